Background: an optimization exercise with open tools, aiming at small area. Do not read the settings as production practice.
At most, simulation tests tie the RTL to the original design; equivalence was not proved.
The runs stand in the order in which they began. Some may have run side by side, so a run need not build on the results above it, and the first need not be the original design.
Not every run is shown, and edits may drop behaviour that the tests do not exercise.
No functional check of the RTL was part of runs 3, 6 and 7.
Power is estimated from default activity; no workload was simulated.

==> flow/design.v <==
module tm1628_bus #(
    parameter SETTLE = 8
) (
    input  wire       clk,
    input  wire       rst,
    input  wire       start,
    input  wire [2:0] kind,
    input  wire [7:0] b0,
    input  wire [7:0] b1,
    output wire       busy,
    output reg        rd_strobe,
    output reg  [7:0] rd_byte,
    output reg        stb,
    output reg        sclk,
    output reg        dio_out,
    output reg        dio_oe,
    input  wire       dio_in
);
    localparam K_SB = 3'd0, K_RB = 3'd1, K_CMD = 3'd2, K_WR = 3'd3, K_SCAN = 3'd4;
    localparam ST_IDLE    = 4'd0,
               ST_WAIT    = 4'd1,
               ST_STB_LO  = 4'd2,
               ST_W_CLKLO = 4'd3,
               ST_W_DIO   = 4'd4,
               ST_W_CLKHI = 4'd5,
               ST_R_CLKLO = 4'd6,
               ST_R_CLKHI = 4'd7,
               ST_DIR_IN  = 4'd8,
               ST_END_W   = 4'd9,
               ST_STB_HI  = 4'd10,
               ST_RESTORE = 4'd11;
    reg [3:0] state, ret;
    reg [7:0] wcnt;
    reg [2:0] k;
    reg [7:0] sh;
    reg [7:0] b1_r;
    reg [2:0] bitn;
    reg [2:0] bytn;
    reg       smp, last_bit;
    assign busy = (state != ST_IDLE);
    always @(posedge clk) begin
        rd_strobe <= 1'b0;
        if (rst) begin
            state    <= ST_IDLE;
            ret      <= ST_IDLE;
            wcnt     <= 8'd0;
            k        <= K_SB;
            sh       <= 8'd0;
            b1_r     <= 8'd0;
            bitn     <= 3'd0;
            bytn     <= 3'd0;
            smp      <= 1'b0;
            last_bit <= 1'b0;
            rd_byte  <= 8'd0;
            stb      <= 1'b1;
            sclk     <= 1'b1;
            dio_out  <= 1'b1;
            dio_oe   <= 1'b1;
        end else begin
            case (state)
                ST_IDLE: begin
                    if (start) begin
                        k    <= kind;
                        sh   <= b0;
                        b1_r <= b1;
                        bitn <= 3'd0;
                        bytn <= 3'd0;
                        case (kind)
                            K_SB:    state <= ST_W_CLKLO;
                            K_RB:    state <= ST_R_CLKLO;
                            default: state <= ST_STB_LO;
                        endcase
                    end
                end
                ST_WAIT: begin
                    if (wcnt == 8'd0) begin
                        if (smp) begin
                            sh <= {dio_in, sh[7:1]};
                            if (last_bit) begin
                                rd_byte   <= {dio_in, sh[7:1]};
                                rd_strobe <= 1'b1;
                            end
                        end
                        smp   <= 1'b0;
                        state <= ret;
                    end else begin
                        wcnt <= wcnt - 8'd1;
                    end
                end
                ST_STB_LO: begin
                    stb <= 1'b0;
                    begin wcnt <= SETTLE - 2; ret <= ST_W_CLKLO; state <= ST_WAIT; end
                end
                ST_W_CLKLO: begin
                    sclk <= 1'b0;
                    begin wcnt <= SETTLE - 2; ret <= ST_W_DIO; state <= ST_WAIT; end
                end
                ST_W_DIO: begin
                    dio_out <= sh[0];
                    begin wcnt <= SETTLE - 2; ret <= ST_W_CLKHI; state <= ST_WAIT; end
                end
                ST_W_CLKHI: begin
                    sclk <= 1'b1;
                    sh   <= {1'b0, sh[7:1]};
                    bitn <= bitn + 3'd1;
                    if (bitn != 3'd7) begin
                        begin wcnt <= SETTLE - 2; ret <= ST_W_CLKLO; state <= ST_WAIT; end
                    end else begin
                        case (k)
                            K_SB:  begin wcnt <= SETTLE - 2; ret <= ST_IDLE; state <= ST_WAIT; end
                            K_CMD: begin wcnt <= SETTLE - 2; ret <= ST_END_W; state <= ST_WAIT; end
                            K_WR: begin
                                if (bytn == 3'd0) begin
                                    sh   <= b1_r;
                                    bytn <= 3'd1;
                                    begin wcnt <= SETTLE - 2; ret <= ST_W_CLKLO; state <= ST_WAIT; end
                                end else begin
                                    begin wcnt <= SETTLE - 2; ret <= ST_END_W; state <= ST_WAIT; end
                                end
                            end
                            default: begin wcnt <= SETTLE - 2; ret <= ST_DIR_IN; state <= ST_WAIT; end
                        endcase
                    end
                end
                ST_DIR_IN: begin
                    dio_oe <= 1'b0;
                    bytn   <= 3'd0;
                    begin wcnt <= SETTLE - 2; ret <= ST_R_CLKLO; state <= ST_WAIT; end
                end
                ST_R_CLKLO: begin
                    sclk <= 1'b0;
                    begin wcnt <= SETTLE - 2; ret <= ST_R_CLKHI; state <= ST_WAIT; end
                end
                ST_R_CLKHI: begin
                    sclk     <= 1'b1;
                    smp      <= 1'b1;
                    last_bit <= (bitn == 3'd7);
                    bitn     <= bitn + 3'd1;
                    if (bitn != 3'd7) begin
                        begin wcnt <= SETTLE - 2; ret <= ST_R_CLKLO; state <= ST_WAIT; end
                    end else if (k == K_RB) begin
                        begin wcnt <= SETTLE - 2; ret <= ST_IDLE; state <= ST_WAIT; end
                    end else if (bytn == 3'd4) begin
                        begin wcnt <= SETTLE - 2; ret <= ST_STB_HI; state <= ST_WAIT; end
                    end else begin
                        bytn <= bytn + 3'd1;
                        begin wcnt <= SETTLE - 2; ret <= ST_R_CLKLO; state <= ST_WAIT; end
                    end
                end
                ST_END_W: begin
                    begin wcnt <= SETTLE - 2; ret <= ST_STB_HI; state <= ST_WAIT; end
                end
                ST_STB_HI: begin
                    stb <= 1'b1;
                    if (k == K_SCAN) begin wcnt <= SETTLE - 2; ret <= ST_RESTORE; state <= ST_WAIT; end
                    else             begin wcnt <= SETTLE - 2; ret <= ST_IDLE; state <= ST_WAIT; end
                end
                ST_RESTORE: begin
                    dio_oe  <= 1'b1;
                    dio_out <= 1'b1;
                    state   <= ST_IDLE;
                end
                default: state <= ST_IDLE;
            endcase
        end
    end
endmodule
module tm1628_ctrl (
    input  wire       clk,
    input  wire       rst,
    input  wire       req_valid,
    output wire       req_ready,
    input  wire [7:0] req_data,
    output wire       rsp_valid,
    input  wire       rsp_ready,
    output reg  [7:0] rsp_data,
    output wire       stb,
    output wire       sclk,
    output wire       dio_out,
    output wire       dio_oe,
    input  wire       dio_in
);
    localparam SETTLE    = 8;
    localparam QUEUE_CAP = 16;
    localparam T_SENDBYTE = 8'h01, T_SENDCMD = 8'h02, T_READBYTE = 8'h03,
               T_CHAR2SEG = 8'h10, T_RENDER  = 8'h11, T_WRREG    = 8'h12,
               T_WRGRID   = 8'h13, T_WRRAWB  = 8'h14, T_INITSEQ  = 8'h15,
               T_SCANKEYS = 8'h20, T_DECODE  = 8'h21, T_PUSHKEY  = 8'h22,
               T_GETBRT   = 8'h40, T_SETBRT  = 8'h41, T_SETTXT   = 8'h45,
               T_GETMODE  = 8'h46, T_SETMODE = 8'h47, T_POPKEY   = 8'h48,
               T_CLRKEYS  = 8'h49, T_SHOWKEYS = 8'h4A, T_WRRAW   = 8'h4B;
    localparam S_OK = 8'h00, S_MALFORMED = 8'h01;
    localparam K_SB = 3'd0, K_RB = 3'd1, K_CMD = 3'd2, K_WR = 3'd3, K_SCAN = 3'd4;
    localparam BASE_ADDR   = 8'hC0;
    localparam CMD_DATA    = 8'h40;
    localparam CMD_BRIGHT  = 8'h80;
    localparam CMD_READKEY = 8'h42;
    localparam M_TAG   = 3'd0,
               M_ARG   = 3'd1,
               M_LEN0  = 3'd2,
               M_LEN1  = 3'd3,
               M_STR   = 3'd4,
               M_EXEC  = 3'd5,
               M_XFER  = 3'd6,
               M_RSP   = 3'd7;
    function [7:0] char2seg(input [7:0] c);
        reg [7:0] u;
        begin
            u = (c >= 8'h61 && c <= 8'h7A) ? c - 8'h20 : c;
            case (u)
                "0": char2seg = 8'h3F;  "1": char2seg = 8'h06;
                "2": char2seg = 8'h5B;  "3": char2seg = 8'h4F;
                "4": char2seg = 8'h66;  "5": char2seg = 8'h6D;
                "6": char2seg = 8'h7D;  "7": char2seg = 8'h07;
                "8": char2seg = 8'h7F;  "9": char2seg = 8'h6F;
                "A": char2seg = 8'h77;  "B": char2seg = 8'h7C;
                "C": char2seg = 8'h39;  "D": char2seg = 8'h5E;
                "E": char2seg = 8'h79;  "F": char2seg = 8'h71;
                "G": char2seg = 8'h3D;  "H": char2seg = 8'h76;
                "I": char2seg = 8'h30;  "J": char2seg = 8'h1E;
                "K": char2seg = 8'h75;  "L": char2seg = 8'h38;
                "M": char2seg = 8'h15;  "N": char2seg = 8'h37;
                "O": char2seg = 8'h3F;  "P": char2seg = 8'h73;
                "Q": char2seg = 8'h6B;  "R": char2seg = 8'h33;
                "S": char2seg = 8'h6D;  "T": char2seg = 8'h78;
                "U": char2seg = 8'h3E;  "V": char2seg = 8'h3E;
                "W": char2seg = 8'h2A;  "X": char2seg = 8'h76;
                "Y": char2seg = 8'h6E;  "Z": char2seg = 8'h5B;
                default: char2seg = 8'h00;
            endcase
        end
    endfunction
    function is_hex(input [7:0] c);
        is_hex = (c >= "0" && c <= "9") || (c >= "A" && c <= "F") ||
                 (c >= "a" && c <= "f");
    endfunction
    function [3:0] hex_val(input [7:0] c);
        if (c >= "0" && c <= "9")      hex_val = c[3:0];
        else if (c >= "A" && c <= "F") hex_val = c[3:0] + 4'd9;
        else                           hex_val = c[3:0] + 4'd9;
    endfunction
    reg [2:0]  mstate;
    reg [7:0]  op;
    reg [7:0]  status;
    reg [3:0]  acnt;           
    reg [3:0]  anum;           
    reg [7:0]  abuf [0:13];    
    reg [15:0] slen;           
    reg [15:0] sidx;           
    reg        hex_ok;
    reg [7:0]  rbuf [0:6];     
    reg [2:0]  rn;             
    reg        pend;           
    reg [7:0]  pseg;
    reg [7:0]  grid [0:6];
    reg [7:0]  kbuf [0:4];     
    reg [2:0]  kidx;
    reg [1:0]  mode;
    reg [3:0]  brt;
    reg [7:0]  queue [0:QUEUE_CAP-1];
    reg [3:0]  qhead;
    reg [4:0]  qcnt;
    reg        key_hit;        
    reg [7:0]  key_chr;
    reg [4:0]  xi;             
    reg [4:0]  xn;             
    reg        xstarted;
    reg [4:0]  ri;             
    reg [4:0]  rlen;           
    wire [2:0] ngrids = {1'b0, mode} + 3'd4;
    reg  [2:0] bus_kind;
    reg  [7:0] bus_b0, bus_b1;
    wire       bus_start = (mstate == M_XFER) && (xi != xn) && !xstarted && !bus_busy;
    wire       bus_busy;
    wire       bus_rd_strobe;
    wire [7:0] bus_rd_byte;
    tm1628_bus #(.SETTLE(SETTLE)) u_bus (
        .clk       (clk),
        .rst       (rst),
        .start     (bus_start),
        .kind      (bus_kind),
        .b0        (bus_b0),
        .b1        (bus_b1),
        .busy      (bus_busy),
        .rd_strobe (bus_rd_strobe),
        .rd_byte   (bus_rd_byte),
        .stb       (stb),
        .sclk      (sclk),
        .dio_out   (dio_out),
        .dio_oe    (dio_oe),
        .dio_in    (dio_in)
    );
    always @(*) begin
        bus_kind = K_WR;
        bus_b0   = 8'h00;
        bus_b1   = 8'h00;
        case (op)
            T_SENDBYTE: begin bus_kind = K_SB;  bus_b0 = abuf[0]; end
            T_SENDCMD:  begin bus_kind = K_CMD; bus_b0 = abuf[0]; end
            T_READBYTE: begin bus_kind = K_RB; end
            T_WRREG:    begin bus_kind = K_WR;  bus_b0 = abuf[0]; bus_b1 = abuf[1]; end
            T_SCANKEYS: begin bus_kind = K_SCAN; bus_b0 = CMD_READKEY; end
            T_WRGRID, T_SETTXT, T_CLRKEYS: begin
                bus_kind = K_WR;
                bus_b0   = BASE_ADDR + {4'b0000, xi[2:0], 1'b0};
                bus_b1   = grid[xi[2:0]];
            end
            T_WRRAWB, T_WRRAW: begin
                bus_kind = K_WR;
                bus_b0   = BASE_ADDR + {3'b000, xi};
                bus_b1   = abuf[xi[3:0]];
            end
            default: begin   
                bus_kind = K_CMD;
                case (xi[1:0])
                    2'd0:    bus_b0 = {6'b000000, mode};
                    2'd1:    bus_b0 = CMD_DATA;
                    default: bus_b0 = CMD_BRIGHT | {4'b0000, brt};
                endcase
            end
        endcase
    end
    reg       dec_hit;
    reg [7:0] dec_chr;
    always @(*) begin
        dec_hit = 1'b1;
        if      (abuf[0][0]) dec_chr = "1";
        else if (abuf[0][1]) dec_chr = "2";
        else if (abuf[0][3]) dec_chr = "3";
        else if (abuf[0][4]) dec_chr = "4";
        else if (abuf[1][0]) dec_chr = "5";
        else if (abuf[1][1]) dec_chr = "6";
        else if (abuf[1][3]) dec_chr = "7";
        else if (abuf[1][4]) dec_chr = "8";
        else if (abuf[2][0]) dec_chr = "9";
        else if (abuf[2][1]) dec_chr = "0";
        else if (abuf[2][3]) dec_chr = "A";
        else if (abuf[2][4]) dec_chr = "B";
        else if (abuf[3][0]) dec_chr = "C";
        else if (abuf[3][1]) dec_chr = "D";
        else if (abuf[3][3]) dec_chr = "E";
        else if (abuf[3][4]) dec_chr = "F";
        else if (abuf[4][0]) dec_chr = "G";
        else if (abuf[4][1]) dec_chr = "H";
        else if (abuf[4][3]) dec_chr = "I";
        else if (abuf[4][4]) dec_chr = "J";
        else begin
            dec_hit = 1'b0;
            dec_chr = 8'h00;
        end
    end
    reg       tag_known;
    reg       tag_str;
    reg [3:0] tag_args;
    always @(*) begin
        tag_known = 1'b1;
        tag_str   = 1'b0;
        tag_args  = 4'd0;
        case (req_data)
            T_SENDBYTE, T_SENDCMD, T_CHAR2SEG, T_PUSHKEY, T_SETMODE: tag_args = 4'd1;
            T_WRREG:    tag_args = 4'd2;
            T_SETBRT:   tag_args = 4'd4;
            T_DECODE:   tag_args = 4'd5;
            T_WRRAWB:   tag_args = 4'd14;
            T_RENDER, T_SETTXT, T_WRRAW: tag_str = 1'b1;
            T_READBYTE, T_WRGRID, T_INITSEQ, T_SCANKEYS, T_GETBRT,
            T_GETMODE, T_POPKEY, T_CLRKEYS, T_SHOWKEYS: tag_args = 4'd0;
            default:    tag_known = 1'b0;
        endcase
    end
    assign req_ready = (mstate == M_TAG) || (mstate == M_ARG) || (mstate == M_LEN0) ||
                       (mstate == M_LEN1) || (mstate == M_STR);
    wire req_fire = req_valid && req_ready;
    assign rsp_valid = (mstate == M_RSP);
    wire rsp_fire = rsp_valid && rsp_ready;
    wire [31:0] brt_arg = {abuf[3], abuf[2], abuf[1], abuf[0]};
    wire [3:0]  qtail   = qhead + qcnt[3:0];
    integer i;
    task render_char(input [7:0] c);
        begin
            if (pend) begin
                if (c == ".") begin
                    rbuf[rn] <= pseg | 8'h80;
                    rn       <= rn + 3'd1;
                    pend     <= 1'b0;
                end else begin
                    rbuf[rn] <= pseg;
                    rn       <= rn + 3'd1;
                    if (rn + 3'd1 < ngrids) begin
                        pend <= 1'b1;
                        pseg <= char2seg(c);
                    end else begin
                        pend <= 1'b0;
                    end
                end
            end else if (rn < ngrids && c != ".") begin
                pend <= 1'b1;
                pseg <= char2seg(c);
            end
        end
    endtask
    always @(posedge clk) begin
        if (rst) begin
            mstate   <= M_TAG;
            op       <= 8'h00;
            status   <= S_OK;
            acnt     <= 4'd0;
            anum     <= 4'd0;
            slen     <= 16'd0;
            sidx     <= 16'd0;
            hex_ok   <= 1'b0;
            rn       <= 3'd0;
            pend     <= 1'b0;
            pseg     <= 8'h00;
            kidx     <= 3'd0;
            mode     <= 2'd2;
            brt      <= 4'd10;
            qhead    <= 4'd0;
            qcnt     <= 5'd0;
            key_hit  <= 1'b0;
            key_chr  <= 8'h00;
            xi       <= 5'd0;
            xn       <= 5'd0;
            xstarted <= 1'b0;
            ri       <= 5'd0;
            rlen     <= 5'd0;
            for (i = 0; i < 7; i = i + 1) grid[i] <= 8'h00;
        end else begin
            if (bus_rd_strobe && op == T_SCANKEYS) begin
                kbuf[kidx] <= bus_rd_byte;
                kidx       <= kidx + 3'd1;
            end
            case (mstate)
                M_TAG: if (req_fire) begin
                    op     <= req_data;
                    status <= S_OK;
                    acnt   <= 4'd0;
                    anum   <= tag_args;
                    sidx   <= 16'd0;
                    hex_ok <= 1'b1;
                    rn     <= 3'd0;
                    pend   <= 1'b0;
                    for (i = 0; i < 7; i = i + 1) rbuf[i] <= 8'h00;
                    if (!tag_known) begin
                        status <= S_MALFORMED;
                        rlen   <= 5'd1;
                        ri     <= 5'd0;
                        mstate <= M_RSP;
                    end else if (tag_str) begin
                        mstate <= M_LEN0;
                    end else if (tag_args != 4'd0) begin
                        mstate <= M_ARG;
                    end else begin
                        mstate <= M_EXEC;
                    end
                end
                M_ARG: if (req_fire) begin
                    abuf[acnt] <= req_data;
                    acnt       <= acnt + 4'd1;
                    if (acnt + 4'd1 == anum) mstate <= M_EXEC;
                end
                M_LEN0: if (req_fire) begin
                    slen[7:0] <= req_data;
                    mstate    <= M_LEN1;
                end
                M_LEN1: if (req_fire) begin
                    slen[15:8] <= req_data;
                    if ({req_data, slen[7:0]} == 16'd0) mstate <= M_EXEC;
                    else                                mstate <= M_STR;
                end
                M_STR: if (req_fire) begin
                    if (op == T_WRRAW) begin
                        if (sidx < 16'd28) begin
                            if (!is_hex(req_data)) hex_ok <= 1'b0;
                            if (sidx[0] == 1'b0)
                                abuf[sidx[4:1]][7:4] <= hex_val(req_data);
                            else
                                abuf[sidx[4:1]][3:0] <= hex_val(req_data);
                        end
                    end else begin
                        render_char(req_data);
                    end
                    sidx <= sidx + 16'd1;
                    if (sidx + 16'd1 == slen) mstate <= M_EXEC;
                end
                M_EXEC: begin
                    xi       <= 5'd0;
                    xn       <= 5'd0;
                    xstarted <= 1'b0;
                    ri       <= 5'd0;
                    rlen     <= 5'd1;
                    kidx     <= 3'd0;
                    mstate   <= M_XFER;
                    case (op)
                        T_SENDBYTE, T_SENDCMD, T_WRREG: xn <= 5'd1;
                        T_READBYTE: begin xn <= 5'd1; rlen <= 5'd2; end
                        T_CHAR2SEG: rlen <= 5'd2;
                        T_RENDER: begin
                            if (pend) rbuf[rn] <= pseg;
                            rlen <= 5'd8;
                        end
                        T_SETTXT: begin
                            for (i = 0; i < 7; i = i + 1) grid[i] <= rbuf[i];
                            if (pend) grid[rn] <= pseg;
                            xn <= {2'b00, ngrids};
                        end
                        T_WRGRID: xn <= {2'b00, ngrids};
                        T_WRRAWB: xn <= 5'd14;
                        T_WRRAW: begin
                            if (hex_ok && slen == 16'd28) xn <= 5'd14;
                            else                          status <= S_MALFORMED;
                        end
                        T_INITSEQ: xn <= 5'd3;
                        T_SCANKEYS: begin xn <= 5'd1; rlen <= 5'd6; end
                        T_DECODE: begin
                            key_hit <= dec_hit;
                            key_chr <= dec_chr;
                            rlen    <= dec_hit ? 5'd3 : 5'd2;
                        end
                        T_PUSHKEY: begin
                            if (qcnt < QUEUE_CAP) begin
                                queue[qtail] <= abuf[0];
                                qcnt         <= qcnt + 5'd1;
                            end
                        end
                        T_GETBRT, T_GETMODE: rlen <= 5'd2;
                        T_SETBRT: begin
                            if (brt_arg[31])              brt <= 4'd0;
                            else if (brt_arg > 32'd15)    brt <= 4'd15;
                            else                          brt <= brt_arg[3:0];
                            xn <= 5'd3;
                        end
                        T_SETMODE: begin
                            if (abuf[0] > 8'd3) begin
                                status <= S_MALFORMED;
                            end else begin
                                mode <= abuf[0][1:0];
                                xn   <= 5'd3;
                            end
                        end
                        T_POPKEY: begin
                            if (qcnt != 5'd0) begin
                                key_hit <= 1'b1;
                                key_chr <= queue[qhead];
                                qhead   <= qhead + 4'd1;
                                qcnt    <= qcnt - 5'd1;
                                rlen    <= 5'd3;
                            end else begin
                                key_hit <= 1'b0;
                                key_chr <= 8'h00;
                                rlen    <= 5'd2;
                            end
                        end
                        T_CLRKEYS: begin
                            qhead <= 4'd0;
                            qcnt  <= 5'd0;
                            for (i = 0; i < 7; i = i + 1) grid[i] <= 8'h00;
                            xn <= {2'b00, ngrids};
                        end
                        T_SHOWKEYS: rlen <= qcnt + 5'd3;
                        default: ;
                    endcase
                end
                M_XFER: begin
                    if (xi == xn) begin
                        mstate <= M_RSP;
                    end else if (!xstarted) begin
                        if (!bus_busy) xstarted <= 1'b1;
                    end else if (!bus_busy) begin
                        xstarted <= 1'b0;
                        xi       <= xi + 5'd1;
                    end
                end
                M_RSP: if (rsp_fire) begin
                    ri <= ri + 5'd1;
                    if (ri + 5'd1 == rlen) mstate <= M_TAG;
                end
                default: mstate <= M_TAG;
            endcase
        end
    end
    always @(*) begin
        rsp_data = 8'h00;
        if (ri == 5'd0) begin
            rsp_data = status;
        end else begin
            case (op)
                T_READBYTE: rsp_data = bus_rd_byte;
                T_CHAR2SEG: rsp_data = char2seg(abuf[0]);
                T_RENDER:   rsp_data = rbuf[ri[2:0] - 3'd1];
                T_SCANKEYS: rsp_data = kbuf[ri[2:0] - 3'd1];
                T_DECODE, T_POPKEY: rsp_data = (ri == 5'd1) ? {7'd0, key_hit} : key_chr;
                T_GETBRT:   rsp_data = {4'd0, brt};
                T_GETMODE:  rsp_data = {6'd0, mode};
                T_SHOWKEYS: begin
                    if (ri == 5'd1)      rsp_data = {3'd0, qcnt};
                    else if (ri == 5'd2) rsp_data = 8'h00;
                    else                 rsp_data = queue[qhead + ri[3:0] - 4'd3];
                end
                default: rsp_data = 8'h00;
            endcase
        end
    end
endmodule
==> flow/run.sh <==
#!/bin/bash
# synth_recipe.tcl (not shown) runs the flow's synth.tcl, then flattens the netlist and writes it again
# the make line also repeats each setting of config.mk as NAME=value (left out here)
make -C /OpenROAD-flow-scripts/flow DESIGN_CONFIG=/design/flow/config.mk WORK_HOME=/design/flow/orfs CLKGATE_MAP_FILE= SYNTH_SCRIPT=/design/flow/synth_recipe.tcl finish
==> flow/config.mk <==
export PLATFORM = sky130hd
export DESIGN_NAME = tm1628_ctrl
export DESIGN_NICKNAME = tm1628_ctrl
export VERILOG_FILES = /design/flow/design.v
export SDC_FILE = /design/flow/constraint.sdc
export NUM_CORES = 4
export LEC_CHECK = 0
export CAP_MARGIN = 20
export CORE_MARGIN = 2
export CORE_UTILIZATION = 40
export SLEW_MARGIN = 20
==> flow/constraint.sdc <==
create_clock -name core_clock -period 10.0 [get_ports {clk}]
set_input_delay 2.0000 -clock core_clock [delete_from_list [all_inputs] [get_ports {clk}]]
set_output_delay 2.0000 -clock core_clock [all_outputs]
set_load 0.01 [all_outputs]
==> impl_metrics.yaml, run 1 <==
synth:
  synth-edff-count: 407
  synthTopCellsByCount: "407 x edfxtp_1, 307 x nor2_1, 257 x nand2_1"
  synth-adder-area-share: 0.0227
  synthFlopType: "edfxtp_1"
  synth.distinct_cells: 86
  ys_seq_area_frac: 0.531
  synthXorXnorAreaFrac: 0.0229
  synth.most_common_cell: "edfxtp_1"
  netlist_area_mm2: 0.0302
  postSynthCellCount: 2628
  ys_ff_latch: 598
  syn_nets: 2694
  synth.area.top_cells: "edfxtp_1 40%, dfxtp_1 13%, mux4_2 11%"
  yosys_warnings: 2
  yosysTopAreaCell: "edfxtp_1"
  synth_top_area_frac: 0.405
  synth_compound_area_frac: 0.111
  async_flop_share: 0
  synth_comb_area_leader: "simple AND/OR/NAND/NOR gates"
  syn_area_per_cell_um2: 11.5
  muxShareOfSynthArea: 0.140
  synthSimpleGateAreaFrac: 0.141
power:
  total_power_mw: 5.79
  peakVddDrop_v: 0.000110
  power_density_mw_per_mm2: 172
  leakage_nw: 10.9
timing:
  fmax_mhz: 157
  clock_skew_ns: 0.0406
  worst_slew_pin_slew_ns: 1.20
  setup_violations: 0
  tns_ns: 0
  finalCritPeriodShare: 0.637
  fin_ws_ns: 3.63
  rsz0062_at_grt: "no"
  hold_viol_final: 0
  period_needed_ns: 6.37
  drv_slew: 0
  whs_ns: 0.465
  slew_headroom: 0.191
drt:
  vias: 22300
  drtAntennaViolNets: 0
  initialDrtViolationCount: 2614
  wirelength_um: 90900
  drc_errors: 0
  via_per_inst: 6.14
  wl_per_cell_um: 25.0
  drt_first_pass_iters: 6
place:
  preCtsSetupSlack_ns: 3.91
  dp_cells: 3505
  gp_congestion: 0.968
  port_buffers: 26
  dp_hpwl_um: 64900
grt:
  grt_overflow: 0
  grt_pass1_vias: 21700
  grt_max_degree: 72
  grtUsageTotal: 0.233
  grt_pass1_wl_um: 138000
  antenna_found_initial: 1
final_layout:
  drive_gt1_frac: 0.136
  diodes: 0
  nets: 2674
  syn2layout_area_growth_pct: 11.3
  nFillCells: 6742
  fin_cells: 3632
critical_path:
  cp-end-kind: "output pin"
  critPathMaxFanout: 26
  rrSetupSlack_ns: 5.55
  cp-start-kind: "register"
  r2r-start: "op[0]"
  arrival_ns: 4.37
  cp.required_ns: 8.00
  worstReg2RegEnd: "rbuf[2][3]"
  critPathKind: "reg2out"
  ff2ff_path_depth: 6
floorplan:
  fp.dieH_um: 279
  die_x_um: 279
  initial_core_util: 0.405
  dieArea_mm2: 0.0777
  core_area_mm2: 0.0746
  boundaryPins: 27
  rows: 100
hold_path:
  hold_depth: 2
  worstHoldEndpoint: "u_bus.last_bit"
  min-delay-path-class: "reg2reg"
  min_from: "u_bus.last_bit"
clock_tree:
  clock-sinks: 598
  clock-root-buffer: "clkbuf_16"
  post-cts-setup-buffer-count: 0
  clkTransAtPathRegs_ns: 0.05
  cts_tree: "built"
  cts_buffer_depth: 3
  worstSkewPairLatency_ns: 0.65
  cts_resized: 0
  numCtsBuffers: 68
  hold_buffers: 0
  cts_htree_levels: 3
run:
  drv_cap: 0
run_status:
  outcome: "no timing/DRC/antenna violations"
==> registers in the layout, indices dropped and copies added, names as in the netlist, 8 cells and up, named ones only <==
name           cells
op                 8
slen              16
grid              63
kbuf              40
u_bus.sh           8
u_bus.rd_byte      8
u_bus.b1_r         8
queue            128
abuf             128
u_bus.wcnt         8
rbuf              64
sidx              16
key_chr            8
==> metal layers <==
metal / GRT usage / part of all wire
met2: 0.378 / 0.47
met3: 0.0353 / 0.076
met1: 0.325 / 0.42
met4: 0.0631 / 0.024
met5: 0 / 0.00011
==> worst max-delay path by stage <==
| stage | to | slack [ns] | depth (start not counted) | from |
|---|---|---|---|---|
| after floorplan | rsp_data[6] | 3.48 | 14 | ri[0] |
| after global placement | rsp_data[1] | 3.93 | 8 | ri[1] |
| after detailed placement | rsp_data[1] | 3.91 | 8 | ri[1] |
| after CTS | rsp_data[1] | 3.25 | 8 | ri[1] |
| after global routing | rsp_data[2] | 3.47 | 11 | abuf[0][0] |
| final | rsp_data[3] | 3.63 | 8 | ri[1] |
==> critical path, cell delays in order (launching register included) <==
cell	delay [ns]
dfxtp_1	0.45
inv_1	0.12
ha_1	0.29
buf_4	0.39
mux4_2	0.57
a221oi_1	0.69
o21ai_0	0.24
o311a_1	0.46
clkdlybuf4s50_1	0.50
==> power breakdown <==
| group | total [mW] | switching [mW] | internal [mW] |
|---|---|---|---|
| clock network | 2.44 | 1.06 | 1.38 |
| logic | 0.582 | 0.392 | 0.189 |
| registers | 2.77 | 0.0684 | 2.70 |
==> through the flow <==
| stage | cell area, µm² | utilization |
|---|---|---|
| 2_1_floorplan | 30200 | - |
| 5_1_grt | 33600 | 0.451 |
| 3_3_place_gp | 31400 | 0.421 |
| 4_1_cts | 33600 | 0.450 |
| 3_5_place_dp | 31400 | 0.421 |
| 6_report | 33600 | 0.451 |
==> layout make-up <==
cell class,instances,area (µm²),area share
Tap cell,969,1210,0.0360
Inverter,79,297,0.00882
Clock inverter,28,307,0.00911
Timing Repair Buffer,73,611,0.0182
Multi-Input combinational cell,1788,13300,0.395
Sequential cell,598,16100,0.477
Clock buffer,97,1870,0.0556
==> cells by family (layout without fill, tap and decap cells) <==
group | Yosys count | in the layout
compound gates | 517 | 517
simple gates | 911 | 911
buf+inv | 242 | 277
mux | 228 | 228
xor+xnor | 79 | 79
flops | 598 | 598
fa+ha+maj | 53 | 53
==> placed cells by master (no fill, tap or decap), drive strengths merged, types with 21 or more instances in the layout <==
cell type      synthesis  layout
edfxtp               407     407
nor2                 308     308
nand2                258     258
dfxtp                191     191
a21oi                161     161
mux4                 154     154
o21ai                105     105
clkbuf               122      98
nand3                 90      90
inv                   73      79
nor3                  55      55
mux2i                 52      52
a211oi                51      51
xnor2                 51      51
ha                    50      50
buf                   41      47
xor2                  28      28
clkdlybuf4s50          0      25
nor4                  24      24
clkinv                 6      24
mux2                  22      22
a31oi                 21      21
==> run 2, diff against run 1 <==
==> flow/design.v (replaced) <==
module tm1628_bus (
    input  wire       clk,
    input  wire       rst,
    input  wire       start,
    input  wire [2:0] kind,
    input  wire       wbit,
    output reg  [5:0] bc,         
    output wire       idle,
    output wire       done,       
    output wire       sample,     
    output reg        stb,
    output reg        sclk,
    output reg        dio_out,
    output reg        dio_oe
);
    localparam K_SB = 3'd0, K_RB = 3'd1, K_CMD = 3'd2, K_WR = 3'd3, K_SCAN = 3'd4;
    localparam B_IDLE  = 4'd0,
               B_DONE  = 4'd1,
               B_STBLO = 4'd2,
               B_WLO   = 4'd3,
               B_WDIO  = 4'd4,
               B_WHI   = 4'd5,
               B_ENDW  = 4'd6,
               B_STBHI = 4'd7,
               B_DIRIN = 4'd8,
               B_RLO   = 4'd9,
               B_RHI   = 4'd10,
               B_REST  = 4'd11;
    reg [3:0] bs;
    reg [2:0] ph;
    assign idle   = (bs == B_IDLE);
    assign done   = (bs == B_DONE);
    assign sample = (bs == B_RHI) && (ph == 3'd7);
    wire wlast = (bc[2:0] == 3'd7) && (kind != K_WR || bc[3]);
    wire rlast = (bc[2:0] == 3'd7) && (kind == K_RB || bc[5:3] == 3'd4);
    always @(posedge clk) begin
        ph <= ph + 3'd1;
        if (rst) begin
            bs      <= B_IDLE;
            stb     <= 1'b1;
            sclk    <= 1'b1;
            dio_out <= 1'b1;
            dio_oe  <= 1'b1;
        end else begin
            case (bs)
                B_IDLE: if (start) begin
                    ph <= 3'd0;
                    bc <= 6'd0;
                    case (kind)
                        K_SB:    bs <= B_WLO;
                        K_RB:    bs <= B_RLO;
                        default: bs <= B_STBLO;
                    endcase
                end
                B_DONE: bs <= B_IDLE;
                B_REST: begin
                    dio_oe  <= 1'b1;
                    dio_out <= 1'b1;
                    bs      <= B_DONE;
                end
                default: begin
                    if (ph == 3'd0) begin
                        case (bs)
                            B_STBLO:      stb     <= 1'b0;
                            B_WLO, B_RLO: sclk    <= 1'b0;
                            B_WDIO:       dio_out <= wbit;
                            B_WHI, B_RHI: sclk    <= 1'b1;
                            B_STBHI:      stb     <= 1'b1;
                            B_DIRIN:      dio_oe  <= 1'b0;
                            default: ;
                        endcase
                    end
                    if (ph == 3'd7) begin
                        case (bs)
                            B_STBLO: bs <= B_WLO;
                            B_WLO:   bs <= B_WDIO;
                            B_WDIO:  bs <= B_WHI;
                            B_WHI: begin
                                bc <= bc + 6'd1;
                                if (!wlast)              bs <= B_WLO;
                                else if (kind == K_SB)   bs <= B_DONE;
                                else if (kind == K_SCAN) bs <= B_DIRIN;
                                else                     bs <= B_ENDW;
                            end
                            B_ENDW:  bs <= B_STBHI;
                            B_STBHI: bs <= (kind == K_SCAN) ? B_REST : B_DONE;
                            B_DIRIN: begin bs <= B_RLO; bc <= 6'd0; end
                            B_RLO:   bs <= B_RHI;
                            B_RHI: begin
                                bc <= bc + 6'd1;
                                if (!rlast)            bs <= B_RLO;
                                else if (kind == K_RB) bs <= B_DONE;
                                else                   bs <= B_STBHI;
                            end
                            default: bs <= B_IDLE;
                        endcase
                    end
                end
            endcase
        end
    end
endmodule
module tm1628_ctrl (
    input  wire       clk,
    input  wire       rst,
    input  wire       req_valid,
    output wire       req_ready,
    input  wire [7:0] req_data,
    output wire       rsp_valid,
    input  wire       rsp_ready,
    output reg  [7:0] rsp_data,
    output wire       stb,
    output wire       sclk,
    output wire       dio_out,
    output wire       dio_oe,
    input  wire       dio_in
);
    localparam O_SENDBYTE = 5'd0,  O_SENDCMD = 5'd1,  O_READBYTE = 5'd2,
               O_CHAR2SEG = 5'd3,  O_RENDER  = 5'd4,  O_WRREG    = 5'd5,
               O_WRGRID   = 5'd6,  O_WRRAWB  = 5'd7,  O_INITSEQ  = 5'd8,
               O_SCANKEYS = 5'd9,  O_DECODE  = 5'd10, O_PUSHKEY  = 5'd11,
               O_GETBRT   = 5'd12, O_SETBRT  = 5'd13, O_SETTXT   = 5'd14,
               O_GETMODE  = 5'd15, O_SETMODE = 5'd16, O_POPKEY   = 5'd17,
               O_CLRKEYS  = 5'd18, O_SHOWKEYS = 5'd19, O_WRRAW   = 5'd20,
               O_UNKNOWN  = 5'd31;
    localparam K_SB = 3'd0, K_RB = 3'd1, K_CMD = 3'd2, K_WR = 3'd3, K_SCAN = 3'd4;
    localparam M_TAG  = 3'd0, M_ARG  = 3'd1, M_LEN0 = 3'd2, M_LEN1 = 3'd3,
               M_STR  = 3'd4, M_EXEC = 3'd5, M_XFER = 3'd6, M_RSP  = 3'd7;
    function [7:0] char2seg(input [7:0] c);
        reg [7:0] u;
        begin
            u = (c >= 8'h61 && c <= 8'h7A) ? c - 8'h20 : c;
            case (u)
                "0": char2seg = 8'h3F;  "1": char2seg = 8'h06;
                "2": char2seg = 8'h5B;  "3": char2seg = 8'h4F;
                "4": char2seg = 8'h66;  "5": char2seg = 8'h6D;
                "6": char2seg = 8'h7D;  "7": char2seg = 8'h07;
                "8": char2seg = 8'h7F;  "9": char2seg = 8'h6F;
                "A": char2seg = 8'h77;  "B": char2seg = 8'h7C;
                "C": char2seg = 8'h39;  "D": char2seg = 8'h5E;
                "E": char2seg = 8'h79;  "F": char2seg = 8'h71;
                "G": char2seg = 8'h3D;  "H": char2seg = 8'h76;
                "I": char2seg = 8'h30;  "J": char2seg = 8'h1E;
                "K": char2seg = 8'h75;  "L": char2seg = 8'h38;
                "M": char2seg = 8'h15;  "N": char2seg = 8'h37;
                "O": char2seg = 8'h3F;  "P": char2seg = 8'h73;
                "Q": char2seg = 8'h6B;  "R": char2seg = 8'h33;
                "S": char2seg = 8'h6D;  "T": char2seg = 8'h78;
                "U": char2seg = 8'h3E;  "V": char2seg = 8'h3E;
                "W": char2seg = 8'h2A;  "X": char2seg = 8'h76;
                "Y": char2seg = 8'h6E;  "Z": char2seg = 8'h5B;
                default: char2seg = 8'h00;
            endcase
        end
    endfunction
    reg  [2:0]  mst;
    reg  [4:0]  op;
    reg         bad;           
    reg  [4:0]  cnt;           
    reg  [15:0] rem;           
    reg         flag;          
    reg  [1:0]  mode;
    reg  [3:0]  brt;
    reg  [7:0]  A [0:13];      
    reg  [7:0]  G [0:6];       
    reg  [2:0]  rc;
    reg  [7:0]  Q [0:15];      
    reg  [3:0]  hp;            
    reg  [4:0]  qn;            
    reg         qw;            
    wire [2:0] ngrids = {1'b0, mode} + 3'd4;
    reg [2:0] kind;
    reg [4:0] xn;
    reg       gridop;
    always @(*) begin
        kind   = K_WR;
        xn     = 5'd0;
        gridop = 1'b0;
        case (op)
            O_SENDBYTE: begin kind = K_SB;   xn = 5'd1; end
            O_SENDCMD:  begin kind = K_CMD;  xn = 5'd1; end
            O_READBYTE: begin kind = K_RB;   xn = 5'd1; end
            O_WRREG:    begin kind = K_WR;   xn = 5'd1; end
            O_SCANKEYS: begin kind = K_SCAN; xn = 5'd1; end
            O_WRGRID, O_SETTXT, O_CLRKEYS: begin
                kind = K_WR; xn = {2'b00, ngrids}; gridop = 1'b1;
            end
            O_WRRAWB:   begin kind = K_WR; xn = 5'd14; end
            O_WRRAW:    begin kind = K_WR; xn = bad ? 5'd0 : 5'd14; end
            O_INITSEQ, O_SETBRT: begin kind = K_CMD; xn = 5'd3; end
            O_SETMODE:  begin kind = K_CMD; xn = bad ? 5'd0 : 5'd3; end
            default: ;
        endcase
    end
    wire [5:0] bc;
    wire       bus_idle, bus_done, bus_sample;
    wire       bus_start = (mst == M_XFER) && bus_idle && (cnt != xn);
    reg [7:0] b0, b1;
    always @(*) begin
        case (op)
            O_SENDBYTE, O_SENDCMD: b0 = A[13];
            O_WRREG:               b0 = A[12];
            O_SCANKEYS:            b0 = 8'h42;
            O_WRGRID, O_SETTXT, O_CLRKEYS: b0 = {4'hC, cnt[2:0], 1'b0};
            O_WRRAWB, O_WRRAW:     b0 = {4'hC, cnt[3:0]};
            default: begin
                case (cnt[1:0])
                    2'd0:    b0 = {6'd0, mode};
                    2'd1:    b0 = 8'h40;
                    default: b0 = {4'h8, brt};
                endcase
            end
        endcase
        case (op)
            O_WRREG:               b1 = A[13];
            O_WRRAWB, O_WRRAW:     b1 = A[0];
            default:               b1 = G[0];
        endcase
    end
    wire [7:0] wbyte = (kind == K_WR && bc[3]) ? b1 : b0;
    wire       wbit  = wbyte[bc[2:0]];
    tm1628_bus u_bus (
        .clk     (clk),
        .rst     (rst),
        .start   (bus_start),
        .kind    (kind),
        .wbit    (wbit),
        .bc      (bc),
        .idle    (bus_idle),
        .done    (bus_done),
        .sample  (bus_sample),
        .stb     (stb),
        .sclk    (sclk),
        .dio_out (dio_out),
        .dio_oe  (dio_oe)
    );
    reg [4:0] top;
    always @(*) begin
        case (req_data)
            8'h01: top = O_SENDBYTE;  8'h02: top = O_SENDCMD;
            8'h03: top = O_READBYTE;  8'h10: top = O_CHAR2SEG;
            8'h11: top = O_RENDER;    8'h12: top = O_WRREG;
            8'h13: top = O_WRGRID;    8'h14: top = O_WRRAWB;
            8'h15: top = O_INITSEQ;   8'h20: top = O_SCANKEYS;
            8'h21: top = O_DECODE;    8'h22: top = O_PUSHKEY;
            8'h40: top = O_GETBRT;    8'h41: top = O_SETBRT;
            8'h45: top = O_SETTXT;    8'h46: top = O_GETMODE;
            8'h47: top = O_SETMODE;   8'h48: top = O_POPKEY;
            8'h49: top = O_CLRKEYS;   8'h4A: top = O_SHOWKEYS;
            8'h4B: top = O_WRRAW;
            default: top = O_UNKNOWN;
        endcase
    end
    reg arg_last;
    always @(*) begin
        case (op)
            O_WRREG:  arg_last = (cnt[3:0] == 4'd1);
            O_SETBRT: arg_last = (cnt[3:0] == 4'd3);
            O_DECODE: arg_last = (cnt[3:0] == 4'd4);
            O_WRRAWB: arg_last = (cnt[3:0] == 4'd13);
            default:  arg_last = 1'b1;
        endcase
    end
    assign req_ready = (mst == M_TAG) || (mst == M_ARG) || (mst == M_LEN0) ||
                       (mst == M_LEN1) || (mst == M_STR);
    wire req_fire = req_valid && req_ready;
    assign rsp_valid = (mst == M_RSP);
    wire rsp_fire = rsp_valid && rsp_ready;
    reg       dec_hit;
    reg [7:0] dec_chr;
    always @(*) begin
        dec_hit = 1'b1;
        if      (A[9][0])  dec_chr = "1";
        else if (A[9][1])  dec_chr = "2";
        else if (A[9][3])  dec_chr = "3";
        else if (A[9][4])  dec_chr = "4";
        else if (A[10][0]) dec_chr = "5";
        else if (A[10][1]) dec_chr = "6";
        else if (A[10][3]) dec_chr = "7";
        else if (A[10][4]) dec_chr = "8";
        else if (A[11][0]) dec_chr = "9";
        else if (A[11][1]) dec_chr = "0";
        else if (A[11][3]) dec_chr = "A";
        else if (A[11][4]) dec_chr = "B";
        else if (A[12][0]) dec_chr = "C";
        else if (A[12][1]) dec_chr = "D";
        else if (A[12][3]) dec_chr = "E";
        else if (A[12][4]) dec_chr = "F";
        else if (A[13][0]) dec_chr = "G";
        else if (A[13][1]) dec_chr = "H";
        else if (A[13][3]) dec_chr = "I";
        else if (A[13][4]) dec_chr = "J";
        else begin
            dec_hit = 1'b0;
            dec_chr = 8'h00;
        end
    end
    wire [7:0] cs     = char2seg(req_data);
    wire       is_dot = (req_data == 8'h2E);
    wire [7:0] lc     = req_data | 8'h20;
    wire       is_hex = (req_data >= "0" && req_data <= "9") || (lc >= "a" && lc <= "f");
    wire [3:0] hv     = req_data[6] ? req_data[3:0] + 4'd9 : req_data[3:0];
    wire str_fire   = (mst == M_STR) && req_valid;
    wire rnd_new    = str_fire && !is_dot && (cnt[2:0] < ngrids);   
    wire rnd_dot    = str_fire && is_dot && flag;                   
    wire hex_take   = str_fire && (op == O_WRRAW) && (cnt < 5'd28);
    wire [3:0] qidx = hp + ((op == O_SHOWKEYS) ? (cnt[3:0] - 4'd3) : 4'd0);
    wire [7:0] qr   = Q[qidx];
    reg [7:0] rnd_byte;
    always @(*) begin
        case (rem[2:0])
            3'd1: rnd_byte = A[13];
            3'd2: rnd_byte = A[12];
            3'd3: rnd_byte = A[11];
            3'd4: rnd_byte = A[10];
            3'd5: rnd_byte = A[9];
            3'd6: rnd_byte = A[8];
            3'd7: rnd_byte = A[7];
            default: rnd_byte = 8'h00;
        endcase
    end
    always @(*) begin
        if (cnt == 5'd0) begin
            rsp_data = {7'd0, bad};
        end else begin
            case (op)
                O_READBYTE, O_CHAR2SEG: rsp_data = A[13];
                O_RENDER:   rsp_data = rnd_byte;
                O_SCANKEYS: rsp_data = A[9];
                O_DECODE:   rsp_data = (cnt == 5'd1) ? {7'd0, dec_hit} : dec_chr;
                O_POPKEY:   rsp_data = (cnt == 5'd1) ? {7'd0, qn != 5'd0} : qr;
                O_GETBRT:   rsp_data = {4'd0, brt};
                O_GETMODE:  rsp_data = {6'd0, mode};
                O_SHOWKEYS: begin
                    if (cnt == 5'd1)      rsp_data = {3'd0, qn};
                    else if (cnt == 5'd2) rsp_data = 8'h00;
                    else                  rsp_data = qr;
                end
                default:    rsp_data = 8'h00;
            endcase
        end
    end
    reg rsp_last;
    always @(*) begin
        if (bad) rsp_last = (cnt == 5'd0);
        else begin
            case (op)
                O_READBYTE, O_CHAR2SEG, O_GETBRT, O_GETMODE: rsp_last = (cnt == 5'd1);
                O_RENDER:   rsp_last = (cnt == 5'd7);
                O_SCANKEYS: rsp_last = (cnt == 5'd5);
                O_DECODE:   rsp_last = (cnt == (dec_hit ? 5'd2 : 5'd1));
                O_POPKEY:   rsp_last = (cnt == ((qn != 5'd0) ? 5'd2 : 5'd1));
                O_SHOWKEYS: rsp_last = (cnt == qn + 5'd2);
                default:    rsp_last = (cnt == 5'd0);
            endcase
        end
    end
    wire xfer_shift = bus_done && (op == O_WRRAWB || op == O_WRRAW);
    wire rsp_shift  = rsp_fire && (cnt != 5'd0) && (op == O_RENDER || op == O_SCANKEYS);
    wire arg_fire   = (mst == M_ARG) && req_valid;
    wire rnd_a      = (op == O_RENDER);
    wire a_shift = arg_fire || (rnd_new && rnd_a) || (hex_take && !cnt[0]) ||
                   (bus_sample && bc[2:0] == 3'd0) || xfer_shift || rsp_shift;
    integer i;
    always @(posedge clk) begin
        if (a_shift)
            for (i = 0; i < 13; i = i + 1) A[i] <= A[i + 1];
        if (arg_fire)
            A[13] <= (op == O_CHAR2SEG) ? cs : req_data;
        else if (rnd_new && rnd_a)
            A[13] <= cs;
        else if (rnd_dot && rnd_a)
            A[13][7] <= 1'b1;
        else if (hex_take)
            if (!cnt[0]) A[13][7:4] <= hv;
            else         A[13][3:0] <= hv;
        else if (bus_sample)
            A[13] <= {dio_in, A[13][7:1]};
        else if (rsp_shift || xfer_shift)
            A[13] <= 8'h00;
    end
    wire       tag_fire = (mst == M_TAG) && req_valid;
    wire       g_clr    = rst || (tag_fire && top == O_SETTXT) ||
                          (mst == M_EXEC && op == O_CLRKEYS);
    wire       g_new    = rnd_new && (op == O_SETTXT);
    wire       g_dot    = rnd_dot && (op == O_SETTXT);
    wire [2:0] g_tgt    = (mst == M_XFER && gridop && cnt != xn) ? cnt[2:0] : 3'd0;
    wire       g_rot    = (rc != g_tgt) && !(mst == M_STR && op == O_SETTXT);
    wire [2:0] rc_inc   = (rc == 3'd6) ? 3'd0 : rc + 3'd1;
    always @(posedge clk) begin
        if (g_clr) begin
            for (i = 0; i < 7; i = i + 1) G[i] <= 8'h00;
            rc <= 3'd0;
        end else if (g_new || g_rot) begin
            for (i = 0; i < 6; i = i + 1) G[i] <= G[i + 1];
            G[6] <= g_new ? cs : G[0];
            rc   <= rc_inc;
        end else if (g_dot) begin
            G[6][7] <= 1'b1;
        end
    end
    wire [3:0] qwp   = hp + qn[3:0] - 4'd2;      
    wire       qport = qw && (qwp[1:0] == 2'd3);
    wire       q_pop = rsp_fire && rsp_last && op == O_POPKEY && qn != 5'd0;
    always @(posedge clk) begin
        for (i = 0; i < 16; i = i + 1) Q[i] <= Q[(i + 1) % 16];
        if (qport) Q[{qwp[3:2], 2'b11}] <= A[13];
        hp <= hp - 4'd1 + {3'd0, q_pop};
    end
    always @(posedge clk) begin
        if (qport) qw <= 1'b0;
        if (rst) begin
            mst  <= M_TAG;
            mode <= 2'd2;
            brt  <= 4'd10;
            qn   <= 5'd0;
            qw   <= 1'b0;
        end else begin
            if (q_pop) qn <= qn - 5'd1;
            case (mst)
                M_TAG: if (req_valid) begin
                    op   <= top;
                    bad  <= (top == O_UNKNOWN);
                    cnt  <= 5'd0;
                    flag <= (top == O_WRRAW);
                    case (top)
                        O_UNKNOWN: mst <= M_RSP;
                        O_RENDER, O_SETTXT, O_WRRAW: mst <= M_LEN0;
                        O_SENDBYTE, O_SENDCMD, O_CHAR2SEG, O_PUSHKEY, O_SETMODE,
                        O_WRREG, O_SETBRT, O_DECODE, O_WRRAWB: mst <= M_ARG;
                        default: mst <= M_EXEC;
                    endcase
                end
                M_ARG: if (req_valid) begin
                    cnt <= cnt + 5'd1;
                    if (arg_last) mst <= M_EXEC;
                end
                M_LEN0: if (req_valid) begin
                    rem[7:0] <= req_data;
                    mst      <= M_LEN1;
                end
                M_LEN1: if (req_valid) begin
                    rem[15:8] <= req_data;
                    if ({req_data, rem[7:0]} == 16'd0) mst <= M_EXEC;
                    else                               mst <= M_STR;
                end
                M_STR: if (req_valid) begin
                    rem <= rem - 16'd1;
                    if (rem == 16'd1) mst <= M_EXEC;
                    if (op == O_WRRAW) begin
                        if (hex_take && !is_hex) flag <= 1'b0;
                        if (cnt != 5'd29) cnt <= cnt + 5'd1;
                    end else if (is_dot) begin
                        flag <= 1'b0;
                    end else if (cnt[2:0] < ngrids) begin
                        cnt  <= cnt + 5'd1;
                        flag <= 1'b1;
                    end else begin
                        flag <= 1'b0;
                    end
                end
                M_EXEC: begin
                    cnt      <= 5'd0;
                    rem[2:0] <= cnt[2:0];
                    mst      <= M_XFER;
                    case (op)
                        O_WRRAW: bad <= !(flag && cnt == 5'd28);
                        O_CLRKEYS: qn <= 5'd0;
                        O_PUSHKEY: if (!qn[4]) begin
                            qn <= qn + 5'd1;
                            qw <= 1'b1;
                        end
                        O_SETBRT: begin
                            if (A[13][7])                            brt <= 4'd0;
                            else if (|{A[13], A[12], A[11], A[10][7:4]}) brt <= 4'd15;
                            else                                     brt <= A[10][3:0];
                        end
                        O_SETMODE: begin
                            if (|A[13][7:2]) bad  <= 1'b1;
                            else             mode <= A[13][1:0];
                        end
                        default: ;
                    endcase
                end
                M_XFER: begin
                    if (bus_done) cnt <= cnt + 5'd1;
                    if (bus_idle && cnt == xn) begin
                        mst <= M_RSP;
                        cnt <= 5'd0;
                    end
                end
                M_RSP: if (rsp_ready) begin
                    cnt <= cnt + 5'd1;
                    if (rsp_last) mst <= M_TAG;
                end
                default: mst <= M_TAG;
            endcase
        end
    end
endmodule
==> impl_metrics.yaml, run 2 <==
run_status:
  outcome: "no timing/DRC/antenna violations"
grt:
  grtUsageTotal: 0.204
  grt_pass1_wl_um: 75600
  grt_pass1_vias: 13000
  grt_overflow: 0
  grt_max_degree: 69
  antenna_found_initial: 1
synth:
  synthFlopType: "dfxtp_1"
  postSynthCellCount: 1745
  ys_seq_area_frac: 0.484
  synthSimpleGateAreaFrac: 0.158
  synthTopCellsByCount: "217 x dfxtp_1, 168 x nand2_1, 146 x edfxtp_1"
  synth.most_common_cell: "dfxtp_1"
  muxShareOfSynthArea: 0.117
  yosys_warnings: 4
  async_flop_share: 0
  synth_compound_area_frac: 0.150
  synth-edff-count: 146
  yosysTopAreaCell: "edfxtp_1"
  synth_comb_area_leader: "simple AND/OR/NAND/NOR gates"
  synth_top_area_frac: 0.243
  synth.area.top_cells: "edfxtp_1 24%, dfxtp_1 24%, mux4_2 4.2%"
  syn_nets: 1802
  synth-adder-area-share: 0.0313
  ys_ff_latch: 363
  synthXorXnorAreaFrac: 0.0223
  netlist_area_mm2: 0.0181
  synth.distinct_cells: 83
  syn_area_per_cell_um2: 10.3
drt:
  drc_errors: 0
  drt_first_pass_iters: 5
  wirelength_um: 47800
  drtAntennaViolNets: 0
  initialDrtViolationCount: 1276
  wl_per_cell_um: 20.4
  via_per_inst: 5.84
  vias: 13700
floorplan:
  dieArea_mm2: 0.0468
  rows: 77
  fp.dieH_um: 216
  boundaryPins: 27
  core_area_mm2: 0.0444
  die_x_um: 216
  initial_core_util: 0.406
power:
  leakage_nw: 6.98
  clkPwrFrac: 0.379
  pwr-share-seq: 0.462
  switchingPower_mw: 1.12
  power_density_mw_per_mm2: 192
  p_int_mw: 2.74
  total_power_mw: 3.86
  peakVddDrop_v: 0.000159
  p_sw_frac: 0.290
  comb_power_share: 0.160
clock_tree:
  clkTransAtPathRegs_ns: 0.06
  cts_buffer_depth: 3
  clock-sinks: 363
  hold_buffers: 0
  cts_tree: "built"
  clock-root-buffer: "clkbuf_16"
  numCtsBuffers: 39
  worstSkewPairLatency_ns: 0.58
  post-cts-setup-buffer-count: 0
  cts_htree_levels: 2
  cts_resized: 0
place:
  gp_congestion: 0.920
  port_buffers: 26
  dpl_cell_area_mm2: 0.0188
  dp_cells: 2272
  dp_hpwl_um: 33400
hold_path:
  min_from: "Q[9][3]"
  min-delay-path-class: "reg2reg"
  hold_depth: 0
  worstHoldEndpoint: "Q[8][3]"
critical_path:
  worstReg2RegEnd: "G[5][2]"
  cp-start-kind: "register"
  arrival_ns: 5.18
  max_stage_delay_ns: 0.85
  ff2ff_path_depth: 9
  path_cells: "nor3b_1, nand2_1, nor2_1, ha_4, inv_1, fa_1, buf_4, mux4_2, mux2i_1, mux2i_1, nand2_1, a21o_1, a31oi_1, clkdlybuf4s50_1"
  cp.required_ns: 8.00
  cp-end-kind: "output pin"
  critPathKind: "reg2out"
  rrSetupSlack_ns: 5.38
  slowest_stage: "edfxtp_1"
  r2r-start: "op[3]"
  critPathMaxFanout: 29
final_layout:
  fin_cells: 2343
  layout_commonest_cell: "dfxtp_1"
  diodes: 0
  syn2layout_area_growth_pct: 11.4
  nets: 1778
  nFillCells: 4123
  largest_reg_flops: 128
  largestRegisters: "Q x128, A x112, G x56"
  max_flop_register: "Q"
  final_cell_mix: "217 x dfxtp_1, 168 x nand2_1, 146 x edfxtp_1"
  design_area_mm2: 0.0201
  drive_gt1_frac: 0.116
timing:
  hold_viol_final: 0
  tns_ns: 0
  setup_violations: 0
  rsz0062_at_grt: "no"
  clock_skew_ns: 0.0190
  drv_slew: 0
  slew_headroom: 0.239
  period_needed_ns: 7.18
  fmax_mhz: 139
  finalCritPeriodShare: 0.718
  worst_slew_pin_slew_ns: 1.14
run:
  drv_cap: 0
## run 2: changes by cell type after synthesis, sizes merged, moves of 33 or more
cell,delta
o21ai,-33
clkbuf,-40
edfxtp,-261
nor2,-197
nand3,-37
mux4,-120
a21oi,-60
nand2,-90
## run 2: cell type report
cell class                 instances  area (µm²)  area share
sequential                       363        8730       0.434
multi-input combinational       1212        8690       0.432
clock buffer                      57        1120      0.0559
tap                              592         741      0.0368
timing repair buffer              49         433      0.0215
inverter                          56         210      0.0105
clock inverter                    14         183     0.00908
## run 2: cells by family after synthesis
group,Yosys count
AOI/OAI and AO/OA,400
xor gates and xnor gates,46
adders and majority gates,44
buffers and inverters,170
DFF,363
muxes,161
and+or+nand+nor,561
## run 2: worst max-delay path by stage
stage | cells past startpoint | end | startpoint | slack, ns
6_report | 14 | rsp_data[3] | op[4] | 2.82
5_1_grt | 14 | rsp_data[3] | op[4] | 2.44
4_1_cts | 9 | rsp_data[0] | op[4] | 2.81
3_5_place_dp | 11 | rsp_data[4] | op[4] | 3.44
3_3_place_gp | 9 | rsp_data[0] | op[4] | 3.54
2_1_floorplan | 13 | rsp_data[6] | op[1] | 4.26
## run 2: metal layers
layer,up-vias,routed length [µm],GRT usage
met3,91,2930,0.0323
met5,-,0,0
met2,443,21300,0.314
met4,0,1770,0.0822
met1,6662,21900,0.285
li1,6498,-,-
## run 2: stage by stage
stage / util / setup WS, ns / hold slack [ns]
floorplan: - / 4.26 / 0.326
global placement: 0.423 / 3.54 / 0.330
detailed placement: 0.423 / 3.44 / 0.333
CTS: 0.453 / 2.81 / 0.346
global route: 0.453 / 2.44 / 0.355
finish: 0.453 / 2.82 / 0.346
## run 2: power groups by stage
stage / logic, mW / clock network, mW / registers [mW]
6_report: 0.617 / 1.46 / 1.78
5_1_grt: 0.680 / 1.55 / 1.79
4_1_cts: 0.613 / 1.49 / 1.78
3_5_place_dp: 0.610 / 0 / 1.81
2_1_floorplan: 0.493 / 0 / 1.74
3_3_place_gp: 0.603 / 0 / 1.81
## run 2: critical path, delay by kind of cell, from the launching register on
kind                       cells  cell delay, ns
AOI/OAI and AO/OA              2            0.43
buffers and inverters          3            0.99
DFF                            1            0.85
and+or+nand+nor                4            1.07
adders and majority gates      2            0.64
muxes                          3            0.62
==> run 3, diff against run 2 <==
--- a/flow/design.v
+++ b/flow/design.v
@@ -115,14 +115,15 @@
     output wire       dio_oe,
     input  wire       dio_in
 );
-    localparam O_SENDBYTE = 5'd0,  O_SENDCMD = 5'd1,  O_READBYTE = 5'd2,
-               O_CHAR2SEG = 5'd3,  O_RENDER  = 5'd4,  O_WRREG    = 5'd5,
-               O_WRGRID   = 5'd6,  O_WRRAWB  = 5'd7,  O_INITSEQ  = 5'd8,
-               O_SCANKEYS = 5'd9,  O_DECODE  = 5'd10, O_PUSHKEY  = 5'd11,
-               O_GETBRT   = 5'd12, O_SETBRT  = 5'd13, O_SETTXT   = 5'd14,
-               O_GETMODE  = 5'd15, O_SETMODE = 5'd16, O_POPKEY   = 5'd17,
-               O_CLRKEYS  = 5'd18, O_SHOWKEYS = 5'd19, O_WRRAW   = 5'd20,
-               O_UNKNOWN  = 5'd31;
+    localparam O_CHAR2SEG = 5'b00000, O_RENDER   = 5'b00001, O_DECODE   = 5'b00010,
+               O_PUSHKEY  = 5'b00011, O_GETBRT   = 5'b00100, O_GETMODE  = 5'b00101,
+               O_POPKEY   = 5'b00110, O_SHOWKEYS = 5'b00111,
+               O_SENDCMD  = 5'b01000, O_SENDBYTE = 5'b01001, O_READBYTE = 5'b01010,
+               O_SCANKEYS = 5'b01011, O_INITSEQ  = 5'b01100, O_SETBRT   = 5'b01101,
+               O_SETMODE  = 5'b01110,
+               O_WRREG    = 5'b10000, O_WRRAWB   = 5'b10001, O_WRRAW    = 5'b10011,
+               O_WRGRID   = 5'b11000, O_SETTXT   = 5'b11001, O_CLRKEYS  = 5'b11010,
+               O_UNKNOWN  = 5'b11111;
     localparam K_SB = 3'd0, K_RB = 3'd1, K_CMD = 3'd2, K_WR = 3'd3, K_SCAN = 3'd4;
     localparam M_TAG  = 3'd0, M_ARG  = 3'd1, M_LEN0 = 3'd2, M_LEN1 = 3'd3,
                M_STR  = 3'd4, M_EXEC = 3'd5, M_XFER = 3'd6, M_RSP  = 3'd7;
@@ -163,7 +164,9 @@
     reg  [3:0]  brt;
     reg  [7:0]  A [0:13];      
     reg  [7:0]  G [0:6];       
-    reg  [2:0]  rc;
+    reg  [2:0]  gz;            
+    reg  [2:0]  gfc;           
+    reg         gsrc;          
     reg  [7:0]  Q [0:15];      
     reg  [3:0]  hp;            
     reg  [4:0]  qn;            
@@ -212,9 +215,8 @@
             end
         endcase
         case (op)
-            O_WRREG:               b1 = A[13];
             O_WRRAWB, O_WRRAW:     b1 = A[0];
-            default:               b1 = G[0];
+            default:               b1 = A[13];
         endcase
     end
     wire [7:0] wbyte = (kind == K_WR && bc[3]) ? b1 : b0;
@@ -301,8 +303,8 @@
     wire       is_hex = (req_data >= "0" && req_data <= "9") || (lc >= "a" && lc <= "f");
     wire [3:0] hv     = req_data[6] ? req_data[3:0] + 4'd9 : req_data[3:0];
     wire str_fire   = (mst == M_STR) && req_valid;
-    wire rnd_new    = str_fire && !is_dot && (cnt[2:0] < ngrids);   
-    wire rnd_dot    = str_fire && is_dot && flag;                   
+    wire rnd_new    = str_fire && (op != O_WRRAW) && !is_dot && (cnt[2:0] < ngrids);   
+    wire rnd_dot    = str_fire && (op != O_WRRAW) && is_dot && flag;                   
     wire hex_take   = str_fire && (op == O_WRRAW) && (cnt < 5'd28);
     wire [3:0] qidx = hp + ((op == O_SHOWKEYS) ? (cnt[3:0] - 4'd3) : 4'd0);
     wire [7:0] qr   = Q[qidx];
@@ -358,8 +360,9 @@
     wire xfer_shift = bus_done && (op == O_WRRAWB || op == O_WRRAW);
     wire rsp_shift  = rsp_fire && (cnt != 5'd0) && (op == O_RENDER || op == O_SCANKEYS);
     wire arg_fire   = (mst == M_ARG) && req_valid;
-    wire rnd_a      = (op == O_RENDER);
-    wire a_shift = arg_fire || (rnd_new && rnd_a) || (hex_take && !cnt[0]) ||
+    wire g_cap   = (mst == M_XFER) && gridop && !g_wr && !bc[3] && (gz == g_at);
+    wire g_copy  = g_wr && gsrc;
+    wire a_shift = arg_fire || rnd_new || g_copy || (hex_take && !cnt[0]) ||
                    (bus_sample && bc[2:0] == 3'd0) || xfer_shift || rsp_shift;
     integer i;
     always @(posedge clk) begin
@@ -367,36 +370,34 @@
             for (i = 0; i < 13; i = i + 1) A[i] <= A[i + 1];
         if (arg_fire)
             A[13] <= (op == O_CHAR2SEG) ? cs : req_data;
-        else if (rnd_new && rnd_a)
+        else if (rnd_new)
             A[13] <= cs;
-        else if (rnd_dot && rnd_a)
+        else if (rnd_dot)
             A[13][7] <= 1'b1;
         else if (hex_take)
             if (!cnt[0]) A[13][7:4] <= hv;
             else         A[13][3:0] <= hv;
         else if (bus_sample)
             A[13] <= {dio_in, A[13][7:1]};
-        else if (rsp_shift || xfer_shift)
+        else if (g_cap)
+            A[13] <= G[0];
+        else if (rsp_shift || xfer_shift || g_copy)
             A[13] <= 8'h00;
     end
-    wire       tag_fire = (mst == M_TAG) && req_valid;
-    wire       g_clr    = rst || (tag_fire && top == O_SETTXT) ||
-                          (mst == M_EXEC && op == O_CLRKEYS);
-    wire       g_new    = rnd_new && (op == O_SETTXT);
-    wire       g_dot    = rnd_dot && (op == O_SETTXT);
-    wire [2:0] g_tgt    = (mst == M_XFER && gridop && cnt != xn) ? cnt[2:0] : 3'd0;
-    wire       g_rot    = (rc != g_tgt) && !(mst == M_STR && op == O_SETTXT);
-    wire [2:0] rc_inc   = (rc == 3'd6) ? 3'd0 : rc + 3'd1;
+    wire       g_wr  = (gfc != 3'd0);
+    wire [2:0] g_at  = (cnt[2:0] == 3'd0) ? 3'd0 : 3'd7 - cnt[2:0];
     always @(posedge clk) begin
-        if (g_clr) begin
-            for (i = 0; i < 7; i = i + 1) G[i] <= 8'h00;
-            rc <= 3'd0;
-        end else if (g_new || g_rot) begin
-            for (i = 0; i < 6; i = i + 1) G[i] <= G[i + 1];
-            G[6] <= g_new ? cs : G[0];
-            rc   <= rc_inc;
-        end else if (g_dot) begin
-            G[6][7] <= 1'b1;
+        for (i = 0; i < 6; i = i + 1) G[i] <= G[i + 1];
+        G[6] <= g_wr ? (gsrc ? rnd_byte : 8'h00) : G[0];
+        gz   <= (gfc == 3'd7 || gz == 3'd0) ? 3'd6 : gz - 3'd1;
+        if (rst || (mst == M_EXEC && op == O_CLRKEYS)) begin
+            gfc  <= 3'd7;
+            gsrc <= 1'b0;
+        end else if (mst == M_EXEC && op == O_SETTXT) begin
+            gfc  <= 3'd7;
+            gsrc <= 1'b1;
+        end else if (g_wr) begin
+            gfc  <= gfc - 3'd1;
         end
     end
     wire [3:0] qwp   = hp + qn[3:0] - 4'd2;      
--- a/flow/config.mk
+++ b/flow/config.mk
@@ -5,7 +5,10 @@
 export SDC_FILE = /design/flow/constraint.sdc
 export NUM_CORES = 4
 export LEC_CHECK = 0
+export ABC_AREA = 1
 export CAP_MARGIN = 20
 export CORE_MARGIN = 2
-export CORE_UTILIZATION = 40
+export CORE_UTILIZATION = 60
+export CTS_BUF_LIST = sky130_fd_sc_hd__clkbuf_4
+export CTS_CLUSTER_SIZE = 20
 export SLEW_MARGIN = 20
==> impl_metrics.yaml, run 3 <==
critical_path:
  arrival_ns: 6.05
  max_stage_delay_ns: 0.89
  crit_end: "rsp_data[3]"
  rrSetupSlack_ns: 5.99
  cp-end-kind: "output pin"
  critPathKind: "reg2out"
  slowest_stage: "fa_1"
  cp.depth: 19
  critPathLaunch: "op[4]"
  cp_common_cell: "nand2_1"
  r2r-start: "op[2]"
  worstReg2RegEnd: "A[8][7]"
  path_cells: "inv_2, nand3_4, nor2_8, inv_2, nor2_1, ha_2, inv_1, fa_1, clkinv_1, buf_4, a32o_1, nand2_1, o21ai_0, nand2_1, nand3_1, o21ai_0, nand2_1, a21oi_1, clkdlybuf4s50_1"
  cp-start-kind: "register"
  ff2ff_path_depth: 11
  cp.required_ns: 8.00
  critical_path_buf_inv_count: 6
  cp_top_family: "buffers and inverters"
  critPathMaxFanout: 28
place:
  port_buffers: 26
  gp_congestion: 0.984
  dpl_cell_area_mm2: 0.0176
  dp_cells: 2340
  dp_hpwl_um: 34800
  preCtsSetupSlack_ns: 2.79
clock_tree:
  clock-sinks: 367
  worstSkewPairLatency_ns: 0.76
  numCtsBuffers: 91
  post-cts-setup-buffer-count: 0
  cts_htree_levels: 3
  cts_tree: "built"
  cts_buffer_depth: 3
  clock-root-buffer: "clkbuf_4"
  cts_resized: 0
  hold_buffers: 0
  clkTransAtPathRegs_ns: 0.06
synth:
  synth-edff-count: 146
  synth.distinct_cells: 66
  async_flop_share: 0
  netlist_area_mm2: 0.0170
  synthTopCellsByCount: "449 x nand2_1, 221 x dfxtp_1, 215 x inv_1"
  syn_nets: 2044
  synth.most_common_cell: "nand2_1"
  ys_seq_area_frac: 0.518
  synth_top_area_frac: 0.260
  yosysTopAreaCell: "dfxtp_1"
  postSynthCellCount: 1981
  ys_ff_latch: 367
  synthFlopType: "dfxtp_1"
  syn_area_per_cell_um2: 8.59
  yosys_warnings: 4
  synth.area.top_cells: "dfxtp_1 26%, edfxtp_1 26%, nand2_1 9.9%"
drt:
  drtAntennaViolNets: 0
  initialDrtViolationCount: 1729
  via_per_inst: 5.87
  wirelength_um: 48200
  vias: 14700
  wl_per_cell_um: 19.2
  drt_first_pass_iters: 7
  drc_errors: 0
timing:
  hold_viol_final: 0
  finalCritPeriodShare: 0.805
  setup_violations: 0
  clock_skew_ns: 0.0455
  whs_ns: 0.307
  slew_headroom: 0.271
  rsz0062_at_grt: "no"
  tns_ns: 0
  period_needed_ns: 8.05
  worst_slew_pin_slew_ns: 1.09
  fin_ws_ns: 1.95
  drv_slew: 0
  fmax_mhz: 124
power:
  clkPwrFrac: 0.305
  total_power_mw: 4.27
  p_sw_frac: 0.347
  comb_power_share: 0.231
  p_int_mw: 2.79
  power_density_mw_per_mm2: 227
  peakVddDrop_v: 0.000127
  pwr-share-seq: 0.464
  leakage_nw: 7.62
  switchingPower_mw: 1.48
floorplan:
  rows: 61
  die_x_um: 172
  initial_core_util: 0.611
  dieArea_mm2: 0.0297
  core_area_mm2: 0.0279
  boundaryPins: 27
  fp.dieH_um: 172
final_layout:
  nFillCells: 2380
  design_area_mm2: 0.0188
  final_core_utilization: 0.676
  layout_commonest_cell: "nand2_1"
  final_cell_mix: "449 x nand2_1, 221 x dfxtp_1, 215 x inv_1"
  largest_reg_flops: 128
  syn2layout_area_growth_pct: 10.7
  nets: 2118
  largestRegisters: "Q x128, A x112, G x56"
  fin_cells: 2510
  max_flop_register: "Q"
  drive_gt1_frac: 0.108
grt:
  grt_overflow: 0
  antenna_found_initial: 1
  grt_pass1_vias: 14100
  grtUsageTotal: 0.330
  grt_pass1_wl_um: 75600
  grt_max_degree: 66
run:
  drv_cap: 0
hold_path:
  hold_depth: 0
  min-delay-path-class: "reg2reg"
run_status:
  outcome: "no timing/DRC/antenna violations"
[run 3: cell types whose count changed in the layout (fill, tap and decap cells not counted), sizes merged, moves of 28 or more]
cell and change:
mux2i -74, o21ai +83, clkbuf +84, nand2 +296, mux2 -53, nor2 +73, inv +177, nand2b -28
nand3 +30, mux4 -34, nor2b -28
[run 3: worst min path at each step]
stage,from,to,slack [ns]
6_report,G[3][1],G[2][1],0.31
4_1_cts,G[5][4],G[4][4],0.29
2_1_floorplan,G[1][0],G[0][0],0.31
3_5_place_dp,G[1][3],G[0][3],0.31
3_3_place_gp,G[3][1],G[2][1],0.31
5_1_grt,G[5][4],G[4][4],0.31
[run 3: cell families (layout without fill, tap and decap cells)]
kind of cell             count (synthesis)  after routing  share of synthesized area
XOR/XNOR                                28             28                     0.0144
adder cells (fa/ha/maj)                 50             50                     0.0377
other                                    0              2                          0
AO/OA/AOI/OAI                          424            424                      0.154
flip-flops                             367            367                      0.518
AND/OR/NAND/NOR                        821            821                      0.210
buffers and inverters                  291            440                     0.0655
[run 3: final cells by class]
cell class | instances | area (µm²) | share of cell area
repair buffers | 35 | 328 | 0.0174
inverters | 237 | 890 | 0.0473
multi-input cells | 1323 | 7090 | 0.377
clock inverters | 27 | 170 | 0.00904
flip-flops and latches | 367 | 8810 | 0.468
clock buffers | 141 | 1060 | 0.0562
well taps | 378 | 473 | 0.0251
diodes | 2 | 5.00 | 0.000266
[run 3: routing by layer]
layer | part of all wire | wire length (µm) | up-vias | track usage
met5 | 0 | 0 | - | 0
met4 | 0.042 | 2010 | 0 | 0.157
met3 | 0.078 | 3770 | 138 | 0.0577
met2 | 0.45 | 21900 | 714 | 0.521
met1 | 0.43 | 20600 | 6928 | 0.443
li1 | - | - | 6964 | -
[run 3: power groups by stage]
| stage | Sequential, mW | Clock (mW) | Combinational [mW] |
|---|---|---|---|
| floorplan | 1.95 | 0 | 0.690 |
| detailed placement | 2.00 | 0 | 0.962 |
| global route | 1.99 | 1.40 | 1.09 |
| finish | 1.98 | 1.30 | 0.986 |
| global placement | 2.00 | 0 | 0.952 |
| CTS | 1.97 | 1.32 | 0.966 |
==> run 4, diff against run 3 <==
--- a/flow/design.v
+++ b/flow/design.v
@@ -326,9 +326,7 @@
             rsp_data = {7'd0, bad};
         end else begin
             case (op)
-                O_READBYTE, O_CHAR2SEG: rsp_data = A[13];
-                O_RENDER:   rsp_data = rnd_byte;
-                O_SCANKEYS: rsp_data = A[9];
+                O_READBYTE, O_CHAR2SEG, O_RENDER, O_SCANKEYS: rsp_data = rnd_byte;
                 O_DECODE:   rsp_data = (cnt == 5'd1) ? {7'd0, dec_hit} : dec_chr;
                 O_POPKEY:   rsp_data = (cnt == 5'd1) ? {7'd0, qn != 5'd0} : qr;
                 O_GETBRT:   rsp_data = {4'd0, brt};
@@ -375,8 +373,7 @@
         else if (rnd_dot)
             A[13][7] <= 1'b1;
         else if (hex_take)
-            if (!cnt[0]) A[13][7:4] <= hv;
-            else         A[13][3:0] <= hv;
+            A[13] <= {A[13][3:0], hv};
         else if (bus_sample)
             A[13] <= {dio_in, A[13][7:1]};
         else if (g_cap)
@@ -462,7 +459,12 @@
                 end
                 M_EXEC: begin
                     cnt      <= 5'd0;
-                    rem[2:0] <= cnt[2:0];
+                    case (op)
+                        O_SCANKEYS: rem[2:0] <= 3'd5;
+                        O_RENDER:   rem[2:0] <= cnt[2:0];
+                        O_SETTXT:   rem[2:0] <= cnt[2:0];
+                        default:    rem[2:0] <= 3'd1;
+                    endcase
                     mst      <= M_XFER;
                     case (op)
                         O_WRRAW: bad <= !(flag && cnt == 5'd28);
--- a/flow/config.mk
+++ b/flow/config.mk
@@ -8,7 +8,8 @@
 export ABC_AREA = 1
 export CAP_MARGIN = 20
 export CORE_MARGIN = 2
-export CORE_UTILIZATION = 60
-export CTS_BUF_LIST = sky130_fd_sc_hd__clkbuf_4
-export CTS_CLUSTER_SIZE = 20
+export CORE_UTILIZATION = 40
+export CTS_BUF_LIST = sky130_fd_sc_hd__clkbuf_8
+export CTS_CLUSTER_DIAMETER = 50
+export CTS_CLUSTER_SIZE = 16
 export SLEW_MARGIN = 20
==> impl_metrics.yaml, run 4 <==
synth:
  synth_top_area_frac: 0.262
  synthFlopType: "dfxtp_1"
  yosys_warnings: 4
  synthTopCellsByCount: "401 x nand2_1, 221 x dfxtp_1, 221 x inv_1"
  yosysTopAreaCell: "dfxtp_1"
  postSynthCellCount: 1960
  ys_seq_area_frac: 0.521
  synth.area.top_cells: "dfxtp_1 26%, edfxtp_1 26%, nand2_1 8.9%"
  netlist_area_mm2: 0.0169
  ys_ff_latch: 367
  synth.most_common_cell: "nand2_1"
  async_flop_share: 0
  synth.distinct_cells: 62
  syn_nets: 2023
  syn_area_per_cell_um2: 8.63
  synth-edff-count: 146
clock_tree:
  numCtsBuffers: 39
  cts_resized: 0
  post-cts-setup-buffer-count: 0
  cts_buffer_depth: 3
  hold_buffers: 0
  clock-sinks: 367
  worstSkewPairLatency_ns: 0.61
  cts_htree_levels: 2
  clock-root-buffer: "clkbuf_8"
  clkTransAtPathRegs_ns: 0.09
  cts_tree: "built"
run:
  drv_cap: 0
final_layout:
  multi_input_area_mm2: 0.00701
  nets: 2043
  nFillCells: 4136
  drive_gt1_frac: 0.0676
  layout_commonest_cell: "nand2_1"
  ff_latch_area_mm2: 0.00881
  final_cell_mix: "401 x nand2_1, 225 x inv_1, 221 x dfxtp_1"
  max_flop_register: "Q"
  largestRegisters: "Q x128, A x112, G x56"
  syn2layout_area_growth_pct: 10.1
  largest_reg_flops: 128
  design_area_mm2: 0.0186
timing:
  tns_ns: 0
  fin_ws_ns: 2.35
  worst_slew_pin_slew_ns: 1.19
  whs_ns: 0.319
  finalCritPeriodShare: 0.765
  hold_viol_final: 0
  drv_slew: 0
  rsz0062_at_grt: "no"
  slew_headroom: 0.196
  fmax_mhz: 131
  clock_skew_ns: 0.0413
  setup_violations: 0
  period_needed_ns: 7.65
critical_path:
  critPathMaxFanout: 46
  cp-end-kind: "output pin"
  arrival_ns: 5.65
  critPathKind: "reg2out"
  cp-start-kind: "register"
  cp.required_ns: 8.00
grt:
  antenna_found_initial: 2
  grtUsageTotal: 0.220
  grt_max_degree: 66
  grt_pass1_wl_um: 75800
  grt_pass1_vias: 13600
  grt_overflow: 0
power:
  power_density_mw_per_mm2: 221
  peakVddDrop_v: 0.000128
  leakage_nw: 7.40
drt:
  wl_per_cell_um: 18.9
  vias: 13900
  via_per_inst: 5.46
  drc_errors: 0
  initialDrtViolationCount: 1365
  wirelength_um: 48300
  drt_first_pass_iters: 8
  drtAntennaViolNets: 0
place:
  port_buffers: 26
  dpl_cell_area_mm2: 0.0177
  gp_congestion: 0.970
  preCtsSetupSlack_ns: 2.93
  dp_hpwl_um: 35400
floorplan:
  core_area_mm2: 0.0419
  dieArea_mm2: 0.0440
  initial_core_util: 0.404
  boundaryPins: 27
  rows: 75
  fp.dieH_um: 210
  die_x_um: 210
run_status:
  outcome: "no timing/DRC/antenna violations"
hold_path:
  min-delay-path-class: "reg2reg"
-- run 4: changes by cell type after synthesis, sizes merged, moves of 8 or more --
cell	before	now
nand3	83	112
nand2	464	409
a22oi	11	19
o21ai	155	141
nor3	43	34
nor2	184	205
-- run 4: layout make-up --
| cell class | count | share of cell area |
|---|---|---|
| antenna | 1 | 0.000134 |
| clock inverter | 32 | 0.0195 |
| inverter | 239 | 0.0482 |
| tap | 539 | 0.0362 |
| clock buffer | 40 | 0.0296 |
| timing repair buffer | 34 | 0.0172 |
| sequential | 367 | 0.473 |
| multi-input combinational | 1299 | 0.376 |
-- run 4: worst paths after layout --
path | end | cells after the start | slack [ns] | start
worst min-delay path | G[1][1] | 0 | 0.32 | G[2][1]
worst min register to register | G[1][1] | 0 | 0.32 | G[2][1]
worst max register to register | A[5][2] | 8 | 5.31 | mst[2]
worst max-delay path | rsp_data[0] | 17 | 2.35 | cnt[0]
-- run 4: report_power, final --
group	leakage, nW	total [mW]	internal (mW)	switching, mW
Combinational	3.81	1.02	0.294	0.724
Clock	0.471	1.11	0.523	0.589
Sequential	3.12	1.99	1.83	0.165
-- run 4: routing by layer --
metal  wire length, µm  global-route usage
met4              1990              0.0964
met2             20700               0.333
met1             22000               0.302
met5                13                   0
met3              3570              0.0485
-- run 4: through the flow --
step,total power [mW],utilization,cells
final,4.12,0.445,2551
after global routing,4.36,0.445,2550
after CTS,4.14,0.445,2550
after detailed placement,3.03,0.423,2478
after global placement,3.01,0.423,2478
after floorplan,2.66,-,1960
-- run 4: cell families after synthesis --
kind of cell,count (synthesis),share of synthesized area
compound gates,419,0.155
xor+xnor,29,0.0150
fa+ha+maj,50,0.0379
buf+inv,294,0.0663
flops,367,0.521
simple gates,801,0.205
-- run 4: worst max-delay path, stage by stage, from the launching register on --
cell and delay [ns]:
edfxtp_1 0.56, clkinv_1 0.34, ha_1 0.37, inv_1 0.06
nor2_1 0.15, inv_1 0.08, fa_1 1.10, inv_2 0.58
a32o_1 0.42, nand2_1 0.05, o21ai_0 0.07, nand2_1 0.07
nand2_1 0.09, a32o_1 0.24, nand3_1 0.09, nand2_1 0.05
o21ai_0 0.14, clkdlybuf4s50_1 0.60
==> run 5, diff against run 4 <==
==> flow/flow/run.sh (new file) <==
#!/bin/bash
# Standard layout, with two changes to how it is made: the ABC mapping script
# favours area over delay, and clock tree synthesis inserts no dummy loads.
set -euo pipefail
work=$(pwd)
rm -rf "$work/scripts"
cp -r "$FLOW_HOME/scripts" "$work/scripts"
cp "$work/flow/abc.script" "$work/scripts/abc_speed.script"
cts="-sink_clustering_enable -repair_clock_nets -sink_clustering_size 16 -sink_clustering_max_diameter 50 -buf_list sky130_fd_sc_hd__clkbuf_8 -dont_use_dummy_load"
bash "$work/standard.sh" "SCRIPTS_DIR=$work/scripts" "CTS_ARGS=$cts" finish > "$work/flow_make.log" 2>&1
==> flow/flow/abc.script (new file) <==
&get -n
&st
&dch -f
&nf -R 1000 -p
&put
mfs2
&get -n
&st
&dch -f
&nf -R 1000 -p
&put
topo
==> flow/standard.sh (new file) <==
#!/bin/bash
# synth_recipe.tcl (not shown) runs the flow's synth.tcl, then flattens the netlist and writes it again
# the make line also repeats each setting of config.mk as NAME=value (left out here)
make -C /OpenROAD-flow-scripts/flow DESIGN_CONFIG=/design/flow/config.mk WORK_HOME=/design/flow/orfs CLKGATE_MAP_FILE= SYNTH_SCRIPT=/design/flow/synth_recipe.tcl "${@:-finish}"
==> flow/config.mk (replaced) <==
export PLATFORM = sky130hd
export DESIGN_NAME = tm1628_ctrl
export DESIGN_NICKNAME = tm1628_ctrl
export VERILOG_FILES = /design/flow/design.v
export SDC_FILE = /design/flow/constraint.sdc
export NUM_CORES = 4
export LEC_CHECK = 0
export CAP_MARGIN = 20
export CORE_MARGIN = 2
export CORE_UTILIZATION = 40
export SLEW_MARGIN = 20
removed: flow/run.sh
==> impl_metrics.yaml, run 5 <==
timing:
  tns_ns: 0
  fmax_mhz: 138
  hold_viol_final: 0
  worst_slew_pin_slew_ns: 1.09
  finalCritPeriodShare: 0.725
  drv_slew: 0
  setup_violations: 0
  rsz0062_at_grt: "no"
  period_needed_ns: 7.25
  clock_skew_ns: 0.0636
  slew_headroom: 0.266
synth:
  async_flop_share: 0
  synth.most_common_cell: "dfxtp_1"
  synthTopCellsByCount: "221 x dfxtp_1, 175 x nor2_1, 146 x edfxtp_1"
  syn_area_per_cell_um2: 11.0
  synth.area.top_cells: "dfxtp_1 28%, edfxtp_1 28%, mux4_2 4.6%"
  postSynthCellCount: 1428
  synth-edff-count: 146
  ys_ff_latch: 367
  yosys_warnings: 4
  synth_top_area_frac: 0.282
  netlist_area_mm2: 0.0157
  syn_nets: 1491
  synthFlopType: "dfxtp_1"
  yosysTopAreaCell: "dfxtp_1"
  ys_seq_area_frac: 0.562
  synth.distinct_cells: 62
final_layout:
  layout_commonest_cell: "dfxtp_1"
  max_flop_register: "Q"
  largest_reg_flops: 128
  final_cell_mix: "221 x dfxtp_1, 175 x nor2_1, 146 x edfxtp_1"
  nets: 1572
  drive_gt1_frac: 0.0584
  largestRegisters: "Q x128, A x112, G x56"
  nFillCells: 3678
  diodes: 0
  syn2layout_area_growth_pct: 9.91
  final_core_utilization: 0.446
floorplan:
  die_x_um: 202
  boundaryPins: 27
  fp.dieH_um: 202
  dieArea_mm2: 0.0408
  initial_core_util: 0.406
  core_area_mm2: 0.0386
  rows: 72
grt:
  grt_max_degree: 66
  grtUsageTotal: 0.203
  grt_use_met2: 0.299
  grt_pass1_vias: 11000
  busiest_layer: "met1"
  antenna_found_initial: 0
  grtUsageMet1: 0.304
  grt_pass1_wl_um: 64400
  grt_overflow: 0
  gr-usage-met3: 0.0398
power:
  power_density_mw_per_mm2: 206
  peakVddDrop_v: 0.000135
  leakage_nw: 6.02
drt:
  via_per_inst: 5.78
  initialDrtViolationCount: 1451
  wl_per_cell_um: 20.4
  vias: 11700
  drtAntennaViolNets: 0
  wirelength_um: 41300
  drc_errors: 0
  drt_first_pass_iters: 8
critical_path:
  cp-end-kind: "output pin"
  arrival_ns: 5.25
  cp-start-kind: "register"
  path_cells: "clkinv_1, ha_1, nand2_1, fa_1, xor2_1, o21a_1, o21ai_0, a32oi_1, nor3_1, o21ai_0, clkdlybuf4s50_1"
  critPathKind: "reg2out"
  max_stage_delay_ns: 0.80
  cp_common_cell: "o21ai_0"
  cp_top_family: "compound AO/OA/AOI/OAI gates"
  critical_path_buf_inv_count: 2
  critPathMaxFanout: 13
  slowest_stage: "xor2_1"
  cp.required_ns: 8.00
run_status:
  outcome: "no timing/DRC/antenna violations"
clock_tree:
  cts_buffer_depth: 3
  clock-root-buffer: "clkbuf_8"
  hold_buffers: 0
  numCtsBuffers: 36
  worstSkewPairLatency_ns: 0.58
  clock-sinks: 367
  cts_tree: "built"
  clkTransAtPathRegs_ns: 0.09
  cts_resized: 0
  post-cts-setup-buffer-count: 0
  cts_htree_levels: 2
run:
  drv_cap: 0
place:
  port_buffers: 26
  dp_hpwl_um: 30000
  gp_congestion: 0.946
hold_path:
  min-delay-path-class: "reg2reg"
[run 5: cell count changes in the layout (fill, tap and decap cells not counted), sizes merged, moves of 32 or more]
cell   delta
nand3    -61
mux4     +32
a21oi    -36
o21ai    -53
nand2   -270
inv     -247
[run 5: where the power goes]
group | switching (mW) | internal [mW] | leakage, nW
clock network | 0.464 | 0.322 | 0.259
logic | 0.467 | 0.254 | 2.63
registers | 0.225 | 1.82 | 3.12
[run 5: final timing paths]
kind / depth (start not counted) / slack (ns) / end / start
setup reg to reg: 10 / 5.67 / A[0][0] / cnt[0]
setup / recovery: 11 / 2.75 / rsp_data[0] / cnt[0]
hold / removal: 0 / 0.30 / G[1][0] / G[2][0]
hold reg to reg: 0 / 0.30 / G[1][0] / G[2][0]
[run 5: logic make-up after synthesis]
logic type                 synth area share
adders and majority gates            0.0409
and+or+nand+nor                       0.155
xor gates and xnor gates             0.0285
DFF                                   0.562
AOI/OAI and AO/OA                     0.132
muxes                                0.0718
buffers and inverters                0.0103
[run 5: worst reg2reg max path, cell delays in order, from the launching register on]
cell	delay, ns
edfxtp_1	0.76
clkinv_1	0.36
ha_1	0.42
and2_0	0.45
nor2_1	0.23
a32oi_1	0.17
nand3_1	0.19
nor2_1	0.08
o21ai_4	0.07
buf_4	0.46
buf_4	0.72
[run 5: stage by stage]
stage	hold slack, ns	cells	instance area, µm²	worst slack (ns)	power, mW
2_1_floorplan	0.310	1428	15700	2.71	2.49
3_3_place_gp	0.310	1988	16700	3.46	2.77
3_5_place_dp	0.312	1988	16700	3.37	2.78
4_1_cts	0.299	2024	17200	2.77	3.56
5_1_grt	0.298	2025	17200	2.44	3.73
6_report	0.295	2025	17200	2.75	3.55
[run 5: area by class of cell]
cell class	instances	area, µm²	share of cell area
timing repair buffer	43	388	0.0225
multi-input combinational	1018	6720	0.390
inverter	43	161	0.00937
tap	518	648	0.0376
sequential	367	8810	0.511
clock buffer	36	495	0.0288
[run 5: per-layer routing]
layer | part of all wire | vias to the layer above | wire (µm)
met1 | 0.47 | 5655 | 19200
li1 | - | 5494 | -
met3 | 0.085 | 68 | 3510
met4 | 0.022 | 0 | 890
met2 | 0.43 | 480 | 17700
met5 | 0 | - | 0
==> run 6, diff against run 5 <==
--- a/flow/design.v
+++ b/flow/design.v
@@ -156,7 +156,6 @@
     endfunction
     reg  [2:0]  mst;
     reg  [4:0]  op;
-    reg         bad;           
     reg  [4:0]  cnt;           
     reg  [15:0] rem;           
     reg         flag;          
@@ -172,6 +171,7 @@
     reg  [4:0]  qn;            
     reg         qw;            
     wire [2:0] ngrids = {1'b0, mode} + 3'd4;
+    wire bad = (op == O_UNKNOWN) || (op == O_WRRAW && !flag) || (op == O_SETMODE && |A[13][7:2]);
     reg [2:0] kind;
     reg [4:0] xn;
     reg       gridop;
@@ -305,7 +305,7 @@
     wire str_fire   = (mst == M_STR) && req_valid;
     wire rnd_new    = str_fire && (op != O_WRRAW) && !is_dot && (cnt[2:0] < ngrids);   
     wire rnd_dot    = str_fire && (op != O_WRRAW) && is_dot && flag;                   
-    wire hex_take   = str_fire && (op == O_WRRAW) && (cnt < 5'd28);
+    wire hex_take   = str_fire && (op == O_WRRAW);
     wire [3:0] qidx = hp + ((op == O_SHOWKEYS) ? (cnt[3:0] - 4'd3) : 4'd0);
     wire [7:0] qr   = Q[qidx];
     reg [7:0] rnd_byte;
@@ -360,7 +360,7 @@
     wire arg_fire   = (mst == M_ARG) && req_valid;
     wire g_cap   = (mst == M_XFER) && gridop && !g_wr && !bc[3] && (gz == g_at);
     wire g_copy  = g_wr && gsrc;
-    wire a_shift = arg_fire || rnd_new || g_copy || (hex_take && !cnt[0]) ||
+    wire a_shift = arg_fire || rnd_new || g_copy || (hex_take && !rem[0]) ||
                    (bus_sample && bc[2:0] == 3'd0) || xfer_shift || rsp_shift;
     integer i;
     always @(posedge clk) begin
@@ -418,9 +418,8 @@
             case (mst)
                 M_TAG: if (req_valid) begin
                     op   <= top;
-                    bad  <= (top == O_UNKNOWN);
                     cnt  <= 5'd0;
-                    flag <= (top == O_WRRAW);
+                    flag <= 1'b0;
                     case (top)
                         O_UNKNOWN: mst <= M_RSP;
                         O_RENDER, O_SETTXT, O_WRRAW: mst <= M_LEN0;
@@ -439,6 +438,7 @@
                 end
                 M_LEN1: if (req_valid) begin
                     rem[15:8] <= req_data;
+                    flag      <= (op == O_WRRAW) && ({req_data, rem[7:0]} == 16'd28);
                     if ({req_data, rem[7:0]} == 16'd0) mst <= M_EXEC;
                     else                               mst <= M_STR;
                 end
@@ -446,8 +446,7 @@
                     rem <= rem - 16'd1;
                     if (rem == 16'd1) mst <= M_EXEC;
                     if (op == O_WRRAW) begin
-                        if (hex_take && !is_hex) flag <= 1'b0;
-                        if (cnt != 5'd29) cnt <= cnt + 5'd1;
+                        if (!is_hex) flag <= 1'b0;
                     end else if (is_dot) begin
                         flag <= 1'b0;
                     end else if (cnt[2:0] < ngrids) begin
@@ -467,7 +466,6 @@
                     endcase
                     mst      <= M_XFER;
                     case (op)
-                        O_WRRAW: bad <= !(flag && cnt == 5'd28);
                         O_CLRKEYS: qn <= 5'd0;
                         O_PUSHKEY: if (!qn[4]) begin
                             qn <= qn + 5'd1;
@@ -479,8 +477,7 @@
                             else                                     brt <= A[10][3:0];
                         end
                         O_SETMODE: begin
-                            if (|A[13][7:2]) bad  <= 1'b1;
-                            else             mode <= A[13][1:0];
+                            if (!(|A[13][7:2])) mode <= A[13][1:0];
                         end
                         default: ;
                     endcase
==> flow/flow/run.sh (replaced) <==
#!/bin/bash
# Standard layout, with these changes to how it is made: the ABC mapping
# script favours area over delay, the port buffers are buf_1, and clock tree
# synthesis inserts no dummy loads.
set -euo pipefail
work=$(pwd)
rm -rf "$work/scripts"
cp -r "$FLOW_HOME/scripts" "$work/scripts"
cp "$work/flow/abc.script" "$work/scripts/abc_speed.script"
cts="-sink_clustering_enable -repair_clock_nets -sink_clustering_size 20 -sink_clustering_max_diameter 60 -buf_list sky130_fd_sc_hd__clkbuf_8 -dont_use_dummy_load"
bash "$work/standard.sh" "SCRIPTS_DIR=$work/scripts" "CTS_ARGS=$cts" \
    "BUFFER_PORTS_ARGS=-inputs -outputs -buffer_cell sky130_fd_sc_hd__buf_1" finish > "$work/flow_make.log" 2>&1
--- a/flow/config.mk
+++ b/flow/config.mk
@@ -7,5 +7,5 @@
 export LEC_CHECK = 0
 export CAP_MARGIN = 20
 export CORE_MARGIN = 2
-export CORE_UTILIZATION = 40
+export CORE_UTILIZATION = 60
 export SLEW_MARGIN = 20
==> impl_metrics.yaml, run 6 <==
run_status:
  outcome: "no timing/DRC/antenna violations"
final_layout:
  nets: 1562
  largestRegisters: "Q x128, A x112, G x56"
  syn2layout_area_growth_pct: 6.62
  max_flop_register: "Q"
  diodes: 0
  largest_reg_flops: 128
  final_cell_mix: "221 x dfxtp_1, 155 x nor2_1, 145 x edfxtp_1"
  drive_gt1_frac: 0.0535
  layout_commonest_cell: "dfxtp_1"
timing:
  fmax_mhz: 153
  tns_ns: 0
  setup_violations: 0
  drv_slew: 0
  finalCritPeriodShare: 0.653
  worst_slew_pin_slew_ns: 0.996
  hold_viol_final: 0
  period_needed_ns: 6.53
  slew_headroom: 0.327
  clock_skew_ns: 0.0548
  rsz0062_at_grt: "no"
  fin_ws_ns: 3.47
synth:
  async_flop_share: 0
  yosys_warnings: 4
  synth_top_area_frac: 0.282
  ys_seq_area_frac: 0.560
  synth.distinct_cells: 59
  syn_area_per_cell_um2: 11.0
  postSynthCellCount: 1426
  synth.most_common_cell: "dfxtp_1"
  ys_ff_latch: 366
  yosysTopAreaCell: "dfxtp_1"
  synthFlopType: "dfxtp_1"
  synth.area.top_cells: "dfxtp_1 28%, edfxtp_1 28%, mux4_2 4.6%"
  syn_nets: 1490
  synth-edff-count: 145
  synthTopCellsByCount: "221 x dfxtp_1, 156 x nor2_1, 145 x edfxtp_1"
  netlist_area_mm2: 0.0157
floorplan:
  dieArea_mm2: 0.0274
  core_area_mm2: 0.0258
  initial_core_util: 0.607
  die_x_um: 166
  boundaryPins: 27
  fp.dieH_um: 166
  rows: 59
clock_tree:
  cts_htree_levels: 1
  worstSkewPairLatency_ns: 0.60
  clkTransAtPathRegs_ns: 0.10
  cts_buffer_depth: 3
  cts_resized: 0
  post-cts-setup-buffer-count: 0
  numCtsBuffers: 26
  clock-sinks: 366
  cts_tree: "built"
  hold_buffers: 0
  clock-root-buffer: "clkbuf_8"
drt:
  drtAntennaViolNets: 0
  met3WireLength_um: 3820
  drc_errors: 0
  initialDrtViolationCount: 1601
  drt_first_pass_iters: 9
  wl_met2_um: 17800
  vias: 11800
  wl_met1_um: 18600
  wl_per_cell_um: 22.6
  dr.max_layer_used: "met4"
  via_per_inst: 6.45
  wirelength_um: 41300
critical_path:
  cp.required_ns: 8.00
  rrSetupSlack_ns: 5.46
  arrival_ns: 4.53
  critPathMaxFanout: 32
  critPathKind: "reg2out"
  cp-end-kind: "output pin"
  cp-start-kind: "register"
grt:
  grt_pass1_wl_um: 63600
  antenna_found_initial: 0
  grtUsageTotal: 0.294
  grt_pass1_vias: 11200
  grt_max_degree: 76
  grt_overflow: 0
place:
  port_buffers: 26
  dp_hpwl_um: 30400
  gp_congestion: 0.962
  preCtsSetupSlack_ns: 3.93
power:
  pwr-share-seq: 0.586
  p_int_mw: 2.29
  p_sw_frac: 0.331
  switchingPower_mw: 1.14
  peakVddDrop_v: 0.000176
  clkPwrFrac: 0.193
  leakage_nw: 5.88
  power_density_mw_per_mm2: 205
  comb_power_share: 0.221
run:
  drv_cap: 0
hold_path:
  min-delay-path-class: "reg2reg"
[run 6: metal layers]
| metal | GRT usage | vias to the layer above |
|---|---|---|
| met5 | 0 | - |
| met4 | 0.0809 | 0 |
| li1 | - | 5458 |
| met2 | 0.443 | 568 |
| met3 | 0.0514 | 88 |
| met1 | 0.444 | 5689 |
[run 6: power groups by stage]
stage	sequential [mW]	combinational (mW)	clock, mW
final	2.01	0.756	0.663
after global routing	2.03	0.835	0.723
after CTS	2.00	0.744	0.670
after detailed placement	2.03	0.743	0
after global placement	2.03	0.733	0
after floorplan	1.98	0.521	0
[run 6: path summary, 6_finish.rpt]
| check | startpoint | end | cells after the start |
|---|---|---|---|
| max | op[0] | rsp_data[0] | 15 |
| max reg2reg | cnt[0] | A[3][7] | 7 |
| min reg2reg | G[2][2] | G[1][2] | 0 |
| min | G[2][2] | G[1][2] | 0 |
[run 6: per-stage QoR]
stage	std cells	util	hold slack (ns)	area (µm²)	total power, mW
final	1831	0.647	0.301	16700	3.43
after global routing	1831	0.647	0.304	16700	3.59
after CTS	1831	0.647	0.307	16700	3.42
after detailed placement	1805	0.633	0.312	16300	2.78
after global placement	1804	0.632	0.311	16300	2.77
after floorplan	1426	-	0.310	15700	2.50
[run 6: cell families after synthesis]
logic type | Yosys count | synth area share
multiplexers | 70 | 0.0726
buffers and inverters | 47 | 0.0113
adder cells (fa/ha/maj) | 51 | 0.0417
AO/OA/AOI/OAI | 325 | 0.131
AND/OR/NAND/NOR | 518 | 0.156
flip-flops | 366 | 0.560
XOR/XNOR | 49 | 0.0274
[run 6: critical path: stages, from the launching register on]
cell and delay (ns):
edfxtp_1 0.60, and2_0 0.32, nand3_1 0.25, nor2_1 0.21
ha_2 0.21, clkinv_1 0.07, fa_1 0.49, buf_4 0.40
mux4_2 0.37, nand2_1 0.08, nand2_1 0.05, o21ai_0 0.25
a32oi_1 0.10, nor4_1 0.27, a21oi_1 0.13, buf_1 0.18
[run 6: final cells by class]
type	count	area, µm²
tap	335	419
clock buffer	26	358
timing repair buffer	44	230
inverter	47	176
multi-input combinational	1013	6750
fill	2041	9120
sequential	366	8780
==> run 7, diff against run 6 <==
==> flow/flow/run.sh (replaced) <==
#!/bin/bash
# Standard layout, with these changes to how it is made: ABC maps the whole
# logic (adders included) with an area-oriented script, the port buffers are
# buf_1, and clock tree synthesis inserts no dummy loads.
set -euo pipefail
work=$(pwd)
rm -rf "$work/scripts"
cp -r "$FLOW_HOME/scripts" "$work/scripts"
cp "$work/flow/abc.script" "$work/scripts/abc_speed.script"
cts="-sink_clustering_enable -repair_clock_nets -sink_clustering_size 16 -sink_clustering_max_diameter 50 -buf_list sky130_fd_sc_hd__clkbuf_8 -dont_use_dummy_load"
bash "$work/standard.sh" "SCRIPTS_DIR=$work/scripts" "ADDER_MAP_FILE=" "CTS_ARGS=$cts" \
    "BUFFER_PORTS_ARGS=-inputs -outputs -buffer_cell sky130_fd_sc_hd__buf_1" finish > "$work/flow_make.log" 2>&1
==> flow/flow/abc.script (replaced) <==
&get -n
&st
&dch -f
&nf -R 1000 -p
&put
mfs2
&get -n
&st
&dch -f
&nf -R 1000 -p
&put
mfs2
&get -n
&st
&dch -f
&nf -R 1000 -p
&put
topo
--- a/flow/config.mk
+++ b/flow/config.mk
@@ -7,5 +7,5 @@
 export LEC_CHECK = 0
 export CAP_MARGIN = 20
 export CORE_MARGIN = 2
-export CORE_UTILIZATION = 60
+export CORE_UTILIZATION = 40
 export SLEW_MARGIN = 20
==> impl_metrics.yaml, run 7 <==
run_status:
  outcome: "no timing/DRC/antenna violations"
grt:
  grt_use_met2: 0.353
  grt_overflow: 0
  busiest_layer: "met2"
  grt_pass1_wl_um: 66200
  grt_pass1_vias: 11300
  grtUsageTotal: 0.220
  antenna_found_initial: 1
  gr-usage-met3: 0.0372
  grt_max_degree: 63
  grtUsageMet1: 0.298
floorplan:
  core_area_mm2: 0.0367
  dieArea_mm2: 0.0389
  die_x_um: 197
  rows: 70
  initial_core_util: 0.407
  fp.dieH_um: 197
  boundaryPins: 27
clock_tree:
  hold_buffers: 0
  cts_tree: "built"
  post-cts-setup-buffer-count: 0
  numCtsBuffers: 36
  clock-sinks: 366
  clock-root-buffer: "clkbuf_8"
  cts_htree_levels: 2
  cts_resized: 0
  worstSkewPairLatency_ns: 0.57
  clkTransAtPathRegs_ns: 0.09
  cts_buffer_depth: 3
timing:
  worst_slew_pin_slew_ns: 1.12
  rsz0062_at_grt: "no"
  fmax_mhz: 148
  finalCritPeriodShare: 0.674
  tns_ns: 0
  period_needed_ns: 6.74
  slew_headroom: 0.248
  drv_slew: 0
  hold_viol_final: 0
  clock_skew_ns: 0.0713
  setup_violations: 0
  whs_ns: 0.319
synth:
  yosys_warnings: 4
  async_flop_share: 0
  postSynthCellCount: 1431
  synth-edff-count: 145
  ys_seq_area_frac: 0.587
  netlist_area_mm2: 0.0150
  ys_ff_latch: 366
  synth.most_common_cell: "dfxtp_1"
  syn_area_per_cell_um2: 10.4
  yosysTopAreaCell: "dfxtp_1"
  synth.area.top_cells: "dfxtp_1 30%, edfxtp_1 29%, nor2_1 4.9%"
  synth.distinct_cells: 54
  synthFlopType: "dfxtp_1"
  synth_top_area_frac: 0.296
  synthTopCellsByCount: "221 x dfxtp_1, 196 x nor2_1, 145 x edfxtp_1"
  syn_nets: 1444
place:
  gp_congestion: 0.973
  dp_hpwl_um: 29800
  dp_cells: 1947
  port_buffers: 26
final_layout:
  nets: 1530
  largest_reg_flops: 128
  final_cell_mix: "221 x dfxtp_1, 194 x nor2_1, 145 x edfxtp_1"
  nFillCells: 3543
  layout_commonest_cell: "dfxtp_1"
  max_flop_register: "Q"
  largestRegisters: "Q x128, A x112, G x56"
  diodes: 0
  fin_cells: 1983
  syn2layout_area_growth_pct: 9.20
  drive_gt1_frac: 0.0449
power:
  leakage_nw: 5.65
  peakVddDrop_v: 0.000108
  power_density_mw_per_mm2: 213
drt:
  drc_errors: 0
  wirelength_um: 42900
  via_per_inst: 6.03
  initialDrtViolationCount: 1326
  drtAntennaViolNets: 0
  vias: 12000
  drt_first_pass_iters: 7
  wl_per_cell_um: 21.6
critical_path:
  worstReg2RegEnd: "A[1][3]"
  critPathMaxFanout: 62
  path_cells: "clkinv_1, nor2_1, nor3_1, xnor2_1, xnor2_2, buf_4, mux2i_1, o221ai_1, o21ai_0, a211oi_1, o21ai_0, a31oi_1, buf_1"
  cp-start-kind: "register"
  slowest_stage: "edfxtp_1"
  cp-end-kind: "output pin"
  arrival_ns: 4.74
  max_stage_delay_ns: 0.71
  critical_path_buf_inv_count: 3
  cp_common_cell: "o21ai_0"
  rrSetupSlack_ns: 5.21
  ff2ff_path_depth: 11
  r2r-start: "op[4]"
  cp.required_ns: 8.00
  critPathKind: "reg2out"
  cp_top_family: "buffers and inverters"
hold_path:
  hold_depth: 0
  min_from: "G[2][0]"
  min-delay-path-class: "reg2reg"
  worstHoldEndpoint: "G[1][0]"
run:
  drv_cap: 0
## run 7: cell count changes after synthesis, sizes merged, moves of 8 or more
| cell | before | now |
|---|---|---|
| o221ai | 3 | 12 |
| nand2b | 19 | 28 |
| o21ai | 90 | 142 |
| ha | 49 | 0 |
| nor2 | 156 | 196 |
| nor4 | 21 | 29 |
| mux4 | 32 | 5 |
| mux2i | 8 | 20 |
| nand2 | 130 | 103 |
| and2 | 19 | 10 |
| clkinv | 47 | 10 |
| nor3 | 42 | 60 |
## run 7: worst max-delay path by stage
stage                start           to  slack [ns]  cells past startpoint
5_1_grt             cnt[1]  rsp_data[0]        2.84                     15
4_1_cts             cnt[1]  rsp_data[0]        3.31                     15
2_1_floorplan        op[3]  rsp_data[1]        2.48                     11
6_report            cnt[1]  rsp_data[3]        3.26                     13
3_5_place_dp   req_data[1]      A[4][4]        3.75                     11
3_3_place_gp   req_data[1]      A[6][1]        3.91                     11
## run 7: logic make-up (layout without fill, tap and decap cells)
group | after synthesis | after routing | share of synthesized area
and+or+nand+nor | 553 | 553 | 0.174
xor gates and xnor gates | 52 | 52 | 0.0305
adders and majority gates | 1 | 1 | 0.000670
buffers and inverters | 10 | 94 | 0.00251
muxes | 53 | 53 | 0.0420
DFF | 366 | 366 | 0.587
AOI/OAI and AO/OA | 396 | 396 | 0.163
## run 7: final cells by class
class | instances | area [µm²] | share of cell area
flip-flops and latches | 366 | 8780 | 0.538
inverters | 10 | 37.5 | 0.00230
clock buffers | 36 | 495 | 0.0303
repair buffers | 48 | 263 | 0.0161
multi-input cells | 1055 | 6170 | 0.378
well taps | 468 | 586 | 0.0359
## run 7: routing by layer
| layer | vias up | part of all wire |
|---|---|---|
| li1 | 5567 | - |
| met1 | 5792 | 0.44 |
| met2 | 494 | 0.46 |
| met4 | 2 | 0.034 |
| met3 | 99 | 0.068 |
| met5 | - | 0.00030 |
## run 7: power by group
part	switching [mW]	internal (mW)	total [mW]
registers	0.225	1.80	2.02
clock network	0.464	0.322	0.786
logic	0.449	0.221	0.670
## run 7: per-stage QoR
step / utilization / setup slack [ns] / total power [mW] / area (µm²)
final: 0.445 / 3.26 / 3.48 / 16300
after global routing: 0.445 / 2.84 / 3.64 / 16300
after CTS: 0.445 / 3.31 / 3.49 / 16300
after detailed placement: 0.431 / 3.75 / 2.71 / 15800
after global placement: 0.431 / 3.91 / 2.70 / 15800
after floorplan: - / 2.48 / 2.42 / 15000
==> run 8, diff against run 7 <==
--- a/flow/design.v
+++ b/flow/design.v
@@ -201,8 +201,7 @@
     reg [7:0] b0, b1;
     always @(*) begin
         case (op)
-            O_SENDBYTE, O_SENDCMD: b0 = A[13];
-            O_WRREG:               b0 = A[12];
+            O_SENDBYTE, O_SENDCMD, O_WRREG: b0 = A[12];
             O_SCANKEYS:            b0 = 8'h42;
             O_WRGRID, O_SETTXT, O_CLRKEYS: b0 = {4'hC, cnt[2:0], 1'b0};
             O_WRRAWB, O_WRRAW:     b0 = {4'hC, cnt[3:0]};
@@ -214,10 +213,7 @@
                 endcase
             end
         endcase
-        case (op)
-            O_WRRAWB, O_WRRAW:     b1 = A[0];
-            default:               b1 = A[13];
-        endcase
+        b1 = A[13];
     end
     wire [7:0] wbyte = (kind == K_WR && bc[3]) ? b1 : b0;
     wire       wbit  = wbyte[bc[2:0]];
@@ -355,12 +351,13 @@
             endcase
         end
     end
-    wire xfer_shift = bus_done && (op == O_WRRAWB || op == O_WRRAW);
+    wire xfer_shift = (bus_done || mst == M_EXEC) && (op == O_WRRAWB || op == O_WRRAW);
     wire rsp_shift  = rsp_fire && (cnt != 5'd0) && (op == O_RENDER || op == O_SCANKEYS);
     wire arg_fire   = (mst == M_ARG) && req_valid;
     wire g_cap   = (mst == M_XFER) && gridop && !g_wr && !bc[3] && (gz == g_at);
     wire g_copy  = g_wr && gsrc;
-    wire a_shift = arg_fire || rnd_new || g_copy || (hex_take && !rem[0]) ||
+    wire one_shift = (mst == M_EXEC) && (op == O_SENDBYTE || op == O_SENDCMD);
+    wire a_shift = arg_fire || one_shift || rnd_new || g_copy || (hex_take && !rem[0]) ||
                    (bus_sample && bc[2:0] == 3'd0) || xfer_shift || rsp_shift;
     integer i;
     always @(posedge clk) begin
@@ -378,7 +375,9 @@
             A[13] <= {dio_in, A[13][7:1]};
         else if (g_cap)
             A[13] <= G[0];
-        else if (rsp_shift || xfer_shift || g_copy)
+        else if (xfer_shift)
+            A[13] <= A[0];
+        else if (rsp_shift || g_copy)
             A[13] <= 8'h00;
     end
     wire       g_wr  = (gfc != 3'd0);
==> impl_metrics.yaml, run 8 <==
grt:
  grt_max_degree: 60
  grt_pass1_wl_um: 61400
  antenna_found_initial: 1
  grt_pass1_vias: 10800
  grtUsageTotal: 0.203
  grt_overflow: 0
clock_tree:
  clkTransAtPathRegs_ns: 0.10
  clock-root-buffer: "clkbuf_8"
  worstSkewPairLatency_ns: 0.58
  post-cts-setup-buffer-count: 0
  numCtsBuffers: 37
  cts_tree: "built"
  cts_resized: 0
  cts_htree_levels: 2
  hold_buffers: 0
  clock-sinks: 366
  cts_buffer_depth: 3
critical_path:
  crit_end: "rsp_data[7]"
  cp.required_ns: 8.00
  critPathLaunch: "op[4]"
  worstReg2RegEnd: "qn[3]"
  ff2ff_path_depth: 19
  cp-end-kind: "output pin"
  cp-start-kind: "register"
  critPathMaxFanout: 30
  r2r-start: "A[13][2]"
  arrival_ns: 4.88
  critPathKind: "reg2out"
  rrSetupSlack_ns: 4.72
power:
  comb_power_share: 0.191
  peakVddDrop_v: 0.000110
  p_int_mw: 2.36
  p_sw_frac: 0.320
  total_power_mw: 3.47
  power_density_mw_per_mm2: 214
  clkPwrFrac: 0.228
  leakage_nw: 5.59
  pwr-share-seq: 0.581
  switchingPower_mw: 1.11
floorplan:
  initial_core_util: 0.406
  dieArea_mm2: 0.0386
  boundaryPins: 27
  rows: 70
  die_x_um: 196
  core_area_mm2: 0.0365
  fp.dieH_um: 196
drt:
  wl_per_cell_um: 20.6
  drc_errors: 0
  initialDrtViolationCount: 1153
  drt_first_pass_iters: 7
  wirelength_um: 38900
  drtAntennaViolNets: 0
  vias: 11100
  via_per_inst: 5.90
timing:
  drv_slew: 0
  period_needed_ns: 6.88
  hold_viol_final: 0
  rsz0062_at_grt: "no"
  worst_slew_pin_slew_ns: 1.04
  slew_headroom: 0.306
  finalCritPeriodShare: 0.688
  fin_ws_ns: 3.12
  clock_skew_ns: 0.0708
  setup_violations: 0
  tns_ns: 0
  whs_ns: 0.301
  fmax_mhz: 145
final_layout:
  largest_reg_flops: 128
  max_flop_register: "Q"
  drive_gt1_frac: 0.0657
  fin_cells: 1884
  design_area_mm2: 0.0162
  final_core_utilization: 0.444
  layout_commonest_cell: "dfxtp_1"
  nets: 1431
  diodes: 0
  final_cell_mix: "221 x dfxtp_1, 168 x nor2_1, 145 x edfxtp_1"
  largestRegisters: "Q x128, A x112, G x56"
  syn2layout_area_growth_pct: 9.48
synth:
  yosysTopAreaCell: "dfxtp_1"
  ys_ff_latch: 366
  syn_nets: 1345
  netlist_area_mm2: 0.0148
  synth.most_common_cell: "dfxtp_1"
  synthFlopType: "dfxtp_1"
  synth.area.top_cells: "dfxtp_1 30%, edfxtp_1 29%, mux4_2 4.4%"
  syn_area_per_cell_um2: 11.1
  yosys_warnings: 4
  async_flop_share: 0
  synth-edff-count: 145
  synthTopCellsByCount: "221 x dfxtp_1, 169 x nor2_1, 145 x edfxtp_1"
  synth_top_area_frac: 0.299
  postSynthCellCount: 1332
  ys_seq_area_frac: 0.592
  synth.distinct_cells: 55
place:
  port_buffers: 26
  dpl_cell_area_mm2: 0.0157
  preCtsSetupSlack_ns: 3.74
  dp_cells: 1847
  dp_hpwl_um: 27400
  gp_congestion: 0.913
hold_path:
  min-delay-path-class: "reg2reg"
run:
  drv_cap: 0
run_status:
  outcome: "no timing/DRC/antenna violations"
[run 8: layout make-up]
class | instances | area (µm²)
multi-input combinational | 961 | 6080
timing repair buffer | 47 | 255
fill | 3446 | 20300
tap | 468 | 586
inverter | 5 | 18.8
clock buffer | 37 | 509
sequential | 366 | 8780
[run 8: cells by family after synthesis]
logic type	count (synthesis)	share of synthesized area
simple gates	517	0.164
flops	366	0.592
compound gates	317	0.134
mux	69	0.0737
xor+xnor	56	0.0331
buf+inv	5	0.00127
fa+ha+maj	2	0.00135
[run 8: power groups by stage]
stage          Clock, mW  Combinational, mW  Sequential [mW]
6_report           0.791              0.663             2.02
5_1_grt            0.878              0.734             2.05
4_1_cts            0.822              0.658             2.02
3_5_place_dp           0              0.657             2.05
3_3_place_gp           0              0.653             2.05
2_1_floorplan          0              0.450             1.98
[run 8: how the worst min path moves through the flow]
stage,startpoint,slack [ns],to,cells after the start
after floorplan,G[1][0],0.31,G[0][0],0
after global placement,G[6][2],0.31,G[5][2],0
after detailed placement,G[3][6],0.31,G[2][6],0
after CTS,G[6][5],0.30,G[5][5],0
after global routing,G[6][5],0.31,G[5][5],0
final,G[5][4],0.30,G[4][4],0
[run 8: worst max-delay path, stage by stage (launching register included)]
cell	delay, ns
edfxtp_1	0.57
nor2_1	0.19
and2_0	0.30
nand2_1	0.22
nor2_1	0.25
and2_0	0.32
maj3_1	0.35
xor2_4	0.15
buf_4	0.40
mux4_2	0.56
mux4_2	0.50
a32oi_1	0.22
nor2_1	0.09
buf_1	0.18
[run 8: metal layers]
metal / global-route usage / routed length [µm] / vias to the layer above
met1: 0.283 / 17200 / 5388
met3: 0.0358 / 2790 / 95
li1: - / - / 5204
met2: 0.314 / 17500 / 435
met4: 0.0814 / 1410 / 0
met5: 0 / 0 / -
==> run 9, diff against run 8 <==
--- a/flow/flow/run.sh
+++ b/flow/flow/run.sh
@@ -7,6 +7,6 @@
 rm -rf "$work/scripts"
 cp -r "$FLOW_HOME/scripts" "$work/scripts"
 cp "$work/flow/abc.script" "$work/scripts/abc_speed.script"
-cts="-sink_clustering_enable -repair_clock_nets -sink_clustering_size 16 -sink_clustering_max_diameter 50 -buf_list sky130_fd_sc_hd__clkbuf_8 -dont_use_dummy_load"
+cts="-sink_clustering_enable -repair_clock_nets -sink_clustering_size 16 -sink_clustering_max_diameter 40 -buf_list sky130_fd_sc_hd__clkbuf_8 -dont_use_dummy_load"
 bash "$work/standard.sh" "SCRIPTS_DIR=$work/scripts" "ADDER_MAP_FILE=" "CTS_ARGS=$cts" \
     "BUFFER_PORTS_ARGS=-inputs -outputs -buffer_cell sky130_fd_sc_hd__buf_1" finish > "$work/flow_make.log" 2>&1
--- a/flow/config.mk
+++ b/flow/config.mk
@@ -7,5 +7,5 @@
 export LEC_CHECK = 0
 export CAP_MARGIN = 20
 export CORE_MARGIN = 2
-export CORE_UTILIZATION = 40
+export CORE_UTILIZATION = 60
 export SLEW_MARGIN = 20
==> impl_metrics.yaml, run 9 <==
timing:
  tns_ns: 0
  slew_headroom: 0.347
  clock_skew_ns: 0.0809
  hold_viol_final: 0
  rsz0062_at_grt: "no"
  setup_violations: 0
  worst_slew_pin_slew_ns: 0.975
  drv_slew: 0
  period_needed_ns: 6.86
  finalCritPeriodShare: 0.686
  fmax_mhz: 146
clock_tree:
  cts_resized: 0
  clock-sinks: 366
  worstSkewPairLatency_ns: 0.57
  clock-root-buffer: "clkbuf_8"
  cts_tree: "built"
  post-cts-setup-buffer-count: 0
  cts_htree_levels: 2
  clkTransAtPathRegs_ns: 0.09
  cts_buffer_depth: 3
  numCtsBuffers: 40
  hold_buffers: 0
place:
  dp_hpwl_um: 27100
  port_buffers: 26
  gp_congestion: 0.917
floorplan:
  boundaryPins: 27
  fp.dieH_um: 161
  initial_core_util: 0.611
  dieArea_mm2: 0.0260
  rows: 57
  core_area_mm2: 0.0242
  die_x_um: 161
final_layout:
  max_flop_register: "Q"
  diodes: 0
  nFillCells: 1906
  final_core_utilization: 0.662
  final_cell_mix: "221 x dfxtp_1, 167 x nor2_1, 145 x edfxtp_1"
  largest_reg_flops: 128
  syn2layout_area_growth_pct: 8.27
  largestRegisters: "Q x128, A x112, G x56"
  nets: 1429
  layout_commonest_cell: "dfxtp_1"
  drive_gt1_frac: 0.0644
synth:
  synth.distinct_cells: 55
  synthFlopType: "dfxtp_1"
  synth_top_area_frac: 0.299
  synth.most_common_cell: "dfxtp_1"
  syn_nets: 1345
  netlist_area_mm2: 0.0148
  syn_area_per_cell_um2: 11.1
  ys_seq_area_frac: 0.592
  synth.area.top_cells: "dfxtp_1 30%, edfxtp_1 29%, mux4_2 4.4%"
  ys_ff_latch: 366
  synthTopCellsByCount: "221 x dfxtp_1, 169 x nor2_1, 145 x edfxtp_1"
  yosysTopAreaCell: "dfxtp_1"
  synth-edff-count: 145
  async_flop_share: 0
  postSynthCellCount: 1332
  yosys_warnings: 4
critical_path:
  critPathMaxFanout: 30
  cp-end-kind: "output pin"
  critPathKind: "reg2out"
  r2r-start: "A[13][5]"
  cp.required_ns: 8.00
  arrival_ns: 4.86
  worstReg2RegEnd: "qn[3]"
  cp-start-kind: "register"
  ff2ff_path_depth: 19
  rrSetupSlack_ns: 4.58
power:
  leakage_nw: 5.58
  peakVddDrop_v: 0.000201
  power_density_mw_per_mm2: 218
drt:
  wirelength_um: 38400
  drtAntennaViolNets: 0
  initialDrtViolationCount: 1309
  vias: 11200
  drt_first_pass_iters: 6
  drc_errors: 0
  wl_per_cell_um: 22.1
  via_per_inst: 6.43
hold_path:
  min_from: "G[6][2]"
  min-delay-path-class: "reg2reg"
  hold_depth: 0
  worstHoldEndpoint: "G[5][2]"
grt:
  grtUsageTotal: 0.298
  grtUsageMet1: 0.434
  gr-usage-met3: 0.0460
  grt_pass1_vias: 10600
  grt_max_degree: 69
  grt_use_met2: 0.476
  antenna_found_initial: 0
  busiest_layer: "met2"
  grt_pass1_wl_um: 60300
  grt_overflow: 0
run:
  drv_cap: 0
run_status:
  outcome: "no timing/DRC/antenna violations"
-- run 9: cell type report --
cell class / instances / area [µm²] / area share
flip-flops and latches: 366 / 8780 / 0.547
multi-input cells: 961 / 6070 / 0.378
clock buffers: 40 / 551 / 0.0343
well taps: 324 / 405 / 0.0253
repair buffers: 42 / 218 / 0.0136
inverters: 5 / 18.8 / 0.00117
-- run 9: worst max-delay path by stage --
stage          startpoint  slack (ns)           to
6_report            op[4]        3.14  rsp_data[7]
4_1_cts             op[4]        3.19  rsp_data[7]
2_1_floorplan       op[4]        2.46  rsp_data[0]
5_1_grt             op[4]        2.88  rsp_data[0]
3_5_place_dp        op[4]        3.76  rsp_data[7]
3_3_place_gp        op[4]        3.90  rsp_data[3]
-- run 9: cell families after synthesis --
logic type      Yosys count  share of synthesized area
xor+xnor                 56                     0.0331
mux                      69                     0.0737
compound gates          317                      0.134
buf+inv                   5                    0.00127
flops                   366                      0.592
fa+ha+maj                 2                    0.00135
simple gates            517                      0.164
-- run 9: through the flow --
step                std cells  cell area, µm²  worst slack (ns)  total power, mW  hold WS (ns)
finish                   1738           16000              3.14             3.49         0.313
global placement         1697           15500              3.90             2.68         0.310
CTS                      1737           16000              3.19             3.50         0.301
global route             1738           16000              2.88             3.65         0.311
detailed placement       1697           15500              3.76             2.69         0.312
floorplan                1332           14800              2.46             2.43         0.310
-- run 9: where the power goes --
part / switching (mW) / internal, mW
sequential: 0.214 / 1.81
combinational: 0.435 / 0.214
clock: 0.460 / 0.355
-- run 9: routing by layer --
metal  wire, µm  vias to the layer above
met3       2780                       76
met5          0                        -
met1      16900                     5378
met2      17900                      514
met4        774                        0
li1           -                     5200
-- run 9: worst max-delay path, cell delays in order (launching register included) --
cell and delay [ns]:
edfxtp_1 0.56, nor2_1 0.19, and2_0 0.32, nand2_1 0.24
nor2_1 0.25, and2_0 0.33, maj3_1 0.36, xor2_4 0.15
buf_4 0.40, mux4_2 0.56, mux4_2 0.49, a32oi_1 0.24
nor2_1 0.10, buf_1 0.14
==> run 10, diff against run 9 <==
--- a/flow/config.mk
+++ b/flow/config.mk
@@ -7,5 +7,6 @@
 export LEC_CHECK = 0
 export CAP_MARGIN = 20
 export CORE_MARGIN = 2
-export CORE_UTILIZATION = 60
+export CORE_UTILIZATION = 72
+export GPL_TIMING_DRIVEN = 0
 export SLEW_MARGIN = 20
==> impl_metrics.yaml, run 10 <==
final_layout:
  final_cell_mix: "221 x dfxtp_1, 169 x nor2_1, 145 x edfxtp_1"
  syn2layout_area_growth_pct: 7.88
  nets: 1419
  drive_gt1_frac: 0.0605
  largest_reg_flops: 128
  largestRegisters: "Q x128, A x112, G x56"
  max_flop_register: "Q"
  diodes: 0
  layout_commonest_cell: "dfxtp_1"
  design_area_mm2: 0.0160
timing:
  rsz0062_at_grt: "no"
  fmax_mhz: 141
  hold_viol_final: 0
  whs_ns: 0.299
  tns_ns: 0
  worst_slew_pin_slew_ns: 1.19
  slew_headroom: 0.203
  setup_violations: 0
  period_needed_ns: 7.08
  clock_skew_ns: 0.0869
  drv_slew: 0
  finalCritPeriodShare: 0.708
hold_path:
  min-delay-path-class: "reg2reg"
synth:
  syn_nets: 1345
  ys_seq_area_frac: 0.592
  async_flop_share: 0
  ys_ff_latch: 366
  synthFlopType: "dfxtp_1"
  yosys_warnings: 4
  synth.area.top_cells: "dfxtp_1 30%, edfxtp_1 29%, mux4_2 4.4%"
  netlist_area_mm2: 0.0148
  synth-edff-count: 145
  synthTopCellsByCount: "221 x dfxtp_1, 169 x nor2_1, 145 x edfxtp_1"
  postSynthCellCount: 1332
  syn_area_per_cell_um2: 11.1
  synth.most_common_cell: "dfxtp_1"
  yosysTopAreaCell: "dfxtp_1"
  synth.distinct_cells: 55
  synth_top_area_frac: 0.299
critical_path:
  max_stage_delay_ns: 0.71
  critPathKind: "reg2out"
  cp-end-kind: "output pin"
  path_cells: "and2_0, nand2_1, nor2_1, and2_0, maj3_1, xor2_4, buf_16, mux4_2, mux4_2, a32oi_1, nor2_1, buf_1"
  critPathMaxFanout: 18
  slowest_stage: "edfxtp_1"
  arrival_ns: 5.08
  cp-start-kind: "register"
  cp.required_ns: 8.00
floorplan:
  rows: 52
  die_x_um: 147
  core_area_mm2: 0.0202
  fp.dieH_um: 147
  boundaryPins: 27
  initial_core_util: 0.732
  dieArea_mm2: 0.0217
drt:
  drtAntennaViolNets: 0
  drc_errors: 0
  wl_per_cell_um: 23.2
  initialDrtViolationCount: 1664
  drt_first_pass_iters: 7
  vias: 11500
  wirelength_um: 38900
  via_per_inst: 6.90
clock_tree:
  post-cts-setup-buffer-count: 0
  cts_tree: "built"
  hold_buffers: 0
  cts_resized: 0
  clock-root-buffer: "clkbuf_8"
  clock-sinks: 366
  cts_htree_levels: 2
  clkTransAtPathRegs_ns: 0.08
  cts_buffer_depth: 3
  numCtsBuffers: 37
  worstSkewPairLatency_ns: 0.60
place:
  port_buffers: 26
  gp_congestion: 0.969
  dpl_cell_area_mm2: 0.0155
  dp_hpwl_um: 27000
grt:
  grt_max_degree: 53
  grt_pass1_vias: 11300
  grt_pass1_wl_um: 61800
  grt_overflow: 0
  grtUsageTotal: 0.364
  antenna_found_initial: 0
power:
  leakage_nw: 5.56
  peakVddDrop_v: 0.000203
  total_power_mw: 3.51
  power_density_mw_per_mm2: 220
run_status:
  outcome: "no timing/DRC/antenna violations"
run:
  drv_cap: 0
run 10: cell counts after synthesis:
Identical to the previous run, type by type.
run 10: layout make-up:
class | count | area, µm²
Clock buffer | 37 | 509
Multi-Input combinational cell | 961 | 6100
Timing Repair Buffer | 35 | 243
Tap cell | 270 | 338
Sequential cell | 366 | 8780
Inverter | 5 | 18.8
Fill cell | 1239 | 4250
run 10: final timing paths:
| check | depth (start not counted) | from | end | slack, ns |
|---|---|---|---|---|
| setup reg to reg | 18 | A[13][2] | qn[3] | 4.54 |
| setup / recovery | 12 | op[1] | rsp_data[7] | 2.92 |
| hold reg to reg | 0 | G[5][6] | G[4][6] | 0.30 |
| hold / removal | 0 | G[5][6] | G[4][6] | 0.30 |
run 10: logic make-up after synthesis:
logic type / Yosys count / share of synthesized area
AND/OR/NAND/NOR: 517 / 0.164
flip-flops: 366 / 0.592
AO/OA/AOI/OAI: 317 / 0.134
XOR/XNOR: 56 / 0.0331
buffers and inverters: 5 / 0.00127
multiplexers: 69 / 0.0737
adder cells (fa/ha/maj): 2 / 0.00135
run 10: through the flow:
stage                     instances   util  setup WS, ns
after detailed placement       1637  0.765          3.49
final                          1674  0.790          2.92
after global placement         1628  0.754         0.741
after CTS                      1674  0.790          2.96
after global routing           1674  0.790          2.65
after floorplan                1332      -          2.46
run 10: metal layers:
| metal | vias to the layer above | global-route usage | share of wire |
|---|---|---|---|
| met5 | - | 0 | 0 |
| met4 | 0 | 0.167 | 0.050 |
| met3 | 168 | 0.0710 | 0.099 |
| met2 | 737 | 0.577 | 0.46 |
| met1 | 5462 | 0.495 | 0.39 |
| li1 | 5176 | - | - |
run 10: where the power goes:
part           internal [mW]  switching [mW]
Clock                  0.331           0.468
Sequential              1.81           0.229
Combinational          0.230           0.440
run 10: critical path, delay by kind of cell, from the launching register on:
family,cells,cell delay [ns]
AOI/OAI and AO/OA,1,0.24
muxes,2,1.01
and+or+nand+nor,5,1.28
buffers and inverters,2,0.42
DFF,1,0.71
xor gates and xnor gates,1,0.51
adders and majority gates,1,0.35
==> run 11, diff against run 10 <==
--- a/flow/design.v
+++ b/flow/design.v
@@ -163,7 +163,7 @@
     reg  [3:0]  brt;
     reg  [7:0]  A [0:13];      
     reg  [7:0]  G [0:6];       
-    reg  [2:0]  gz;            
+    reg  [2:0]  gl;            
     reg  [2:0]  gfc;           
     reg         gsrc;          
     reg  [7:0]  Q [0:15];      
@@ -354,7 +354,7 @@
     wire xfer_shift = (bus_done || mst == M_EXEC) && (op == O_WRRAWB || op == O_WRRAW);
     wire rsp_shift  = rsp_fire && (cnt != 5'd0) && (op == O_RENDER || op == O_SCANKEYS);
     wire arg_fire   = (mst == M_ARG) && req_valid;
-    wire g_cap   = (mst == M_XFER) && gridop && !g_wr && !bc[3] && (gz == g_at);
+    wire g_cap   = (mst == M_XFER) && gridop && !g_wr && !bc[3] && (gl == cnt[2:0]);
     wire g_copy  = g_wr && gsrc;
     wire one_shift = (mst == M_EXEC) && (op == O_SENDBYTE || op == O_SENDCMD);
     wire a_shift = arg_fire || one_shift || rnd_new || g_copy || (hex_take && !rem[0]) ||
@@ -381,11 +381,10 @@
             A[13] <= 8'h00;
     end
     wire       g_wr  = (gfc != 3'd0);
-    wire [2:0] g_at  = (cnt[2:0] == 3'd0) ? 3'd0 : 3'd7 - cnt[2:0];
     always @(posedge clk) begin
         for (i = 0; i < 6; i = i + 1) G[i] <= G[i + 1];
         G[6] <= g_wr ? (gsrc ? rnd_byte : 8'h00) : G[0];
-        gz   <= (gfc == 3'd7 || gz == 3'd0) ? 3'd6 : gz - 3'd1;
+        gl   <= (gfc == 3'd7) ? 3'd1 : (gl == 3'd6) ? 3'd0 : gl + 3'd1;
         if (rst || (mst == M_EXEC && op == O_CLRKEYS)) begin
             gfc  <= 3'd7;
             gsrc <= 1'b0;
@@ -402,7 +401,8 @@
     always @(posedge clk) begin
         for (i = 0; i < 16; i = i + 1) Q[i] <= Q[(i + 1) % 16];
         if (qport) Q[{qwp[3:2], 2'b11}] <= A[13];
-        hp <= hp - 4'd1 + {3'd0, q_pop};
+        if (rst) hp <= 4'd0;
+        else     hp <= hp - 4'd1 + {3'd0, q_pop};
     end
     always @(posedge clk) begin
         if (qport) qw <= 1'b0;
--- a/flow/flow/run.sh
+++ b/flow/flow/run.sh
@@ -7,6 +7,6 @@
 rm -rf "$work/scripts"
 cp -r "$FLOW_HOME/scripts" "$work/scripts"
 cp "$work/flow/abc.script" "$work/scripts/abc_speed.script"
-cts="-sink_clustering_enable -repair_clock_nets -sink_clustering_size 16 -sink_clustering_max_diameter 40 -buf_list sky130_fd_sc_hd__clkbuf_8 -dont_use_dummy_load"
+cts="-sink_clustering_enable -repair_clock_nets -sink_clustering_size 18 -sink_clustering_max_diameter 45 -buf_list {sky130_fd_sc_hd__clkbuf_8 sky130_fd_sc_hd__clkbuf_16} -dont_use_dummy_load"
 bash "$work/standard.sh" "SCRIPTS_DIR=$work/scripts" "ADDER_MAP_FILE=" "CTS_ARGS=$cts" \
     "BUFFER_PORTS_ARGS=-inputs -outputs -buffer_cell sky130_fd_sc_hd__buf_1" finish > "$work/flow_make.log" 2>&1
--- a/flow/config.mk
+++ b/flow/config.mk
@@ -7,6 +7,6 @@
 export LEC_CHECK = 0
 export CAP_MARGIN = 20
 export CORE_MARGIN = 2
-export CORE_UTILIZATION = 72
+export CORE_UTILIZATION = 60
 export GPL_TIMING_DRIVEN = 0
 export SLEW_MARGIN = 20
==> impl_metrics.yaml, run 11 <==
clock_tree:
  worstSkewPairLatency_ns: 0.53
  clock-root-buffer: "clkbuf_16"
  cts_htree_levels: 2
  post-cts-setup-buffer-count: 0
  clkTransAtPathRegs_ns: 0.07
  cts_buffer_depth: 3
  clock-sinks: 366
  cts_resized: 0
  cts_tree: "built"
  numCtsBuffers: 36
  hold_buffers: 0
power:
  power_density_mw_per_mm2: 234
  leakage_nw: 5.75
  total_power_mw: 3.88
  peakVddDrop_v: 0.000182
final_layout:
  syn2layout_area_growth_pct: 11.8
  fin_cells: 1739
  nFillCells: 1874
  largest_reg_flops: 128
  max_flop_register: "Q"
  multi_input_area_mm2: 0.00608
  drive_gt1_frac: 0.0594
  nets: 1430
  final_cell_mix: "221 x dfxtp_1, 145 x edfxtp_1, 143 x nor2_1"
  largestRegisters: "Q x128, A x112, G x56"
  layout_commonest_cell: "dfxtp_1"
  ff_latch_area_mm2: 0.00878
  diodes: 0
drt:
  drt_first_pass_iters: 6
  drc_errors: 0
  wl_per_cell_um: 21.7
  via_per_inst: 6.48
  wirelength_um: 37700
  drtAntennaViolNets: 0
  initialDrtViolationCount: 1359
  vias: 11300
critical_path:
  cp.required_ns: 8.00
  cp-start-kind: "register"
  arrival_ns: 4.94
  critPathKind: "reg2out"
  critPathMaxFanout: 16
  cp-end-kind: "output pin"
synth:
  synth-edff-count: 145
  yosys_warnings: 4
  ys_seq_area_frac: 0.592
  synth.area.top_cells: "dfxtp_1 30%, edfxtp_1 29%, nor2_1 3.6%"
  syn_nets: 1347
  async_flop_share: 0
  ys_ff_latch: 366
  netlist_area_mm2: 0.0148
  synth.most_common_cell: "dfxtp_1"
  postSynthCellCount: 1334
  syn_area_per_cell_um2: 11.1
  synthFlopType: "dfxtp_1"
  synth_top_area_frac: 0.298
  synth.distinct_cells: 56
  yosysTopAreaCell: "dfxtp_1"
  synthTopCellsByCount: "221 x dfxtp_1, 145 x edfxtp_1, 143 x nor2_1"
place:
  preCtsSetupSlack_ns: 3.63
  port_buffers: 26
  gp_congestion: 0.937
  dp_hpwl_um: 26500
  dp_cells: 1701
floorplan:
  boundaryPins: 27
  rows: 57
  fp.dieH_um: 161
  dieArea_mm2: 0.0260
  initial_core_util: 0.610
  die_x_um: 161
  core_area_mm2: 0.0243
timing:
  finalCritPeriodShare: 0.694
  drv_slew: 0
  slew_headroom: 0.249
  period_needed_ns: 6.94
  clock_skew_ns: 0.0676
  fmax_mhz: 144
  setup_violations: 0
  rsz0062_at_grt: "no"
  fin_ws_ns: 3.06
  hold_viol_final: 0
  worst_slew_pin_slew_ns: 1.12
run_status:
  outcome: "no timing/DRC/antenna violations"
hold_path:
  min-delay-path-class: "reg2reg"
grt:
  grt_overflow: 0
  grtUsageTotal: 0.293
  grt_pass1_wl_um: 59600
  grt_pass1_vias: 10700
  grt_max_degree: 29
  antenna_found_initial: 1
run:
  drv_cap: 0
run 11: worst paths after layout:
kind / start / slack (ns) / to / cells after the start
max reg2reg: A[13][7] / 5.95 / mst[1] / 12
min: G[6][5] / 0.32 / G[5][5] / 0
max: op[4] / 3.06 / rsp_data[3] / 15
min reg2reg: G[6][5] / 0.32 / G[5][5] / 0
run 11: logic make-up (layout without fill, tap and decap cells):
family	after synthesis	count (layout)	synth area share
AO/OA/AOI/OAI	351	351	0.150
flip-flops	366	366	0.592
buffers and inverters	10	91	0.00253
XOR/XNOR	51	51	0.0301
AND/OR/NAND/NOR	482	482	0.156
multiplexers	74	74	0.0697
run 11: per-layer routing:
layer	share of wire	track usage
met5	0	0
met4	0.024	0.0848
met3	0.076	0.0501
met2	0.46	0.459
met1	0.44	0.424
run 11: area by class of cell:
cell class / count / share of cell area
timing repair buffer: 45 / 0.0220
sequential: 366 / 0.530
clock buffer: 36 / 0.0544
multi-input combinational: 958 / 0.367
inverter: 10 / 0.00227
tap: 324 / 0.0245
run 11: through the flow:
stage	setup TNS [ns]	hold slack (ns)	cell area (µm²)	utilization
after floorplan	0	0.310	14800	-
after global placement	-35.68	0.310	15300	0.630
after detailed placement	0	0.312	15700	0.644
after CTS	0	0.312	16600	0.681
after global routing	0	0.321	16600	0.681
final	0	0.315	16600	0.681
run 11: worst max-delay path, stage by stage (launching register included):
cell and delay (ns):
edfxtp_1 0.58, nor2_1 0.20, and2_0 0.33, nand2_1 0.26, nor3_1 0.39, xnor2_1 0.37
xor2_4 0.38, buf_16 0.21, buf_16 0.18, mux4_2 0.51, mux2_1 0.29, o21ai_0 0.14
a21oi_1 0.10, o21ai_0 0.20, a21oi_1 0.11, buf_1 0.18
run 11: power breakdown:
group | leakage [nW] | internal, mW | switching, mW
Clock | 0.444 | 0.632 | 0.492
Sequential | 3.12 | 1.81 | 0.216
Combinational | 2.19 | 0.267 | 0.459
==> run 12, diff against run 11 <==
==> flow/flow/run.sh (replaced) <==
#!/bin/bash
# Standard layout, with these changes to how it is made: ABC maps the whole
# logic (adders included) with an area-oriented script, the port buffers are
# buf_1, and clock tree synthesis inserts no dummy loads.
set -euo pipefail
work=$(pwd)
rm -rf "$work/scripts"
cp -r "$FLOW_HOME/scripts" "$work/scripts"
cp "$work/flow/abc.script" "$work/scripts/abc_speed.script"
cts="-sink_clustering_enable -repair_clock_nets -sink_clustering_size 16 -sink_clustering_max_diameter 40 -buf_list sky130_fd_sc_hd__clkbuf_8 -dont_use_dummy_load"
bash "$work/standard.sh" "SCRIPTS_DIR=$work/scripts" "ADDER_MAP_FILE=" "CTS_ARGS=$cts" \
    "BUFFER_PORTS_ARGS=-inputs -outputs -buffer_cell sky130_fd_sc_hd__buf_1" finish > "$work/flow_make.log" 2>&1
==> flow/flow/abc.script (replaced) <==
&get -n
&st
&dch -f
&nf -R 1000 -p -F 10 -A 6 -C 24
&put
mfs2
&get -n
&st
&dch -f
&nf -R 1000 -p -F 10 -A 6 -C 24
&put
mfs2
&get -n
&st
&dch -f
&nf -R 1000 -p -F 10 -A 6 -C 24
&put
mfs2
&get -n
&st
&dch -f
&nf -R 1000 -p -F 10 -A 6 -C 24
&put
topo
--- a/flow/config.mk
+++ b/flow/config.mk
@@ -8,5 +8,4 @@
 export CAP_MARGIN = 20
 export CORE_MARGIN = 2
 export CORE_UTILIZATION = 60
-export GPL_TIMING_DRIVEN = 0
 export SLEW_MARGIN = 20
==> impl_metrics.yaml, run 12 <==
timing:
  whs_ns: 0.304
  finalCritPeriodShare: 0.638
  fin_ws_ns: 3.62
  setup_violations: 0
  worst_slew_pin_slew_ns: 1.13
  period_needed_ns: 6.38
  fmax_mhz: 157
  rsz0062_at_grt: "no"
  clock_skew_ns: 0.0759
  hold_viol_final: 0
  slew_headroom: 0.246
  tns_ns: 0
  drv_slew: 0
power:
  power_density_mw_per_mm2: 225
  leakage_nw: 5.49
  peakVddDrop_v: 0.000165
synth:
  synth.most_common_cell: "dfxtp_1"
  netlist_area_mm2: 0.0147
  ys_ff_latch: 366
  synthTopCellsByCount: "221 x dfxtp_1, 146 x nor2_1, 145 x edfxtp_1"
  yosysTopAreaCell: "dfxtp_1"
  yosys_warnings: 4
  syn_area_per_cell_um2: 11.4
  postSynthCellCount: 1293
  synth-edff-count: 145
  synth.area.top_cells: "dfxtp_1 30%, edfxtp_1 30%, mux4_2 5.4%"
  synthFlopType: "dfxtp_1"
  synth.distinct_cells: 55
  synth_top_area_frac: 0.300
  ys_seq_area_frac: 0.596
  syn_nets: 1306
  async_flop_share: 0
final_layout:
  diodes: 0
  max_flop_register: "Q"
  largestRegisters: "Q x128, A x112, G x56"
  nets: 1387
  syn2layout_area_growth_pct: 8.09
  final_cell_mix: "221 x dfxtp_1, 145 x edfxtp_1, 145 x nor2_1"
  layout_commonest_cell: "dfxtp_1"
  nFillCells: 1886
  largest_reg_flops: 128
  drive_gt1_frac: 0.0685
clock_tree:
  post-cts-setup-buffer-count: 0
  worstSkewPairLatency_ns: 0.57
  cts_htree_levels: 2
  clock-root-buffer: "clkbuf_8"
  clkTransAtPathRegs_ns: 0.09
  hold_buffers: 0
  numCtsBuffers: 41
  clock-sinks: 366
  cts_buffer_depth: 3
  cts_resized: 0
  cts_tree: "built"
place:
  port_buffers: 26
  gp_congestion: 0.951
  dp_hpwl_um: 25800
  preCtsSetupSlack_ns: 4.22
drt:
  drc_errors: 0
  drt_first_pass_iters: 7
  initialDrtViolationCount: 1311
  drtAntennaViolNets: 0
  vias: 10900
  via_per_inst: 6.44
  wl_per_cell_um: 21.6
  wirelength_um: 36600
grt:
  busiest_layer: "met2"
  grt_overflow: 0
  grtUsageMet1: 0.413
  antenna_found_initial: 0
  grt_use_met2: 0.446
  grt_pass1_wl_um: 58200
  gr-usage-met3: 0.0630
  grt_max_degree: 77
  grtUsageTotal: 0.288
  grt_pass1_vias: 10500
run:
  drv_cap: 0
floorplan:
  rows: 57
  core_area_mm2: 0.0242
  die_x_um: 161
  boundaryPins: 27
  dieArea_mm2: 0.0258
  fp.dieH_um: 161
  initial_core_util: 0.609
run_status:
  outcome: "no timing/DRC/antenna violations"
critical_path:
  arrival_ns: 4.38
  critPathMaxFanout: 32
  cp.required_ns: 8.00
  critPathKind: "reg2out"
  cp-end-kind: "output pin"
  cp-start-kind: "register"
hold_path:
  min-delay-path-class: "reg2reg"
-- run 12: power by group --
| group | switching [mW] | total, mW | internal, mW |
|---|---|---|---|
| sequential | 0.229 | 2.06 | 1.83 |
| clock | 0.457 | 0.821 | 0.364 |
| combinational | 0.461 | 0.702 | 0.241 |
-- run 12: layer usage --
metal / up-vias / routed length (µm)
met3: 81 / 3090
li1: 5076 / -
met4: 0 / 904
met5: - / 0
met1: 5249 / 16000
met2: 511 / 16600
-- run 12: final timing paths --
| check | start | end | slack (ns) | cells past startpoint |
|---|---|---|---|---|
| max | op[0] | rsp_data[3] | 3.62 | 12 |
| min | G[2][3] | G[1][3] | 0.30 | 0 |
| max reg2reg | A[13][5] | mst[0] | 5.56 | 13 |
| min reg2reg | G[2][3] | G[1][3] | 0.30 | 0 |
-- run 12: kinds of logic after synthesis --
logic type,count (synthesis),share of synthesized area
mux,76,0.0839
simple gates,473,0.152
compound gates,305,0.133
flops,366,0.596
xor+xnor,50,0.0297
buf+inv,23,0.00586
-- run 12: through the flow --
step	util	std cells	cell area, µm²	power, mW
finish	0.659	1696	15900	3.59
global route	0.659	1696	15900	3.76
CTS	0.658	1696	15900	3.59
detailed placement	0.635	1655	15400	2.78
global placement	0.635	1655	15400	2.77
floorplan	-	1293	14700	2.50
-- run 12: final cells by class --
type	count	area [µm²]	share of cell area
Sequential cell	366	8780	0.551
Multi-Input combinational cell	904	5900	0.371
Clock buffer	41	564	0.0354
Tap cell	324	405	0.0255
Timing Repair Buffer	38	188	0.0118
Inverter	23	86.3	0.00542
-- run 12: worst max-delay path, stage by stage (launching register included) --
cell      delay, ns
edfxtp_1       0.61
and2_0         0.35
nand3_1        0.30
nor2_1         0.30
xnor2_2        0.14
buf_4          0.53
mux4_2         0.58
mux2_1         0.29
o21ai_0        0.20
o31ai_1        0.11
a21oi_1        0.19
nor2_1         0.09
buf_1          0.17
==> run 13, diff against run 12 <==
--- a/flow/flow/run.sh
+++ b/flow/flow/run.sh
@@ -7,6 +7,6 @@
 rm -rf "$work/scripts"
 cp -r "$FLOW_HOME/scripts" "$work/scripts"
 cp "$work/flow/abc.script" "$work/scripts/abc_speed.script"
-cts="-sink_clustering_enable -repair_clock_nets -sink_clustering_size 16 -sink_clustering_max_diameter 40 -buf_list sky130_fd_sc_hd__clkbuf_8 -dont_use_dummy_load"
+cts="-sink_clustering_enable -repair_clock_nets -sink_clustering_size 16 -sink_clustering_max_diameter 50 -buf_list sky130_fd_sc_hd__clkbuf_8 -dont_use_dummy_load"
 bash "$work/standard.sh" "SCRIPTS_DIR=$work/scripts" "ADDER_MAP_FILE=" "CTS_ARGS=$cts" \
     "BUFFER_PORTS_ARGS=-inputs -outputs -buffer_cell sky130_fd_sc_hd__buf_1" finish > "$work/flow_make.log" 2>&1
--- a/flow/config.mk
+++ b/flow/config.mk
@@ -7,5 +7,5 @@
 export LEC_CHECK = 0
 export CAP_MARGIN = 20
 export CORE_MARGIN = 2
-export CORE_UTILIZATION = 60
+export CORE_UTILIZATION = 40
 export SLEW_MARGIN = 20
==> impl_metrics.yaml, run 13 <==
run_status:
  outcome: "no timing/DRC/antenna violations"
critical_path:
  ff2ff_path_depth: 13
  arrival_ns: 4.35
  critPathMaxFanout: 32
  critical_path_buf_inv_count: 3
  cp_top_family: "multiplexers"
  critPathKind: "reg2out"
  cp-start-kind: "register"
  max_stage_delay_ns: 0.65
  cp.depth: 12
  path_cells: "and2_0, nand3_1, nor2_1, xnor2_2, buf_4, mux4_2, mux4_2, clkinv_1, o32ai_1, a21oi_1, nor2_1, buf_1"
  cp.required_ns: 8.00
  slowest_stage: "edfxtp_1"
  cp-end-kind: "output pin"
clock_tree:
  cts_resized: 0
  worstSkewPairLatency_ns: 0.59
  clock-sinks: 366
  cts_buffer_depth: 3
  hold_buffers: 0
  post-cts-setup-buffer-count: 0
  cts_tree: "built"
  clock-root-buffer: "clkbuf_8"
  clkTransAtPathRegs_ns: 0.10
  cts_htree_levels: 2
  numCtsBuffers: 35
synth:
  async_flop_share: 0
  syn_nets: 1306
  synth.distinct_cells: 55
  yosys_warnings: 4
  synthTopCellsByCount: "221 x dfxtp_1, 146 x nor2_1, 145 x edfxtp_1"
  ys_ff_latch: 366
  synth.area.top_cells: "dfxtp_1 30%, edfxtp_1 30%, mux4_2 5.4%"
  syn_area_per_cell_um2: 11.4
  netlist_area_mm2: 0.0147
  yosysTopAreaCell: "dfxtp_1"
  synth.most_common_cell: "dfxtp_1"
  synth-edff-count: 145
  postSynthCellCount: 1293
  synth_top_area_frac: 0.300
  ys_seq_area_frac: 0.596
  synthFlopType: "dfxtp_1"
floorplan:
  core_area_mm2: 0.0364
  die_x_um: 196
  fp.dieH_um: 196
  rows: 70
  boundaryPins: 27
  dieArea_mm2: 0.0384
  initial_core_util: 0.404
hold_path:
  min-delay-path-class: "reg2reg"
  hold_depth: 0
grt:
  gr-usage-met3: 0.0368
  grt_pass1_wl_um: 59800
  grt_pass1_vias: 10400
  grt_use_met2: 0.301
  grtUsageTotal: 0.198
  grt_max_degree: 63
  antenna_found_initial: 0
  grtUsageMet1: 0.286
  busiest_layer: "met2"
  grt_overflow: 0
timing:
  drv_slew: 0
  tns_ns: 0
  finalCritPeriodShare: 0.635
  hold_viol_final: 0
  slew_headroom: 0.301
  clock_skew_ns: 0.0900
  worst_slew_pin_slew_ns: 1.04
  fmax_mhz: 157
  period_needed_ns: 6.35
  setup_violations: 0
  rsz0062_at_grt: "no"
final_layout:
  nets: 1382
  design_area_mm2: 0.0160
  diodes: 0
  ff_latch_area_mm2: 0.00878
  max_flop_register: "Q"
  drive_gt1_frac: 0.0651
  largestRegisters: "Q x128, A x112, G x56"
  largest_reg_flops: 128
  multi_input_area_mm2: 0.00590
  nFillCells: 3435
  final_core_utilization: 0.440
  syn2layout_area_growth_pct: 8.79
  final_cell_mix: "221 x dfxtp_1, 145 x edfxtp_1, 145 x nor2_1"
  layout_commonest_cell: "dfxtp_1"
place:
  dpl_cell_area_mm2: 0.0155
  port_buffers: 26
  gp_congestion: 0.933
  dp_hpwl_um: 26300
power:
  peakVddDrop_v: 0.000115
  leakage_nw: 5.45
  power_density_mw_per_mm2: 220
drt:
  via_per_inst: 5.92
  initialDrtViolationCount: 1136
  wirelength_um: 37800
  drc_errors: 0
  vias: 10900
  drtAntennaViolNets: 0
  drt_first_pass_iters: 7
  wl_per_cell_um: 20.6
run:
  drv_cap: 0
[run 13: cell counts after synthesis]
No cell type changed its count.
[run 13: kinds of logic after synthesis]
family | share of synthesized area
AO/OA/AOI/OAI | 0.133
XOR/XNOR | 0.0297
buffers and inverters | 0.00586
flip-flops | 0.596
multiplexers | 0.0839
AND/OR/NAND/NOR | 0.152
[run 13: final timing paths]
kind                  to  slack [ns]      from
max          rsp_data[1]        3.65     op[0]
min              Q[1][3]        0.31   Q[2][3]
max reg2reg       mst[0]        5.54  A[13][3]
min reg2reg      Q[1][3]        0.31   Q[2][3]
[run 13: cell type report]
type / count / share of cell area
Sequential cell: 366 / 0.548
Timing Repair Buffer: 39 / 0.0122
Multi-Input combinational cell: 904 / 0.368
Clock buffer: 35 / 0.0301
Inverter: 23 / 0.00539
Tap cell: 468 / 0.0365
[run 13: through the flow]
step | hold WS [ns] | setup WS [ns] | std cells | total power, mW
after floorplan | 0.310 | 2.60 | 1293 | 2.50
after global placement | 0.310 | 4.27 | 1800 | 2.77
after detailed placement | 0.312 | 4.22 | 1800 | 2.78
after CTS | 0.306 | 3.61 | 1835 | 3.56
after global routing | 0.311 | 3.32 | 1835 | 3.72
final | 0.311 | 3.65 | 1835 | 3.53
[run 13: metal layers]
metal / wire length, µm / part of all wire / vias to the layer above
li1: - / - / 5056
met5: 0 / 0 / -
met1: 17300 / 0.46 / 5326
met2: 16600 / 0.44 / 398
met4: 1100 / 0.029 / 0
met3: 2760 / 0.073 / 79
[run 13: power by group]
part	internal (mW)	leakage (nW)	switching [mW]
Sequential	1.83	3.12	0.227
Combinational	0.240	2.08	0.465
Clock	0.313	0.252	0.456
Total	2.39	5.45	1.15
[run 13: worst register-to-register path: cells and delay by family, from the launching register on]
family	cells	cell delay, ns
AOI/OAI and AO/OA	8	2.21
and+or+nand+nor	4	1.25
DFF	1	0.66
xor gates and xnor gates	1	0.16
==> run 14, diff against run 13 <==
--- a/flow/flow/run.sh
+++ b/flow/flow/run.sh
@@ -7,6 +7,6 @@
 rm -rf "$work/scripts"
 cp -r "$FLOW_HOME/scripts" "$work/scripts"
 cp "$work/flow/abc.script" "$work/scripts/abc_speed.script"
-cts="-sink_clustering_enable -repair_clock_nets -sink_clustering_size 16 -sink_clustering_max_diameter 50 -buf_list sky130_fd_sc_hd__clkbuf_8 -dont_use_dummy_load"
+cts="-sink_clustering_enable -repair_clock_nets -sink_clustering_size 18 -sink_clustering_max_diameter 60 -buf_list sky130_fd_sc_hd__clkbuf_8 -dont_use_dummy_load"
 bash "$work/standard.sh" "SCRIPTS_DIR=$work/scripts" "ADDER_MAP_FILE=" "CTS_ARGS=$cts" \
     "BUFFER_PORTS_ARGS=-inputs -outputs -buffer_cell sky130_fd_sc_hd__buf_1" finish > "$work/flow_make.log" 2>&1
==> impl_metrics.yaml, run 14 <==
critical_path:
  slowest_stage: "edfxtp_1"
  cp-start-kind: "register"
  critPathMaxFanout: 32
  critPathKind: "reg2out"
  critical_path_buf_inv_count: 3
  cp-end-kind: "output pin"
  cp.required_ns: 8.00
  cp_top_family: "multiplexers"
  max_stage_delay_ns: 0.65
  arrival_ns: 4.38
  path_cells: "and2_0, nand3_1, nor2_1, xnor2_2, buf_4, mux4_2, mux4_2, clkinv_1, o32ai_1, a21oi_1, nor2_1, buf_1"
run_status:
  outcome: "no timing/DRC/antenna violations"
grt:
  grt_pass1_wl_um: 59400
  grt_max_degree: 63
  antenna_found_initial: 0
  grt_pass1_vias: 10400
  grt_overflow: 0
  grtUsageTotal: 0.195
clock_tree:
  worstSkewPairLatency_ns: 0.63
  numCtsBuffers: 30
  cts_tree: "built"
  hold_buffers: 0
  cts_resized: 0
  cts_htree_levels: 1
  cts_buffer_depth: 3
  post-cts-setup-buffer-count: 0
  clock-root-buffer: "clkbuf_8"
  clock-sinks: 366
  clkTransAtPathRegs_ns: 0.10
place:
  gp_congestion: 0.933
  port_buffers: 26
  dp_hpwl_um: 26300
final_layout:
  diodes: 0
  ff_latch_area_mm2: 0.00878
  nets: 1377
  layout_commonest_cell: "dfxtp_1"
  nFillCells: 3425
  drive_gt1_frac: 0.0617
  largest_reg_flops: 128
  max_flop_register: "Q"
  syn2layout_area_growth_pct: 8.32
  largestRegisters: "Q x128, A x112, G x56"
  multi_input_area_mm2: 0.00590
  final_cell_mix: "221 x dfxtp_1, 145 x edfxtp_1, 145 x nor2_1"
synth:
  synth_comb_area_leader: "simple AND/OR/NAND/NOR gates"
  syn_nets: 1306
  muxShareOfSynthArea: 0.0839
  synthTopCellsByCount: "221 x dfxtp_1, 146 x nor2_1, 145 x edfxtp_1"
  synth_top_area_frac: 0.300
  ys_ff_latch: 366
  synthFlopType: "dfxtp_1"
  async_flop_share: 0
  synth-adder-area-share: 0
  ys_seq_area_frac: 0.596
  synth_compound_area_frac: 0.133
  postSynthCellCount: 1293
  synth.most_common_cell: "dfxtp_1"
  synthXorXnorAreaFrac: 0.0297
  netlist_area_mm2: 0.0147
  yosys_warnings: 4
  synth.distinct_cells: 55
  synth-edff-count: 145
  synth.area.top_cells: "dfxtp_1 30%, edfxtp_1 30%, mux4_2 5.4%"
  synthSimpleGateAreaFrac: 0.152
  syn_area_per_cell_um2: 11.4
  yosysTopAreaCell: "dfxtp_1"
floorplan:
  dieArea_mm2: 0.0384
  core_area_mm2: 0.0364
  die_x_um: 196
  initial_core_util: 0.404
  fp.dieH_um: 196
  boundaryPins: 27
  rows: 70
power:
  p_sw_frac: 0.327
  comb_power_share: 0.203
  total_power_mw: 3.48
  power_density_mw_per_mm2: 218
  switchingPower_mw: 1.14
  peakVddDrop_v: 0.000134
  clkPwrFrac: 0.204
  leakage_nw: 5.41
  p_int_mw: 2.34
  pwr-share-seq: 0.593
timing:
  period_needed_ns: 6.38
  whs_ns: 0.282
  setup_violations: 0
  clock_skew_ns: 0.0951
  finalCritPeriodShare: 0.638
  worst_slew_pin_slew_ns: 1.06
  drv_slew: 0
  tns_ns: 0
  fmax_mhz: 157
  hold_viol_final: 0
  rsz0062_at_grt: "no"
  slew_headroom: 0.292
drt:
  wl_per_cell_um: 20.5
  wirelength_um: 37600
  via_per_inst: 5.91
  drtAntennaViolNets: 0
  initialDrtViolationCount: 1262
  drc_errors: 0
  vias: 10800
  drt_first_pass_iters: 8
hold_path:
  min-delay-path-class: "reg2reg"
run:
  drv_cap: 0
[run 14: cell count changes in the layout (fill, tap and decap cells not counted)]
cell / before / now
clkbuf_8: 35 / 30
[run 14: metrics by stage]
stage	instances	area [µm²]	setup slack, ns	util
finish	1830	16000	3.62	0.438
detailed placement	1800	15500	4.22	0.426
global route	1830	16000	3.29	0.438
floorplan	1293	14700	2.60	-
CTS	1830	16000	3.58	0.438
global placement	1800	15500	4.27	0.426
[run 14: layer usage]
layer | routed length, µm | GRT usage | part of all wire
met5 | 0 | 0 | 0
met4 | 987 | 0.0572 | 0.026
met3 | 2810 | 0.0344 | 0.075
met2 | 16600 | 0.300 | 0.44
met1 | 17100 | 0.282 | 0.46
[run 14: cells by family after synthesis]
kind of cell    after synthesis
buf+inv                      23
mux                          76
simple gates                473
xor+xnor                     50
flops                       366
compound gates              305
[run 14: power groups by stage]
| stage | registers (mW) | clock network, mW | logic, mW |
|---|---|---|---|
| floorplan | 2.00 | 0 | 0.496 |
| global placement | 2.08 | 0 | 0.688 |
| detailed placement | 2.09 | 0 | 0.694 |
| CTS | 2.06 | 0.733 | 0.696 |
| global route | 2.09 | 0.785 | 0.777 |
| finish | 2.06 | 0.710 | 0.706 |
[run 14: cell type report]
class                      instances  area share
clock buffer                      30      0.0259
sequential                       366       0.550
tap                              468      0.0367
multi-input combinational        904       0.370
timing repair buffer              39      0.0122
inverter                          23     0.00541
[run 14: worst reg2reg max path, stage by stage (launching register included)]
cell and delay [ns]:
edfxtp_1 0.66, nor2_1 0.36, nand2_1 0.15, a22o_1 0.25, nor4_1 0.38, a2111oi_0 0.16, xor2_1 0.17, o21ai_0 0.11
o311ai_0 0.64, o21ai_0 0.30, nor4_1 0.40, o21ai_0 0.29, o311ai_0 0.40, a21oi_1 0.07
[run 14: final timing paths]
| kind | startpoint | cells past startpoint | slack [ns] | to |
|---|---|---|---|---|
| setup reg to reg | A[13][3] | 13 | 5.55 | mst[0] |
| setup / recovery | op[0] | 12 | 3.62 | rsp_data[1] |
| hold reg to reg | Q[14][6] | 0 | 0.28 | Q[13][6] |
| hold / removal | Q[14][6] | 0 | 0.28 | Q[13][6] |
==> run 15, diff against run 14 <==
--- a/flow/config.mk
+++ b/flow/config.mk
@@ -7,5 +7,5 @@
 export LEC_CHECK = 0
 export CAP_MARGIN = 20
 export CORE_MARGIN = 2
-export CORE_UTILIZATION = 40
+export CORE_UTILIZATION = 60
 export SLEW_MARGIN = 20
==> impl_metrics.yaml, run 15 <==
timing:
  clock_skew_ns: 0.0670
  drv_slew: 0
  rsz0062_at_grt: "no"
  period_needed_ns: 6.46
  finalCritPeriodShare: 0.646
  hold_viol_final: 0
  slew_headroom: 0.257
  setup_violations: 0
  fmax_mhz: 155
  fin_ws_ns: 3.54
  tns_ns: 0
  worst_slew_pin_slew_ns: 1.11
clock_tree:
  hold_buffers: 0
  cts_htree_levels: 1
  clock-sinks: 366
  worstSkewPairLatency_ns: 0.63
  cts_resized: 0
  cts_buffer_depth: 3
  cts_tree: "built"
  clkTransAtPathRegs_ns: 0.10
  numCtsBuffers: 29
  clock-root-buffer: "clkbuf_8"
  post-cts-setup-buffer-count: 0
synth:
  netlist_area_mm2: 0.0147
  yosys_warnings: 4
  syn_nets: 1306
  ys_seq_area_frac: 0.596
  postSynthCellCount: 1293
  ys_ff_latch: 366
  synth_top_area_frac: 0.300
  synthFlopType: "dfxtp_1"
  async_flop_share: 0
  synth.most_common_cell: "dfxtp_1"
  synth.distinct_cells: 55
  synthTopCellsByCount: "221 x dfxtp_1, 146 x nor2_1, 145 x edfxtp_1"
  synth.area.top_cells: "dfxtp_1 30%, edfxtp_1 30%, mux4_2 5.4%"
  yosysTopAreaCell: "dfxtp_1"
  syn_area_per_cell_um2: 11.4
  synth-edff-count: 145
grt:
  busiest_layer: "met2"
  gr-usage-met3: 0.0537
  grt_pass1_vias: 10400
  grt_pass1_wl_um: 58100
  grt_overflow: 0
  grt_use_met2: 0.445
  grtUsageTotal: 0.285
  antenna_found_initial: 0
  grt_max_degree: 77
  grtUsageMet1: 0.415
critical_path:
  cp.required_ns: 8.00
  cp-end-kind: "output pin"
  cp_common_cell: "nor2_1"
  rrSetupSlack_ns: 5.54
  ff2ff_path_depth: 13
  cp-start-kind: "register"
  max_stage_delay_ns: 0.62
  path_cells: "and2_0, nand3_1, nor2_1, xnor2_2, buf_4, mux4_2, mux2_1, o21ai_0, o31ai_1, a21oi_1, nor2_1, buf_1"
  critPathMaxFanout: 32
  worstReg2RegEnd: "mst[0]"
  arrival_ns: 4.46
  slowest_stage: "edfxtp_1"
  r2r-start: "A[13][5]"
  critPathKind: "reg2out"
floorplan:
  initial_core_util: 0.609
  die_x_um: 161
  fp.dieH_um: 161
  boundaryPins: 27
  rows: 57
  core_area_mm2: 0.0242
  dieArea_mm2: 0.0258
final_layout:
  layout_commonest_cell: "dfxtp_1"
  largestRegisters: "Q x128, A x112, G x56"
  diodes: 0
  final_cell_mix: "221 x dfxtp_1, 145 x edfxtp_1, 145 x nor2_1"
  largest_reg_flops: 128
  final_core_utilization: 0.652
  nets: 1375
  max_flop_register: "Q"
  syn2layout_area_growth_pct: 6.96
  drive_gt1_frac: 0.0603
  nFillCells: 1905
hold_path:
  hold_depth: 0
  worstHoldEndpoint: "Q[0][5]"
  min-delay-path-class: "reg2reg"
  min_from: "Q[1][5]"
drt:
  drc_errors: 0
  vias: 10900
  initialDrtViolationCount: 1328
  via_per_inst: 6.44
  drt_first_pass_iters: 6
  wl_per_cell_um: 21.7
  drtAntennaViolNets: 0
  wirelength_um: 36500
place:
  preCtsSetupSlack_ns: 4.22
  gp_congestion: 0.951
  dp_hpwl_um: 25800
  port_buffers: 26
power:
  clkPwrFrac: 0.201
  switchingPower_mw: 1.13
  peakVddDrop_v: 0.000131
  comb_power_share: 0.203
  leakage_nw: 5.40
  p_int_mw: 2.33
  power_density_mw_per_mm2: 220
  total_power_mw: 3.46
  p_sw_frac: 0.326
  pwr-share-seq: 0.596
run_status:
  outcome: "no timing/DRC/antenna violations"
run:
  drv_cap: 0
## run 15: area by class of cell
cell class                 count  area [µm²]  area share
multi-input combinational    904        5900       0.374
tap                          324         405      0.0257
timing repair buffer          38         188      0.0119
clock buffer                  29         399      0.0253
sequential                   366        8780       0.557
inverter                      23        86.3     0.00548
## run 15: critical path: cells and delay by family (launching register included)
| family | cells | cell delay [ns] |
|---|---|---|
| XOR/XNOR | 1 | 0.14 |
| AO/OA/AOI/OAI | 3 | 0.50 |
| flip-flops | 1 | 0.62 |
| multiplexers | 2 | 0.86 |
| buffers and inverters | 2 | 0.71 |
| AND/OR/NAND/NOR | 4 | 1.03 |
## run 15: worst max-delay path by stage
stage,startpoint,to,slack [ns],cells past startpoint
4_1_cts,op[0],rsp_data[3],3.58,12
3_3_place_gp,op[0],rsp_data[1],4.30,12
6_report,op[0],rsp_data[3],3.54,12
3_5_place_dp,op[0],rsp_data[3],4.22,12
5_1_grt,op[0],rsp_data[1],3.32,12
2_1_floorplan,op[0],rsp_data[1],2.60,10
## run 15: power groups by stage
stage / Sequential [mW] / Clock (mW) / Combinational, mW
finish: 2.06 / 0.696 / 0.703
global route: 2.09 / 0.762 / 0.774
CTS: 2.06 / 0.713 / 0.689
detailed placement: 2.09 / 0 / 0.687
global placement: 2.08 / 0 / 0.686
floorplan: 2.00 / 0 / 0.496
## run 15: metrics by stage
stage,hold WS [ns],std cells,cell area (µm²)
finish,0.296,1684,15800
global route,0.299,1684,15800
CTS,0.300,1684,15800
detailed placement,0.312,1655,15400
global placement,0.310,1655,15400
floorplan,0.310,1293,14700
## run 15: metal layers
| layer | routed length [µm] | vias to the layer above |
|---|---|---|
| met5 | 0 | - |
| met4 | 1030 | 0 |
| met3 | 2900 | 77 |
| met2 | 16500 | 471 |
| met1 | 16100 | 5257 |
| li1 | - | 5047 |
## run 15: cells by family (layout without fill, tap and decap cells)
family / after synthesis / in the layout / share of synthesized area
buf+inv: 23 / 90 / 0.00586
simple gates: 473 / 473 / 0.152
compound gates: 305 / 305 / 0.133
xor+xnor: 50 / 50 / 0.0297
mux: 76 / 76 / 0.0839
flops: 366 / 366 / 0.596
==> run 16, diff against run 15 <==
--- a/flow/flow/run.sh
+++ b/flow/flow/run.sh
@@ -7,6 +7,6 @@
 rm -rf "$work/scripts"
 cp -r "$FLOW_HOME/scripts" "$work/scripts"
 cp "$work/flow/abc.script" "$work/scripts/abc_speed.script"
-cts="-sink_clustering_enable -repair_clock_nets -sink_clustering_size 18 -sink_clustering_max_diameter 60 -buf_list sky130_fd_sc_hd__clkbuf_8 -dont_use_dummy_load"
+cts="-sink_clustering_enable -repair_clock_nets -sink_clustering_size 20 -sink_clustering_max_diameter 60 -buf_list sky130_fd_sc_hd__clkbuf_8 -dont_use_dummy_load"
 bash "$work/standard.sh" "SCRIPTS_DIR=$work/scripts" "ADDER_MAP_FILE=" "CTS_ARGS=$cts" \
     "BUFFER_PORTS_ARGS=-inputs -outputs -buffer_cell sky130_fd_sc_hd__buf_1" finish > "$work/flow_make.log" 2>&1
--- a/flow/config.mk
+++ b/flow/config.mk
@@ -7,5 +7,5 @@
 export LEC_CHECK = 0
 export CAP_MARGIN = 20
 export CORE_MARGIN = 2
-export CORE_UTILIZATION = 60
+export CORE_UTILIZATION = 70
 export SLEW_MARGIN = 20
==> impl_metrics.yaml, run 16 <==
run_status:
  outcome: "no timing/DRC/antenna violations"
floorplan:
  fp.dieH_um: 149
  boundaryPins: 27
  core_area_mm2: 0.0208
  initial_core_util: 0.707
  rows: 53
  die_x_um: 149
  dieArea_mm2: 0.0222
timing:
  worst_slew_pin_slew_ns: 1.17
  clock_skew_ns: 0.0505
  hold_viol_final: 0
  setup_violations: 0
  drv_slew: 0
  slew_headroom: 0.217
  period_needed_ns: 6.34
  finalCritPeriodShare: 0.634
  tns_ns: 0
  fmax_mhz: 158
  rsz0062_at_grt: "no"
critical_path:
  r2r-start: "A[13][5]"
  cp.required_ns: 8.00
  critPathLaunch: "op[0]"
  rrSetupSlack_ns: 5.57
  ff2ff_path_depth: 12
  arrival_ns: 4.34
  cp-start-kind: "register"
  critPathMaxFanout: 32
  critPathKind: "reg2out"
  worstReg2RegEnd: "cnt[1]"
  cp-end-kind: "output pin"
synth:
  yosys_warnings: 4
  synth_top_area_frac: 0.300
  ys_seq_area_frac: 0.596
  synthFlopType: "dfxtp_1"
  postSynthCellCount: 1293
  synthTopCellsByCount: "221 x dfxtp_1, 146 x nor2_1, 145 x edfxtp_1"
  ys_ff_latch: 366
  syn_nets: 1306
  netlist_area_mm2: 0.0147
  synth.most_common_cell: "dfxtp_1"
  synth-edff-count: 145
  syn_area_per_cell_um2: 11.4
  synth.area.top_cells: "dfxtp_1 30%, edfxtp_1 30%, mux4_2 5.4%"
  synth.distinct_cells: 55
  yosysTopAreaCell: "dfxtp_1"
  async_flop_share: 0
final_layout:
  syn2layout_area_growth_pct: 6.23
  nets: 1373
  final_cell_mix: "221 x dfxtp_1, 146 x nor2_1, 145 x edfxtp_1"
  largest_reg_flops: 128
  fin_cells: 1633
  diodes: 0
  max_flop_register: "Q"
  largestRegisters: "Q x128, A x112, G x56"
  drive_gt1_frac: 0.0574
  layout_commonest_cell: "dfxtp_1"
hold_path:
  worstHoldEndpoint: "Q[6][6]"
  min-delay-path-class: "reg2reg"
  hold_depth: 0
  min_from: "Q[7][6]"
power:
  peakVddDrop_v: 0.000173
  power_density_mw_per_mm2: 218
  leakage_nw: 5.38
run:
  drv_cap: 0
drt:
  wirelength_um: 36500
  via_per_inst: 6.78
  wl_per_cell_um: 22.4
  drt_first_pass_iters: 8
  drtAntennaViolNets: 0
  vias: 11100
  initialDrtViolationCount: 1407
  drc_errors: 0
grt:
  grt_max_degree: 71
  grtUsageTotal: 0.329
  grt_overflow: 0
  grt_pass1_vias: 10400
  antenna_found_initial: 0
  grt_pass1_wl_um: 56900
place:
  dp_hpwl_um: 25900
  port_buffers: 26
  dp_cells: 1608
  gp_congestion: 0.979
clock_tree:
  numCtsBuffers: 25
  cts_resized: 0
  worstSkewPairLatency_ns: 0.58
  cts_tree: "built"
  clkTransAtPathRegs_ns: 0.11
  hold_buffers: 0
  post-cts-setup-buffer-count: 0
  clock-sinks: 366
  clock-root-buffer: "clkbuf_8"
  cts_htree_levels: 1
  cts_buffer_depth: 3
[run 16: how the worst max path moves through the flow]
stage | endpoint | slack [ns] | cells past startpoint
final | rsp_data[3] | 3.66 | 12
after global routing | rsp_data[3] | 3.35 | 12
after CTS | rsp_data[3] | 3.66 | 12
after detailed placement | rsp_data[3] | 4.31 | 12
after global placement | rsp_data[1] | 4.39 | 12
after floorplan | rsp_data[1] | 2.60 | 10
[run 16: metrics by stage]
| step | hold slack [ns] | power [mW] | instance area, µm² | utilization | setup slack [ns] |
|---|---|---|---|---|---|
| 2_1_floorplan | 0.310 | 2.50 | 14700 | - | 2.60 |
| 3_3_place_gp | 0.310 | 2.74 | 15300 | 0.735 | 4.39 |
| 3_5_place_dp | 0.312 | 2.77 | 15300 | 0.735 | 4.31 |
| 4_1_cts | 0.308 | 3.40 | 15600 | 0.751 | 3.66 |
| 5_1_grt | 0.298 | 3.55 | 15600 | 0.752 | 3.35 |
| 6_report | 0.302 | 3.42 | 15600 | 0.752 | 3.66 |
[run 16: worst max-delay path: stages (launching register included)]
cell and delay [ns]:
edfxtp_1 0.62, and2_0 0.32, nand3_1 0.26, nor2_1 0.27, xnor2_2 0.14, buf_4 0.53, mux4_2 0.58, mux2_1 0.30
o21ai_0 0.19, o31ai_1 0.12, a21oi_1 0.18, nor2_1 0.08, buf_1 0.17
[run 16: layout make-up]
cell class,count,area (µm²)
clock buffers,25,344
fillers,1403,5170
inverters,23,86.3
multi-input cells,904,5890
flip-flops and latches,366,8780
well taps,275,344
repair buffers,40,203
[run 16: per-layer routing]
| layer | up-vias | routed length [µm] | track usage |
|---|---|---|---|
| li1 | 5034 | - | - |
| met2 | 676 | 16900 | 0.521 |
| met1 | 5259 | 14800 | 0.474 |
| met3 | 98 | 3660 | 0.0505 |
| met5 | - | 0 | 0 |
| met4 | 0 | 1230 | 0.106 |
[run 16: cell families (layout without fill, tap and decap cells)]
| family | count (synthesis) | after routing | synth area share |
|---|---|---|---|
| multiplexers | 76 | 76 | 0.0839 |
| buffers and inverters | 23 | 88 | 0.00586 |
| XOR/XNOR | 50 | 50 | 0.0297 |
| AO/OA/AOI/OAI | 305 | 305 | 0.133 |
| AND/OR/NAND/NOR | 473 | 473 | 0.152 |
| flip-flops | 366 | 366 | 0.596 |
[run 16: report_power, final]
part | switching, mW | total [mW] | internal (mW) | leakage (nW)
clock network | 0.432 | 0.657 | 0.225 | 0.180
logic | 0.462 | 0.700 | 0.238 | 2.08
registers | 0.228 | 2.06 | 1.83 | 3.12
==> run 17, diff against run 16 <==
--- a/flow/flow/run.sh
+++ b/flow/flow/run.sh
@@ -7,6 +7,6 @@
 rm -rf "$work/scripts"
 cp -r "$FLOW_HOME/scripts" "$work/scripts"
 cp "$work/flow/abc.script" "$work/scripts/abc_speed.script"
-cts="-sink_clustering_enable -repair_clock_nets -sink_clustering_size 20 -sink_clustering_max_diameter 60 -buf_list sky130_fd_sc_hd__clkbuf_8 -dont_use_dummy_load"
+cts="-sink_clustering_enable -repair_clock_nets -sink_clustering_size 18 -sink_clustering_max_diameter 60 -buf_list sky130_fd_sc_hd__clkbuf_8 -dont_use_dummy_load"
 bash "$work/standard.sh" "SCRIPTS_DIR=$work/scripts" "ADDER_MAP_FILE=" "CTS_ARGS=$cts" \
     "BUFFER_PORTS_ARGS=-inputs -outputs -buffer_cell sky130_fd_sc_hd__buf_1" finish > "$work/flow_make.log" 2>&1
==> flow/config.mk (replaced) <==
export PLATFORM = sky130hd
export DESIGN_NAME = tm1628_ctrl
export DESIGN_NICKNAME = tm1628_ctrl
export VERILOG_FILES = /design/flow/design.v
export SDC_FILE = /design/flow/constraint.sdc
export NUM_CORES = 4
export LEC_CHECK = 0
export CAP_MARGIN = 5
export CORE_MARGIN = 2
export CORE_UTILIZATION = 60
export SLEW_MARGIN = 5
==> impl_metrics.yaml, run 17 <==
synth:
  synth-edff-count: 145
  netlist_area_mm2: 0.0147
  synthTopCellsByCount: "221 x dfxtp_1, 146 x nor2_1, 145 x edfxtp_1"
  synth.most_common_cell: "dfxtp_1"
  yosys_warnings: 4
  synth_top_area_frac: 0.300
  ys_ff_latch: 366
  synthFlopType: "dfxtp_1"
  ys_seq_area_frac: 0.596
  postSynthCellCount: 1293
  synth.area.top_cells: "dfxtp_1 30%, edfxtp_1 30%, mux4_2 5.4%"
  syn_area_per_cell_um2: 11.4
  synth.distinct_cells: 55
  async_flop_share: 0
  syn_nets: 1306
  yosysTopAreaCell: "dfxtp_1"
final_layout:
  fin_cells: 1683
  drive_gt1_frac: 0.0581
  final_core_utilization: 0.651
  syn2layout_area_growth_pct: 6.82
  design_area_mm2: 0.0157
  multi_input_area_mm2: 0.00589
  ff_latch_area_mm2: 0.00878
  largestRegisters: "Q x128, A x112, G x56"
  nFillCells: 1880
  diodes: 0
  layout_commonest_cell: "dfxtp_1"
  nets: 1374
  max_flop_register: "Q"
  final_cell_mix: "221 x dfxtp_1, 146 x nor2_1, 145 x edfxtp_1"
  largest_reg_flops: 128
floorplan:
  rows: 57
  boundaryPins: 27
  initial_core_util: 0.609
  dieArea_mm2: 0.0258
  core_area_mm2: 0.0242
  fp.dieH_um: 161
  die_x_um: 161
place:
  gp_congestion: 0.951
  dp_cells: 1655
  dp_hpwl_um: 25800
  port_buffers: 26
  dpl_cell_area_mm2: 0.0154
  preCtsSetupSlack_ns: 4.21
critical_path:
  cp.required_ns: 8.00
  critPathKind: "reg2out"
  rrSetupSlack_ns: 5.58
  cp-start-kind: "register"
  critPathMaxFanout: 32
  r2r-start: "op[0]"
  critPathLaunch: "op[0]"
  arrival_ns: 4.45
  cp-end-kind: "output pin"
power:
  power_density_mw_per_mm2: 219
  leakage_nw: 5.39
  peakVddDrop_v: 0.000130
  total_power_mw: 3.44
clock_tree:
  numCtsBuffers: 28
  cts_resized: 0
  clkTransAtPathRegs_ns: 0.10
  clock-sinks: 366
  cts_tree: "built"
  hold_buffers: 0
  cts_buffer_depth: 3
  clock-root-buffer: "clkbuf_8"
  post-cts-setup-buffer-count: 0
  cts_htree_levels: 1
  worstSkewPairLatency_ns: 0.61
drt:
  met3WireLength_um: 2880
  vias: 10800
  initialDrtViolationCount: 1435
  wirelength_um: 36400
  via_per_inst: 6.44
  drc_errors: 0
  wl_met2_um: 16200
  drtAntennaViolNets: 0
  drt_first_pass_iters: 8
  wl_per_cell_um: 21.6
  dr.max_layer_used: "met5"
  wl_met1_um: 16100
timing:
  hold_viol_final: 0
  setup_violations: 0
  finalCritPeriodShare: 0.645
  clock_skew_ns: 0.0535
  fmax_mhz: 155
  period_needed_ns: 6.45
  drv_slew: 0
  rsz0062_at_grt: "no"
  slew_headroom: 0.221
  fin_ws_ns: 3.55
  whs_ns: 0.294
  tns_ns: 0
  worst_slew_pin_slew_ns: 1.16
grt:
  grtUsageTotal: 0.285
  antenna_found_initial: 1
  grt_pass1_wl_um: 58000
  grt_pass1_vias: 10300
  grt_max_degree: 77
  grt_overflow: 0
hold_path:
  min_from: "Q[15][6]"
  min-delay-path-class: "reg2reg"
run_status:
  outcome: "no timing/DRC/antenna violations"
run:
  drv_cap: 0
-- run 17: worst paths after layout --
check	to	depth (start not counted)
max	rsp_data[3]	12
min	Q[14][6]	0
max reg2reg	mst[0]	13
min reg2reg	Q[14][6]	0
-- run 17: critical path, cell delays in order (launching register included) --
cell and delay (ns):
edfxtp_1 0.64, and2_0 0.34, nand3_1 0.28, nor2_1 0.29
xnor2_2 0.14, buf_4 0.52, mux4_2 0.58, mux2_1 0.29
o21ai_0 0.21, o31ai_1 0.12, a21oi_1 0.18, nor2_1 0.09
buf_1 0.17
-- run 17: layout make-up --
cell class | instances | area share
flip-flops and latches | 366 | 0.558
multi-input cells | 904 | 0.374
well taps | 324 | 0.0258
clock buffers | 28 | 0.0245
repair buffers | 38 | 0.0119
inverters | 23 | 0.00549
-- run 17: routing by layer --
metal	track usage	up-vias
li1	-	5043
met1	0.421	5183
met2	0.433	527
met3	0.0511	84
met4	0.0901	2
met5	0	-
-- run 17: kinds of logic (layout without fill, tap and decap cells) --
kind of cell | count (synthesis) | after routing | share of synthesized area
simple gates | 473 | 473 | 0.152
flops | 366 | 366 | 0.596
compound gates | 305 | 305 | 0.133
mux | 76 | 76 | 0.0839
xor+xnor | 50 | 50 | 0.0297
buf+inv | 23 | 89 | 0.00586
-- run 17: power by group --
group	leakage (nW)	switching (mW)	internal (mW)	total [mW]
logic	2.07	0.457	0.240	0.697
registers	3.12	0.228	1.83	2.06
clock network	0.201	0.437	0.249	0.686
total	5.39	1.12	2.32	3.44

separate check: timing with driven ports:
The results above use ideal ports. As a check the final layouts listed here were re-extracted and re-timed, cells and wires unchanged.
Step 1 sets driving cells, clkbuf_16 on the clock port and buf_2 on the other inputs (assumed; they add their load-dependent delay and slew).
Step 2 adds t to the input delays and takes it off the output delays; t is the mean of the earliest and latest rising clock arrival at the registers after step 1. Input paths then give back, and output paths get back, about the clock's delay inside the block.
Three values: no drivers, after step 1, after step 2; two values: the first two.
run | t (ns) | setup WS [ns] | hold WS [ns] | latest minus earliest clock arrival (ns) | worst slew at a driven data input, ns
run 1 | 0.692 | 3.631 / 3.567 / 3.947 | 0.465 / 0.465 / 0.465 | 0.049 / 0.049 | 0.13
run 2 | 0.618 | 2.821 / 2.768 / 3.381 | 0.346 / 0.346 / 0.346 | 0.026 / 0.026 | 0.04
run 3 | 0.786 | 1.946 / 1.900 / 2.686 | 0.307 / 0.307 / 0.307 | 0.046 / 0.046 | 0.03
run 4 | 0.637 | 2.348 / 2.295 / 2.933 | 0.319 / 0.319 / 0.319 | 0.041 / 0.041 | 0.04
run 5 | 0.597 | 2.746 / 2.700 / 3.297 | 0.295 / 0.295 / 0.295 | 0.064 / 0.063 | 0.09
run 6 | 0.615 | 3.472 / 3.426 / 3.994 | 0.301 / 0.301 / 0.301 | 0.059 / 0.059 | 0.03
run 7 | 0.582 | 3.263 / 3.215 / 3.652 | 0.319 / 0.319 / 0.319 | 0.080 / 0.079 | 0.03
run 8 | 0.589 | 3.118 / 3.073 / 3.662 | 0.301 / 0.301 / 0.301 | 0.078 / 0.079 | 0.06
run 9 | 0.574 | 3.136 / 3.092 / 3.666 | 0.313 / 0.313 / 0.313 | 0.081 / 0.081 | 0.04
run 10 | 0.597 | 2.919 / 2.872 / 3.469 | 0.299 / 0.299 / 0.299 | 0.090 / 0.090 | 0.03
run 11 | 0.548 | 3.060 / 3.007 / 3.555 | 0.315 / 0.315 / 0.315 | 0.068 / 0.068 | 0.04
run 12 | 0.576 | 3.621 / 3.577 / 4.153 | 0.304 / 0.304 / 0.304 | 0.076 / 0.076 | 0.06
run 13 | 0.588 | 3.648 / 3.601 / 4.174 | 0.311 / 0.311 / 0.311 | 0.092 / 0.092 | 0.06
run 14 | 0.628 | 3.624 / 3.578 / 4.143 | 0.282 / 0.282 / 0.282 | 0.095 / 0.096 | 0.06
run 15 | 0.621 | 3.541 / 3.497 / 4.119 | 0.296 / 0.296 / 0.296 | 0.095 / 0.095 | 0.06
run 16 | 0.605 | 3.662 / 3.617 / 4.221 | 0.302 / 0.302 / 0.302 | 0.053 / 0.053 | 0.03
run 17 | 0.617 | 3.554 / 3.507 / 4.124 | 0.294 / 0.294 / 0.294 | 0.084 / 0.084 | 0.05
After both steps every run listed still meets setup and hold.
